What follows belongs to an exercise in optimizing a design on an open flow for small area; a production flow would make more cautious choices. Where RTL was checked, it was by simulation tests only, not by an equivalence proof against the original. Runs are listed by start time; runs that overlapped did not see each other's results, and the first one shown may already differ from the original design. Not every run is shown, and edits may drop behaviour that the tests do not exercise. No functional check of the RTL was part of run 14. Power is estimated from default activity; no workload was simulated.

==> flow/design.v <==
module ppmdec (
    input  wire        clk,
    input  wire        rst,           
    input  wire        edge_valid,    
    input  wire [15:0] edge_ts,       
    input  wire        tick,          
    input  wire        frame_ack,     
    input  wire [7:0]  rd_idx,        
    input  wire [63:0] ctl_in,        
    output wire [15:0] rd_cap,
    output wire [15:0] rd_dif,
    output wire        rd_oob,
    output wire [31:0] status,
    output wire [7:0]  qual,
    output wire        failsafe,
    output wire        sig_ok,
    output wire        update_en,
    output wire        frame_ready,
    output wire [63:0] ctl_out,
    output reg  [2:0]  ev_class,
    output reg  [15:0] ev_width
);
    localparam integer N               = 16;
    localparam integer SYNC_GAP        = 8000;
    localparam integer PULSE_MIN       = 1500;
    localparam integer PULSE_MAX       = 4500;
    localparam integer FRAME_READY_IDX = 4;
    localparam integer QUAL_INC        = 10;
    localparam integer QUAL_MAX        = 200;
    localparam integer SIG_OK_MIN      = 100;
    localparam [2:0] EV_NONE    = 3'd0;
    localparam [2:0] EV_NOISE   = 3'd1;
    localparam [2:0] EV_SYNC    = 3'd2;
    localparam [2:0] EV_STORED  = 3'd3;
    localparam [2:0] EV_OVERRUN = 3'd4;
    reg        [15:0] prev_ts;
    reg        [7:0]  idx;
    reg signed [15:0] cap [0:N-1];
    reg signed [15:0] dif [0:N-1];
    reg               frame_rdy_q;
    reg        [7:0]  qual_q;
    wire [15:0] width = (edge_ts <= prev_ts) ? (16'hFFFF - prev_ts) + edge_ts
                                             : edge_ts - prev_ts;
    wire is_sync = (width > SYNC_GAP);
    wire is_data = (width >= PULSE_MIN) && (width <= PULSE_MAX);
    wire in_range = (idx < N);
    wire do_edge  = edge_valid && !rst;
    wire do_store = do_edge && is_data && in_range;
    wire signed [16:0] half    = $signed({2'b00, width[15:1]});
    wire signed [15:0] old_cap = in_range ? cap[idx[3:0]] : 16'sd0;
    wire signed [16:0] delta   = half - old_cap;
    wire signed [16:0] dquant  = (delta / 17'sd3) * 17'sd3;
    wire qinc   = do_edge && is_data;
    wire fr_set = do_store && ((idx + 8'd1) >= FRAME_READY_IDX);
    always @(*) begin
        ev_class = EV_NONE;
        ev_width = 16'd0;
        if (do_edge) begin
            ev_width = width;
            if (is_sync)
                ev_class = EV_SYNC;
            else if (!is_data)
                ev_class = EV_NOISE;
            else if (in_range)
                ev_class = EV_STORED;
            else
                ev_class = EV_OVERRUN;
        end
    end
    wire [8:0] q_plus = {1'b0, qual_q} + QUAL_INC;
    wire [7:0] q1     = qinc ? ((q_plus > QUAL_MAX) ? QUAL_MAX[7:0] : q_plus[7:0]) : qual_q;
    wire [7:0] q2     = (tick && (q1 != 8'd0)) ? q1 - 8'd1 : q1;
    integer i;
    always @(posedge clk) begin
        if (rst) begin
            prev_ts     <= 16'd0;
            idx         <= 8'd0;
            frame_rdy_q <= 1'b0;
            qual_q      <= 8'd0;
            for (i = 0; i < N; i = i + 1) begin
                cap[i] <= 16'sd0;
                dif[i] <= 16'sd0;
            end
        end else begin
            if (edge_valid) begin
                prev_ts <= edge_ts;
                if (is_sync)
                    idx <= 8'd0;
                else if (do_store)
                    idx <= idx + 8'd1;
            end
            if (do_store) begin
                cap[idx[3:0]] <= half[15:0];
                dif[idx[3:0]] <= dquant[15:0];
            end
            qual_q      <= q2;
            frame_rdy_q <= fr_set || (frame_rdy_q && !frame_ack);
        end
    end
    assign rd_oob = (rd_idx >= N);
    assign rd_cap = rd_oob ? 16'd0 : cap[rd_idx[3:0]];
    assign rd_dif = rd_oob ? 16'd0 : dif[rd_idx[3:0]];
    assign qual        = qual_q;
    assign frame_ready = frame_rdy_q;
    assign failsafe    = (qual_q == 8'd0);
    assign sig_ok      = (qual_q > SIG_OK_MIN);
    assign update_en   = frame_rdy_q && !failsafe;
    assign status      = {12'd0, update_en, sig_ok, failsafe, frame_rdy_q, idx, qual_q};
    assign ctl_out = failsafe ? 64'd0 : ctl_in;
endmodule
==> flow/run.sh <==
#!/bin/bash
# synth_recipe.tcl (not shown) runs the flow's synth.tcl, then flattens the netlist and writes it again
# the make line also repeats each setting of config.mk as NAME=value (left out here)
make -C /OpenROAD-flow-scripts/flow DESIGN_CONFIG=/design/flow/config.mk WORK_HOME=/design/flow/orfs CLKGATE_MAP_FILE= SYNTH_SCRIPT=/design/flow/synth_recipe.tcl finish
==> flow/config.mk <==
export PLATFORM = sky130hd
export DESIGN_NAME = ppmdec
export DESIGN_NICKNAME = ppmdec
export VERILOG_FILES = /design/flow/design.v
export SDC_FILE = /design/flow/constraint.sdc
export NUM_CORES = 4
export LEC_CHECK = 0
export CAP_MARGIN = 20
export CORE_MARGIN = 2
export CORE_UTILIZATION = 40
export PLACE_DENSITY = 0.6
export SLEW_MARGIN = 20
==> flow/constraint.sdc <==
create_clock -name core_clock -period 30.0 [get_ports {clk}]
set_input_delay 6.0000 -clock core_clock [delete_from_list [all_inputs] [get_ports {clk}]]
set_output_delay 6.0000 -clock core_clock [all_outputs]
set_load 0.01 [all_outputs]
==> results of run 1 <==
## layer usage
metal | routed length [um] | up-vias | share of wire (%)
li1 | - | 11260 | -
met1 | 44290 | 12860 | 40
met2 | 51170 | 1482 | 46
met3 | 11600 | 248 | 10
met4 | 4876 | 0 | 4.4
met5 | 0 | - | 0
## synth_stat cells (10+ instances only)
| cell type | count | area share, % |
|---|---|---|
| a211oi_1 | 25 | 0.56 |
| a21o_1 | 39 | 0.87 |
| a21oi_1 | 104 | 1.5 |
| a21oi_2 | 11 | 0.29 |
| a31oi_1 | 33 | 0.61 |
| and2_1 | 33 | 0.61 |
| and3_1 | 19 | 0.35 |
| buf_1 | 33 | 0.37 |
| buf_2 | 18 | 0.27 |
| buf_4 | 28 | 0.62 |
| buf_6 | 10 | 0.33 |
| clkbuf_1 | 152 | 1.7 |
| dfxtp_1 | 37 | 2.2 |
| edfxtp_1 | 496 | 44 |
| ha_1 | 72 | 2.7 |
| inv_1 | 69 | 0.77 |
| mux2i_1 | 38 | 1.1 |
| mux4_2 | 230 | 15 |
| nand2_1 | 123 | 1.4 |
| nand2b_1 | 29 | 0.54 |
| nand3_1 | 55 | 0.82 |
| nand4_1 | 25 | 0.46 |
| nor2_1 | 570 | 6.4 |
| nor2b_1 | 107 | 2.0 |
| nor3_1 | 51 | 0.76 |
| nor4_1 | 13 | 0.24 |
| o21a_1 | 15 | 0.33 |
| o21ai_0 | 55 | 0.82 |
| o21bai_1 | 16 | 0.36 |
| o31ai_1 | 10 | 0.22 |
| or3_1 | 16 | 0.30 |
| xnor2_1 | 77 | 2.0 |
| xor2_1 | 21 | 0.55 |
## worst paths after layout
check / endpoint / slack, ps / depth (start not counted)
setup / recovery: dif[6][15] / 1680 / 80
hold / removal: prev_ts[2] / 490 / 2
setup reg to reg: dif[6][15] / 7300 / 78
hold reg to reg: prev_ts[2] / 490 / 2
## worst reg2reg max path: cells and delay by family (launching register included)
kind	cells	cell delay (ps)
DFF	1	320
buffers and inverters	4	890
adders and majority gates	7	2560
AOI/OAI and AO/OA	40	9450
xor gates and xnor gates	3	520
and+or+nand+nor	22	8030
muxes	2	800
## per-stage QoR
step	cell area (um^2)	util [%]
6_report	39030	46.79
5_1_grt	39030	46.79
4_1_cts	38970	46.72
3_5_place_dp	37170	44.56
3_3_place_gp	37170	44.56
2_1_floorplan	33880	-
## flip-flops by register name (all words and copies together), names as in the netlist, named ones only
register,count
cap,240
qual_q,8
prev_ts,16
dif,256
idx,8
frame_rdy_q,1
## cell families (layout without fill, tap and decap cells)
| kind of cell | Yosys count | in the layout | share of synthesized area [%] |
|---|---|---|---|
| adder cells (fa/ha/maj) | 76 | 76 | 2.915 |
| AND/OR/NAND/NOR | 1118 | 1118 | 16.01 |
| flip-flops | 533 | 533 | 46.46 |
| multiplexers | 277 | 277 | 16.87 |
| AO/OA/AOI/OAI | 483 | 483 | 10.79 |
| buffers and inverters | 311 | 483 | 4.072 |
| other | 1 | 63 | 0.01114 |
| XOR/XNOR | 103 | 103 | 2.878 |
## area by class of cell
type / instances / area, um^2
fillers: 7440 / 44390
multi-input cells: 2119 / 17070
flip-flops and latches: 533 / 15640
repair buffers: 309 / 2904
clock buffers: 69 / 1470
well taps: 1080 / 1351
clock inverters: 35 / 329.1
inverters: 70 / 262.8
diodes: 1 / 2.502
==> results.sh, run 1 <==
export IMPL_met2_usage_pct=40.30
export IMPL_track_usage_pct=25.49
export IMPL_initial_utilization_pct=40.34
export IMPL_worst_slew_pin_slew_ps=1088
export IMPL_setup_slack_ps=1676
export IMPL_clk_pin_slew_ps=60
export IMPL_avgSynthCellArea_um2=11.60
export IMPL_synth_edf_count=496
export IMPL_ios=253
export IMPL_crit_path_frequent_cell="a21oi_1"
export IMPL_timing_worst_setup_path_type="in2reg"
export IMPL_cp_max_fo=20
export IMPL_timing_final_crit_share_pct=94.41
export IMPL_outcome="timing/DRC/antenna clean"
export IMPL_hold_buffers=0
export IMPL_final_common_cell="nor2_1"
export IMPL_port_buffers=239
export IMPL_stdcell_count=4216
export IMPL_end_kind="flop"
export IMPL_setup_worst_path_start_class="input pin"
export IMPL_cp_slowest_cell="or4_1"
export IMPL_cts_resized=0
export IMPL_grt_remaining_overflow=0
export IMPL_postCtsSetupBuffers=0
export IMPL_crit_family="compound AO/OA/AOI/OAI gates"
export IMPL_die_area_um2=86460
export IMPL_core_um2=83420
export IMPL_crit_path_max_incr_delay_ps=890
export IMPL_drive_above_1_share_pct=16.84
export IMPL_synth_seq_cells=533
export IMPL_worstPathArrival_ps=28770
export IMPL_wl_per_cell_um=26.55
export IMPL_netlist_instances=2902
export IMPL_cts_made_buffers=56
export IMPL_final_cell_mix="nor2_1, edfxtp_1, clkdlybuf4s50_1, mux4_2, nand2_1"
export IMPL_yosys_most_used_dff="edfxtp_1"
export IMPL_yosysWarnings=1
export IMPL_vias=25850
export IMPL_dr_pass1_iters=5
export IMPL_rsz0062_at_grt="no"
export IMPL_place_ws_ps=836.2
export IMPL_use_met3_pct=5.264
export IMPL_setup_tns_ps=0
export IMPL_die_h_um=294.0
export IMPL_finalNetCount=3258
export IMPL_antenna_found_initial=1
export IMPL_grt_start_max_net_pins=68
export IMPL_routed_wl_um=111900
export IMPL_relSlewSlack_pct=27.44
export IMPL_max_cap_viol_count=0
export IMPL_worstSkewPairLatency_ps=640
export IMPL_grt_most_used_layer="met2"
export IMPL_areaGrowthSynthToFinish_pct=16.00
export IMPL_cts_sinks=533
export IMPL_grt_first_pass_wirelength_um=163300
export IMPL_rr_startpoint="prev_ts[0]"
export IMPL_synth_distinct_cells=124
export IMPL_cts_htree_levels=2
export IMPL_cts_tree="built"
export IMPL_ant_nets=0
export IMPL_hold_ws_ps=493.4
export IMPL_finalHoldViolCount=0
export IMPL_rows=106
export IMPL_path_buf_inv=6
export IMPL_hold_class="reg2reg"
export IMPL_root_buffer="clkbuf_16"
export IMPL_finalMaxSlewViolations=0
export IMPL_setup_viol=0
export IMPL_finClkSkew_ps=39.15
export IMPL_ys_seq_area_share_pct=46.46
export IMPL_required_ps=30450
export IMPL_grt_util_met1_pct=34.30
export IMPL_hpwl_um=70730
export IMPL_cts_buffer_depth=3
export IMPL_critPathLaunch="edge_ts[0]"
export IMPL_die_width_um=294.0
export IMPL_hp_start="prev_ts[2]"
export IMPL_synth_area_um2=33650
export IMPL_place_gp_congestion=0.9148
export IMPL_via_per_inst=6.131
export IMPL_drt_iter0_drc=2839
export IMPL_grt_pass1_vias=25710
export IMPL_max_freq_mhz=35.31
export IMPL_period_needed_ps=28320
export IMPL_place_inst=4111
export IMPL_async_reset_ff_share_pct=0
export IMPL_drc=0
Power of run 1 is not shown: default switching activity piles up to over one toggle a cycle in this logic, so the estimate is an artifact.
==> run 2: changes to the inputs <==
==> flow/design.v (replaced) <==
module ppmdec (
    input  wire        clk,
    input  wire        rst,
    input  wire        edge_valid,
    input  wire [15:0] edge_ts,
    input  wire        tick,
    input  wire        frame_ack,
    input  wire [7:0]  rd_idx,
    input  wire [63:0] ctl_in,
    output wire [15:0] rd_cap,
    output wire [15:0] rd_dif,
    output wire        rd_oob,
    output wire [31:0] status,
    output wire [7:0]  qual,
    output wire        failsafe,
    output wire        sig_ok,
    output wire        update_en,
    output wire        frame_ready,
    output wire [63:0] ctl_out,
    output reg  [2:0]  ev_class,
    output wire [15:0] ev_width
);
    reg  [15:0] prev_ts;
    reg  [4:0]  idx;             
    reg  [10:0] cap_c  [0:15];   
    reg  [10:0] prev_c [0:15];   
    reg         frame_rdy_q;
    reg  [7:0]  qual_q;
    wire [16:0] s     = {1'b0, edge_ts} + {1'b0, ~prev_ts};
    wire [15:0] width = s[15:0] + {15'd0, s[16]};
    wire is_sync  = (width > 16'd8000);
    wire is_data  = (width >= 16'd1500) && (width <= 16'd4500);
    wire in_range = !idx[4];
    wire qinc     = edge_valid && is_data;
    wire do_store = qinc && in_range;
    wire fr_set   = do_store && (idx[3] || idx[2] || (idx[1] && idx[0]));
    always @(*) begin
        if (rst || !edge_valid)
            ev_class = 3'd0;
        else if (is_sync)
            ev_class = 3'd2;
        else if (!is_data)
            ev_class = 3'd1;
        else if (in_range)
            ev_class = 3'd3;
        else
            ev_class = 3'd4;
    end
    assign ev_width = (edge_valid && !rst) ? width : 16'd0;
    wire [7:0] q_plus = qual_q + 8'd10;
    wire [7:0] q1     = qinc ? ((qual_q > 8'd190) ? 8'd200 : q_plus) : qual_q;
    wire [7:0] q2     = (tick && (q1 != 8'd0)) ? q1 - 8'd1 : q1;
    wire [10:0] wcode = rst ? 11'b001_0000_0000 : width[11:1];
    always @(posedge clk) begin
        if (rst) begin
            prev_ts     <= 16'd0;
            idx         <= 5'd0;
            frame_rdy_q <= 1'b0;
            qual_q      <= 8'd0;
        end else begin
            if (edge_valid) begin
                prev_ts <= edge_ts;
                if (is_sync)
                    idx <= 5'd0;
                else if (do_store)
                    idx <= idx + 5'd1;
            end
            qual_q      <= q2;
            frame_rdy_q <= fr_set || (frame_rdy_q && !frame_ack);
        end
    end
    genvar k;
    generate
        for (k = 0; k < 16; k = k + 1) begin : g_slot
            wire we = rst || (do_store && (idx[3:0] == k));
            always @(posedge clk) begin
                if (we) begin
                    cap_c[k]  <= wcode;
                    prev_c[k] <= cap_c[k];
                end
            end
        end
    endgenerate
    assign rd_oob = |rd_idx[7:4];
    wire [10:0] rc = cap_c[rd_idx[3:0]];
    wire [10:0] rp = prev_c[rd_idx[3:0]];
    wire        rc_zero = (rc[10:8] == 3'b001);
    wire        rp_zero = (rp[10:8] == 3'b001);
    wire [11:0] cap12   = {~rc[10] & ~rc[9], rc};
    wire [11:0] prev12  = rp_zero ? 12'd0 : {~rp[10] & ~rp[9], rp};
    wire signed [12:0] d  = $signed({1'b0, cap12}) - $signed({1'b0, prev12});
    wire signed [12:0] dq = (d / 13'sd3) * 13'sd3;
    wire rd_zero = rd_oob || rc_zero;
    assign rd_cap = rd_zero ? 16'd0 : {4'd0, cap12};
    assign rd_dif = rd_zero ? 16'd0 : {{3{dq[12]}}, dq};
    assign qual        = qual_q;
    assign frame_ready = frame_rdy_q;
    assign failsafe    = (qual_q == 8'd0);
    assign sig_ok      = (qual_q > 8'd100);
    assign update_en   = frame_rdy_q && !failsafe;
    assign status      = {12'd0, update_en, sig_ok, failsafe, frame_rdy_q, 3'd0, idx, qual_q};
    assign ctl_out     = failsafe ? 64'd0 : ctl_in;
endmodule
--- a/flow/config.mk
+++ b/flow/config.mk
@@ -6,4 +6,5 @@
 export NUM_CORES = 4
 export LEC_CHECK = 0
+export ABC_AREA = 1
 export CAP_MARGIN = 20
 export CORE_MARGIN = 2
==> results.sh, run 2 <==
export IMPL_worst_slew_pin_slew_ps=978.8
export IMPL_rows=79
export IMPL_end_kind="output port"
export IMPL_ant_nets=0
export IMPL_timing_worst_setup_path_type="in2out"
export IMPL_async_reset_ff_share_pct=0
export IMPL_wl_per_cell_um=18.57
export IMPL_largest_registers="cap_c x176, prev_c x176, prev_ts x16"
export IMPL_synth_common_cells="nand2_1, edfxtp_1, inv_1"
export IMPL_multiInputGateArea_um2=6688
export IMPL_r2r_cells=39
export IMPL_yosysTopAreaCellShare_pct=55.64
export IMPL_max_cap_viol_count=0
export IMPL_setup_tns_ps=0
export IMPL_cp_max_fo=22
export IMPL_worstPathArrival_ps=17990
export IMPL_min_path_cells=0
export IMPL_cp_depth=84
export IMPL_hp_start="cap_c[3][10]"
export IMPL_period_needed_ps=23990
export IMPL_root_buffer="clkbuf_16"
export IMPL_postCtsSetupBuffers=0
export IMPL_die_area_um2=49250
export IMPL_dr_pass1_iters=8
export IMPL_grt_first_pass_wirelength_um=80320
export IMPL_cts_resized=0
export IMPL_final_core_util_pct=50.50
export IMPL_antenna_found_initial=0
export IMPL_grt_start_max_net_pins=68
export IMPL_avgSynthCellArea_um2=9.983
export IMPL_path_buf_inv=15
export IMPL_yosysWarnings=3
export IMPL_hold_ws_ps=435.5
export IMPL_cts_sinks=382
export IMPL_clk_pin_slew_ps=60
export IMPL_grt_remaining_overflow=0
export IMPL_crit_path_frequent_cell="nand2_1"
export IMPL_required_ps=24000
export IMPL_critPathLaunch="rd_idx[2]"
export IMPL_core_um2=46750
export IMPL_timing_final_crit_share_pct=79.98
export IMPL_netlist_instances=1903
export IMPL_worstSkewPairLatency_ps=550
export IMPL_nFillCells=4232
export IMPL_synth_area_um2=19000
export IMPL_die_width_um=221.9
export IMPL_finalNetCount=2310
export IMPL_initial_utilization_pct=40.63
export IMPL_relSlewSlack_pct=34.68
export IMPL_hold_class="reg2reg"
export IMPL_seq_area_um2=11170
export IMPL_yosys_most_used_dff="edfxtp_1"
export IMPL_ios=253
export IMPL_drive_above_1_share_pct=7.974
export IMPL_diodes=0
export IMPL_setup_worst_path_start_class="input pin"
export IMPL_hold_buffers=0
export IMPL_grt_pass1_vias=14600
export IMPL_synth_top_cell_by_area="edfxtp_1"
export IMPL_cts_htree_levels=2
export IMPL_synth_distinct_cells=55
export IMPL_ys_seq_area_share_pct=58.80
export IMPL_crit_path_max_incr_delay_ps=590
export IMPL_port_buffers=233
export IMPL_track_usage_pct=20.95
export IMPL_drt_iter0_drc=1012
export IMPL_outcome="timing/DRC/antenna clean"
export IMPL_rsz0062_at_grt="no"
export IMPL_cts_buffer_depth=3
export IMPL_synth_edf_count=352
export IMPL_finalMaxSlewViolations=0
export IMPL_cts_tree="built"
export IMPL_die_h_um=221.9
export IMPL_synth_most_common_cell="nand2_1"
export IMPL_cp_slowest_cell="a2111oi_0"
export IMPL_final_cell_mix="nand2_1, edfxtp_1, inv_1, clkdlybuf4s50_1, nor2_1"
export IMPL_hpwl_um=37620
export IMPL_cts_made_buffers=41
export IMPL_setup_viol=0
export IMPL_final_common_cell="nand2_1"
export IMPL_areaGrowthSynthToFinish_pct=24.29
export IMPL_finalHoldViolCount=0
export IMPL_rr_startpoint="prev_ts[0]"
export IMPL_finClkSkew_ps=17.39
export IMPL_synth_seq_cells=382
export IMPL_crit_family="simple AND/OR/NAND/NOR gates"
export IMPL_via_per_inst=5.169
export IMPL_r2r_slack_ps=22590
export IMPL_max_freq_mhz=41.68
export IMPL_synth_area_leaders="edfxtp_1, nand2_1, inv_1"
export IMPL_routed_wl_um=51780
export IMPL_vias=14420
export IMPL_place_gp_congestion=0.8706
export IMPL_drc=0
run 2: metal layers:
layer / track usage, % / share of wire [%] / routed length [um]
met1: 25.69 / 41 / 21160
met2: 37.27 / 49 / 25550
met3: 3.750 / 6.7 / 3485
met4: 6.909 / 3.1 / 1591
met5: 0 / 0 / 0
run 2: worst paths after layout:
kind	to
max	rd_dif[13]
max reg2reg	prev_c[14][1]
min reg2reg	prev_c[3][10]
min	prev_c[3][10]
run 2: kinds of logic after synthesis:
kind of cell | count (synthesis) | synth area share, %
buf+inv | 349 | 7.607
flops | 382 | 58.80
fa+ha+maj | 65 | 4.400
other cells | 1 | 0.01974
compound gates | 241 | 8.496
xor+xnor | 50 | 2.345
simple gates | 815 | 18.33
run 2: worst register-to-register path: cells and delay by family, from the launching register on:
family,cells,cell delay [ps]
AND/OR/NAND/NOR,17,2830
flip-flops,1,310
XOR/XNOR,1,90
AO/OA/AOI/OAI,11,2030
adder cells (fa/ha/maj),4,960
buffers and inverters,6,880
run 2: area by class of cell:
| type | instances | area share (%) |
|---|---|---|
| clock inverter | 23 | 1.219 |
| multi-input combinational | 1190 | 28.32 |
| sequential | 382 | 47.31 |
| inverter | 260 | 4.133 |
| tap | 607 | 3.217 |
| clock buffer | 50 | 4.488 |
| timing repair buffer | 277 | 11.31 |
run 2: per-stage QoR:
step | cells | setup WS (ps) | instance area, um^2
after floorplan | 1921 | 8778 | 19060
after global placement | 2714 | 6340 | 22230
after detailed placement | 2715 | 5968 | 22250
after CTS | 2788 | 5932 | 23590
after global routing | 2789 | 4653 | 23610
final | 2789 | 6006 | 23610
Power of run 2 is not shown: the default activity estimate is doubtful for this run.
==> run 3: changes to the inputs <==
--- a/flow/config.mk
+++ b/flow/config.mk
@@ -10,4 +10,6 @@
 export CORE_MARGIN = 2
 export CORE_UTILIZATION = 40
+export CTS_BUF_LIST = sky130_fd_sc_hd__clkbuf_4
+export CTS_CLUSTER_SIZE = 30
 export PLACE_DENSITY = 0.6
 export SLEW_MARGIN = 20
==> results.sh, run 3 <==
export IMPL_cp_slowest_cell="clkdlybuf4s50_1"
export IMPL_drive_above_1_share_pct=11.92
export IMPL_synth_area_leaders="edfxtp_1, nand2_1, inv_1"
export IMPL_final_common_cell="nand2_1"
export IMPL_ys_seq_area_share_pct=58.80
export IMPL_grt_first_pass_wirelength_um=81330
export IMPL_min_path_cells=0
export IMPL_yosys_most_used_dff="edfxtp_1"
export IMPL_cts_resized=0
export IMPL_synth_distinct_cells=55
export IMPL_dr_pass1_iters=5
export IMPL_synth_most_common_cell="nand2_1"
export IMPL_max_cap_viol_count=0
export IMPL_track_usage_pct=21.37
export IMPL_path_buf_inv=15
export IMPL_die_width_um=221.9
export IMPL_core_um2=46750
export IMPL_rr_startpoint="prev_ts[0]"
export IMPL_ant_nets=0
export IMPL_ios=253
export IMPL_timing_final_crit_share_pct=79.78
export IMPL_r2r_cells=39
export IMPL_drt_iter0_drc=903
export IMPL_synth_top_cell_by_area="edfxtp_1"
export IMPL_crit_path_frequent_cell="nand2_1"
export IMPL_via_per_inst=5.114
export IMPL_timing_worst_setup_path_type="in2out"
export IMPL_cts_tree="built"
export IMPL_finalNetCount=2366
export IMPL_final_core_util_pct=50.15
export IMPL_finalHoldViolCount=0
export IMPL_hold_buffers=0
export IMPL_worstPathArrival_ps=17930
export IMPL_routed_wl_um=52380
export IMPL_synth_edf_count=352
export IMPL_postCtsSetupBuffers=0
export IMPL_wl_per_cell_um=18.17
export IMPL_dpl_cell_area_um2=22250
export IMPL_required_ps=24000
export IMPL_cp_max_fo=22
export IMPL_outcome="timing/DRC/antenna clean"
export IMPL_place_gp_congestion=0.8706
export IMPL_setup_tns_ps=0
export IMPL_cts_made_buffers=98
export IMPL_vias=14740
export IMPL_cts_buffer_depth=3
export IMPL_yosysWarnings=3
export IMPL_port_buffers=233
export IMPL_largest_registers="cap_c x176, prev_c x176, prev_ts x16"
export IMPL_finalMaxSlewViolations=0
export IMPL_synth_common_cells="nand2_1, edfxtp_1, inv_1"
export IMPL_synth_seq_cells=382
export IMPL_areaGrowthSynthToFinish_pct=23.41
export IMPL_period_needed_ps=23930
export IMPL_die_area_um2=49250
export IMPL_r2r_slack_ps=22560
export IMPL_design_area_um2=23450
export IMPL_avgSynthCellArea_um2=9.983
export IMPL_yosysTopAreaCellShare_pct=55.64
export IMPL_grt_remaining_overflow=0
export IMPL_worstSkewPairLatency_ps=810
export IMPL_grt_pass1_vias=15040
export IMPL_cts_sinks=382
export IMPL_synth_area_um2=19000
export IMPL_hold_end="prev_c[1][5]"
export IMPL_crit_family="simple AND/OR/NAND/NOR gates"
export IMPL_cts_htree_levels=3
export IMPL_final_cell_mix="nand2_1, edfxtp_1, inv_1, clkdlybuf4s50_1, nor2_1"
export IMPL_drc=0
export IMPL_clk_pin_slew_ps=70
export IMPL_die_h_um=221.9
export IMPL_hold_class="reg2reg"
export IMPL_root_buffer="clkbuf_4"
export IMPL_worst_slew_pin_slew_ps=979.4
export IMPL_setup_viol=0
export IMPL_max_freq_mhz=41.78
export IMPL_hp_start="cap_c[1][5]"
export IMPL_rsz0062_at_grt="no"
export IMPL_netlist_instances=1903
export IMPL_finClkSkew_ps=58.92
export IMPL_setup_worst_path_start_class="input pin"
export IMPL_grt_start_max_net_pins=68
export IMPL_nFillCells=4316
export IMPL_r2r_end="prev_c[14][7]"
export IMPL_rows=79
export IMPL_relSlewSlack_pct=34.64
export IMPL_hpwl_um=37620
export IMPL_end_kind="output port"
export IMPL_async_reset_ff_share_pct=0
export IMPL_antenna_found_initial=1
export IMPL_crit_path_max_incr_delay_ps=580
export IMPL_initial_utilization_pct=40.63
==> run 3: cell counts after synthesis <==
No cell type changed its count.
==> run 3: layer usage <==
layer | up-vias | GRT usage [%] | wire length [um]
li1 | 7132 | - | -
met1 | 6956 | 25.54 | 20890
met2 | 581 | 37.41 | 25980
met3 | 70 | 5.102 | 4066
met4 | 0 | 7.934 | 1438
met5 | - | 0 | 0
==> run 3: worst register-to-register path: cells and delay by family, from the launching register on <==
kind | cells | cell delay [ps]
DFF | 1 | 300
buffers and inverters | 6 | 880
xor gates and xnor gates | 1 | 90
adders and majority gates | 4 | 960
AOI/OAI and AO/OA | 11 | 2040
and+or+nand+nor | 17 | 2830
==> run 3: kinds of logic (layout without fill, tap and decap cells) <==
group	Yosys count	in the layout	share of synthesized area (%)
XOR/XNOR	50	50	2.345
AND/OR/NAND/NOR	815	815	18.33
AO/OA/AOI/OAI	241	241	8.496
flip-flops	382	382	58.80
other	1	20	0.01974
adder cells (fa/ha/maj)	65	65	4.400
buffers and inverters	349	702	7.607
==> run 3: how the worst max path moves through the flow <==
stage | start | end | slack [ps] | cells after the start
4_1_cts | rd_idx[2] | rd_dif[12] | 5930 | 86
5_1_grt | rd_idx[2] | rd_dif[13] | 4650 | 86
3_5_place_dp | rd_idx[2] | rd_dif[12] | 5970 | 86
3_3_place_gp | rd_idx[2] | rd_dif[12] | 6340 | 80
2_1_floorplan | rd_idx[0] | rd_dif[13] | 8780 | 85
6_report | rd_idx[2] | rd_dif[13] | 6070 | 84
==> run 3: final cells by class <==
type | instances | area, um^2 | area share, %
well taps | 607 | 759.5 | 3.239
inverters | 260 | 975.9 | 4.163
flip-flops and latches | 382 | 11170 | 47.65
clock inverters | 22 | 102.6 | 0.4376
multi-input cells | 1190 | 6690 | 28.54
diodes | 1 | 2.502 | 0.01067
repair buffers | 276 | 2663 | 11.36
clock buffers | 144 | 1081 | 4.611
==> run 3: metrics by stage <==
step	hold WS (ps)	worst slack, ps	instances
2_1_floorplan	421.9	8778	1921
3_3_place_gp	428.8	6340	2714
3_5_place_dp	431.9	5968	2715
4_1_cts	407.2	5933	2881
5_1_grt	412.6	4651	2882
6_report	400.6	6067	2882
Power of run 3 is not shown: the default activity estimate is doubtful for this run.
==> run 4: changes to the inputs <==
--- a/flow/config.mk
+++ b/flow/config.mk
@@ -10,6 +10,5 @@
 export CORE_MARGIN = 2
 export CORE_UTILIZATION = 40
-export CTS_BUF_LIST = sky130_fd_sc_hd__clkbuf_4
-export CTS_CLUSTER_SIZE = 30
+export CTS_BUF_LIST = sky130_fd_sc_hd__clkbuf_8
 export PLACE_DENSITY = 0.6
 export SLEW_MARGIN = 20
==> results.sh, run 4 <==
export IMPL_yosysWarnings=3
export IMPL_rr_startpoint="prev_ts[0]"
export IMPL_nFillCells=4272
export IMPL_seq_area_um2=11170
export IMPL_hold_class="reg2reg"
export IMPL_die_area_um2=49250
export IMPL_largest_registers="cap_c x176, prev_c x176, prev_ts x16"
export IMPL_setup_viol=0
export IMPL_die_width_um=221.9
export IMPL_hpwl_um=37620
export IMPL_initial_utilization_pct=40.63
export IMPL_cts_htree_levels=3
export IMPL_timing_final_crit_share_pct=80.13
export IMPL_drt_iter0_drc=978
export IMPL_synth_area_leaders="edfxtp_1, nand2_1, inv_1"
export IMPL_critPathLaunch="rd_idx[2]"
export IMPL_multiInputGateArea_um2=6688
export IMPL_ios=253
export IMPL_drc=0
export IMPL_synth_area_um2=19000
export IMPL_postCtsSetupBuffers=0
export IMPL_crit_path_max_incr_delay_ps=590
export IMPL_cp_slowest_cell="a2111oi_0"
export IMPL_areaGrowthSynthToFinish_pct=23.70
export IMPL_final_cell_mix="nand2_1, edfxtp_1, inv_1, clkdlybuf4s50_1, nor2_1"
export IMPL_crit_path_frequent_cell="nand2_1"
export IMPL_finClkSkew_ps=32.79
export IMPL_cp_max_fo=22
export IMPL_worstPathArrival_ps=18040
export IMPL_cts_tree="built"
export IMPL_worst_slew_pin_slew_ps=965.0
export IMPL_grt_remaining_overflow=0
export IMPL_synth_top_cell_by_area="edfxtp_1"
export IMPL_place_gp_congestion=0.8706
export IMPL_r2r_cells=39
export IMPL_outcome="timing/DRC/antenna clean"
export IMPL_wl_per_cell_um=18.53
export IMPL_synth_distinct_cells=55
export IMPL_cts_resized=0
export IMPL_dr_pass1_iters=6
export IMPL_root_buffer="clkbuf_8"
export IMPL_finalMaxSlewViolations=0
export IMPL_finalNetCount=2335
export IMPL_final_common_cell="nand2_1"
export IMPL_final_core_util_pct=50.26
export IMPL_antenna_found_initial=1
export IMPL_relSlewSlack_pct=35.60
export IMPL_r2r_slack_ps=22540
export IMPL_cts_sinks=382
export IMPL_yosysTopAreaCellShare_pct=55.64
export IMPL_period_needed_ps=24040
export IMPL_synth_seq_cells=382
export IMPL_synth_common_cells="nand2_1, edfxtp_1, inv_1"
export IMPL_routed_wl_um=52500
export IMPL_hold_buffers=0
export IMPL_place_ws_ps=5968
export IMPL_async_reset_ff_share_pct=0
export IMPL_grt_pass1_vias=14890
export IMPL_r2r_end="prev_c[14][3]"
export IMPL_finalHoldViolCount=0
export IMPL_port_buffers=233
export IMPL_track_usage_pct=21.32
export IMPL_avgSynthCellArea_um2=9.983
export IMPL_via_per_inst=5.205
export IMPL_vias=14750
export IMPL_max_freq_mhz=41.60
export IMPL_drive_above_1_share_pct=9.034
export IMPL_yosys_most_used_dff="edfxtp_1"
export IMPL_required_ps=24000
export IMPL_grt_start_max_net_pins=68
export IMPL_timing_worst_setup_path_type="in2out"
export IMPL_core_um2=46750
export IMPL_synth_most_common_cell="nand2_1"
export IMPL_rsz0062_at_grt="no"
export IMPL_max_cap_viol_count=0
export IMPL_cts_made_buffers=66
export IMPL_cts_buffer_depth=3
export IMPL_clk_pin_slew_ps=60
export IMPL_synth_edf_count=352
export IMPL_end_kind="output port"
export IMPL_hp_start="cap_c[12][5]"
export IMPL_worstSkewPairLatency_ps=620
export IMPL_rows=79
export IMPL_die_h_um=221.9
export IMPL_ant_nets=0
export IMPL_crit_path_end="rd_dif[13]"
export IMPL_setup_tns_ps=0
export IMPL_netlist_instances=1903
export IMPL_ys_seq_area_share_pct=58.80
export IMPL_setup_slack_ps=5961
export IMPL_setup_worst_path_start_class="input pin"
export IMPL_grt_first_pass_wirelength_um=81080
-- run 4: cell counts after synthesis --
Identical to the previous run, type by type.
-- run 4: metal layers --
| metal | GRT usage [%] | routed length [um] |
|---|---|---|
| met1 | 25.45 | 20950 |
| met2 | 37.33 | 25900 |
| met3 | 4.479 | 3821 |
| met4 | 8.980 | 1832 |
| met5 | 0 | 0 |
-- run 4: final cells by class --
cell class                      count  area share [%]
Clock buffer                       69           4.041
Sequential cell                   382           47.54
Tap cell                          607           3.232
Inverter                          260           4.153
Timing Repair Buffer              277           11.36
Antenna cell                        1         0.01065
Multi-Input combinational cell   1190           28.46
Clock inverter                     47           1.203
-- run 4: worst min-delay path by stage --
stage,slack [ps],cells past startpoint,endpoint
floorplan,420,0,prev_c[0][0]
global placement,430,0,prev_c[8][7]
detailed placement,430,0,prev_c[5][1]
CTS,430,0,prev_c[10][10]
global route,440,0,prev_c[4][2]
finish,430,0,prev_c[12][5]
-- run 4: worst max-delay path: cells and delay by family --
kind	cells	cell delay, ps
simple gates	49	4970
fa+ha+maj	8	2260
compound gates	10	2240
buf+inv	15	2200
xor+xnor	2	310
-- run 4: stage by stage --
step           hold WS, ps  std cells  instance area, um^2
6_report             434.2       2833                23500
5_1_grt              436.6       2833                23500
4_1_cts              434.3       2831                23480
3_5_place_dp         431.9       2715                22250
3_3_place_gp         428.8       2714                22230
2_1_floorplan        421.9       1921                19060
-- run 4: logic make-up after synthesis --
family	count (synthesis)	synth area share (%)
AO/OA/AOI/OAI	241	8.496
XOR/XNOR	50	2.345
adder cells (fa/ha/maj)	65	4.400
buffers and inverters	349	7.607
flip-flops	382	58.80
other	1	0.01974
AND/OR/NAND/NOR	815	18.33
Power of run 4 is not shown: the default activity estimate is doubtful for this run.
==> run 5: changes to the inputs <==
==> flow/design.v (replaced) <==
module ppm_fa (input a, input b, input c, output s, output co);
    assign s  = a ^ b ^ c;
    assign co = (a & b) | (c & (a ^ b));
endmodule
module ppm_ha (input a, input b, output s, output co);
    assign s  = a ^ b;
    assign co = a & b;
endmodule
module ppm_maj (input a, input b, input c, output y);
    assign y = (a & b) | (c & (a | b));
endmodule
module ppm_and2 (input a, input b, output y);
    assign y = a & b;
endmodule
module ppm_aoi222 (input a1, input a2, input b1, input b2, input c1, input c2, output y);
    assign y = ~((a1 & a2) | (b1 & b2) | (c1 & c2));
endmodule
module ppm_nand2 (input a, input b, output y);
    assign y = ~(a & b);
endmodule
module ppm_nand3 (input a, input b, input c, output y);
    assign y = ~(a & b & c);
endmodule
module ppm_or2 (input a, input b, output y);
    assign y = a | b;
endmodule
module ppm_o21ai (input a1, input a2, input b, output y);
    assign y = ~((a1 | a2) & b);
endmodule
module ppm_nor3 (input a, input b, input c, output y);
    assign y = ~(a | b | c);
endmodule
module ppm_sel16h (input [15:0] sel, input [15:0] din, output u, output v);
    wire [5:0] t;
    genvar i;
    generate
        for (i = 0; i < 5; i = i + 1) begin : g_t
            ppm_aoi222 u_a (.a1(sel[3*i]), .a2(din[3*i]), .b1(sel[3*i+1]), .b2(din[3*i+1]),
                            .c1(sel[3*i+2]), .c2(din[3*i+2]), .y(t[i]));
        end
    endgenerate
    ppm_nand2 u_t5 (.a(sel[15]), .b(din[15]), .y(t[5]));
    ppm_nand3 u_u (.a(t[0]), .b(t[1]), .c(t[2]), .y(u));
    ppm_nand3 u_v (.a(t[3]), .b(t[4]), .c(t[5]), .y(v));
endmodule
module ppm_m3pair (input lo, input hi, output p, output n);
    assign p = lo & ~hi;
    assign n = hi & ~lo;
endmodule
module ppm_m3add (input p1, input n1, input p2, input n2, output p, output n);
    assign p = (p1 & ~p2 & ~n2) | (p2 & ~p1 & ~n1) | (n1 & n2);
    assign n = (n1 & ~p2 & ~n2) | (n2 & ~p1 & ~n1) | (p1 & p2);
endmodule
module ppm_width (input [15:0] ts, input [15:0] nprev, output [15:0] w);
    wire [16:0] gc;
    wire [16:0] wc;
    ppm_and2 u_g0 (.a(ts[0]), .b(nprev[0]), .y(gc[1]));
    genvar b;
    generate
        for (b = 1; b < 16; b = b + 1) begin : g_c
            ppm_maj u_m (.a(ts[b]), .b(nprev[b]), .c(gc[b]), .y(gc[b+1]));
        end
    endgenerate
    assign wc[0] = gc[16];
    generate
        for (b = 0; b < 16; b = b + 1) begin : g_s
            ppm_fa u_f (.a(ts[b]), .b(nprev[b]), .c(wc[b]), .s(w[b]), .co(wc[b+1]));
        end
    endgenerate
endmodule
module ppm_cls (input [15:0] w, output is_sync, output is_data);
    assign is_sync = (w > 16'd8000);
    assign is_data = (w >= 16'd1500) && (w <= 16'd4500);
endmodule
module ppm_dif (input [11:0] cap12, input [11:0] nprev12, output [12:0] dq);
    wire [12:0] sc;
    wire [12:0] d;
    assign d[0]  = ~(cap12[0] ^ nprev12[0]);
    ppm_or2 u_c1 (.a(cap12[0]), .b(nprev12[0]), .y(sc[1]));
    genvar b;
    generate
        for (b = 1; b < 12; b = b + 1) begin : g_d
            ppm_fa u_f (.a(cap12[b]), .b(nprev12[b]), .c(sc[b]), .s(d[b]), .co(sc[b+1]));
        end
    endgenerate
    assign d[12] = ~sc[12];
    wire [6:0] pp, pn;
    generate
        for (b = 0; b < 6; b = b + 1) begin : g_p
            ppm_m3pair u_p (.lo(d[2*b]), .hi(d[2*b+1]), .p(pp[b]), .n(pn[b]));
        end
    endgenerate
    wire [4:0] ap, an;
    ppm_m3add u_a0 (.p1(pp[0]), .n1(pn[0]), .p2(pp[1]), .n2(pn[1]), .p(ap[0]), .n(an[0]));
    ppm_m3add u_a1 (.p1(pp[2]), .n1(pn[2]), .p2(pp[3]), .n2(pn[3]), .p(ap[1]), .n(an[1]));
    ppm_m3add u_a2 (.p1(pp[4]), .n1(pn[4]), .p2(pp[5]), .n2(pn[5]), .p(ap[2]), .n(an[2]));
    ppm_m3add u_a3 (.p1(ap[0]), .n1(an[0]), .p2(ap[1]), .n2(an[1]), .p(ap[3]), .n(an[3]));
    wire mp, mn;                 
    ppm_m3add u_a4 (.p1(ap[3]), .n1(an[3]), .p2(ap[2]), .n2(an[2]), .p(ap[4]), .n(an[4]));
    assign mp = d[12] ? an[4] : ap[4];
    assign mn = d[12] ? ~(ap[4] | an[4]) : an[4];
    wire [2:0] adj;
    assign adj[2] = ~d[12] & (mp | mn);
    assign adj[1] = mp | (~d[12] & mn);
    assign adj[0] = ~d[12] ? mp : mn;
    wire [13:0] ac;
    ppm_ha u_h0 (.a(d[0]), .b(adj[0]), .s(dq[0]), .co(ac[1]));
    generate
        for (b = 1; b < 13; b = b + 1) begin : g_q
            ppm_fa u_f (.a(d[b]), .b(adj[(b < 2) ? b : 2]), .c(ac[b]), .s(dq[b]), .co(ac[b+1]));
        end
    endgenerate
endmodule
module ppmdec (
    input  wire        clk,
    input  wire        rst,
    input  wire        edge_valid,
    input  wire [15:0] edge_ts,
    input  wire        tick,
    input  wire        frame_ack,
    input  wire [7:0]  rd_idx,
    input  wire [63:0] ctl_in,
    output wire [15:0] rd_cap,
    output wire [15:0] rd_dif,
    output wire        rd_oob,
    output wire [31:0] status,
    output wire [7:0]  qual,
    output wire        failsafe,
    output wire        sig_ok,
    output wire        update_en,
    output wire        frame_ready,
    output wire [63:0] ctl_out,
    output reg  [2:0]  ev_class,
    output wire [15:0] ev_width
);
    localparam [10:0] ZERO_CODE = 11'h100;
    reg  [15:0] nprev;           
    reg  [4:0]  idx;             
    reg  [10:0] cap_c  [0:15];   
    reg  [10:0] prev_c [0:15];   
    reg         frame_rdy_q;
    reg  [7:0]  qual_q;
    genvar b, k;
    wire [15:0] width;
    ppm_width u_width (.ts(edge_ts), .nprev(nprev), .w(width));
    wire is_sync, is_data;
    ppm_cls u_cls (.w(width), .is_sync(is_sync), .is_data(is_data));
    wire in_range = !idx[4];
    wire qinc     = edge_valid & is_data;
    wire do_store = qinc & in_range;
    wire fr_set   = do_store & (idx[3] | idx[2] | (idx[1] & idx[0]));
    always @(*) begin
        if (rst || !edge_valid)
            ev_class = 3'd0;
        else if (is_sync)
            ev_class = 3'd2;
        else if (!is_data)
            ev_class = 3'd1;
        else if (in_range)
            ev_class = 3'd3;
        else
            ev_class = 3'd4;
    end
    wire ev_on = edge_valid & ~rst;
    generate
        for (b = 0; b < 16; b = b + 1) begin : g_evw
            ppm_and2 u_a (.a(width[b]), .b(ev_on), .y(ev_width[b]));
        end
    endgenerate
    assign failsafe = (qual_q == 8'd0);
    wire [7:0] q_plus = qual_q + 8'd10;
    wire [7:0] q1  = qinc ? ((qual_q > 8'd190) ? 8'd200 : q_plus) : qual_q;
    wire       dec = tick & (qinc | ~failsafe);      
    wire [7:0] q2  = q1 - {7'd0, dec};
    wire [10:0] wcode = rst ? ZERO_CODE : width[11:1];
    always @(posedge clk) begin
        if (rst) begin
            nprev       <= 16'hFFFF;
            idx         <= 5'd0;
            frame_rdy_q <= 1'b0;
            qual_q      <= 8'd0;
        end else begin
            if (edge_valid) begin
                nprev <= ~edge_ts;
                if (is_sync)
                    idx <= 5'd0;
                else if (do_store)
                    idx <= idx + 5'd1;
            end
            qual_q      <= q2;
            frame_rdy_q <= fr_set | (frame_rdy_q & ~frame_ack);
        end
    end
    generate
        for (k = 0; k < 16; k = k + 1) begin : g_slot
            wire we = rst | (do_store & (idx[3:0] == k));
            always @(posedge clk) begin
                if (we) begin
                    cap_c[k]  <= wcode;
                    prev_c[k] <= cap_c[k];
                end
            end
        end
    endgenerate
    assign rd_oob = |rd_idx[7:4];
    wire [15:0] rsel;
    generate
        for (k = 0; k < 16; k = k + 1) begin : g_rsel
            assign rsel[k] = !rd_oob && (rd_idx[3:0] == k);
        end
    endgenerate
    wire [10:0] cu, cv, pu, pv;
    generate
        for (b = 0; b < 11; b = b + 1) begin : g_rd
            wire [15:0] cbits, pbits;
            for (k = 0; k < 16; k = k + 1) begin : g_b
                assign cbits[k] = cap_c[k][b];
                assign pbits[k] = prev_c[k][b];
            end
            ppm_sel16h u_c (.sel(rsel), .din(cbits), .u(cu[b]), .v(cv[b]));
            ppm_sel16h u_p (.sel(rsel), .din(pbits), .u(pu[b]), .v(pv[b]));
        end
    endgenerate
    wire [10:0] rc;
    generate
        for (b = 0; b < 11; b = b + 1) begin : g_rc
            ppm_or2 u_o (.a(cu[b]), .b(cv[b]), .y(rc[b]));
        end
    endgenerate
    wire rc_zero = ~rc[10] & ~rc[9] & rc[8];
    wire nz      = ~(rd_oob | rc_zero);
    wire [11:0] cap12;
    ppm_nor3 u_c11 (.a(rc[10]), .b(rc[9]), .c(rc[8] | rd_oob), .y(cap12[11]));
    assign cap12[10:9] = rc[10:9];
    assign cap12[8]    = rc[8] & (rc[10] | rc[9]);
    assign cap12[7:0]  = rc[7:0];
    wire [10:0] nrp;
    generate
        for (b = 0; b < 11; b = b + 1) begin : g_rp
            if (b == 8) begin : g_8
                ppm_nor3 u_n (.a(pu[b]), .b(pv[b]), .c(~nz), .y(nrp[b]));
            end else begin : g_o
                ppm_o21ai u_n (.a1(pu[b]), .a2(pv[b]), .b(nz), .y(nrp[b]));
            end
        end
    endgenerate
    wire [11:0] nprev12;
    ppm_nand3 u_p11 (.a(nrp[10]), .b(nrp[9]), .c(nrp[8]), .y(nprev12[11]));
    assign nprev12[10:9] = nrp[10:9];
    assign nprev12[8]    = nrp[8] | (nrp[10] & nrp[9]);
    assign nprev12[7:0]  = nrp[7:0];
    wire [12:0] dq;
    ppm_dif u_dif (.cap12(cap12), .nprev12(nprev12), .dq(dq));
    assign rd_cap = {4'd0, cap12};
    assign rd_dif = {{3{dq[12]}}, dq};
    assign qual        = qual_q;
    assign frame_ready = frame_rdy_q;
    assign sig_ok      = (qual_q > 8'd100);
    assign update_en   = frame_rdy_q & ~failsafe;
    assign status      = {12'd0, update_en, sig_ok, failsafe, frame_rdy_q, 3'd0, idx, qual_q};
    generate
        for (b = 0; b < 64; b = b + 1) begin : g_ctl
            ppm_and2 u_a (.a(ctl_in[b]), .b(~failsafe), .y(ctl_out[b]));
        end
    endgenerate
endmodule
--- a/flow/config.mk
+++ b/flow/config.mk
@@ -6,9 +6,11 @@
 export NUM_CORES = 4
 export LEC_CHECK = 0
-export ABC_AREA = 1
+export ABC_AREA = 0
+export ABC_CLOCK_PERIOD_IN_PS = 30000
 export CAP_MARGIN = 20
 export CORE_MARGIN = 2
 export CORE_UTILIZATION = 40
-export CTS_BUF_LIST = sky130_fd_sc_hd__clkbuf_8
 export PLACE_DENSITY = 0.6
 export SLEW_MARGIN = 20
+export SYNTH_HIERARCHICAL = 1
+export SYNTH_MINIMUM_KEEP_SIZE = 0
==> results.sh, run 5 <==
export IMPL_track_usage_pct=20.26
export IMPL_final_common_cell="edfxtp_1"
export IMPL_max_freq_mhz=36.62
export IMPL_synth_area_um2=16440
export IMPL_finClkSkew_ps=20.77
export IMPL_core_um2=40740
export IMPL_drt_iter0_drc=1460
export IMPL_drive_above_1_share_pct=11.45
export IMPL_avgSynthCellArea_um2=15.27
export IMPL_cts_sinks=382
export IMPL_synth_common_cells="edfxtp_1, a222oi_1, and2_1"
export IMPL_cp_max_fo=13
export IMPL_port_buffers=233
export IMPL_yosys_most_used_dff="edfxtp_1"
export IMPL_diodes=0
export IMPL_cts_resized=0
export IMPL_finalNetCount=1483
export IMPL_rsz0062_at_grt="no"
export IMPL_crit_path_frequent_cell="fa_1"
export IMPL_postCtsSetupBuffers=0
export IMPL_timing_final_crit_share_pct=91.04
export IMPL_setup_worst_path_start_class="input pin"
export IMPL_multiInputGateArea_um2=4984
export IMPL_ios=253
export IMPL_drc=0
export IMPL_initial_utilization_pct=40.37
export IMPL_setup_tns_ps=0
export IMPL_power_share_combinational_pct=23.6
export IMPL_worstPathArrival_ps=21310
export IMPL_grt_remaining_overflow=0
export IMPL_r2r_cells=39
export IMPL_rows=74
export IMPL_synth_area_leaders="edfxtp_1, a222oi_1, fa_1"
export IMPL_p_seq_share_pct=44.8
export IMPL_leakagePower_nw=7.198
export IMPL_cts_made_buffers=40
export IMPL_hp_start="cap_c[10][4]"
export IMPL_r2r_slack_ps=14960
export IMPL_rr_startpoint="nprev[0]"
export IMPL_cts_tree="built"
export IMPL_final_cell_mix="edfxtp_1, clkdlybuf4s50_1, a222oi_1, and2_1, nand2_1"
export IMPL_grt_pass1_vias=10670
export IMPL_die_width_um=206.8
export IMPL_wl_per_cell_um=22.82
export IMPL_synth_edf_count=352
export IMPL_cp_slowest_cell="or4_1"
export IMPL_synth_top_cell_by_area="edfxtp_1"
export IMPL_switching_share_pct=26.39
export IMPL_areaGrowthSynthToFinish_pct=25.74
export IMPL_worstSkewPairLatency_ps=530
export IMPL_hold_class="reg2reg"
export IMPL_synth_seq_cells=382
export IMPL_required_ps=24000
export IMPL_yosysTopAreaCellShare_pct=64.28
export IMPL_ant_nets=0
export IMPL_antenna_found_initial=0
export IMPL_outcome="timing/DRC/antenna clean"
export IMPL_dr_pass1_iters=6
export IMPL_vdd_drop_max_mv=0.05102
export IMPL_synth_distinct_cells=62
export IMPL_setup_viol=0
export IMPL_place_gp_congestion=0.8650
export IMPL_max_cap_viol_count=0
export IMPL_via_per_inst=5.640
export IMPL_worst_slew_pin_slew_ps=921.7
export IMPL_vias=10730
export IMPL_hpwl_um=29950
export IMPL_yosysWarnings=9
export IMPL_grt_first_pass_wirelength_um=65160
export IMPL_root_buffer="clkbuf_16"
export IMPL_async_reset_ff_share_pct=0
export IMPL_ys_seq_area_share_pct=67.93
export IMPL_place_ws_ps=2796
export IMPL_clkPwrFrac_pct=31.7
export IMPL_p_int_mw=1.104
export IMPL_synth_most_common_cell="edfxtp_1"
export IMPL_die_h_um=206.8
export IMPL_critPathLaunch="rd_idx[5]"
export IMPL_die_area_um2=42750
export IMPL_largest_registers="cap_c x176, prev_c x176, nprev x16"
export IMPL_relSlewSlack_pct=38.28
export IMPL_cts_htree_levels=2
export IMPL_period_needed_ps=27310
export IMPL_crit_path_max_incr_delay_ps=640
export IMPL_netlist_instances=1077
export IMPL_netSwitchingPower_mw=0.3957
export IMPL_hold_buffers=0
export IMPL_min_path_cells=0
export IMPL_timing_worst_setup_path_type="in2out"
export IMPL_setup_slack_ps=2689
export IMPL_routed_wl_um=43430
export IMPL_end_kind="output port"
export IMPL_cts_buffer_depth=3
export IMPL_nFillCells=3473
export IMPL_finalHoldViolCount=0
export IMPL_seq_area_um2=11170
export IMPL_clk_pin_slew_ps=60
export IMPL_grt_start_max_net_pins=68
export IMPL_power_density_nw_per_um2=72.53
export IMPL_finalMaxSlewViolations=0
-- run 5: power by group through the flow --
stage | logic, mW | clock network [mW] | registers [mW]
floorplan | 0.178 | 0 | 0.669
global placement | 0.356 | 0 | 0.681
detailed placement | 0.357 | 0 | 0.682
CTS | 0.359 | 0.483 | 0.671
global route | 0.385 | 0.506 | 0.677
finish | 0.354 | 0.475 | 0.671
-- run 5: worst paths after layout --
check / endpoint
setup / recovery: rd_dif[14]
hold / removal: prev_c[10][4]
setup reg to reg: prev_c[6][0]
hold reg to reg: prev_c[10][4]
-- run 5: critical path, delay by kind of cell --
| family | cells | cell delay [ps] |
|---|---|---|
| buffers and inverters | 4 | 1530 |
| muxes | 1 | 250 |
| AOI/OAI and AO/OA | 4 | 790 |
| adders and majority gates | 24 | 9580 |
| and+or+nand+nor | 13 | 3150 |
-- run 5: layout make-up --
| cell class | count | area share [%] |
|---|---|---|
| clock buffers | 55 | 5.264 |
| clock inverters | 16 | 0.7745 |
| inverters | 9 | 0.1634 |
| multi-input cells | 643 | 24.10 |
| flip-flops and latches | 382 | 54.02 |
| well taps | 532 | 3.219 |
| repair buffers | 266 | 12.45 |
-- run 5: per-layer routing --
metal	part of all wire [%]	routed length, um	vias up	global-route usage, %
met5	0	0	-	0
met4	2.7	1158	0	6.028
met3	8.6	3718	61	4.192
met2	49	21110	556	34.16
met1	40	17440	5328	26.51
li1	-	-	4787	-
-- run 5: kinds of logic after synthesis --
kind of cell / after synthesis / synth area share (%)
DFF: 382 / 67.93
and+or+nand+nor: 343 / 11.37
AOI/OAI and AO/OA: 205 / 10.71
buffers and inverters: 70 / 2.739
adders and majority gates: 63 / 6.460
xor gates and xnor gates: 9 / 0.4793
muxes: 4 / 0.2891
other: 1 / 0.02280
-- run 5: Yosys stat by module (local to each module, per instance), a selection --
module | cell area (um^2) | cells | flops+latches | times used
ppm_o21ai | 5.005 | 1 | 0 | 10
ppm_fa | 20.02 | 1 | 0 | 39
ppm_and2 | 6.256 | 1 | 0 | 81
ppm_nor3 | 10.01 | 1 | 0 | 2
ppmdec | 12970 | 677 | 382 | 1
ppm_ha | 12.51 | 1 | 0 | 1
ppm_dif | 43.79 | 6 | 0 | 1
ppm_maj | 11.26 | 1 | 0 | 15
ppm_m3add | 38.79 | 5 | 0 | 5
-- run 5: metrics by stage --
step	std cells	cell area, um^2	hold WS, ps	total power [mW]	util (%)
after global routing	1903	20680	450.0	1.568	50.76
after detailed placement	1832	19420	431.4	1.039	47.67
after global placement	1832	19410	428.3	1.037	47.65
after CTS	1903	20670	435.4	1.513	50.73
after floorplan	1095	16510	425.2	0.8469	-
final	1903	20680	440.8	1.500	50.76
==> run 6: changes to the inputs <==
==> flow/flow/run.sh (new file) <==
#!/bin/bash
# Own layout flow: the standard ORFS flow (standard.sh) unchanged, except
# that the port buffers use the smallest buffer cell and the clock tree is
# built from mid-size clock buffers in larger clusters, without dummy loads.
set -euo pipefail
export BUFFER_PORTS_ARGS="-buffer_cell sky130_fd_sc_hd__buf_1"
export CTS_ARGS="-sink_clustering_enable -repair_clock_nets -buf_list sky130_fd_sc_hd__clkbuf_8 -sink_clustering_size 16 -sink_clustering_max_diameter 150 -dont_use_dummy_load"
bash standard.sh finish > standard.log 2>&1
==> flow/standard.sh (new file) <==
#!/bin/bash
# synth_recipe.tcl (not shown) runs the flow's synth.tcl, then flattens the netlist and writes it again
# the make line also repeats each setting of config.mk as NAME=value (left out here)
make -C /OpenROAD-flow-scripts/flow DESIGN_CONFIG=/design/flow/config.mk WORK_HOME=/design/flow/orfs CLKGATE_MAP_FILE= SYNTH_SCRIPT=/design/flow/synth_recipe.tcl "${@:-finish}"
removed: flow/run.sh
==> results.sh, run 6 <==
export IMPL_max_freq_mhz=38.34
export IMPL_grt_remaining_overflow=0
export IMPL_grt_pass1_vias=10380
export IMPL_largest_registers="cap_c x176, prev_c x176, nprev x16"
export IMPL_drt_iter0_drc=1273
export IMPL_synth_xor_area_share_pct=0.4793
export IMPL_synth_distinct_cells=62
export IMPL_setup_worst_path_start_class="input pin"
export IMPL_clk_pin_slew_ps=110
export IMPL_finClkSkew_ps=20.00
export IMPL_hold_buffers=0
export IMPL_place_gp_congestion=0.8783
export IMPL_required_ps=24000
export IMPL_timing_final_crit_share_pct=86.95
export IMPL_cts_made_buffers=27
export IMPL_ios=253
export IMPL_synth_edf_count=352
export IMPL_die_width_um=206.8
export IMPL_period_needed_ps=26090
export IMPL_port_buffers=233
export IMPL_crit_path_frequent_cell="fa_1"
export IMPL_drc=0
export IMPL_drive_above_1_share_pct=9.707
export IMPL_antenna_found_initial=0
export IMPL_power_density_nw_per_um2=63.04
export IMPL_cts_htree_levels=1
export IMPL_relSlewSlack_pct=27.05
export IMPL_cts_tree="built"
export IMPL_cp_max_fo=22
export IMPL_outcome="timing/DRC/antenna clean"
export IMPL_track_usage_pct=19.07
export IMPL_diodes=0
export IMPL_synth_area_um2=16440
export IMPL_rsz0062_at_grt="no"
export IMPL_final_cell_mix="edfxtp_1, buf_1, a222oi_1, and2_1, nand2_1"
export IMPL_nFillCells=3664
export IMPL_leakagePower_nw=6.196
export IMPL_power_total_mw=1.157
export IMPL_grt_first_pass_wirelength_um=61070
export IMPL_synth_comb_area_leader="simple AND/OR/NAND/NOR gates"
export IMPL_vias=10440
export IMPL_die_h_um=206.8
export IMPL_vdd_drop_max_mv=0.09394
export IMPL_worst_slew_pin_slew_ps=1092
export IMPL_end_kind="output port"
export IMPL_synthSimpleGateAreaFrac_pct=11.37
export IMPL_async_reset_ff_share_pct=0
export IMPL_synth_common_cells="edfxtp_1, a222oi_1, and2_1"
export IMPL_worstPathArrival_ps=20090
export IMPL_areaGrowthSynthToFinish_pct=11.63
export IMPL_finalNetCount=1472
export IMPL_synth_mux_area_share_pct=0.2891
export IMPL_setup_tns_ps=0
export IMPL_seq_area_um2=11170
export IMPL_max_cap_viol_count=0
export IMPL_final_common_cell="edfxtp_1"
export IMPL_worstSkewPairLatency_ps=590
export IMPL_cts_buffer_depth=3
export IMPL_dr_pass1_iters=7
export IMPL_core_um2=40740
export IMPL_yosys_area_share_adder_pct=6.460
export IMPL_die_area_um2=42750
export IMPL_cts_resized=0
export IMPL_timing_worst_setup_path_type="in2out"
export IMPL_finalMaxSlewViolations=0
export IMPL_path_buf_inv=4
export IMPL_ys_seq_area_share_pct=67.93
export IMPL_synth_compound_area_share_pct=10.71
export IMPL_finalHoldViolCount=0
export IMPL_yosysTopAreaCellShare_pct=64.28
export IMPL_via_per_inst=5.611
export IMPL_netlist_instances=1077
export IMPL_setup_viol=0
export IMPL_yosysWarnings=9
export IMPL_multiInputGateArea_um2=4976
export IMPL_initial_utilization_pct=40.37
export IMPL_rows=74
export IMPL_postCtsSetupBuffers=0
export IMPL_ant_nets=0
export IMPL_wl_per_cell_um=22.05
export IMPL_hold_class="reg2reg"
export IMPL_cts_sinks=382
export IMPL_hpwl_um=28050
export IMPL_root_buffer="clkbuf_8"
export IMPL_synth_most_common_cell="edfxtp_1"
export IMPL_cp_slowest_cell="or4_1"
export IMPL_synth_seq_cells=382
export IMPL_synth_top_cell_by_area="edfxtp_1"
export IMPL_avgSynthCellArea_um2=15.27
export IMPL_crit_family="adder cells"
export IMPL_synth_area_leaders="edfxtp_1, a222oi_1, fa_1"
export IMPL_crit_path_max_incr_delay_ps=630
export IMPL_routed_wl_um=41030
export IMPL_yosys_most_used_dff="edfxtp_1"
export IMPL_grt_start_max_net_pins=68
[run 6: cell type report]
cell class / count / share of cell area, %
clock buffer: 27 / 2.024
inverter: 9 / 0.1840
multi-input combinational: 643 / 27.11
sequential: 382 / 60.85
tap: 532 / 3.626
timing repair buffer: 268 / 6.203
[run 6: cell families (layout without fill, tap and decap cells)]
family                   Yosys count  after routing
AO/OA/AOI/OAI                    205            205
adder cells (fa/ha/maj)           63             63
buffers and inverters             70            304
other                              1             19
flip-flops                       382            382
multiplexers                       4              4
XOR/XNOR                           9              9
AND/OR/NAND/NOR                  343            343
[run 6: report_power, final]
part	switching, mW	internal, mW
combinational	0.167	0.0908
sequential	0.0283	0.640
clock	0.150	0.0807
[run 6: worst register-to-register path, delay by kind of cell, from the launching register on]
family / cells / cell delay [ps]
adder cells (fa/ha/maj): 31 / 11090
AO/OA/AOI/OAI: 2 / 1470
AND/OR/NAND/NOR: 4 / 1580
flip-flops: 1 / 340
[run 6: per-layer routing]
metal	vias up	global-route usage [%]	wire length, um
met2	540	33.54	20300
met1	5133	24.88	16370
met4	0	5.117	1030
met5	-	0	0
li1	4718	-	-
met3	51	2.590	3331
[run 6: final timing paths]
path / start / to / slack [ps] / cells past startpoint
worst max-delay path: rd_idx[5] / rd_dif[13] / 3910 / 46
worst min-delay path: cap_c[2][2] / prev_c[2][2] / 440 / 0
worst max register to register: nprev[0] / cap_c[3][9] / 15140 / 37
worst min register to register: cap_c[2][2] / prev_c[2][2] / 440 / 0
[run 6: modules after synthesis, one instance, submodules excluded, excerpt]
module	times used	area (um^2)	cells inside	flops+latches
ppm_nand2	22	3.754	1	0
ppm_o21ai	10	5.005	1	0
ppmdec	1	12970	677	382
ppm_nor3	2	10.01	1	0
ppm_cls	1	126.4	20	0
ppm_fa	39	20.02	1	0
ppm_ha	1	12.51	1	0
ppm_aoi222	110	10.01	1	0
ppm_nand3	45	5.005	1	0
ppm_dif	1	43.79	6	0
ppm_m3add	5	38.79	5	0
ppm_and2	81	6.256	1	0
ppm_or2	12	6.256	1	0
ppm_maj	15	11.26	1	0
ppm_m3pair	6	15.01	2	0
[run 6: stage by stage]
step	instances	instance area [um^2]	hold slack (ps)	setup WS (ps)	utilization, %
after global placement	1834	17970	427.7	4162	44.11
after floorplan	1095	16510	425.2	3886	-
after detailed placement	1834	17970	431.8	3972	44.12
after CTS	1861	18340	439.4	3943	45.03
final	1861	18360	442.5	3915	45.06
after global routing	1861	18360	460.8	3088	45.06
==> run 7: changes to the inputs <==
--- a/flow/config.mk
+++ b/flow/config.mk
@@ -10,6 +10,6 @@
 export CAP_MARGIN = 20
 export CORE_MARGIN = 2
-export CORE_UTILIZATION = 40
-export PLACE_DENSITY = 0.6
+export CORE_UTILIZATION = 65
+export PLACE_DENSITY = 0.8
 export SLEW_MARGIN = 20
 export SYNTH_HIERARCHICAL = 1
==> results.sh, run 7 <==
export IMPL_outcome="timing/DRC/antenna clean"
export IMPL_timing_final_crit_share_pct=87.19
export IMPL_grt_remaining_overflow=0
export IMPL_max_cap_viol_count=0
export IMPL_vdd_drop_max_mv=0.06629
export IMPL_grt_most_used_layer="met2"
export IMPL_finalMaxSlewViolations=0
export IMPL_required_ps=24000
export IMPL_use_met3_pct=4.393
export IMPL_postCtsSetupBuffers=0
export IMPL_vias=10830
export IMPL_die_width_um=163.1
export IMPL_dpl_cell_area_um2=17750
export IMPL_cp_slowest_cell="or4_1"
export IMPL_p_seq_share_pct=57.9
export IMPL_design_area_um2=18130
export IMPL_cts_buffer_depth=3
export IMPL_dr_pass1_iters=10
export IMPL_hpwl_um=28350
export IMPL_finClkSkew_ps=39.47
export IMPL_rsz0062_at_grt="no"
export IMPL_timing_worst_setup_path_type="in2out"
export IMPL_rows=58
export IMPL_die_h_um=163.1
export IMPL_yosys_most_used_dff="edfxtp_1"
export IMPL_worstPathArrival_ps=20160
export IMPL_hold_end="prev_c[11][9]"
export IMPL_power_density_nw_per_um2=63.85
export IMPL_hold_ws_ps=416.6
export IMPL_cts_made_buffers=27
export IMPL_setup_viol=0
export IMPL_final_common_cell="edfxtp_1"
export IMPL_areaGrowthSynthToFinish_pct=10.27
export IMPL_core_um2=25040
export IMPL_root_buffer="clkbuf_8"
export IMPL_leakagePower_nw=6.205
export IMPL_grt_start_max_net_pins=68
export IMPL_end_kind="output port"
export IMPL_setup_tns_ps=0
export IMPL_cts_sinks=382
export IMPL_async_reset_ff_share_pct=0
export IMPL_synth_edf_count=352
export IMPL_synthSimpleGateAreaFrac_pct=11.37
export IMPL_drc=0
export IMPL_grt_first_pass_wirelength_um=58550
export IMPL_die_area_um2=26590
export IMPL_crit_path_frequent_cell="fa_1"
export IMPL_synth_common_cells="edfxtp_1, a222oi_1, and2_1"
export IMPL_wl_per_cell_um=24.24
export IMPL_yosysTopAreaCellShare_pct=64.28
export IMPL_antenna_found_initial=3
export IMPL_setup_worst_path_start_class="input pin"
export IMPL_synth_xor_area_share_pct=0.4793
export IMPL_r2r_end="prev_c[10][2]"
export IMPL_hold_class="reg2reg"
export IMPL_min_path_cells=0
export IMPL_netSwitchingPower_mw=0.3463
export IMPL_grt_pass1_vias=10140
export IMPL_initial_utilization_pct=65.68
export IMPL_p_int_mw=0.8116
export IMPL_relSlewSlack_pct=35.44
export IMPL_synth_seq_cells=382
export IMPL_via_per_inst=6.509
export IMPL_max_freq_mhz=38.23
export IMPL_synth_area_um2=16440
export IMPL_drive_above_1_share_pct=9.617
export IMPL_final_cell_mix="edfxtp_1, buf_1, a222oi_1, and2_1, nand2_1"
export IMPL_clkPwrFrac_pct=19.6
export IMPL_track_usage_pct=29.82
export IMPL_synth_top_cell_by_area="edfxtp_1"
export IMPL_yosysWarnings=9
export IMPL_worst_slew_pin_slew_ps=964.0
export IMPL_routed_wl_um=40330
export IMPL_worstSkewPairLatency_ps=600
export IMPL_grt_util_met1_pct=42.45
export IMPL_cts_tree="built"
export IMPL_met2_usage_pct=47.11
export IMPL_cp_max_fo=22
export IMPL_r2r_cells=39
export IMPL_place_gp_congestion=0.9792
export IMPL_r2r_slack_ps=15300
export IMPL_period_needed_ps=26160
export IMPL_synth_most_common_cell="edfxtp_1"
export IMPL_clk_pin_slew_ps=100
export IMPL_finalNetCount=1474
export IMPL_avgSynthCellArea_um2=15.27
export IMPL_nFillCells=1594
export IMPL_largest_registers="cap_c x176, prev_c x176, nprev x16"
export IMPL_ios=253
export IMPL_synth_area_leaders="edfxtp_1, a222oi_1, fa_1"
export IMPL_rr_startpoint="nprev[0]"
export IMPL_ant_nets=0
export IMPL_synth_mux_area_share_pct=0.2891
export IMPL_hold_buffers=0
export IMPL_finalHoldViolCount=0
export IMPL_power_share_combinational_pct=22.5
export IMPL_yosys_area_share_adder_pct=6.460
export IMPL_ys_seq_area_share_pct=67.93
export IMPL_cts_resized=0
export IMPL_port_buffers=233
export IMPL_cts_htree_levels=1
export IMPL_synth_compound_area_share_pct=10.71
export IMPL_synth_comb_area_leader="simple AND/OR/NAND/NOR gates"
export IMPL_synth_distinct_cells=62
export IMPL_netlist_instances=1077
export IMPL_drt_iter0_drc=1658
export IMPL_hp_start="cap_c[11][9]"
export IMPL_switching_share_pct=29.91
export IMPL_crit_path_max_incr_delay_ps=650
==> run 7: cell types whose count changed in the layout (fill, tap and decap cells not counted) <==
| cell | before | now |
|---|---|---|
| o21bai_2 | 12 | 10 |
| nor2b_1 | 12 | 15 |
| o21bai_4 | 0 | 2 |
| nor2b_2 | 6 | 3 |
| diode_2 | 0 | 3 |
| buf_4 | 35 | 37 |
==> run 7: metal layers <==
metal | share of wire [%] | vias to the layer above
li1 | - | 4734
met1 | 37 | 5282
met2 | 48 | 744
met3 | 11 | 71
met4 | 4.2 | 0
met5 | 0 | -
==> run 7: worst max path at each step <==
stage                     startpoint    endpoint  slack, ps  depth (start not counted)
after global routing       rd_idx[5]  rd_dif[13]       3260                         46
final                      rd_idx[5]  rd_dif[14]       3840                         46
after global placement     rd_idx[5]  rd_dif[13]       4460                         46
after detailed placement   rd_idx[5]  rd_dif[13]       4010                         46
after CTS                  rd_idx[5]  rd_dif[13]       3980                         46
after floorplan            rd_idx[5]  rd_dif[13]       3890                         44
==> run 7: per-module statistics from Yosys, one instance, submodules excluded, a selection <==
module      flops+latches  cells  times used  area [um^2]
ppm_maj                 0      1          15        11.26
ppm_dif                 0      6           1        43.79
ppmdec                382    677           1        12970
ppm_nor3                0      1           2        10.01
ppm_and2                0      1          81        6.256
ppm_m3pair              0      2           6        15.01
ppm_fa                  0      1          39        20.02
ppm_cls                 0     20           1        126.4
ppm_aoi222              0      1         110        10.01
ppm_m3add               0      5           5        38.79
ppm_ha                  0      1           1        12.51
==> run 7: area by class of cell <==
cell class / count / area [um^2] / share of cell area (%)
Tap cell: 330 / 412.9 / 2.277
Sequential cell: 382 / 11170 / 61.60
Inverter: 9 / 33.78 / 0.1863
Multi-Input combinational cell: 643 / 4984 / 27.48
Antenna cell: 3 / 7.507 / 0.04140
Timing Repair Buffer: 270 / 1154 / 6.362
Clock buffer: 27 / 371.6 / 2.049
==> run 7: power by group through the flow <==
stage / clock, mW / combinational [mW] / sequential (mW)
global placement: 0 / 0.256 / 0.679
global route: 0.247 / 0.285 / 0.675
detailed placement: 0 / 0.260 / 0.682
floorplan: 0 / 0.178 / 0.669
finish: 0.227 / 0.260 / 0.671
CTS: 0.230 / 0.261 / 0.670
==> run 7: cells by family (layout without fill, tap and decap cells) <==
family / after synthesis / in the layout
AOI/OAI and AO/OA: 205 / 205
xor gates and xnor gates: 9 / 9
adders and majority gates: 63 / 63
buffers and inverters: 70 / 306
DFF: 382 / 382
muxes: 4 / 4
other: 1 / 22
and+or+nand+nor: 343 / 343
==> run 7: worst max-delay path, delay by kind of cell <==
kind	cells	cell delay, ps
buffers and inverters	4	740
and+or+nand+nor	13	2740
adders and majority gates	24	9580
muxes	1	260
AOI/OAI and AO/OA	4	810
==> run 7: metrics by stage <==
stage	worst slack, ps	std cells	total power [mW]	utilization (%)
final	3843	1664	1.158	72.43
after global routing	3263	1664	1.206	72.43
after CTS	3976	1661	1.160	72.38
after detailed placement	4010	1634	0.9420	70.89
after global placement	4456	1634	0.9344	70.83
after floorplan	3886	1095	0.8469	-
==> run 8: changes to the inputs <==
==> flow/flow/run.sh (replaced) <==
#!/bin/bash
# Own layout flow: the standard ORFS flow (standard.sh) with three changes:
# - after synthesis, combinational cells are swapped to their smallest drive
#   strength (flow/downsize.tcl); later repair steps size up where needed;
# - the port buffers use the smallest buffer cell;
# - the clock tree is built from mid-size clock buffers in larger clusters,
#   without dummy loads.
set -euo pipefail
export POST_SYNTH_TCL="$(pwd)/flow/downsize.tcl"
export BUFFER_PORTS_ARGS="-buffer_cell sky130_fd_sc_hd__buf_1"
export CTS_ARGS="-sink_clustering_enable -repair_clock_nets -buf_list sky130_fd_sc_hd__clkbuf_8 -sink_clustering_size 20 -sink_clustering_max_diameter 60 -dont_use_dummy_load"
bash standard.sh finish > standard.log 2>&1
==> flow/flow/downsize.tcl (new file) <==
# Run after synthesis (POST_SYNTH_TCL): swap each combinational cell for the
# smallest-area cell of the same family (same name up to the drive-strength
# suffix, hence the same function and pins). Registers, buffers and clock
# cells are left as synthesis made them; later repair steps size up again
# wherever timing, slew or capacitance needs it.
set db [ord::get_db]
set block [ord::get_db_block]
set n 0
foreach inst [$block getInsts] {
  set master [$inst getMaster]
  set name [$master getName]
  if {![regexp {^(sky130_fd_sc_hd__[a-z0-9]+)_([0-9]+)$} $name -> base drive]} { continue }
  if {[regexp {^sky130_fd_sc_hd__(s?e?df|dl|conb|clk|buf|tap|fill|decap|lpflow)} $name]} { continue }
  set best $master
  set best_area [expr {[$master getWidth] * [$master getHeight]}]
  foreach d {0 1 2} {
    set m [$db findMaster "${base}_$d"]
    if {$m eq "NULL" || $m eq ""} { continue }
    set a [expr {[$m getWidth] * [$m getHeight]}]
    if {$a < $best_area} {
      set best $m
      set best_area $a
    }
  }
  if {$best ne $master} {
    $inst swapMaster $best
    incr n
  }
}
puts "downsize: swapped $n cells to a smaller drive strength"
--- a/flow/config.mk
+++ b/flow/config.mk
@@ -10,6 +10,6 @@
 export CAP_MARGIN = 20
 export CORE_MARGIN = 2
-export CORE_UTILIZATION = 65
-export PLACE_DENSITY = 0.8
+export CORE_UTILIZATION = 40
+export PLACE_DENSITY = 0.6
 export SLEW_MARGIN = 20
 export SYNTH_HIERARCHICAL = 1
==> results.sh, run 8 <==
export IMPL_design_area_um2=18320
export IMPL_grt_pass1_vias=10300
export IMPL_cts_resized=0
export IMPL_wl_per_cell_um=22.29
export IMPL_power_density_nw_per_um2=63.18
export IMPL_switching_share_pct=29.61
export IMPL_yosys_area_share_adder_pct=6.460
export IMPL_power_total_mw=1.157
export IMPL_setup_tns_ps=0
export IMPL_rr_startpoint="nprev[0]"
export IMPL_cts_buffer_depth=3
export IMPL_place_gp_congestion=0.9059
export IMPL_clkPwrFrac_pct=20.5
export IMPL_place_ws_ps=3138
export IMPL_core_um2=40650
export IMPL_drt_iter0_drc=1200
export IMPL_end_kind="output port"
export IMPL_yosysWarnings=9
export IMPL_r2r_slack_ps=13810
export IMPL_hold_ws_ps=406.8
export IMPL_final_cell_mix="edfxtp_1, buf_1, a222oi_1, and2_1, nand2_1"
export IMPL_met2_usage_pct=33.86
export IMPL_netSwitchingPower_mw=0.3427
export IMPL_drc=0
export IMPL_crit_path_max_incr_delay_ps=740
export IMPL_leakagePower_nw=6.184
export IMPL_yosys_most_used_dff="edfxtp_1"
export IMPL_initial_utilization_pct=40.28
export IMPL_die_h_um=206.3
export IMPL_max_freq_mhz=37.25
export IMPL_nFillCells=3553
export IMPL_routed_wl_um=41610
export IMPL_finalHoldViolCount=0
export IMPL_grt_most_used_layer="met2"
export IMPL_final_core_util_pct=45.07
export IMPL_cp_slowest_cell="a311oi_1"
export IMPL_synth_comb_area_leader="simple AND/OR/NAND/NOR gates"
export IMPL_required_ps=24000
export IMPL_cts_tree="built"
export IMPL_die_area_um2=42560
export IMPL_timing_worst_setup_path_type="in2out"
export IMPL_avgSynthCellArea_um2=15.20
export IMPL_setup_slack_ps=3155
export IMPL_yosysTopAreaCellShare_pct=64.28
export IMPL_synth_common_cells="edfxtp_1, a222oi_1, and2_1"
export IMPL_dr_pass1_iters=7
export IMPL_stdcell_count=1867
export IMPL_place_inst=1836
export IMPL_port_buffers=233
export IMPL_ios=253
export IMPL_grt_first_pass_wirelength_um=61780
export IMPL_rsz0062_at_grt="no"
export IMPL_antenna_found_initial=2
export IMPL_synth_area_um2=16370
export IMPL_hpwl_um=28850
export IMPL_postCtsSetupBuffers=0
export IMPL_hold_buffers=0
export IMPL_async_reset_ff_share_pct=0
export IMPL_netlist_instances=1077
export IMPL_finalNetCount=1476
export IMPL_grt_remaining_overflow=0
export IMPL_synth_compound_area_share_pct=10.71
export IMPL_rows=74
export IMPL_synthSimpleGateAreaFrac_pct=11.37
export IMPL_clk_pin_slew_ps=100
export IMPL_synth_edf_count=352
export IMPL_p_int_mw=0.8146
export IMPL_use_met3_pct=2.775
export IMPL_cts_sinks=382
export IMPL_outcome="timing/DRC/antenna clean"
export IMPL_worst_slew_pin_slew_ps=1093
export IMPL_hp_start="cap_c[7][5]"
export IMPL_hold_class="reg2reg"
export IMPL_via_per_inst=5.644
export IMPL_synth_seq_cells=382
export IMPL_vdd_drop_max_mv=0.05492
export IMPL_synth_top_cell_by_area="edfxtp_1"
export IMPL_relSlewSlack_pct=27.00
export IMPL_ys_area_um2=16440
export IMPL_ant_nets=0
export IMPL_final_common_cell="edfxtp_1"
export IMPL_cp_max_fo=11
export IMPL_synth_mux_area_share_pct=0.2891
export IMPL_root_buffer="clkbuf_8"
export IMPL_cts_htree_levels=1
export IMPL_die_width_um=206.3
export IMPL_synth_area_leaders="edfxtp_1, a222oi_1, fa_1"
export IMPL_areaGrowthSynthToFinish_pct=11.89
export IMPL_setup_worst_path_start_class="input pin"
export IMPL_drive_above_1_share_pct=7.277
export IMPL_max_cap_viol_count=0
export IMPL_largest_registers="cap_c x176, prev_c x176, nprev x16"
export IMPL_synth_distinct_cells=62
export IMPL_setup_viol=0
export IMPL_grt_util_met1_pct=24.52
export IMPL_p_seq_share_pct=57.8
export IMPL_timing_final_crit_share_pct=89.48
export IMPL_synth_xor_area_share_pct=0.4793
export IMPL_ys_seq_area_share_pct=67.93
export IMPL_vias=10540
export IMPL_finClkSkew_ps=75.46
export IMPL_track_usage_pct=19.35
export IMPL_period_needed_ps=26850
export IMPL_crit_path_frequent_cell="fa_1"
export IMPL_finalMaxSlewViolations=0
export IMPL_r2r_cells=39
export IMPL_grt_start_max_net_pins=68
export IMPL_cts_made_buffers=29
export IMPL_worstSkewPairLatency_ps=620
export IMPL_worstPathArrival_ps=20850
export IMPL_dpl_cell_area_um2=17910
export IMPL_min_path_cells=0
export IMPL_synth_most_common_cell="edfxtp_1"
export IMPL_hold_end="prev_c[7][5]"
export IMPL_power_share_combinational_pct=21.6
export IMPL_r2r_end="prev_c[5][6]"
## run 8: worst max-delay path: cells and delay by family
kind                     cells  cell delay [ps]
AND/OR/NAND/NOR              5             1780
AO/OA/AOI/OAI                2              890
adder cells (fa/ha/maj)     31            11800
buffers and inverters        2              320
## run 8: layout make-up
cell class	count	area, um^2	area share [%]
clock buffers	29	399.1	2.179
multi-input cells	643	4890	26.69
repair buffers	270	1154	6.298
inverters	9	33.78	0.1844
flip-flops and latches	382	11170	60.98
diodes	2	5.005	0.02732
well taps	532	665.6	3.634
## run 8: per-module statistics from Yosys (local to each module, per instance), excerpt
module / times used / flip-flops and latches / cells / area (um^2)
ppm_fa: 39 / 0 / 1 / 20.02
ppm_or2: 12 / 0 / 1 / 6.256
ppm_nand2: 22 / 0 / 1 / 3.754
ppm_m3add: 5 / 0 / 5 / 38.79
ppm_and2: 81 / 0 / 1 / 6.256
ppm_dif: 1 / 0 / 6 / 43.79
ppmdec: 1 / 382 / 677 / 12970
ppm_maj: 15 / 0 / 1 / 11.26
ppm_ha: 1 / 0 / 1 / 12.51
ppm_nand3: 45 / 0 / 1 / 5.005
ppm_cls: 1 / 0 / 20 / 126.4
ppm_o21ai: 10 / 0 / 1 / 5.005
ppm_nor3: 2 / 0 / 1 / 10.01
ppm_m3pair: 6 / 0 / 2 / 15.01
## run 8: metal layers
| metal | part of all wire, % | vias up |
|---|---|---|
| met2 | 49 | 553 |
| met1 | 39 | 5174 |
| met3 | 8.3 | 68 |
| met5 | 0 | - |
| li1 | - | 4742 |
| met4 | 3.1 | 0 |
## run 8: worst max-delay path by stage
stage / startpoint / to / slack, ps / cells after the start
global placement: edge_ts[0] / ev_class[1] / 3340 / 40
detailed placement: edge_ts[0] / ev_class[1] / 3140 / 40
finish: edge_ts[0] / ev_class[1] / 3150 / 40
CTS: edge_ts[0] / ev_class[1] / 3110 / 40
floorplan: rd_idx[5] / rd_dif[13] / 3890 / 45
global route: edge_ts[0] / ev_class[1] / 2480 / 40
## run 8: cells by family after synthesis
kind of cell               Yosys count
muxes                                4
xor gates and xnor gates             9
AOI/OAI and AO/OA                  205
DFF                                382
other                                1
and+or+nand+nor                    343
buffers and inverters               70
adders and majority gates           63
## run 8: power by group through the flow
stage	Sequential [mW]	Combinational, mW	Clock (mW)
2_1_floorplan	0.669	0.174	0
3_3_place_gp	0.680	0.249	0
3_5_place_dp	0.681	0.251	0
4_1_cts	0.669	0.252	0.246
5_1_grt	0.675	0.276	0.262
6_report	0.669	0.250	0.238
==> run 9: changes to the inputs <==
--- a/flow/flow/run.sh
+++ b/flow/flow/run.sh
@@ -9,4 +9,4 @@
 export POST_SYNTH_TCL="$(pwd)/flow/downsize.tcl"
 export BUFFER_PORTS_ARGS="-buffer_cell sky130_fd_sc_hd__buf_1"
-export CTS_ARGS="-sink_clustering_enable -repair_clock_nets -buf_list sky130_fd_sc_hd__clkbuf_8 -sink_clustering_size 20 -sink_clustering_max_diameter 60 -dont_use_dummy_load"
+export CTS_ARGS="-sink_clustering_enable -repair_clock_nets -buf_list sky130_fd_sc_hd__clkbuf_8 -sink_clustering_size 16 -sink_clustering_max_diameter 150 -dont_use_dummy_load"
 bash standard.sh finish > standard.log 2>&1
==> results.sh, run 9 <==
export IMPL_cts_sinks=382
export IMPL_outcome="timing/DRC/antenna clean"
export IMPL_areaGrowthSynthToFinish_pct=11.72
export IMPL_setup_viol=0
export IMPL_worst_slew_pin_slew_ps=1065
export IMPL_leakagePower_nw=6.169
export IMPL_finalNetCount=1474
export IMPL_synth_common_cells="edfxtp_1, a222oi_1, and2_1"
export IMPL_finalMaxSlewViolations=0
export IMPL_yosysTopAreaCellShare_pct=64.28
export IMPL_final_common_cell="edfxtp_1"
export IMPL_power_density_nw_per_um2=63.03
export IMPL_netlist_instances=1077
export IMPL_die_area_um2=42560
export IMPL_end_kind="output port"
export IMPL_yosysWarnings=9
export IMPL_root_buffer="clkbuf_8"
export IMPL_grt_start_max_net_pins=68
export IMPL_synth_top_cell_by_area="edfxtp_1"
export IMPL_clk_pin_slew_ps=100
export IMPL_core_um2=40650
export IMPL_wl_per_cell_um=22.32
export IMPL_die_h_um=206.3
export IMPL_dr_pass1_iters=6
export IMPL_synth_seq_cells=382
export IMPL_crit_path_frequent_cell="fa_1"
export IMPL_async_reset_ff_share_pct=0
export IMPL_port_buffers=233
export IMPL_rows=74
export IMPL_initial_utilization_pct=40.28
export IMPL_p_seq_share_pct=58.1
export IMPL_cp_max_fo=11
export IMPL_cp_slowest_cell="a311oi_1"
export IMPL_crit_path_max_incr_delay_ps=720
export IMPL_cts_tree="built"
export IMPL_final_cell_mix="edfxtp_1, buf_1, a222oi_1, and2_1, nand2_1"
export IMPL_timing_worst_setup_path_type="in2out"
export IMPL_power_share_combinational_pct=21.7
export IMPL_p_int_mw=0.8091
export IMPL_ys_seq_area_share_pct=67.93
export IMPL_vias=10580
export IMPL_relSlewSlack_pct=28.83
export IMPL_ys_area_um2=16440
export IMPL_setup_tns_ps=0
export IMPL_timing_final_crit_share_pct=89.42
export IMPL_antenna_found_initial=3
export IMPL_routed_wl_um=41630
export IMPL_period_needed_ps=26830
export IMPL_worstPathArrival_ps=20830
export IMPL_largest_registers="cap_c x176, prev_c x176, nprev x16"
export IMPL_setup_slack_ps=3173
export IMPL_synth_area_um2=16370
export IMPL_required_ps=24000
export IMPL_hold_class="reg2reg"
export IMPL_clkPwrFrac_pct=20.2
export IMPL_switching_share_pct=29.81
export IMPL_synth_most_common_cell="edfxtp_1"
export IMPL_postCtsSetupBuffers=0
export IMPL_hold_buffers=0
export IMPL_cts_buffer_depth=3
export IMPL_cts_resized=0
export IMPL_setup_worst_path_start_class="input pin"
export IMPL_grt_remaining_overflow=0
export IMPL_via_per_inst=5.675
export IMPL_grt_first_pass_wirelength_um=61670
export IMPL_place_gp_congestion=0.9059
export IMPL_netSwitchingPower_mw=0.3436
export IMPL_drc=0
export IMPL_avgSynthCellArea_um2=15.20
export IMPL_max_cap_viol_count=0
export IMPL_cts_made_buffers=27
export IMPL_rsz0062_at_grt="no"
export IMPL_place_ws_ps=3138
export IMPL_drive_above_1_share_pct=7.137
export IMPL_yosys_most_used_dff="edfxtp_1"
export IMPL_drt_iter0_drc=1355
export IMPL_die_width_um=206.3
export IMPL_synth_area_leaders="edfxtp_1, a222oi_1, fa_1"
export IMPL_track_usage_pct=19.39
export IMPL_grt_pass1_vias=10190
export IMPL_vdd_drop_max_mv=0.05465
export IMPL_ios=253
export IMPL_hold_ws_ps=447.4
export IMPL_finalHoldViolCount=0
export IMPL_hpwl_um=28850
export IMPL_finClkSkew_ps=18.83
export IMPL_ant_nets=0
export IMPL_synth_distinct_cells=62
export IMPL_synth_edf_count=352
export IMPL_worstSkewPairLatency_ps=580
export IMPL_cts_htree_levels=1
export IMPL_max_freq_mhz=37.28
==> run 9: routing by layer <==
layer	track usage, %	wire length [um]
met3	2.791	3311
met1	24.97	16660
met4	6.454	1387
met2	33.64	20270
met5	0	0
==> run 9: kinds of logic after synthesis <==
| group | Yosys count | synth area share [%] |
|---|---|---|
| flops | 382 | 67.93 |
| simple gates | 343 | 11.37 |
| mux | 4 | 0.2891 |
| xor+xnor | 9 | 0.4793 |
| compound gates | 205 | 10.71 |
| other cells | 1 | 0.02280 |
| fa+ha+maj | 63 | 6.460 |
| buf+inv | 70 | 2.739 |
==> run 9: worst paths after layout <==
check                                 start      endpoint  slack, ps  cells past startpoint
worst max-delay path             edge_ts[0]   ev_class[1]       3170                     40
worst min-delay path            cap_c[4][0]  prev_c[4][0]        450                      0
worst max register to register     nprev[0]  prev_c[5][6]      13870                     39
worst min register to register  cap_c[4][0]  prev_c[4][0]        450                      0
==> run 9: critical path, delay by kind of cell <==
kind | cells | cell delay [ps]
AOI/OAI and AO/OA | 2 | 870
buffers and inverters | 2 | 320
adders and majority gates | 31 | 11810
and+or+nand+nor | 5 | 1770
==> run 9: power by group through the flow <==
stage                     clock network (mW)  logic (mW)  registers (mW)
after global routing                   0.258       0.276           0.675
after CTS                              0.240       0.252           0.669
after global placement                     0       0.249           0.680
after detailed placement                   0       0.251           0.681
final                                  0.233       0.250           0.669
after floorplan                            0       0.174           0.669
==> run 9: cell type report <==
class	count	area (um^2)
Antenna cell	2	5.005
Multi-Input combinational cell	643	4890
Fill cell	3553	22360
Clock buffer	27	371.6
Inverter	9	33.78
Sequential cell	382	11170
Tap cell	532	665.6
Timing Repair Buffer	270	1154
==> run 9: Yosys stat by module, one instance, submodules excluded, excerpt <==
module | cells | copies in the design | flops+latches
ppm_m3add | 5 | 5 | 0
ppm_m3pair | 2 | 6 | 0
ppm_aoi222 | 1 | 110 | 0
ppmdec | 677 | 1 | 382
ppm_o21ai | 1 | 10 | 0
ppm_nor3 | 1 | 2 | 0
ppm_nand2 | 1 | 22 | 0
ppm_maj | 1 | 15 | 0
ppm_or2 | 1 | 12 | 0
ppm_fa | 1 | 39 | 0
ppm_nand3 | 1 | 45 | 0
ppm_cls | 20 | 1 | 0
ppm_ha | 1 | 1 | 0
==> run 9: metrics by stage <==
step | utilization [%] | power [mW] | area [um^2] | cells
floorplan | - | 0.8431 | 16440 | 1095
global placement | 44.05 | 0.9291 | 17910 | 1836
detailed placement | 44.06 | 0.9323 | 17910 | 1836
CTS | 44.97 | 1.161 | 18280 | 1863
global route | 45.00 | 1.209 | 18290 | 1865
finish | 45.00 | 1.153 | 18290 | 1865
==> run 10: changes to the inputs <==
--- a/flow/design.v
+++ b/flow/design.v
@@ -30,4 +30,13 @@
 module ppm_nor3 (input a, input b, input c, output y);
     assign y = ~(a | b | c);
+endmodule
+module ppm_nor2 (input a, input b, output y);
+    assign y = ~(a | b);
+endmodule
+module ppm_nor4 (input a, input b, input c, input d, output y);
+    assign y = ~(a | b | c | d);
+endmodule
+module ppm_inv (input a, output y);
+    assign y = ~a;
 endmodule
 module ppm_sel16h (input [15:0] sel, input [15:0] din, output u, output v);
@@ -142,4 +151,6 @@
     reg  [7:0]  qual_q;
     genvar b, k;
+    wire nrst;
+    ppm_inv u_nrst (.a(rst), .y(nrst));
     wire [15:0] width;
     ppm_width u_width (.ts(edge_ts), .nprev(nprev), .w(width));
@@ -173,8 +184,26 @@
     wire       dec = tick & (qinc | ~failsafe);      
     wire [7:0] q2  = q1 - {7'd0, dec};
-    wire [10:0] wcode = rst ? ZERO_CODE : width[11:1];
+    wire [10:0] wcode;
+    generate
+        for (b = 0; b < 11; b = b + 1) begin : g_wc
+            if (ZERO_CODE[b]) begin : g_one
+                ppm_or2 u_o (.a(width[b+1]), .b(rst), .y(wcode[b]));
+            end else begin : g_zero
+                ppm_and2 u_a (.a(width[b+1]), .b(nrst), .y(wcode[b]));
+            end
+        end
+    endgenerate
+    wire        nprev_en = rst | edge_valid;
+    wire [15:0] nprev_d;
+    generate
+        for (b = 0; b < 16; b = b + 1) begin : g_np
+            ppm_nand2 u_n (.a(edge_ts[b]), .b(nrst), .y(nprev_d[b]));
+        end
+    endgenerate
+    always @(posedge clk)
+        if (nprev_en)
+            nprev <= nprev_d;
     always @(posedge clk) begin
         if (rst) begin
-            nprev       <= 16'hFFFF;
             idx         <= 5'd0;
             frame_rdy_q <= 1'b0;
@@ -182,5 +211,4 @@
         end else begin
             if (edge_valid) begin
-                nprev <= ~edge_ts;
                 if (is_sync)
                     idx <= 5'd0;
@@ -192,7 +220,15 @@
         end
     end
+    wire [3:0] wna, wnb;
+    generate
+        for (k = 0; k < 4; k = k + 1) begin : g_wpre
+            assign wna[k] = ~(do_store & (idx[1:0] == k));
+            assign wnb[k] = ~(idx[3:2] == k);
+        end
+    endgenerate
     generate
         for (k = 0; k < 16; k = k + 1) begin : g_slot
-            wire we = rst | (do_store & (idx[3:0] == k));
+            wire we;
+            ppm_o21ai u_we (.a1(wna[k % 4]), .a2(wnb[k / 4]), .b(nrst), .y(we));
             always @(posedge clk) begin
                 if (we) begin
@@ -205,7 +241,12 @@
     assign rd_oob = |rd_idx[7:4];
     wire [15:0] rsel;
-    generate
+    wire [3:0]  rna, rnb;
+    generate
+        for (k = 0; k < 4; k = k + 1) begin : g_rpre
+            assign rna[k] = ~(rd_idx[1:0] == k);
+            assign rnb[k] = ~(!rd_oob && (rd_idx[3:2] == k));
+        end
         for (k = 0; k < 16; k = k + 1) begin : g_rsel
-            assign rsel[k] = !rd_oob && (rd_idx[3:0] == k);
+            ppm_nor2 u_s (.a(rna[k % 4]), .b(rnb[k / 4]), .y(rsel[k]));
         end
     endgenerate
@@ -231,5 +272,5 @@
     wire nz      = ~(rd_oob | rc_zero);
     wire [11:0] cap12;
-    ppm_nor3 u_c11 (.a(rc[10]), .b(rc[9]), .c(rc[8] | rd_oob), .y(cap12[11]));
+    ppm_nor4 u_c11 (.a(rc[10]), .b(rc[9]), .c(rc[8]), .d(rd_oob), .y(cap12[11]));
     assign cap12[10:9] = rc[10:9];
     assign cap12[8]    = rc[8] & (rc[10] | rc[9]);
--- a/flow/config.mk
+++ b/flow/config.mk
@@ -8,9 +8,9 @@
 export ABC_AREA = 0
 export ABC_CLOCK_PERIOD_IN_PS = 30000
-export CAP_MARGIN = 20
+export CAP_MARGIN = 0
 export CORE_MARGIN = 2
 export CORE_UTILIZATION = 40
 export PLACE_DENSITY = 0.6
-export SLEW_MARGIN = 20
+export SLEW_MARGIN = 0
 export SYNTH_HIERARCHICAL = 1
 export SYNTH_MINIMUM_KEEP_SIZE = 0
==> results.sh, run 10 <==
export IMPL_cts_tree="built"
export IMPL_cp_slowest_cell="or4_1"
export IMPL_timing_worst_setup_path_type="in2out"
export IMPL_worstSkewPairLatency_ps=590
export IMPL_wl_per_cell_um=22.25
export IMPL_cts_made_buffers=27
export IMPL_hold_class="reg2reg"
export IMPL_timing_final_crit_share_pct=88.71
export IMPL_netlist_instances=1022
export IMPL_cts_resized=0
export IMPL_drt_iter0_drc=1290
export IMPL_ys_area_um2=16280
export IMPL_synth_top_cell_by_area="edfxtp_1"
export IMPL_leakagePower_nw=6.164
export IMPL_hold_ws_ps=444.1
export IMPL_setup_viol=0
export IMPL_yosysTopAreaCellShare_pct=67.86
export IMPL_diodes=0
export IMPL_max_freq_mhz=37.57
export IMPL_hold_end="prev_c[6][5]"
export IMPL_postCtsSetupBuffers=0
export IMPL_vias=10190
export IMPL_crit_path_max_incr_delay_ps=620
export IMPL_design_area_um2=18130
export IMPL_outcome="timing/DRC/antenna clean"
export IMPL_end_kind="output port"
export IMPL_r2r_end="prev_c[7][10]"
export IMPL_grt_start_max_net_pins=68
export IMPL_rows=73
export IMPL_rsz0062_at_grt="no"
export IMPL_place_gp_congestion=0.8728
export IMPL_synth_seq_cells=382
export IMPL_grt_remaining_overflow=0
export IMPL_antenna_found_initial=0
export IMPL_stdcell_count=1809
export IMPL_final_common_cell="edfxtp_1"
export IMPL_synth_most_common_cell="edfxtp_1"
export IMPL_ys_seq_area_share_pct=69.58
export IMPL_cp_max_fo=14
export IMPL_routed_wl_um=40250
export IMPL_cts_htree_levels=1
export IMPL_ant_nets=0
export IMPL_synth_edf_count=368
export IMPL_grt_pass1_vias=10010
export IMPL_clk_pin_slew_ps=100
export IMPL_min_path_cells=0
export IMPL_areaGrowthSynthToFinish_pct=12.09
export IMPL_yosys_most_used_dff="edfxtp_1"
export IMPL_r2r_cells=38
export IMPL_hold_buffers=0
export IMPL_die_h_um=205.1
export IMPL_root_buffer="clkbuf_8"
export IMPL_finalNetCount=1427
export IMPL_path_buf_inv=4
export IMPL_die_area_um2=42060
export IMPL_synth_area_um2=16180
export IMPL_cts_sinks=382
export IMPL_synth_area_leaders="edfxtp_1, a222oi_1, fa_1"
export IMPL_finalMaxSlewViolations=0
export IMPL_vdd_drop_max_mv=0.07846
export IMPL_core_um2=39820
export IMPL_required_ps=24000
export IMPL_nFillCells=3539
export IMPL_port_buffers=233
export IMPL_setup_tns_ps=0
export IMPL_synth_common_cells="edfxtp_1, a222oi_1, and2_1"
export IMPL_cts_buffer_depth=3
export IMPL_dpl_cell_area_um2=17760
export IMPL_period_needed_ps=26610
export IMPL_worst_slew_pin_slew_ps=981.1
export IMPL_die_width_um=205.1
export IMPL_async_reset_ff_share_pct=0
export IMPL_avgSynthCellArea_um2=15.83
export IMPL_finClkSkew_ps=41.40
export IMPL_ios=253
export IMPL_drive_above_1_share_pct=6.308
export IMPL_worstPathArrival_ps=20610
export IMPL_crit_family="adder cells"
export IMPL_power_density_nw_per_um2=67.31
export IMPL_yosysWarnings=9
export IMPL_setup_worst_path_start_class="input pin"
export IMPL_relSlewSlack_pct=34.46
export IMPL_largest_registers="cap_c x176, prev_c x176, nprev x16"
export IMPL_synth_distinct_cells=62
export IMPL_hpwl_um=27430
export IMPL_finalHoldViolCount=0
export IMPL_hp_start="cap_c[6][5]"
export IMPL_final_cell_mix="edfxtp_1, buf_1, a222oi_1, and2_1, nand2_1"
export IMPL_crit_path_frequent_cell="fa_1"
export IMPL_dr_pass1_iters=6
export IMPL_max_cap_viol_count=0
export IMPL_initial_utilization_pct=40.62
export IMPL_final_core_util_pct=45.53
export IMPL_via_per_inst=5.632
export IMPL_place_inst=1782
export IMPL_track_usage_pct=18.90
export IMPL_grt_first_pass_wirelength_um=59770
export IMPL_drc=0
export IMPL_r2r_slack_ps=14380
export IMPL_rr_startpoint="nprev[0]"
==> run 10: changes by cell type in the layout (fill, tap and decap cells not counted), sizes merged, moves of 6 or more <==
cell	change
a21oi	-6
o21bai	-12
nor2b	-10
edfxtp	+16
dfxtp	-16
nand2b	-18
nor3	-7
and2	+12
==> run 10: how the worst max path moves through the flow <==
stage | from | end | slack (ps) | cells after the start
global placement | rd_idx[5] | rd_dif[13] | 3840 | 46
detailed placement | rd_idx[5] | rd_dif[12] | 3570 | 46
global route | rd_idx[5] | rd_dif[13] | 2740 | 46
floorplan | rd_idx[5] | rd_dif[13] | 4380 | 44
finish | rd_idx[5] | rd_dif[15] | 3390 | 46
CTS | rd_idx[5] | rd_dif[12] | 3550 | 46
==> run 10: kinds of logic after synthesis <==
group / after synthesis / share of synthesized area, %
xor+xnor: 9 / 0.4841
other cells: 1 / 0.02303
simple gates: 323 / 10.88
compound gates: 184 / 9.981
fa+ha+maj: 63 / 6.523
flops: 382 / 69.58
mux: 2 / 0.1536
buf+inv: 58 / 2.374
==> run 10: modules after synthesis, one instance, submodules excluded, a selection <==
module      area (um^2)  flip-flops and latches  cells inside  copies in the design
ppm_dif           43.79                       0             6                     1
ppm_o21ai         5.005                       0             1                    26
ppm_m3pair        15.01                       0             2                     6
ppm_ha            12.51                       0             1                     1
ppm_nor4          12.51                       0             1                     1
ppm_inv           3.754                       0             1                     1
ppm_nand2         3.754                       0             1                    38
ppm_and2          6.256                       0             1                    91
==> run 10: power breakdown <==
part           switching [mW]  internal, mW
Clock                   0.148        0.0808
Sequential             0.0353         0.659
Combinational           0.194         0.104
==> run 10: worst reg2reg max path: cells and delay by family, from the launching register on <==
family | cells | cell delay (ps)
flip-flops | 1 | 420
adder cells (fa/ha/maj) | 31 | 11920
AO/OA/AOI/OAI | 2 | 1310
AND/OR/NAND/NOR | 5 | 1580
==> run 10: area by class of cell <==
cell class / instances / area [um^2] / share of cell area [%]
Inverter: 9 / 33.78 / 0.1863
Clock buffer: 27 / 371.6 / 2.050
Sequential cell: 382 / 11330 / 62.49
Tap cell: 525 / 656.9 / 3.623
Timing Repair Buffer: 266 / 1122 / 6.190
Multi-Input combinational cell: 600 / 4616 / 25.46
==> run 10: routing by layer <==
metal,global-route usage (%),wire [um],up-vias
met5,0,0,-
met4,5.036,966,0
met3,2.609,2903,56
met2,32.96,20070,474
li1,-,-,4578
met1,24.82,16310,5081
==> run 10: stage by stage <==
step	total power, mW	setup slack [ps]
after floorplan	0.8938	4379
after global placement	1.003	3844
after detailed placement	1.008	3565
after CTS	1.234	3550
after global routing	1.286	2742
final	1.220	3386
==> run 11: changes to the inputs <==
--- a/flow/config.mk
+++ b/flow/config.mk
@@ -8,9 +8,9 @@
 export ABC_AREA = 0
 export ABC_CLOCK_PERIOD_IN_PS = 30000
-export CAP_MARGIN = 0
+export CAP_MARGIN = 20
 export CORE_MARGIN = 2
 export CORE_UTILIZATION = 40
 export PLACE_DENSITY = 0.6
-export SLEW_MARGIN = 0
+export SLEW_MARGIN = 20
 export SYNTH_HIERARCHICAL = 1
 export SYNTH_MINIMUM_KEEP_SIZE = 0
==> results.sh, run 11 <==
export IMPL_outcome="timing/DRC/antenna clean"
export IMPL_finClkSkew_ps=41.40
export IMPL_power_total_mw=1.220
export IMPL_yosys_most_used_dff="edfxtp_1"
export IMPL_synth_top_cell_by_area="edfxtp_1"
export IMPL_ys_area_um2=16280
export IMPL_end_kind="output port"
export IMPL_rr_startpoint="nprev[0]"
export IMPL_async_reset_ff_share_pct=0
export IMPL_final_cell_mix="edfxtp_1, buf_1, a222oi_1, and2_1, nand2_1"
export IMPL_stdcell_count=1809
export IMPL_clk_pin_slew_ps=100
export IMPL_finalMaxSlewViolations=0
export IMPL_root_buffer="clkbuf_8"
export IMPL_cp_depth=46
export IMPL_hpwl_um=27430
export IMPL_timing_worst_setup_path_type="in2out"
export IMPL_hold_class="reg2reg"
export IMPL_required_ps=24000
export IMPL_via_per_inst=5.632
export IMPL_cts_buffer_depth=3
export IMPL_ios=253
export IMPL_r2r_cells=38
export IMPL_wl_per_cell_um=22.25
export IMPL_finalHoldViolCount=0
export IMPL_cts_tree="built"
export IMPL_worst_slew_pin_slew_ps=981.1
export IMPL_synth_area_um2=16180
export IMPL_die_area_um2=42060
export IMPL_die_h_um=205.1
export IMPL_routed_wl_um=40250
export IMPL_avgSynthCellArea_um2=15.83
export IMPL_final_core_util_pct=45.53
export IMPL_drt_iter0_drc=1290
export IMPL_grt_remaining_overflow=0
export IMPL_cp_slowest_cell="or4_1"
export IMPL_nFillCells=3539
export IMPL_setup_slack_ps=3386
export IMPL_port_buffers=233
export IMPL_grt_start_max_net_pins=68
export IMPL_place_ws_ps=3565
export IMPL_synth_seq_cells=382
export IMPL_place_gp_congestion=0.8728
export IMPL_r2r_slack_ps=14380
export IMPL_yosysTopAreaCellShare_pct=67.86
export IMPL_synth_common_cells="edfxtp_1, a222oi_1, and2_1"
export IMPL_path_buf_inv=4
export IMPL_r2r_end="prev_c[7][10]"
export IMPL_grt_first_pass_wirelength_um=59770
export IMPL_crit_path_frequent_cell="fa_1"
export IMPL_grt_pass1_vias=10010
export IMPL_synth_area_leaders="edfxtp_1, a222oi_1, fa_1"
export IMPL_crit_path_max_incr_delay_ps=620
export IMPL_hp_start="cap_c[6][5]"
export IMPL_synth_most_common_cell="edfxtp_1"
export IMPL_max_cap_viol_count=0
export IMPL_power_density_nw_per_um2=67.31
export IMPL_areaGrowthSynthToFinish_pct=12.09
export IMPL_hold_end="prev_c[6][5]"
export IMPL_rsz0062_at_grt="no"
export IMPL_crit_family="adder cells"
export IMPL_cp_max_fo=14
export IMPL_cts_made_buffers=27
export IMPL_cts_htree_levels=1
export IMPL_timing_final_crit_share_pct=88.71
export IMPL_track_usage_pct=18.90
export IMPL_synth_edf_count=368
export IMPL_design_area_um2=18130
export IMPL_relSlewSlack_pct=34.46
export IMPL_drc=0
export IMPL_diodes=0
export IMPL_worstPathArrival_ps=20610
export IMPL_final_common_cell="edfxtp_1"
export IMPL_dpl_cell_area_um2=17760
export IMPL_yosysWarnings=9
export IMPL_dr_pass1_iters=6
export IMPL_leakagePower_nw=6.164
export IMPL_vdd_drop_max_mv=0.07846
export IMPL_antenna_found_initial=0
export IMPL_hold_buffers=0
export IMPL_min_path_cells=0
export IMPL_setup_tns_ps=0
export IMPL_place_inst=1782
export IMPL_rows=73
export IMPL_cts_resized=0
export IMPL_hold_ws_ps=444.1
export IMPL_drive_above_1_share_pct=6.308
export IMPL_initial_utilization_pct=40.62
export IMPL_die_width_um=205.1
export IMPL_cts_sinks=382
export IMPL_netlist_instances=1022
export IMPL_core_um2=39820
export IMPL_vias=10190
export IMPL_worstSkewPairLatency_ps=590
export IMPL_max_freq_mhz=37.57
export IMPL_period_needed_ps=26610
export IMPL_setup_worst_path_start_class="input pin"
export IMPL_ant_nets=0
export IMPL_postCtsSetupBuffers=0
export IMPL_finalNetCount=1427
export IMPL_setup_viol=0
export IMPL_ys_seq_area_share_pct=69.58
export IMPL_largest_registers="cap_c x176, prev_c x176, nprev x16"
export IMPL_synth_distinct_cells=62
[run 11: cell counts in the layout (fill, tap and decap cells not counted)]
No cell type changed its count.
[run 11: layer usage]
layer	vias up	share of wire, %	wire [um]	track usage, %
met3	56	7.2	2903	2.609
li1	4578	-	-	-
met2	474	50	20070	32.96
met1	5081	41	16310	24.82
met4	0	2.4	966	5.036
met5	-	0	0	0
[run 11: cell families after synthesis]
| group | after synthesis | share of synthesized area [%] |
|---|---|---|
| other | 1 | 0.02303 |
| AO/OA/AOI/OAI | 184 | 9.981 |
| AND/OR/NAND/NOR | 323 | 10.88 |
| adder cells (fa/ha/maj) | 63 | 6.523 |
| XOR/XNOR | 9 | 0.4841 |
| flip-flops | 382 | 69.58 |
| buffers and inverters | 58 | 2.374 |
| multiplexers | 2 | 0.1536 |
[run 11: worst max path at each step]
stage / from / to
finish: rd_idx[5] / rd_dif[15]
global route: rd_idx[5] / rd_dif[13]
CTS: rd_idx[5] / rd_dif[12]
detailed placement: rd_idx[5] / rd_dif[12]
global placement: rd_idx[5] / rd_dif[13]
floorplan: rd_idx[5] / rd_dif[13]
[run 11: cell type report]
class                      instances  area [um^2]  area share, %
tap                              525        656.9          3.623
multi-input combinational        600         4616          25.46
timing repair buffer             266         1122          6.190
clock buffer                      27        371.6          2.050
sequential                       382        11330          62.49
inverter                           9        33.78         0.1863
[run 11: Yosys stat by module, one instance, submodules excluded, excerpt]
module | cells | times used | area (um^2) | flops+latches
ppm_or2 | 1 | 13 | 6.256 | 0
ppm_nand2 | 1 | 38 | 3.754 | 0
ppm_cls | 20 | 1 | 126.4 | 0
ppmdec | 562 | 1 | 12530 | 382
ppm_dif | 6 | 1 | 43.79 | 0
ppm_m3add | 5 | 5 | 38.79 | 0
ppm_nor2 | 1 | 16 | 3.754 | 0
ppm_fa | 1 | 39 | 20.02 | 0
ppm_nor4 | 1 | 1 | 12.51 | 0
[run 11: power by group]
part           total (mW)  internal, mW  switching (mW)
clock network       0.229        0.0808           0.148
registers           0.694         0.659          0.0353
logic               0.298         0.104           0.194
total                1.22         0.843           0.377
==> run 12: changes to the inputs <==
--- a/flow/flow/run.sh
+++ b/flow/flow/run.sh
@@ -9,4 +9,4 @@
 export POST_SYNTH_TCL="$(pwd)/flow/downsize.tcl"
 export BUFFER_PORTS_ARGS="-buffer_cell sky130_fd_sc_hd__buf_1"
-export CTS_ARGS="-sink_clustering_enable -repair_clock_nets -buf_list sky130_fd_sc_hd__clkbuf_8 -sink_clustering_size 16 -sink_clustering_max_diameter 150 -dont_use_dummy_load"
+export CTS_ARGS="-sink_clustering_enable -repair_clock_nets -buf_list sky130_fd_sc_hd__clkbuf_8 -sink_clustering_size 18 -sink_clustering_max_diameter 150 -dont_use_dummy_load"
 bash standard.sh finish > standard.log 2>&1
==> results.sh, run 12 <==
export IMPL_outcome="timing/DRC/antenna clean"
export IMPL_clkPwrFrac_pct=18.4
export IMPL_power_share_combinational_pct=24.5
export IMPL_hold_class="reg2reg"
export IMPL_cts_sinks=382
export IMPL_grt_first_pass_wirelength_um=59930
export IMPL_ios=253
export IMPL_hold_buffers=0
export IMPL_grt_pass1_vias=10000
export IMPL_required_ps=24000
export IMPL_vias=10160
export IMPL_via_per_inst=5.620
export IMPL_leakagePower_nw=6.149
export IMPL_synth_area_leaders="edfxtp_1, a222oi_1, fa_1"
export IMPL_synth_area_um2=16180
export IMPL_postCtsSetupBuffers=0
export IMPL_cts_tree="built"
export IMPL_async_reset_ff_share_pct=0
export IMPL_netlist_instances=1022
export IMPL_r2r_end="cap_c[7][4]"
export IMPL_areaGrowthSynthToFinish_pct=11.92
export IMPL_critPathLaunch="rd_idx[5]"
export IMPL_r2r_cells=38
export IMPL_setup_tns_ps=0
export IMPL_port_buffers=233
export IMPL_finalHoldViolCount=0
export IMPL_synth_most_common_cell="edfxtp_1"
export IMPL_initial_utilization_pct=40.62
export IMPL_routed_wl_um=40340
export IMPL_drt_iter0_drc=1271
export IMPL_dr_pass1_iters=8
export IMPL_cts_buffer_depth=3
export IMPL_cp_max_fo=14
export IMPL_yosysWarnings=9
export IMPL_crit_path_max_incr_delay_ps=620
export IMPL_end_kind="output port"
export IMPL_finalMaxSlewViolations=0
export IMPL_path_buf_inv=4
export IMPL_ant_nets=0
export IMPL_grt_remaining_overflow=0
export IMPL_finClkSkew_ps=73.92
export IMPL_finalNetCount=1425
export IMPL_clk_pin_slew_ps=100
export IMPL_wl_per_cell_um=22.33
export IMPL_cts_resized=0
export IMPL_cp_slowest_cell="or4_1"
export IMPL_synth_seq_cells=382
export IMPL_power_density_nw_per_um2=67.13
export IMPL_p_seq_share_pct=57.1
export IMPL_grt_start_max_net_pins=68
export IMPL_design_area_um2=18100
export IMPL_r2r_slack_ps=14350
export IMPL_ys_seq_area_share_pct=69.58
export IMPL_root_buffer="clkbuf_8"
export IMPL_hold_ws_ps=381.0
export IMPL_hp_start="cap_c[15][2]"
export IMPL_hpwl_um=27430
export IMPL_timing_worst_setup_path_type="in2out"
export IMPL_setup_viol=0
export IMPL_hold_end="prev_c[15][2]"
export IMPL_diodes=0
export IMPL_crit_path_frequent_cell="fa_1"
export IMPL_place_gp_congestion=0.8728
export IMPL_period_needed_ps=26500
export IMPL_crit_family="adder cells"
export IMPL_timing_final_crit_share_pct=88.32
export IMPL_yosys_most_used_dff="edfxtp_1"
export IMPL_die_area_um2=42060
export IMPL_nFillCells=3539
export IMPL_p_int_mw=0.8374
export IMPL_rr_startpoint="nprev[0]"
export IMPL_track_usage_pct=18.95
export IMPL_drc=0
export IMPL_cts_made_buffers=25
export IMPL_synth_edf_count=368
export IMPL_setup_slack_ps=3504
export IMPL_netSwitchingPower_mw=0.3778
export IMPL_final_cell_mix="edfxtp_1, buf_1, a222oi_1, and2_1, nand2_1"
export IMPL_cts_htree_levels=1
export IMPL_worstSkewPairLatency_ps=580
export IMPL_relSlewSlack_pct=34.80
export IMPL_antenna_found_initial=0
export IMPL_place_ws_ps=3565
export IMPL_rsz0062_at_grt="no"
export IMPL_vdd_drop_max_mv=0.07854
export IMPL_synth_common_cells="edfxtp_1, a222oi_1, and2_1"
export IMPL_drive_above_1_share_pct=6.162
export IMPL_power_total_mw=1.215
export IMPL_yosysTopAreaCellShare_pct=67.86
export IMPL_die_h_um=205.1
export IMPL_setup_worst_path_start_class="input pin"
export IMPL_dpl_cell_area_um2=17760
export IMPL_ys_area_um2=16280
export IMPL_final_common_cell="edfxtp_1"
export IMPL_switching_share_pct=31.09
export IMPL_core_um2=39820
export IMPL_largest_registers="cap_c x176, prev_c x176, nprev x16"
export IMPL_synth_top_cell_by_area="edfxtp_1"
export IMPL_synth_distinct_cells=62
export IMPL_die_width_um=205.1
export IMPL_min_path_cells=0
export IMPL_max_cap_viol_count=0
export IMPL_rows=73
export IMPL_worst_slew_pin_slew_ps=976.0
export IMPL_max_freq_mhz=37.74
export IMPL_avgSynthCellArea_um2=15.83
export IMPL_worstPathArrival_ps=20500
==> run 12: power groups by stage <==
stage               clock [mW]  combinational [mW]  sequential (mW)
finish                   0.223               0.298            0.694
floorplan                    0               0.201            0.693
global placement             0               0.299            0.704
detailed placement           0               0.301            0.707
global route             0.248               0.331            0.702
CTS                      0.230               0.303            0.695
==> run 12: worst max-delay path by stage <==
stage,endpoint,slack [ps],cells after the start
detailed placement,rd_dif[12],3570,46
global route,rd_dif[13],2720,46
floorplan,rd_dif[13],4380,44
finish,rd_dif[15],3500,46
global placement,rd_dif[13],3840,46
CTS,rd_dif[12],3550,46
==> run 12: kinds of logic (layout without fill, tap and decap cells) <==
group | after synthesis | after routing | synth area share, %
fa+ha+maj | 63 | 63 | 6.523
flops | 382 | 382 | 69.58
buf+inv | 58 | 300 | 2.374
other cells | 1 | 19 | 0.02303
mux | 2 | 2 | 0.1536
compound gates | 184 | 184 | 9.981
xor+xnor | 9 | 9 | 0.4841
simple gates | 323 | 323 | 10.88
==> run 12: per-stage QoR <==
| stage | utilization, % | std cells |
|---|---|---|
| floorplan | - | 1040 |
| global placement | 44.60 | 1782 |
| detailed placement | 44.60 | 1782 |
| CTS | 45.46 | 1807 |
| global route | 45.46 | 1807 |
| finish | 45.46 | 1807 |
==> run 12: metal layers <==
| metal | vias to the layer above | track usage [%] | share of wire, % |
|---|---|---|---|
| li1 | 4582 | - | - |
| met1 | 5036 | 25.10 | 41 |
| met2 | 487 | 32.88 | 50 |
| met3 | 50 | 2.370 | 7.2 |
| met4 | 0 | 5.293 | 2.4 |
| met5 | - | 0 | 0 |
==> run 12: final cells by class <==
cell class | instances | area (um^2) | share of cell area (%)
multi-input combinational | 600 | 4616 | 25.50
sequential | 382 | 11330 | 62.59
inverter | 9 | 33.78 | 0.1866
tap | 525 | 656.9 | 3.628
clock buffer | 25 | 344.1 | 1.901
timing repair buffer | 266 | 1122 | 6.199
==> run 12: Yosys stat by module, one instance, submodules excluded, a selection <==
module / flops+latches / cells / area (um^2) / times used
ppm_nor4: 0 / 1 / 12.51 / 1
ppm_maj: 0 / 1 / 11.26 / 15
ppm_nand2: 0 / 1 / 3.754 / 38
ppmdec: 382 / 562 / 12530 / 1
ppm_ha: 0 / 1 / 12.51 / 1
ppm_aoi222: 0 / 1 / 10.01 / 110
ppm_cls: 0 / 20 / 126.4 / 1
ppm_m3add: 0 / 5 / 38.79 / 5
ppm_nor2: 0 / 1 / 3.754 / 16
ppm_o21ai: 0 / 1 / 5.005 / 26
ppm_and2: 0 / 1 / 6.256 / 91
ppm_nand3: 0 / 1 / 5.005 / 45
ppm_inv: 0 / 1 / 3.754 / 1
ppm_fa: 0 / 1 / 20.02 / 39
ppm_nor3: 0 / 1 / 10.01 / 1
ppm_or2: 0 / 1 / 6.256 / 13
==> run 13: changes to the inputs <==
--- a/flow/flow/run.sh
+++ b/flow/flow/run.sh
@@ -9,4 +9,4 @@
 export POST_SYNTH_TCL="$(pwd)/flow/downsize.tcl"
 export BUFFER_PORTS_ARGS="-buffer_cell sky130_fd_sc_hd__buf_1"
-export CTS_ARGS="-sink_clustering_enable -repair_clock_nets -buf_list sky130_fd_sc_hd__clkbuf_8 -sink_clustering_size 18 -sink_clustering_max_diameter 150 -dont_use_dummy_load"
+export CTS_ARGS="-sink_clustering_enable -repair_clock_nets -buf_list {sky130_fd_sc_hd__clkbuf_4 sky130_fd_sc_hd__clkbuf_8} -sink_clustering_size 12 -sink_clustering_max_diameter 100 -dont_use_dummy_load"
 bash standard.sh finish > standard.log 2>&1
==> results.sh, run 13 <==
export IMPL_ys_area_um2=16280
export IMPL_synth_comb_area_leader="simple AND/OR/NAND/NOR gates"
export IMPL_areaGrowthSynthToFinish_pct=12.94
export IMPL_final_common_cell="edfxtp_1"
export IMPL_initial_utilization_pct=40.62
export IMPL_root_buffer="clkbuf_8"
export IMPL_yosys_area_share_adder_pct=6.523
export IMPL_cts_resized=0
export IMPL_cp_slowest_cell="or4_1"
export IMPL_min_path_cells=0
export IMPL_seq_area_um2=11330
export IMPL_wl_per_cell_um=22.27
export IMPL_max_cap_viol_count=0
export IMPL_multiInputGateArea_um2=4616
export IMPL_use_met3_pct=3.102
export IMPL_synth_xor_area_share_pct=0.4841
export IMPL_rows=73
export IMPL_synth_most_common_cell="edfxtp_1"
export IMPL_nFillCells=3528
export IMPL_leakagePower_nw=6.236
export IMPL_rsz0062_at_grt="no"
export IMPL_final_cell_mix="edfxtp_1, buf_1, a222oi_1, and2_1, nand2_1"
export IMPL_timing_worst_setup_path_type="in2out"
export IMPL_worst_slew_pin_slew_ps=978.4
export IMPL_finalMaxSlewViolations=0
export IMPL_power_density_nw_per_um2=69.00
export IMPL_postCtsSetupBuffers=0
export IMPL_place_gp_congestion=0.8728
export IMPL_end_kind="output port"
export IMPL_via_per_inst=5.632
export IMPL_track_usage_pct=19.11
export IMPL_synth_area_um2=16180
export IMPL_die_area_um2=42060
export IMPL_relSlewSlack_pct=34.53
export IMPL_synth_mux_area_share_pct=0.1537
export IMPL_crit_path_frequent_cell="fa_1"
export IMPL_yosys_most_used_dff="edfxtp_1"
export IMPL_clk_pin_slew_ps=80
export IMPL_setup_worst_path_start_class="input pin"
export IMPL_largest_registers="cap_c x176, prev_c x176, nprev x16"
export IMPL_synth_edf_count=368
export IMPL_diodes=0
export IMPL_ant_nets=0
export IMPL_routed_wl_um=40500
export IMPL_setup_viol=0
export IMPL_hold_class="reg2reg"
export IMPL_cts_htree_levels=2
export IMPL_ys_seq_area_share_pct=69.58
export IMPL_grt_first_pass_wirelength_um=60010
export IMPL_yosysTopAreaCellShare_pct=67.86
export IMPL_synth_area_leaders="edfxtp_1, a222oi_1, fa_1"
export IMPL_hold_buffers=0
export IMPL_r2r_cells=38
export IMPL_cts_buffer_depth=3
export IMPL_synthSimpleGateAreaFrac_pct=10.88
export IMPL_setup_tns_ps=0
export IMPL_cts_tree="built"
export IMPL_grt_remaining_overflow=0
export IMPL_finalHoldViolCount=0
export IMPL_drt_iter0_drc=1313
export IMPL_synth_distinct_cells=62
export IMPL_drc=0
export IMPL_ios=253
export IMPL_synth_top_cell_by_area="edfxtp_1"
export IMPL_netSwitchingPower_mw=0.3873
export IMPL_clkPwrFrac_pct=21.3
export IMPL_p_seq_share_pct=55.1
export IMPL_switching_share_pct=30.72
export IMPL_synth_seq_cells=382
export IMPL_worstPathArrival_ps=20590
export IMPL_core_um2=39820
export IMPL_required_ps=24000
export IMPL_finClkSkew_ps=51.66
export IMPL_outcome="timing/DRC/antenna clean"
export IMPL_netlist_instances=1022
export IMPL_timing_final_crit_share_pct=88.64
export IMPL_grt_start_max_net_pins=68
export IMPL_synth_compound_area_share_pct=9.981
export IMPL_cts_made_buffers=37
export IMPL_crit_path_max_incr_delay_ps=620
export IMPL_yosysWarnings=9
export IMPL_synth_common_cells="edfxtp_1, a222oi_1, and2_1"
export IMPL_vdd_drop_max_mv=0.07899
export IMPL_grt_pass1_vias=10030
export IMPL_setup_slack_ps=3407
export IMPL_finalNetCount=1437
export IMPL_antenna_found_initial=0
export IMPL_die_h_um=205.1
export IMPL_vias=10250
export IMPL_met2_usage_pct=33.01
export IMPL_port_buffers=233
export IMPL_worstSkewPairLatency_ps=550
export IMPL_die_width_um=205.1
export IMPL_place_ws_ps=3565
export IMPL_power_share_combinational_pct=23.6
export IMPL_hpwl_um=27430
export IMPL_grt_util_met1_pct=24.89
export IMPL_async_reset_ff_share_pct=0
export IMPL_period_needed_ps=26590
export IMPL_cts_sinks=382
export IMPL_avgSynthCellArea_um2=15.83
export IMPL_dr_pass1_iters=6
export IMPL_max_freq_mhz=37.60
export IMPL_drive_above_1_share_pct=7.032
export IMPL_cp_max_fo=14
export IMPL_p_int_mw=0.8732
export IMPL_grt_most_used_layer="met2"
[run 13: cell counts after synthesis]
No cell type changed its count.
[run 13: power groups by stage]
stage	Clock (mW)	Sequential, mW	Combinational, mW
after floorplan	0	0.693	0.201
after global placement	0	0.704	0.299
after detailed placement	0	0.707	0.301
after CTS	0.276	0.695	0.303
after global routing	0.294	0.702	0.331
final	0.268	0.694	0.298
[run 13: stage by stage]
step                util, %  hold slack [ps]  cells  cell area [um^2]  power (mW)
floorplan                 -            425.2   1040             16240      0.8938
global placement      44.60            428.6   1782             17760       1.003
detailed placement    44.60            432.5   1782             17760       1.008
CTS                   45.87            409.5   1819             18270       1.274
global route          45.87            427.6   1819             18270       1.326
finish                45.87            410.3   1819             18270       1.260
[run 13: cell families after synthesis]
group           Yosys count
flops                   382
buf+inv                  58
other cells               1
compound gates          184
xor+xnor                  9
simple gates            323
mux                       2
fa+ha+maj                63
[run 13: cell type report]
| cell class | count | area share [%] |
|---|---|---|
| Multi-Input combinational cell | 600 | 25.27 |
| Inverter | 9 | 0.1849 |
| Clock buffer | 37 | 2.787 |
| Sequential cell | 382 | 62.02 |
| Tap cell | 525 | 3.596 |
| Timing Repair Buffer | 266 | 6.143 |
[run 13: worst paths after layout]
kind / from / end / slack [ps]
hold reg to reg: cap_c[12][1] / prev_c[12][1] / 410
setup / recovery: rd_idx[5] / rd_dif[15] / 3410
hold / removal: cap_c[12][1] / prev_c[12][1] / 410
setup reg to reg: nprev[0] / prev_c[7][4] / 14400
[run 13: worst max-delay path, delay by kind of cell]
kind / cells / cell delay (ps)
buffers and inverters: 4 / 850
AO/OA/AOI/OAI: 4 / 800
adder cells (fa/ha/maj): 24 / 9600
multiplexers: 1 / 290
AND/OR/NAND/NOR: 13 / 3000
[run 13: per-module statistics from Yosys (local to each module, per instance), a selection]
module	copies in the design	cells	flops+latches	cell area, um^2
ppm_inv	1	1	0	3.754
ppm_maj	15	1	0	11.26
ppm_aoi222	110	1	0	10.01
ppm_fa	39	1	0	20.02
ppm_nor3	1	1	0	10.01
ppm_dif	1	6	0	43.79
ppm_nand2	38	1	0	3.754
ppm_and2	91	1	0	6.256
ppmdec	1	562	382	12530
ppm_nor4	1	1	0	12.51
[run 13: per-layer routing]
layer  vias up  share of wire, %  wire (um)
li1       4600                 -          -
met1      5121                41      16510
met2       468                50      20140
met3        56               7.1       2895
met4         0               2.3        949
met5         -                 0          0
==> run 14: changes to the inputs <==
--- a/flow/design.v
+++ b/flow/design.v
@@ -240,5 +240,5 @@
     endgenerate
     assign rd_oob = |rd_idx[7:4];
-    wire [15:0] rsel;
+    wire [15:0] rsel, rselp;
     wire [3:0]  rna, rnb;
     generate
@@ -249,4 +249,5 @@
         for (k = 0; k < 16; k = k + 1) begin : g_rsel
             ppm_nor2 u_s (.a(rna[k % 4]), .b(rnb[k / 4]), .y(rsel[k]));
+            ppm_nor2 u_t (.a(rna[k % 4]), .b(rnb[k / 4]), .y(rselp[k]));
         end
     endgenerate
@@ -260,5 +261,5 @@
             end
             ppm_sel16h u_c (.sel(rsel), .din(cbits), .u(cu[b]), .v(cv[b]));
-            ppm_sel16h u_p (.sel(rsel), .din(pbits), .u(pu[b]), .v(pv[b]));
+            ppm_sel16h u_p (.sel(rselp), .din(pbits), .u(pu[b]), .v(pv[b]));
         end
     endgenerate
--- a/flow/flow/run.sh
+++ b/flow/flow/run.sh
@@ -9,4 +9,4 @@
 export POST_SYNTH_TCL="$(pwd)/flow/downsize.tcl"
 export BUFFER_PORTS_ARGS="-buffer_cell sky130_fd_sc_hd__buf_1"
-export CTS_ARGS="-sink_clustering_enable -repair_clock_nets -buf_list {sky130_fd_sc_hd__clkbuf_4 sky130_fd_sc_hd__clkbuf_8} -sink_clustering_size 12 -sink_clustering_max_diameter 100 -dont_use_dummy_load"
+export CTS_ARGS="-sink_clustering_enable -repair_clock_nets -buf_list sky130_fd_sc_hd__clkbuf_8 -sink_clustering_size 16 -sink_clustering_max_diameter 150 -dont_use_dummy_load"
 bash standard.sh finish > standard.log 2>&1
==> results.sh, run 14 <==
export IMPL_outcome="timing/DRC/antenna clean"
export IMPL_rsz0062_at_grt="no"
export IMPL_relSlewSlack_pct=36.33
export IMPL_avgSynthCellArea_um2=15.64
export IMPL_hold_class="reg2reg"
export IMPL_crit_path_max_incr_delay_ps=710
export IMPL_synth_area_um2=16240
export IMPL_async_reset_ff_share_pct=0
export IMPL_grt_first_pass_wirelength_um=61280
export IMPL_setup_viol=0
export IMPL_cts_tree="built"
export IMPL_worstPathArrival_ps=20690
export IMPL_yosysTopAreaCellShare_pct=67.61
export IMPL_die_width_um=205.5
export IMPL_cts_resized=0
export IMPL_drt_iter0_drc=1130
export IMPL_die_area_um2=42220
export IMPL_track_usage_pct=19.62
export IMPL_cts_sinks=382
export IMPL_vias=10300
export IMPL_leakagePower_nw=6.224
export IMPL_setup_tns_ps=0
export IMPL_drive_above_1_share_pct=6.875
export IMPL_drc=0
export IMPL_hold_buffers=0
export IMPL_required_ps=24000
export IMPL_timing_worst_setup_path_type="in2out"
export IMPL_setup_worst_path_start_class="input pin"
export IMPL_finalHoldViolCount=0
export IMPL_synth_common_cells="edfxtp_1, a222oi_1, and2_1"
export IMPL_place_gp_congestion=0.8599
export IMPL_cp_slowest_cell="nor2_1"
export IMPL_grt_remaining_overflow=0
export IMPL_worstSkewPairLatency_ps=590
export IMPL_via_per_inst=5.616
export IMPL_hpwl_um=30140
export IMPL_netlist_instances=1038
export IMPL_synth_edf_count=368
export IMPL_end_kind="output port"
export IMPL_dr_pass1_iters=6
export IMPL_yosysWarnings=9
export IMPL_max_freq_mhz=37.47
export IMPL_root_buffer="clkbuf_8"
export IMPL_antenna_found_initial=0
export IMPL_max_cap_viol_count=0
export IMPL_routed_wl_um=41880
export IMPL_diodes=0
export IMPL_ant_nets=0
export IMPL_grt_pass1_vias=9873
export IMPL_core_um2=39910
export IMPL_synth_most_common_cell="edfxtp_1"
export IMPL_power_density_nw_per_um2=67.15
export IMPL_yosys_most_used_dff="edfxtp_1"
export IMPL_period_needed_ps=26690
export IMPL_vdd_drop_max_mv=0.1113
export IMPL_largest_registers="cap_c x176, prev_c x176, nprev x16"
export IMPL_ios=253
export IMPL_initial_utilization_pct=40.68
export IMPL_cts_buffer_depth=3
export IMPL_clk_pin_slew_ps=100
export IMPL_wl_per_cell_um=22.84
export IMPL_ys_area_um2=16340
export IMPL_cts_htree_levels=1
export IMPL_cp_max_fo=11
export IMPL_final_common_cell="edfxtp_1"
export IMPL_rows=73
export IMPL_timing_final_crit_share_pct=88.97
export IMPL_finalMaxSlewViolations=0
export IMPL_synth_distinct_cells=62
export IMPL_synth_area_leaders="edfxtp_1, a222oi_1, fa_1"
export IMPL_grt_start_max_net_pins=68
export IMPL_postCtsSetupBuffers=0
export IMPL_synth_seq_cells=382
export IMPL_areaGrowthSynthToFinish_pct=12.32
export IMPL_finalNetCount=1452
export IMPL_port_buffers=233
export IMPL_die_h_um=205.5
export IMPL_final_core_util_pct=45.69
export IMPL_final_cell_mix="edfxtp_1, buf_1, a222oi_1, and2_1, nand2_1"
export IMPL_ys_seq_area_share_pct=69.33
export IMPL_worst_slew_pin_slew_ps=951.5
export IMPL_synth_top_cell_by_area="edfxtp_1"
export IMPL_finClkSkew_ps=38.14
export IMPL_cts_made_buffers=27
export IMPL_hold_ws_ps=439.0
export IMPL_crit_path_frequent_cell="fa_1"
run 14: cell count changes after synthesis, sizes merged:
cell / previous run / this run
nor2: 44 / 60
run 14: kinds of logic after synthesis:
family	after synthesis	synth area share [%]
AO/OA/AOI/OAI	184	9.944
multiplexers	2	0.1531
adder cells (fa/ha/maj)	63	6.499
other	1	0.02294
flip-flops	382	69.33
AND/OR/NAND/NOR	339	11.21
XOR/XNOR	9	0.4823
buffers and inverters	58	2.365
run 14: critical path, delay by kind of cell:
kind,cells,cell delay [ps]
adders and majority gates,24,9590
and+or+nand+nor,13,3430
AOI/OAI and AO/OA,4,900
buffers and inverters,3,430
muxes,1,300
run 14: final timing paths:
path                              startpoint            end  slack, ps  depth (start not counted)
worst max-delay path               rd_idx[5]     rd_dif[13]       3310                         45
worst min-delay path            cap_c[6][10]  prev_c[6][10]        440                          0
worst max register to register      nprev[0]   cap_c[6][10]      14350                         39
worst min register to register  cap_c[6][10]  prev_c[6][10]        440                          0
run 14: final cells by class:
class                           instances  area (um^2)
Sequential cell                       382        11330
Fill cell                            3494        21680
Inverter                                9        33.78
Clock buffer                           27        371.6
Multi-Input combinational cell        616         4653
Tap cell                              525        656.9
Timing Repair Buffer                  275         1190
run 14: metrics by stage:
| stage | area, um^2 | instances | setup WS, ps | power (mW) |
|---|---|---|---|---|
| 2_1_floorplan | 16300 | 1056 | 4712 | 0.8941 |
| 3_3_place_gp | 17860 | 1807 | 3789 | 1.005 |
| 3_5_place_dp | 17860 | 1807 | 3401 | 1.011 |
| 4_1_cts | 18230 | 1834 | 3384 | 1.237 |
| 5_1_grt | 18240 | 1834 | 2626 | 1.288 |
| 6_report | 18240 | 1834 | 3310 | 1.225 |
run 14: power by group:
| group | internal (mW) | switching, mW |
|---|---|---|
| Clock | 0.0805 | 0.150 |
| Combinational | 0.104 | 0.196 |
| Sequential | 0.659 | 0.0350 |
run 14: per-module statistics from Yosys (local to each module, per instance), excerpt:
module      copies in the design  flip-flops and latches  cells
ppm_aoi222                   110                       0      1
ppm_nor2                      32                       0      1
ppmdec                         1                     382    562
ppm_maj                       15                       0      1
ppm_nand3                     45                       0      1
ppm_cls                        1                       0     20
ppm_fa                        39                       0      1
ppm_nand2                     38                       0      1
ppm_dif                        1                       0      6
ppm_o21ai                     26                       0      1
ppm_or2                       13                       0      1
ppm_m3add                      5                       0      5
ppm_ha                         1                       0      1
run 14: layer usage:
layer	vias to the layer above	global-route usage (%)	share of wire (%)
met4	0	4.753	2.3
met3	44	3.278	9.1
met5	-	0	0
met1	5069	27.52	42
li1	4651	-	-
met2	536	32.00	47
==> run 15: changes to the inputs <==
--- a/flow/design.v
+++ b/flow/design.v
@@ -240,5 +240,5 @@
     endgenerate
     assign rd_oob = |rd_idx[7:4];
-    wire [15:0] rsel, rselp;
+    wire [15:0] rsel;
     wire [3:0]  rna, rnb;
     generate
@@ -249,5 +249,4 @@
         for (k = 0; k < 16; k = k + 1) begin : g_rsel
             ppm_nor2 u_s (.a(rna[k % 4]), .b(rnb[k / 4]), .y(rsel[k]));
-            ppm_nor2 u_t (.a(rna[k % 4]), .b(rnb[k / 4]), .y(rselp[k]));
         end
     endgenerate
@@ -261,5 +260,5 @@
             end
             ppm_sel16h u_c (.sel(rsel), .din(cbits), .u(cu[b]), .v(cv[b]));
-            ppm_sel16h u_p (.sel(rselp), .din(pbits), .u(pu[b]), .v(pv[b]));
+            ppm_sel16h u_p (.sel(rsel), .din(pbits), .u(pu[b]), .v(pv[b]));
         end
     endgenerate
--- a/flow/flow/run.sh
+++ b/flow/flow/run.sh
@@ -8,4 +8,5 @@
 set -euo pipefail
 export POST_SYNTH_TCL="$(pwd)/flow/downsize.tcl"
+export REMOVE_ABC_BUFFERS=1
 export BUFFER_PORTS_ARGS="-buffer_cell sky130_fd_sc_hd__buf_1"
 export CTS_ARGS="-sink_clustering_enable -repair_clock_nets -buf_list sky130_fd_sc_hd__clkbuf_8 -sink_clustering_size 16 -sink_clustering_max_diameter 150 -dont_use_dummy_load"
--- a/flow/config.mk
+++ b/flow/config.mk
@@ -11,4 +11,5 @@
 export CORE_MARGIN = 2
 export CORE_UTILIZATION = 40
+export GPL_TIMING_DRIVEN = 0
 export PLACE_DENSITY = 0.6
 export SLEW_MARGIN = 20
==> results.sh, run 15 <==
export IMPL_grt_remaining_overflow=0
export IMPL_diodes=0
export IMPL_rows=73
export IMPL_via_per_inst=5.611
export IMPL_synth_area_um2=16180
export IMPL_hold_class="reg2reg"
export IMPL_synth_distinct_cells=62
export IMPL_synth_most_common_cell="edfxtp_1"
export IMPL_synth_top_cell_by_area="edfxtp_1"
export IMPL_leakagePower_nw=6.250
export IMPL_yosysWarnings=9
export IMPL_synth_area_leaders="edfxtp_1, a222oi_1, fa_1"
export IMPL_cp_max_fo=12
export IMPL_cts_htree_levels=1
export IMPL_postCtsSetupBuffers=0
export IMPL_synth_edf_count=368
export IMPL_vias=10120
export IMPL_outcome="timing/DRC/antenna clean"
export IMPL_cts_made_buffers=27
export IMPL_nFillCells=3525
export IMPL_grt_first_pass_wirelength_um=60150
export IMPL_finalNetCount=1421
export IMPL_routed_wl_um=39830
export IMPL_crit_path_frequent_cell="fa_1"
export IMPL_rsz0062_at_grt="no"
export IMPL_port_buffers=233
export IMPL_die_width_um=205.1
export IMPL_hpwl_um=28910
export IMPL_finalMaxSlewViolations=0
export IMPL_relSlewSlack_pct=36.36
export IMPL_initial_utilization_pct=40.62
export IMPL_cts_sinks=382
export IMPL_yosys_most_used_dff="edfxtp_1"
export IMPL_ios=253
export IMPL_hold_ws_ps=447.9
export IMPL_ys_seq_area_share_pct=69.58
export IMPL_clk_pin_slew_ps=90
export IMPL_drive_above_1_share_pct=7.355
export IMPL_required_ps=24000
export IMPL_cts_tree="built"
export IMPL_end_kind="output port"
export IMPL_hp_start="cap_c[10][8]"
export IMPL_dr_pass1_iters=6
export IMPL_die_h_um=205.1
export IMPL_place_gp_congestion=0.8057
export IMPL_drc=0
export IMPL_setup_viol=0
export IMPL_yosysTopAreaCellShare_pct=67.86
export IMPL_antenna_found_initial=0
export IMPL_final_common_cell="edfxtp_1"
export IMPL_die_area_um2=42060
export IMPL_timing_final_crit_share_pct=90.25
export IMPL_ant_nets=0
export IMPL_largest_registers="cap_c x176, prev_c x176, nprev x16"
export IMPL_ys_area_um2=16280
export IMPL_timing_worst_setup_path_type="in2out"
export IMPL_crit_path_max_incr_delay_ps=670
export IMPL_netlist_instances=1022
export IMPL_grt_pass1_vias=10040
export IMPL_wl_per_cell_um=22.09
export IMPL_core_um2=39820
export IMPL_synth_seq_cells=382
export IMPL_root_buffer="clkbuf_8"
export IMPL_final_cell_mix="edfxtp_1, buf_1, a222oi_1, and2_1, nand2_1"
export IMPL_areaGrowthSynthToFinish_pct=14.77
export IMPL_cp_slowest_cell="or4_1"
export IMPL_max_freq_mhz=36.94
export IMPL_cts_buffer_depth=3
export IMPL_finalHoldViolCount=0
export IMPL_power_density_nw_per_um2=65.74
export IMPL_worstPathArrival_ps=21070
export IMPL_async_reset_ff_share_pct=0
export IMPL_rr_startpoint="nprev[0]"
export IMPL_track_usage_pct=18.95
export IMPL_hold_buffers=0
export IMPL_worstSkewPairLatency_ps=590
export IMPL_finClkSkew_ps=30.24
export IMPL_grt_start_max_net_pins=68
export IMPL_setup_worst_path_start_class="input pin"
export IMPL_cts_resized=0
export IMPL_period_needed_ps=27070
export IMPL_max_cap_viol_count=0
export IMPL_crit_family="adder cells"
export IMPL_synth_common_cells="edfxtp_1, a222oi_1, and2_1"
export IMPL_vdd_drop_max_mv=0.1153
export IMPL_avgSynthCellArea_um2=15.83
export IMPL_worst_slew_pin_slew_ps=953.4
export IMPL_path_buf_inv=3
export IMPL_setup_tns_ps=0
export IMPL_critPathLaunch="rd_idx[5]"
export IMPL_drt_iter0_drc=1316
==> run 15: cell count changes in the layout (fill, tap and decap cells not counted), moves of 3 or more <==
cell	before	now
buf_4	42	0
nor2_1	60	27
o21ai_2	15	0
o21ai_4	1	16
buf_8	0	14
nor2_2	0	12
buf_16	0	10
nor2_4	0	5
buf_6	0	3
==> run 15: power breakdown <==
group	total [mW]	switching, mW	internal (mW)
registers	0.692	0.0337	0.659
clock network	0.230	0.149	0.0806
logic	0.298	0.192	0.106
total	1.22	0.375	0.845
==> run 15: final timing paths <==
| path | endpoint | slack, ps | cells after the start |
|---|---|---|---|
| worst max register to register | prev_c[5][3] | 14120 | 39 |
| worst max-delay path | rd_dif[12] | 2930 | 45 |
| worst min-delay path | prev_c[10][8] | 450 | 0 |
| worst min register to register | prev_c[10][8] | 450 | 0 |
==> run 15: final cells by class <==
type	count	area, um^2	area share [%]
tap	525	656.9	3.538
multi-input combinational	600	4776	25.73
inverter	9	35.03	0.1887
timing repair buffer	260	1394	7.508
sequential	382	11330	61.04
clock buffer	27	371.6	2.002
==> run 15: routing by layer <==
layer  GRT usage (%)  up-vias  part of all wire [%]
li1                -     4578                     -
met1           25.89     5004                    42
met2           32.83      495                    49
met3           2.132       39                   7.5
met4           3.880        0                   1.7
met5               0        -                     0
==> run 15: logic make-up (layout without fill, tap and decap cells) <==
group | count (synthesis) | in the layout | synth area share (%)
buf+inv | 58 | 296 | 2.374
compound gates | 184 | 184 | 9.981
mux | 2 | 2 | 0.1536
xor+xnor | 9 | 9 | 0.4841
flops | 382 | 382 | 69.58
other cells | 1 | 19 | 0.02303
simple gates | 323 | 323 | 10.88
fa+ha+maj | 63 | 63 | 6.523
==> run 15: modules after synthesis (local to each module, per instance), excerpt <==
module | copies in the design | area, um^2 | cells | flip-flops and latches
ppm_nor2 | 16 | 3.754 | 1 | 0
ppm_fa | 39 | 20.02 | 1 | 0
ppm_m3pair | 6 | 15.01 | 2 | 0
ppm_inv | 1 | 3.754 | 1 | 0
ppm_cls | 1 | 126.4 | 20 | 0
ppm_maj | 15 | 11.26 | 1 | 0
ppm_nand2 | 38 | 3.754 | 1 | 0
ppm_m3add | 5 | 38.79 | 5 | 0
ppm_and2 | 91 | 6.256 | 1 | 0
==> run 15: stage by stage <==
stage / power (mW) / instance area (um^2) / cells / util, % / setup slack (ps)
floorplan: 0.8774 / 15890 / 991 / - / 4318
global placement: 0.9943 / 17420 / 1749 / 43.75 / 2315
detailed placement: 1.007 / 18190 / 1776 / 45.68 / 3087
CTS: 1.233 / 18560 / 1803 / 46.61 / 3055
global route: 1.287 / 18560 / 1803 / 46.62 / 2359
finish: 1.220 / 18560 / 1803 / 46.62 / 2926
==> run 16: changes to the inputs <==
==> flow/run.sh (new file) <==
#!/bin/bash
# synth_recipe.tcl (not shown) runs the flow's synth.tcl, then flattens the netlist and writes it again
# the make line also repeats each setting of config.mk as NAME=value (left out here)
make -C /OpenROAD-flow-scripts/flow DESIGN_CONFIG=/design/flow/config.mk WORK_HOME=/design/flow/orfs CLKGATE_MAP_FILE= SYNTH_SCRIPT=/design/flow/synth_recipe.tcl finish
--- a/flow/config.mk
+++ b/flow/config.mk
@@ -11,5 +11,7 @@
 export CORE_MARGIN = 2
 export CORE_UTILIZATION = 40
-export GPL_TIMING_DRIVEN = 0
+export CTS_BUF_LIST = sky130_fd_sc_hd__clkbuf_8
+export CTS_CLUSTER_DIAMETER = 150
+export CTS_CLUSTER_SIZE = 16
 export PLACE_DENSITY = 0.6
 export SLEW_MARGIN = 20
removed: flow/flow/run.sh
removed: flow/flow/downsize.tcl
removed: flow/standard.sh
==> results.sh, run 16 <==
export IMPL_synth_most_common_cell="edfxtp_1"
export IMPL_nFillCells=3396
export IMPL_setup_worst_path_start_class="input pin"
export IMPL_final_cell_mix="edfxtp_1, clkdlybuf4s50_1, a222oi_1, and2_1, nand2_1"
export IMPL_crit_path_frequent_cell="fa_1"
export IMPL_hold_buffers=0
export IMPL_max_cap_viol_count=0
export IMPL_ys_seq_area_share_pct=69.58
export IMPL_drc=0
export IMPL_die_width_um=205.8
export IMPL_die_area_um2=42340
export IMPL_postCtsSetupBuffers=0
export IMPL_setup_tns_ps=0
export IMPL_design_area_um2=19770
export IMPL_finalMaxSlewViolations=0
export IMPL_port_buffers=233
export IMPL_dr_pass1_iters=6
export IMPL_grt_first_pass_wirelength_um=62230
export IMPL_setup_slack_ps=3266
export IMPL_clk_pin_slew_ps=110
export IMPL_outcome="timing/DRC/antenna clean"
export IMPL_cts_tree="built"
export IMPL_cts_sinks=382
export IMPL_end_kind="output port"
export IMPL_synth_area_um2=16280
export IMPL_vias=10140
export IMPL_max_freq_mhz=37.41
export IMPL_rr_startpoint="nprev[0]"
export IMPL_synthSimpleGateAreaFrac_pct=10.88
export IMPL_yosys_most_used_dff="edfxtp_1"
export IMPL_worstPathArrival_ps=20730
export IMPL_vdd_drop_max_mv=0.06917
export IMPL_drt_iter0_drc=1122
export IMPL_crit_path_max_incr_delay_ps=670
export IMPL_synth_top_cell_by_area="edfxtp_1"
export IMPL_dpl_cell_area_um2=19310
export IMPL_synth_distinct_cells=62
export IMPL_track_usage_pct=19.71
export IMPL_core_um2=39910
export IMPL_wl_per_cell_um=23.02
export IMPL_synth_common_cells="edfxtp_1, a222oi_1, and2_1"
export IMPL_synth_area_leaders="edfxtp_1, a222oi_1, fa_1"
export IMPL_drive_above_1_share_pct=9.098
export IMPL_via_per_inst=5.530
export IMPL_cts_buffer_depth=3
export IMPL_diodes=0
export IMPL_power_density_nw_per_um2=68.59
export IMPL_r2r_end="qual_q[7]"
export IMPL_avgSynthCellArea_um2=15.93
export IMPL_worstSkewPairLatency_ps=620
export IMPL_final_common_cell="edfxtp_1"
export IMPL_synth_comb_area_leader="simple AND/OR/NAND/NOR gates"
export IMPL_setup_viol=0
export IMPL_hpwl_um=29220
export IMPL_grt_start_max_net_pins=54
export IMPL_cts_htree_levels=1
export IMPL_yosysTopAreaCellShare_pct=67.86
export IMPL_grt_remaining_overflow=0
export IMPL_ant_nets=0
export IMPL_yosysWarnings=9
export IMPL_die_h_um=205.8
export IMPL_cts_resized=0
export IMPL_finalNetCount=1429
export IMPL_cp_max_fo=22
export IMPL_synth_mux_area_share_pct=0.1537
export IMPL_async_reset_ff_share_pct=0
export IMPL_netlist_instances=1022
export IMPL_place_gp_congestion=0.8572
export IMPL_critPathLaunch="rd_idx[5]"
export IMPL_rsz0062_at_grt="no"
export IMPL_cts_made_buffers=27
export IMPL_required_ps=24000
export IMPL_r2r_cells=43
export IMPL_relSlewSlack_pct=36.71
export IMPL_leakagePower_nw=6.959
export IMPL_grt_pass1_vias=9982
export IMPL_r2r_slack_ps=15130
export IMPL_timing_worst_setup_path_type="in2out"
export IMPL_synth_compound_area_share_pct=9.981
export IMPL_areaGrowthSynthToFinish_pct=21.42
export IMPL_place_ws_ps=3363
export IMPL_antenna_found_initial=0
export IMPL_ios=253
export IMPL_finClkSkew_ps=40.70
export IMPL_hold_class="reg2reg"
export IMPL_largest_registers="cap_c x176, prev_c x176, nprev x16"
export IMPL_finalHoldViolCount=0
export IMPL_timing_final_crit_share_pct=89.11
export IMPL_cp_slowest_cell="or4_1"
export IMPL_synth_xor_area_share_pct=0.4841
export IMPL_worst_slew_pin_slew_ps=947.3
export IMPL_yosys_area_share_adder_pct=6.523
export IMPL_synth_seq_cells=382
export IMPL_period_needed_ps=26730
export IMPL_synth_edf_count=368
export IMPL_crit_path_end="rd_dif[15]"
export IMPL_rows=73
export IMPL_routed_wl_um=42190
export IMPL_root_buffer="clkbuf_8"
export IMPL_initial_utilization_pct=40.80
export IMPL_power_total_mw=1.356
run 16: cell counts after synthesis:
No cell type changed its count.
run 16: Yosys stat by module (local to each module, per instance), excerpt:
module	flip-flops and latches	cells inside
ppm_cls	0	20
ppm_fa	0	1
ppm_m3add	0	5
ppm_m3pair	0	2
ppm_nand2	0	1
ppm_nand3	0	1
ppm_nor2	0	1
ppm_o21ai	0	1
run 16: cell type report:
type / count / area [um^2] / share of cell area [%]
Clock inverter: 22 / 90.09 / 0.4556
Inverter: 9 / 33.78 / 0.1709
Clock buffer: 27 / 371.6 / 1.879
Tap cell: 525 / 656.9 / 3.322
Sequential cell: 382 / 11330 / 57.31
Multi-Input combinational cell: 600 / 4695 / 23.74
Timing Repair Buffer: 268 / 2595 / 13.12
run 16: per-layer routing:
layer | up-vias | share of wire [%] | GRT usage (%)
met5 | - | 0 | 0
met4 | 0 | 1.8 | 4.362
met3 | 40 | 8.6 | 3.057
met2 | 514 | 47 | 31.19
met1 | 4977 | 43 | 28.85
li1 | 4606 | - | -
run 16: logic make-up (layout without fill, tap and decap cells):
group,count (synthesis),after routing
buffers and inverters,58,326
adder cells (fa/ha/maj),63,63
flip-flops,382,382
AO/OA/AOI/OAI,184,184
XOR/XNOR,9,9
multiplexers,2,2
AND/OR/NAND/NOR,323,323
other,1,19
run 16: how the worst min path moves through the flow:
stage | endpoint | cells after the start | slack [ps] | from
after floorplan | prev_c[0][0] | 0 | 430 | cap_c[0][0]
after global placement | prev_c[15][0] | 0 | 430 | cap_c[15][0]
after detailed placement | prev_c[9][4] | 0 | 430 | cap_c[9][4]
after CTS | prev_c[13][9] | 0 | 430 | cap_c[13][9]
after global routing | prev_c[13][9] | 0 | 440 | cap_c[13][9]
final | prev_c[10][10] | 0 | 440 | cap_c[10][10]
run 16: through the flow:
stage | hold slack [ps] | std cells | util, %
2_1_floorplan | 425.2 | 1040 | -
3_3_place_gp | 427.2 | 1784 | 48.38
3_5_place_dp | 431.2 | 1784 | 48.38
4_1_cts | 431.9 | 1833 | 49.54
5_1_grt | 441.3 | 1833 | 49.54
6_report | 438.0 | 1833 | 49.54
run 16: power breakdown:
| part | switching (mW) | internal, mW | leakage (nW) |
|---|---|---|---|
| Combinational | 0.199 | 0.218 | 2.83 |
| Clock | 0.159 | 0.0851 | 0.308 |
| Sequential | 0.0361 | 0.659 | 3.82 |
| Total | 0.394 | 0.962 | 6.96 |
run 16: critical path, delay by kind of cell:
family	cells	cell delay, ps
adders and majority gates	24	9520
and+or+nand+nor	13	2510
buffers and inverters	5	1580
AOI/OAI and AO/OA	4	830
muxes	1	250
==> run 17: changes to the inputs <==
--- a/flow/design.v
+++ b/flow/design.v
@@ -188,7 +188,7 @@
         for (b = 0; b < 11; b = b + 1) begin : g_wc
             if (ZERO_CODE[b]) begin : g_one
-                ppm_or2 u_o (.a(width[b+1]), .b(rst), .y(wcode[b]));
+                ppm_or2 u_o (.a(ev_width[b+1]), .b(rst), .y(wcode[b]));
             end else begin : g_zero
-                ppm_and2 u_a (.a(width[b+1]), .b(nrst), .y(wcode[b]));
+                assign wcode[b] = ev_width[b+1];
             end
         end
==> flow/flow/run.sh (new file) <==
#!/bin/bash
# Own layout flow: the standard ORFS flow (standard.sh) with three changes:
# - after synthesis, combinational cells are swapped to their smallest drive
#   strength (flow/downsize.tcl); later repair steps size up where needed;
# - the port buffers use the smallest buffer cell;
# - the clock tree is built from mid-size clock buffers in larger clusters,
#   without dummy loads.
set -euo pipefail
export POST_SYNTH_TCL="$(pwd)/flow/downsize.tcl"
export BUFFER_PORTS_ARGS="-buffer_cell sky130_fd_sc_hd__buf_1"
export CTS_ARGS="-sink_clustering_enable -repair_clock_nets -buf_list sky130_fd_sc_hd__clkbuf_8 -sink_clustering_size 16 -sink_clustering_max_diameter 150 -dont_use_dummy_load"
bash standard.sh finish > standard.log 2>&1
==> flow/flow/downsize.tcl (new file) <==
# Run after synthesis (POST_SYNTH_TCL): swap each combinational cell for the
# smallest-area cell of the same family (same name up to the drive-strength
# suffix, hence the same function and pins). Registers, buffers and clock
# cells are left as synthesis made them; later repair steps size up again
# wherever timing, slew or capacitance needs it.
set db [ord::get_db]
set block [ord::get_db_block]
set n 0
foreach inst [$block getInsts] {
  set master [$inst getMaster]
  set name [$master getName]
  if {![regexp {^(sky130_fd_sc_hd__[a-z0-9]+)_([0-9]+)$} $name -> base drive]} { continue }
  if {[regexp {^sky130_fd_sc_hd__(s?e?df|dl|conb|clk|buf|tap|fill|decap|lpflow)} $name]} { continue }
  set best $master
  set best_area [expr {[$master getWidth] * [$master getHeight]}]
  foreach d {0 1 2} {
    set m [$db findMaster "${base}_$d"]
    if {$m eq "NULL" || $m eq ""} { continue }
    set a [expr {[$m getWidth] * [$m getHeight]}]
    if {$a < $best_area} {
      set best $m
      set best_area $a
    }
  }
  if {$best ne $master} {
    $inst swapMaster $best
    incr n
  }
}
puts "downsize: swapped $n cells to a smaller drive strength"
==> flow/standard.sh (new file) <==
#!/bin/bash
# synth_recipe.tcl (not shown) runs the flow's synth.tcl, then flattens the netlist and writes it again
# the make line also repeats each setting of config.mk as NAME=value (left out here)
make -C /OpenROAD-flow-scripts/flow DESIGN_CONFIG=/design/flow/config.mk WORK_HOME=/design/flow/orfs CLKGATE_MAP_FILE= SYNTH_SCRIPT=/design/flow/synth_recipe.tcl "${@:-finish}"
--- a/flow/config.mk
+++ b/flow/config.mk
@@ -11,7 +11,4 @@
 export CORE_MARGIN = 2
 export CORE_UTILIZATION = 40
-export CTS_BUF_LIST = sky130_fd_sc_hd__clkbuf_8
-export CTS_CLUSTER_DIAMETER = 150
-export CTS_CLUSTER_SIZE = 16
 export PLACE_DENSITY = 0.6
 export SLEW_MARGIN = 20
removed: flow/run.sh
==> results.sh, run 17 <==
export IMPL_outcome="timing/DRC/antenna clean"
export IMPL_hold_class="reg2reg"
export IMPL_root_buffer="clkbuf_8"
export IMPL_ys_seq_area_share_pct=69.53
export IMPL_cp_max_fo=12
export IMPL_cts_tree="built"
export IMPL_p_int_mw=0.8183
export IMPL_required_ps=24000
export IMPL_crit_family="adder cells"
export IMPL_leakagePower_nw=6.198
export IMPL_hpwl_um=27070
export IMPL_async_reset_ff_share_pct=0
export IMPL_finalMaxSlewViolations=0
export IMPL_drt_iter0_drc=1299
export IMPL_r2r_cells=38
export IMPL_hold_buffers=0
export IMPL_initial_utilization_pct=40.65
export IMPL_max_cap_viol_count=0
export IMPL_timing_worst_setup_path_type="in2out"
export IMPL_drc=0
export IMPL_synth_edf_count=368
export IMPL_synth_area_leaders="edfxtp_1, a222oi_1, fa_1"
export IMPL_avgSynthCellArea_um2=15.84
export IMPL_cp_slowest_cell="nor2_1"
export IMPL_rr_startpoint="nprev[0]"
export IMPL_yosysTopAreaCellShare_pct=67.81
export IMPL_worstPathArrival_ps=20580
export IMPL_r2r_slack_ps=14370
export IMPL_max_freq_mhz=37.62
export IMPL_worstSkewPairLatency_ps=590
export IMPL_synth_area_um2=16190
export IMPL_synth_top_cell_by_area="edfxtp_1"
export IMPL_ant_nets=0
export IMPL_stdcell_count=1800
export IMPL_vdd_drop_max_mv=0.08931
export IMPL_crit_path_frequent_cell="fa_1"
export IMPL_wl_per_cell_um=22.35
export IMPL_rsz0062_at_grt="no"
export IMPL_die_h_um=205.2
export IMPL_crit_path_max_incr_delay_ps=700
export IMPL_switching_share_pct=30.82
export IMPL_antenna_found_initial=0
export IMPL_core_um2=39820
export IMPL_finalHoldViolCount=0
export IMPL_clkPwrFrac_pct=19.6
export IMPL_ios=253
export IMPL_final_cell_mix="edfxtp_1, buf_1, a222oi_1, and2_1, nand2_1"
export IMPL_vias=10130
export IMPL_place_inst=1773
export IMPL_yosys_most_used_dff="edfxtp_1"
export IMPL_postCtsSetupBuffers=0
export IMPL_timing_final_crit_share_pct=88.61
export IMPL_worst_slew_pin_slew_ps=953.1
export IMPL_cts_htree_levels=1
export IMPL_port_buffers=233
export IMPL_largest_registers="cap_c x176, prev_c x176, nprev x16"
export IMPL_diodes=0
export IMPL_routed_wl_um=40230
export IMPL_finClkSkew_ps=41.31
export IMPL_min_path_cells=0
export IMPL_areaGrowthSynthToFinish_pct=11.65
export IMPL_grt_start_max_net_pins=67
export IMPL_track_usage_pct=18.93
export IMPL_via_per_inst=5.629
export IMPL_power_share_combinational_pct=24.0
export IMPL_nFillCells=3604
export IMPL_period_needed_ps=26580
export IMPL_clk_pin_slew_ps=100
export IMPL_cts_buffer_depth=3
export IMPL_synth_common_cells="edfxtp_1, a222oi_1, and2_1"
export IMPL_relSlewSlack_pct=36.22
export IMPL_setup_viol=0
export IMPL_p_seq_share_pct=56.3
export IMPL_place_gp_congestion=0.8899
export IMPL_rows=73
export IMPL_grt_pass1_vias=9860
export IMPL_path_buf_inv=4
export IMPL_cts_sinks=382
export IMPL_synth_distinct_cells=62
export IMPL_netSwitchingPower_mw=0.3646
export IMPL_synth_seq_cells=382
export IMPL_power_density_nw_per_um2=65.45
export IMPL_die_width_um=205.2
export IMPL_r2r_end="prev_c[8][3]"
export IMPL_final_common_cell="edfxtp_1"
export IMPL_setup_tns_ps=0
export IMPL_yosysWarnings=9
export IMPL_setup_worst_path_start_class="input pin"
export IMPL_end_kind="output port"
export IMPL_cts_resized=0
export IMPL_grt_remaining_overflow=0
export IMPL_finalNetCount=1418
export IMPL_synth_most_common_cell="edfxtp_1"
export IMPL_power_total_mw=1.183
export IMPL_die_area_um2=42090
export IMPL_dr_pass1_iters=7
export IMPL_cts_made_buffers=27
export IMPL_ys_area_um2=16300
export IMPL_hold_end="prev_c[6][3]"
export IMPL_drive_above_1_share_pct=6.824
export IMPL_grt_first_pass_wirelength_um=59760
export IMPL_netlist_instances=1022
export IMPL_hp_start="cap_c[6][3]"
-- run 17: worst max-delay path by stage --
stage	from	to	slack [ps]	cells past startpoint
after CTS	rd_idx[5]	rd_dif[15]	3480	47
final	rd_idx[5]	rd_dif[15]	3420	47
after detailed placement	rd_idx[5]	rd_dif[15]	3470	47
after global routing	rd_idx[5]	rd_dif[12]	2660	47
after global placement	rd_idx[5]	rd_dif[13]	3850	47
after floorplan	rd_idx[5]	rd_dif[13]	4380	44
-- run 17: area by class of cell --
cell class | instances | area (um^2) | area share (%)
tap | 525 | 656.9 | 3.634
multi-input combinational | 590 | 4551 | 25.18
clock buffer | 27 | 371.6 | 2.056
sequential | 382 | 11330 | 62.69
timing repair buffer | 267 | 1130 | 6.251
inverter | 9 | 33.78 | 0.1869
-- run 17: modules after synthesis (local to each module, per instance), a selection --
module      cell area [um^2]  cells inside  flip-flops and latches
ppm_and2               6.256             1                       0
ppm_cls                126.4            20                       0
ppm_nor3               10.01             1                       0
ppm_inv                3.754             1                       0
ppm_nand2              3.754             1                       0
ppm_o21ai              5.005             1                       0
ppm_m3pair             15.01             2                       0
ppm_maj                11.26             1                       0
ppm_aoi222             10.01             1                       0
ppm_nand3              5.005             1                       0
ppm_or2                6.256             1                       0
ppm_nor2               3.754             1                       0
ppm_nor4               12.51             1                       0
ppm_dif                43.79             6                       0
ppm_m3add              38.79             5                       0
-- run 17: power groups by stage --
| stage | sequential, mW | clock (mW) | combinational [mW] |
|---|---|---|---|
| 2_1_floorplan | 0.668 | 0 | 0.194 |
| 3_3_place_gp | 0.677 | 0 | 0.285 |
| 6_report | 0.667 | 0.232 | 0.284 |
| 3_5_place_dp | 0.679 | 0 | 0.287 |
| 5_1_grt | 0.672 | 0.257 | 0.315 |
| 4_1_cts | 0.666 | 0.241 | 0.289 |
-- run 17: cells by family (layout without fill, tap and decap cells) --
| logic type | Yosys count | after routing | synth area share [%] |
|---|---|---|---|
| flops | 382 | 382 | 69.53 |
| simple gates | 313 | 313 | 10.49 |
| compound gates | 184 | 184 | 9.973 |
| buf+inv | 68 | 303 | 2.833 |
| fa+ha+maj | 63 | 63 | 6.518 |
| xor+xnor | 9 | 9 | 0.4837 |
| mux | 2 | 2 | 0.1535 |
| other cells | 1 | 19 | 0.02301 |
-- run 17: per-layer routing --
metal,share of wire [%],vias up,track usage (%)
met1,40,5032,25.24
met2,50,507,33.06
li1,-,4550,-
met4,1.9,0,4.214
met3,8.4,43,2.550
met5,0,-,0
-- run 17: per-stage QoR --
step                worst slack, ps  cell area (um^2)  utilization [%]  hold slack [ps]
finish                         3417             18070            45.38            444.2
global route                   2664             18070            45.38            457.3
CTS                            3479             18070            45.38            448.3
detailed placement             3475             17700            44.45            431.8
global placement               3854             17700            44.45            428.7
floorplan                      4379             16260                -            425.2

==> port drivers added, routing unchanged <==
No port has a modelled driver above. Below, the same layouts with a new extraction and two added sets of constraints.
Step 1 assumes that a clkbuf_16 drives the clock port and a buf_2 every other input.
Step 2 also shifts input and output timing later by t, the mid clock arrival at the registers, as if the neighbouring blocks saw the same clock.
Three values: ideal, step 1, step 2; two values: the first two.
run | t (ns) | setup WS [ns] | worst register clock-pin slew, ns | worst data-port slew with drivers (ns) | cell pins on the clock port's net
run 1 | 0.690 | 1.676 / 1.715 / 1.026 | 0.07 / 0.07 | 0.11 | 1
run 2 | 0.601 | 6.006 / 5.954 / 5.954 | 0.07 / 0.07 | 0.07 | 1
run 3 | 0.830 | 6.067 / 6.017 / 6.017 | 0.08 / 0.08 | 0.06 | 1
run 4 | 0.655 | 5.961 / 5.909 / 5.909 | 0.06 / 0.06 | 0.07 | 1
run 5 | 0.575 | 2.689 / 2.666 / 2.666 | 0.06 / 0.06 | 0.07 | 1
run 6 | 0.632 | 3.915 / 3.895 / 3.895 | 0.11 / 0.11 | 0.07 | 1
run 7 | 0.625 | 3.843 / 3.823 / 3.823 | 0.10 / 0.10 | 0.13 | 1
run 8 | 0.637 | 3.155 / 3.130 / 3.130 | 0.12 / 0.12 | 0.13 | 1
run 9 | 0.629 | 3.173 / 3.149 / 3.149 | 0.11 / 0.11 | 0.12 | 1
run 10 | 0.614 | 3.386 / 3.364 / 3.364 | 0.11 / 0.11 | 0.09 | 1
run 11 | 0.614 | 3.386 / 3.364 / 3.364 | 0.11 / 0.11 | 0.09 | 1
run 12 | 0.593 | 3.504 / 3.482 / 3.482 | 0.12 / 0.12 | 0.08 | 1
run 13 | 0.570 | 3.407 / 3.385 / 3.385 | 0.09 / 0.09 | 0.08 | 1
run 14 | 0.623 | 3.310 / 3.290 / 3.290 | 0.11 / 0.11 | 0.07 | 1
run 15 | 0.619 | 2.926 / 2.903 / 2.903 | 0.11 / 0.11 | 0.08 | 1
run 16 | 0.647 | 3.266 / 3.238 / 3.238 | 0.12 / 0.12 | 0.10 | 1
run 17 | 0.621 | 3.417 / 3.398 / 3.398 | 0.11 / 0.11 | 0.07 | 1
After both steps setup and hold are still met in every run listed. The setup slack of run 1, which loses most, moves by +0.039 ns with the drivers and by -0.650 ns with both steps.
